This is an optimization exercise on Yosys and OpenROAD, whose aim is small area, a short achievable clock period and few clock cycles, not a production implementation. Only simulation tests tie the RTL to the original design; equivalence was not proved. Order is by start time. A run may have started before the one above it ended, and the first run may already hold edits. The series may have gaps, and a smaller design here may also do less where the tests do not look. Power is estimated from default activity; no workload was simulated.

==> flow/design.v <==
module onc_pp (
    input  wire        clk,
    input  wire        rst,
    input  wire        bus_en,
    input  wire        bus_we,
    input  wire [11:0] bus_addr,
    input  wire [7:0]  bus_wdata,
    output reg  [7:0]  bus_rdata,
    output wire        irq
);
    localparam [7:0] OP_NOP      = 8'h00;
    localparam [7:0] OP_PKT_PROC = 8'h10;
    localparam [7:0] CRC_POLY    = 8'h07;
    localparam [7:0] CRC_INIT    = 8'h00;
    localparam [7:0] FULL_ROUNDS = 8'd32;
    localparam [7:0] RED_ROUNDS  = 8'd8;
    localparam [3:0] FR_NONE = 4'd0, FR_HDR_DECODE = 4'd1, FR_HDR_CRC = 4'd2,
                     FR_PID = 4'd3, FR_LEN = 4'd4, FR_HOP = 4'd5, FR_PLD = 4'd6,
                     FR_DECRYPT = 4'd7, FR_PARSE = 4'd8, FR_ABORT = 4'd9;
    localparam [2:0] EC_OK = 3'd0, EC_ILLEGAL = 3'd1, EC_BAD_INPUT = 3'd6,
                     EC_TOO_SHORT = 3'd7;
    function [6:0] dec8;
        input [7:0] s;
        reg [2:0] h, l;
        reg hv, lv;
        begin
            hv = 1'b1; lv = 1'b1; h = 3'd0; l = 3'd0;
            case (s[7:4])
                4'hB: h = 3'd0;
                4'hC: h = 3'd1;
                4'h3: h = 3'd2;
                4'hD: h = 3'd3;
                4'h5: h = 3'd4;
                4'h6: h = 3'd5;
                4'h9: h = 3'd6;
                4'hA: h = 3'd7;
                default: hv = 1'b0;
            endcase
            case (s[3:0])
                4'h4: l = 3'd0;
                4'hC: l = 3'd1;
                4'h3: l = 3'd2;
                4'hA: l = 3'd3;
                4'h5: l = 3'd4;
                4'h6: l = 3'd5;
                4'h9: l = 3'd6;
                4'h2: l = 3'd7;
                default: lv = 1'b0;
            endcase
            dec8 = {hv & lv, h, l};
        end
    endfunction
    function [7:0] crc8_byte;
        input [7:0] c;
        input [7:0] d;
        integer b;
        reg [7:0] r;
        begin
            r = c ^ d;
            for (b = 0; b < 8; b = b + 1)
                r = r[7] ? ((r << 1) ^ CRC_POLY) : (r << 1);
            crc8_byte = r;
        end
    endfunction
    reg  [7:0] cmd_r;
    reg        busy, done, err, busy_wr;
    reg  [2:0] err_code;
    reg        irq_en;
    reg  [7:0] pkt_len;
    reg  [2:0] key_count, inv_key_count;
    reg        in_valid_digits;
    reg        f_digits, f_decode, f_hcrc, f_pid, f_decrypt, f_pcrc, f_valid, f_parse;
    reg  [7:0] field_err;
    reg  [3:0] fail_reason;
    reg  [7:0] pid_r;
    reg  [7:0] kind;
    reg  [1:0] pid_flags;
    reg [11:0] rptr_did, dst_did, src_did;
    reg [35:0] nid;
    reg  [7:0] hcrc_rx, hcrc_calc, pcrc_rx, pcrc_calc;
    reg  [7:0] key_idx;
    reg        key_ring;
    reg  [3:0] variant;
    reg  [7:0] msg_id, msg_type, admin_type;
    reg  [1:0] resp_kind;
    reg  [7:0] resp_reason, resp_handle, resp_len;
    reg  [2:0] hops, max_hops;
    reg  [5:0] pld_len;
    reg  [7:0] rounds;
    reg  [2:0] keys_tried;
    reg  [7:0] pkt_buf [0:63];    
    reg  [7:0] key_buf [0:127];   
    reg  [7:0] pld_buf [0:32];    
    reg  [7:0] d_buf   [0:32];    
    assign irq = irq_en & done;
    wire host_wr = bus_en &  bus_we;
    wire host_rd = bus_en & ~bus_we;
    wire a_cmd    = (bus_addr == 12'h000);
    wire a_status = (bus_addr == 12'h001);
    wire a_ctrl   = (bus_addr == 12'h003);
    wire a_pktlen = (bus_addr == 12'h004);
    wire a_kcnt   = (bus_addr == 12'h005);
    wire a_ikcnt  = (bus_addr == 12'h006);
    wire a_inflg  = (bus_addr == 12'h007);
    wire a_pkt    = (bus_addr[11:6] == 6'b0001_00);           
    wire a_kr     = (bus_addr[11:6] == 6'b0100_00);           
    wire a_ikr    = (bus_addr[11:6] == 6'b0101_00);           
    wire a_pld    = (bus_addr[11:8] == 4'h2) && (bus_addr[7:0] < 8'd33);
    wire idle_wr = host_wr & ~busy;
    localparam [3:0] S_IDLE = 4'd0, S_CHK = 4'd1, S_HDR = 4'd2, S_HFIN = 4'd3,
                     S_HOP = 4'd4, S_PLD = 4'd5, S_K0 = 4'd6, S_TRY = 4'd7,
                     S_KEND = 4'd8, S_COPY = 4'd9, S_DISP = 4'd10, S_FIN = 4'd11,
                     S_END = 4'd12;
    reg  [3:0] state;
    reg  [5:0] idx;           
    reg  [1:0] kidx;          
    reg  [7:0] crc;
    reg        vdec;          
    reg        accepted;
    reg  [7:0] pt1, pt2, pt3;
    reg  [5:0] hraw [0:15];
    reg [15:0] hbad;
    reg  [5:0] g_prev;        
    reg  [2:0] end_code;      
    wire       kind_small  = (kind[3:0] <= 4'd5);
    wire [5:0] pe_len      = kind_small ? 6'd12 : 6'd44;     
    wire [5:0] d_len       = kind_small ? 6'd9  : 6'd33;     
    wire [5:0] ct_len      = kind_small ? 6'd8  : 6'd32;     
    wire       kind_invite = (kind[3:0] == 4'd14) || (kind[3:0] == 4'd15);
    wire       kind_stream = (kind[3:0] >= 4'd10) && (kind[3:0] <= 4'd13);
    wire [2:0] ring_n      = kind_invite ? inv_key_count : key_count;
    reg  [5:0] pkt_ridx;
    always @(*) begin
        case (state)
            S_HOP:   pkt_ridx = 6'd16 + pe_len;
            S_PLD:   pkt_ridx = 6'd16 + idx;
            default: pkt_ridx = idx;
        endcase
    end
    wire [7:0] pkt_rd = pkt_buf[pkt_ridx];
    wire [6:0] pkt_dec = dec8(pkt_rd);
    wire [7:0] key_rd = key_buf[{key_ring, kidx, idx[3:0]}];
    wire [7:0] d_rd   = d_buf[idx];
    wire [7:0] pt_rd  = d_rd ^ key_rd ^ rounds;
    wire [11:0] h_rptr = {hraw[0],  hraw[1]};
    wire [11:0] h_hcrc = {hraw[2],  hraw[3]};
    wire [11:0] h_dst  = {hraw[4],  hraw[5]};
    wire [35:0] h_nid  = {hraw[6],  hraw[7], hraw[8], hraw[9], hraw[10], hraw[11]};
    wire [11:0] h_src  = {hraw[12], hraw[13]};
    wire [11:0] h_pid  = {hraw[14], hraw[15]};
    wire [5:0]  h_ferr = { hbad[14] | hbad[15] | (h_pid[11:8] != 4'd0),
                           hbad[12] | hbad[13],
                           |hbad[11:6],
                           hbad[4]  | hbad[5],
                           hbad[2]  | hbad[3]  | (h_hcrc[11:8] != 4'd0),
                           hbad[0]  | hbad[1] };
    wire [7:0]  pid_v  = h_ferr[5] ? 8'd0 : h_pid[7:0];
    wire [7:0]  hcrc_v = h_ferr[1] ? 8'd0 : h_hcrc[7:0];
    wire        hcrc_ok = !h_ferr[1] && (h_hcrc[7:0] == crc);
    wire        pid_kind_ok = !h_ferr[5] && (h_pid[5:0] < 6'd16);
    wire [5:0]  exp_pe  = (h_pid[3:0] <= 4'd5) ? 6'd12 : 6'd44;
    wire [7:0]  exp_len = 8'd16 + {2'b00, exp_pe} + {7'd0, h_pid[6]};
    wire        len_ok  = (pkt_len == exp_len);
    always @(posedge clk) begin
        if (idle_wr && a_pkt)
            pkt_buf[bus_addr[5:0]] <= bus_wdata;
    end
    always @(posedge clk) begin
        if (idle_wr && (a_kr || a_ikr))
            key_buf[{bus_addr[8], bus_addr[5:0]}] <= bus_wdata;
    end
    reg        d_we;
    reg  [5:0] d_widx;
    reg  [7:0] d_wdata;
    always @(*) begin
        d_we    = 1'b0;
        d_widx  = 6'd0;
        d_wdata = 8'd0;
        if (state == S_PLD && pkt_dec[6]) begin
            case (idx[1:0])
                2'd1: begin d_we = 1'b1; d_widx = {idx[5:2], 1'b0} + {1'b0, idx[5:2]};        d_wdata = {g_prev,      pkt_dec[5:4]}; end
                2'd2: begin d_we = 1'b1; d_widx = {idx[5:2], 1'b0} + {1'b0, idx[5:2]} + 6'd1; d_wdata = {g_prev[3:0], pkt_dec[5:2]}; end
                2'd3: begin d_we = 1'b1; d_widx = {idx[5:2], 1'b0} + {1'b0, idx[5:2]} + 6'd2; d_wdata = {g_prev[1:0], pkt_dec[5:0]}; end
                default: ;
            endcase
        end
    end
    always @(posedge clk) begin
        if (d_we)
            d_buf[d_widx] <= d_wdata;
    end
    wire       pld_we    = (state == S_COPY);
    wire [7:0] pld_wdata = (accepted && (idx < ct_len)) ? pt_rd : d_rd;
    always @(posedge clk) begin
        if (pld_we)
            pld_buf[idx] <= pld_wdata;
    end
    always @(posedge clk) begin
        if (state == S_HDR)
            hraw[idx[3:0]] <= pkt_dec[5:0];
    end
    reg [3:0] fr;             
    reg       completing;
    always @(posedge clk) begin
        if (rst) begin
            cmd_r <= 8'h00; busy <= 1'b0; done <= 1'b0; err <= 1'b0; busy_wr <= 1'b0;
            err_code <= EC_OK; irq_en <= 1'b0; pkt_len <= 8'h00;
            key_count <= 3'd0; inv_key_count <= 3'd0; in_valid_digits <= 1'b1;
            f_digits <= 1'b0; f_decode <= 1'b0; f_hcrc <= 1'b0; f_pid <= 1'b0;
            f_decrypt <= 1'b0; f_pcrc <= 1'b0; f_valid <= 1'b0; f_parse <= 1'b0;
            field_err <= 8'h00; fail_reason <= FR_NONE; pid_r <= 8'h00; kind <= 8'hFF;
            pid_flags <= 2'b00; rptr_did <= 12'h000; dst_did <= 12'h000; src_did <= 12'h000;
            nid <= 36'h0; hcrc_rx <= 8'h00; hcrc_calc <= 8'h00; pcrc_rx <= 8'h00;
            pcrc_calc <= 8'h00; key_idx <= 8'hFF; key_ring <= 1'b0; variant <= 4'd0;
            msg_id <= 8'h00; msg_type <= 8'h00; admin_type <= 8'h00; resp_kind <= 2'd0;
            resp_reason <= 8'h00; resp_handle <= 8'h00; resp_len <= 8'h00;
            hops <= 3'd0; max_hops <= 3'd0; pld_len <= 6'd0; rounds <= 8'h00;
            keys_tried <= 3'd0;
            state <= S_IDLE; idx <= 6'd0; kidx <= 2'd0; crc <= 8'h00; vdec <= 1'b0;
            accepted <= 1'b0; pt1 <= 8'h00; pt2 <= 8'h00; pt3 <= 8'h00; hbad <= 16'h0;
            g_prev <= 6'd0; end_code <= EC_OK;
        end else begin
            completing = 1'b0;
            fr = fail_reason;
            if (idle_wr) begin
                if (a_pktlen) pkt_len <= bus_wdata;
                if (a_kcnt)   key_count <= (bus_wdata > 8'd4) ? 3'd4 : bus_wdata[2:0];
                if (a_ikcnt)  inv_key_count <= (bus_wdata > 8'd4) ? 3'd4 : bus_wdata[2:0];
                if (a_inflg)  in_valid_digits <= bus_wdata[0];
                if (a_cmd) begin
                    cmd_r    <= bus_wdata;
                    done     <= 1'b0;
                    err      <= 1'b0;
                    err_code <= EC_OK;
                    busy     <= 1'b1;
                    if (bus_wdata == OP_PKT_PROC) begin
                        f_digits <= 1'b0; f_decode <= 1'b0; f_hcrc <= 1'b0; f_pid <= 1'b0;
                        f_decrypt <= 1'b0; f_pcrc <= 1'b0; f_valid <= 1'b0; f_parse <= 1'b0;
                        field_err <= 8'h00; fail_reason <= FR_NONE; pid_r <= 8'h00; kind <= 8'hFF;
                        pid_flags <= 2'b00; rptr_did <= 12'h000; dst_did <= 12'h000; src_did <= 12'h000;
                        nid <= 36'h0; hcrc_rx <= 8'h00; hcrc_calc <= 8'h00; pcrc_rx <= 8'h00;
                        pcrc_calc <= 8'h00; key_idx <= 8'hFF; key_ring <= 1'b0; variant <= 4'd0;
                        msg_id <= 8'h00; msg_type <= 8'h00; admin_type <= 8'h00; resp_kind <= 2'd0;
                        resp_reason <= 8'h00; resp_handle <= 8'h00; resp_len <= 8'h00;
                        hops <= 3'd0; max_hops <= 3'd0; pld_len <= 6'd0; rounds <= 8'h00;
                        keys_tried <= 3'd0;
                        state    <= S_CHK;
                        end_code <= EC_OK;
                        fr = FR_NONE;
                    end else begin
                        state    <= S_END;
                        end_code <= (bus_wdata == OP_NOP) ? EC_OK : EC_ILLEGAL;
                    end
                end
            end
            if (host_wr && a_ctrl)
                irq_en <= bus_wdata[0];
            if (host_wr && busy && !a_status && !a_ctrl)
                busy_wr <= 1'b1;
            case (state)
                S_IDLE: ;
                S_CHK: begin
                    if (pkt_len == 8'd0) begin
                        fr = FR_ABORT; end_code <= EC_TOO_SHORT; state <= S_END;
                    end else if (!in_valid_digits) begin
                        fr = FR_ABORT; end_code <= EC_BAD_INPUT; state <= S_END;
                    end else if (pkt_len < 8'd16) begin
                        fr = FR_ABORT; end_code <= EC_TOO_SHORT; state <= S_END;
                    end else begin
                        f_digits <= 1'b1;
                        vdec     <= 1'b1;
                        crc      <= CRC_INIT;
                        idx      <= 6'd0;
                        state    <= S_HDR;
                    end
                end
                S_HDR: begin
                    hbad[idx[3:0]] <= ~pkt_dec[6];
                    if (idx != 6'd2 && idx != 6'd3)
                        crc <= crc8_byte(crc, pkt_rd);
                    if (idx == 6'd15) begin
                        idx   <= 6'd0;
                        state <= S_HFIN;
                    end else begin
                        idx <= idx + 6'd1;
                    end
                end
                S_HFIN: begin
                    field_err[5:0] <= h_ferr;
                    rptr_did <= h_ferr[0] ? 12'd0 : h_rptr;
                    dst_did  <= h_ferr[2] ? 12'd0 : h_dst;
                    nid      <= h_ferr[3] ? 36'd0 : h_nid;
                    src_did  <= h_ferr[4] ? 12'd0 : h_src;
                    pid_r    <= pid_v;
                    hcrc_rx  <= hcrc_v;
                    hcrc_calc <= crc;
                    if (h_ferr != 6'd0) begin
                        vdec <= 1'b0;
                        if (fr == FR_NONE) fr = FR_HDR_DECODE;
                    end
                    if (hcrc_ok) f_hcrc <= 1'b1;
                    else if (fr == FR_NONE) fr = FR_HDR_CRC;
                    if (h_ferr[5]) begin
                        if (fr == FR_NONE) fr = FR_PID;
                        state <= S_FIN;
                    end else begin
                        pid_flags <= {h_pid[7], h_pid[6]};
                        if (!pid_kind_ok) begin
                            if (fr == FR_NONE) fr = FR_PID;
                            state <= S_FIN;
                        end else begin
                            kind <= {4'd0, h_pid[3:0]};
                            if (!len_ok) begin
                                if (fr == FR_NONE) fr = FR_LEN;
                                state <= S_FIN;
                            end else begin
                                f_pid <= 1'b1;
                                state <= h_pid[6] ? S_HOP : S_PLD;
                            end
                        end
                    end
                end
                S_HOP: begin
                    if (pkt_dec[6]) begin
                        hops     <= pkt_dec[5:3];
                        max_hops <= pkt_dec[2:0];
                    end else begin
                        field_err[6] <= 1'b1;
                        vdec <= 1'b0;
                        if (fr == FR_NONE) fr = FR_HOP;
                    end
                    idx   <= 6'd0;
                    state <= S_PLD;
                end
                S_PLD: begin
                    if (!pkt_dec[6]) begin
                        field_err[7] <= 1'b1;
                        vdec <= 1'b0;
                        if (fr == FR_NONE) fr = FR_PLD;
                        state <= S_FIN;
                    end else begin
                        g_prev <= pkt_dec[5:0];
                        if (idx == pe_len - 6'd1) begin
                            pld_len <= d_len;
                            state   <= S_K0;
                        end else begin
                            idx <= idx + 6'd1;
                        end
                    end
                end
                S_K0: begin
                    key_ring <= kind_invite;
                    rounds   <= kind_stream ? RED_ROUNDS : FULL_ROUNDS;
                    kidx     <= 2'd0;
                    idx      <= 6'd0;
                    accepted <= 1'b0;
                    if (ring_n == 3'd0) begin
                        if (fr == FR_NONE) fr = FR_DECRYPT;
                        state <= S_COPY;
                    end else begin
                        state <= S_TRY;
                    end
                end
                S_TRY: begin
                    if (idx == 6'd0) begin
                        pcrc_rx <= pt_rd;
                        crc     <= CRC_INIT;
                    end else begin
                        crc <= crc8_byte(crc, pt_rd);
                    end
                    if (idx == 6'd1) pt1 <= pt_rd;
                    if (idx == 6'd2) pt2 <= pt_rd;
                    if (idx == 6'd3) pt3 <= pt_rd;
                    if (idx == ct_len - 6'd1) begin
                        idx   <= 6'd0;
                        state <= S_KEND;
                    end else begin
                        idx <= idx + 6'd1;
                    end
                end
                S_KEND: begin
                    keys_tried <= {1'b0, kidx} + 3'd1;
                    pcrc_calc  <= crc;
                    if (crc == pcrc_rx) begin
                        accepted  <= 1'b1;
                        key_idx   <= {6'd0, kidx};
                        f_decrypt <= 1'b1;
                        f_pcrc    <= 1'b1;
                        state     <= S_COPY;
                    end else if ({1'b0, kidx} + 3'd1 < ring_n) begin
                        kidx  <= kidx + 2'd1;
                        state <= S_TRY;
                    end else begin
                        if (fr == FR_NONE) fr = FR_DECRYPT;
                        state <= S_COPY;
                    end
                end
                S_COPY: begin
                    if (idx == d_len - 6'd1) begin
                        idx   <= 6'd0;
                        state <= accepted ? S_DISP : S_FIN;
                    end else begin
                        idx <= idx + 6'd1;
                    end
                end
                S_DISP: begin
                    msg_id <= pt1;
                    case (kind[3:0])
                        4'd0: begin
                            msg_type <= pt2;
                            case (pt2)
                                8'd0: variant <= 4'd1;
                                8'd1: begin variant <= 4'd2; admin_type <= pt3; end
                                8'd2: variant <= 4'd3;
                                8'd3: variant <= 4'd4;
                                default: begin
                                    f_parse <= 1'b1;
                                    if (fr == FR_NONE) fr = FR_PARSE;
                                end
                            endcase
                        end
                        4'd3: variant <= 4'd4;
                        4'd1, 4'd4, 4'd7, 4'd11, 4'd2, 4'd5, 4'd8, 4'd12: begin
                            variant     <= 4'd6;
                            resp_kind   <= (kind[3:0] == 4'd1 || kind[3:0] == 4'd4 ||
                                            kind[3:0] == 4'd7 || kind[3:0] == 4'd11) ? 2'd1 : 2'd2;
                            resp_reason <= pt2;
                            resp_handle <= pt3;
                            resp_len    <= 8'd4;
                        end
                        4'd6, 4'd9:   variant <= 4'd7;
                        4'd10, 4'd13: variant <= 4'd8;
                        default:      variant <= 4'd5;    
                    endcase
                    state <= S_FIN;
                end
                S_FIN: begin
                    f_decode <= vdec;
                    f_valid  <= f_digits & vdec & f_hcrc & f_pid & f_decrypt & f_pcrc;
                    state    <= S_END;
                end
                S_END: begin
                    completing = 1'b1;
                    err_code <= end_code;
                    err      <= (end_code != EC_OK);
                    busy     <= 1'b0;
                    state    <= S_IDLE;
                end
                default: state <= S_IDLE;
            endcase
            fail_reason <= fr;
            if (host_wr && a_status) begin
                if (bus_wdata[1]) done <= 1'b0; else if (completing) done <= 1'b1;
                if (bus_wdata[2]) err  <= 1'b0;
                if (bus_wdata[3]) busy_wr <= 1'b0;
            end else if (completing) begin
                done <= 1'b1;
            end
        end
    end
    reg [7:0] rd_mux;
    always @(*) begin
        rd_mux = 8'h00;
        if (bus_addr[11:8] == 4'h0) begin
            case (bus_addr[7:0])
                8'h00: rd_mux = cmd_r;
                8'h01: rd_mux = {4'd0, busy_wr, err, done, busy};
                8'h02: rd_mux = {5'd0, err_code};
                8'h03: rd_mux = {7'd0, irq_en};
                8'h04: rd_mux = pkt_len;
                8'h05: rd_mux = {5'd0, key_count};
                8'h06: rd_mux = {5'd0, inv_key_count};
                8'h07: rd_mux = {7'd0, in_valid_digits};
                8'h20: rd_mux = {f_parse, f_valid, f_pcrc, f_decrypt, f_pid, f_hcrc, f_decode, f_digits};
                8'h21: rd_mux = field_err;
                8'h22: rd_mux = {4'd0, fail_reason};
                8'h23: rd_mux = pid_r;
                8'h24: rd_mux = kind;
                8'h25: rd_mux = {6'd0, pid_flags};
                8'h26: rd_mux = rptr_did[7:0];
                8'h27: rd_mux = {4'd0, rptr_did[11:8]};
                8'h28: rd_mux = dst_did[7:0];
                8'h29: rd_mux = {4'd0, dst_did[11:8]};
                8'h2A: rd_mux = src_did[7:0];
                8'h2B: rd_mux = {4'd0, src_did[11:8]};
                8'h2C: rd_mux = nid[7:0];
                8'h2D: rd_mux = nid[15:8];
                8'h2E: rd_mux = nid[23:16];
                8'h2F: rd_mux = nid[31:24];
                8'h30: rd_mux = {4'd0, nid[35:32]};
                8'h31: rd_mux = hcrc_rx;
                8'h32: rd_mux = hcrc_calc;
                8'h33: rd_mux = pcrc_rx;
                8'h34: rd_mux = pcrc_calc;
                8'h35: rd_mux = key_idx;
                8'h36: rd_mux = {7'd0, key_ring};
                8'h37: rd_mux = {4'd0, variant};
                8'h38: rd_mux = msg_id;
                8'h39: rd_mux = msg_type;
                8'h3A: rd_mux = admin_type;
                8'h3B: rd_mux = {6'd0, resp_kind};
                8'h3C: rd_mux = resp_reason;
                8'h3D: rd_mux = resp_handle;
                8'h3E: rd_mux = resp_len;
                8'h3F: rd_mux = {5'd0, hops};
                8'h40: rd_mux = {5'd0, max_hops};
                8'h41: rd_mux = {2'd0, pld_len};
                8'h42: rd_mux = rounds;
                8'h43: rd_mux = {5'd0, keys_tried};
                default: rd_mux = 8'h00;
            endcase
        end else if (a_pkt) begin
            rd_mux = pkt_buf[bus_addr[5:0]];
        end else if (a_pld) begin
            rd_mux = pld_buf[bus_addr[5:0]];
        end else if (a_kr || a_ikr) begin
            rd_mux = key_buf[{bus_addr[8], bus_addr[5:0]}];
        end
    end
    always @(posedge clk) begin
        if (rst)
            bus_rdata <= 8'h00;
        else if (host_rd)
            bus_rdata <= rd_mux;
    end
endmodule
==> flow/run.sh <==
#!/bin/bash
# synth_recipe.tcl (not shown) runs the flow's synth.tcl, then flattens the netlist and writes it again
# the make line also repeats each setting of config.mk as NAME=value (left out here)
make -C /OpenROAD-flow-scripts/flow DESIGN_CONFIG=/design/flow/config.mk WORK_HOME=/design/flow/orfs CLKGATE_MAP_FILE= SYNTH_SCRIPT=/design/flow/synth_recipe.tcl finish
==> flow/config.mk <==
export PLATFORM = sky130hd
export DESIGN_NAME = onc_pp
export DESIGN_NICKNAME = onc_pp
export VERILOG_FILES = /design/flow/design.v
export SDC_FILE = /design/flow/constraint.sdc
export NUM_CORES = 4
export LEC_CHECK = 0
export CAP_MARGIN = 20
export CORE_MARGIN = 2
export CORE_UTILIZATION = 40
export PLACE_DENSITY = 0.6
export SLEW_MARGIN = 20
==> flow/constraint.sdc <==
create_clock -name core_clock -period 10.0 [get_ports {clk}]
set_input_delay 2.0000 -clock core_clock [delete_from_list [all_inputs] [get_ports {clk}]]
set_output_delay 2.0000 -clock core_clock [all_outputs]
set_load 0.01 [all_outputs]
==> results by group, run 1 <==
Outcome
  – Outcome: complete, no violations

Timing
  – Crit path time final: 7.917 ns
  – Setup TNS: 0 ns
  – Unrepaired setup endpoints after global routing: no
  – Clock skew: 0.05924 ns
  – Period utilisation layout: around four fifths
  – Final Slew Violations: 0
  – Finish-stage setup viols: 0
  – Slew Limit Headroom: 16.95%
  – Slew @ Worst Pin: ~1.2 ns
  – Fmax: 126.3 MHz
  – Final hold vios: 0

Logic synthesis
  – Async S/R FF share, synth: 0%
  – Synth area leader: edfxtp_1
  – FF+latch count, synth: 2498
  – EDFF count, synth: 2160
  – Synth top area share: 57.28%
  – Top post-synthesis cells by area: edfxtp_1 57%, mux4_2 14%, dfxtp_1 6.0%, mux2i_1 2.4%, nor2_1 2.3%
  – Net Count, Synth: about 7600
  – Netlist cell types: 97
  – Synth Flop Type: edfxtp_1
  – Post-synthesis cell count: around 7500
  – Mapped Area: 113200 um2
  – Seq/Total Area, Yosys: 63.25%
  – Syn_area_per_cell: approximately 15 um2
  – Synth warn: 1

Clock tree
  – Post-cts sizing count: 0
  – Clk pin slew, worst setup/hold paths: around 0.060 ns
  – Clk buf depth: 4
  – Clk Tree Root Cell: clkbuf_16
  – Clock latency on the worst-skew pair: 0.89 ns
  – # clock sinks: 2498
  – CTS Hold Buffers Added: 0
  – H-Tree Depth: 5
  – CTS Buf Count: 278
  – Postcts setup bufs: 0
  – CTS tree: done

Floorplanning
  – Die height: roughly 540 um
  – Top-Level Pins: 33
  – Row count: 195
  – Initial Util: 40.15%
  – Die width: 536.1 um
  – Core footprint: around 280000 um2
  – Die area: 287400 um2

Route
  – # DRC: 0
  – Vias: 76170
  – Post-DRT Antenna Nets: 0
  – WL/cell: ~36 um
  – DR vias/cell: 6.673
  – 1st-iter DRT viols: 11878
  – Drt first pass iters: 8
  – Final wirelength: 412.4 mm

Power and ir drop
  – Power per Cell Area: 228.7 nW/um2
  – Part of the power in combinational logic: 23.3%
  – IR drop worst, VDD: 0.3149 mV
  – P_int: 19.90 mW
  – LEAKAGE: 38.36 nW
  – Switching power: 9.140 mW
  – Sequential power share: around 41%
  – Pwr Total: 29.04 mW
  – Clock share of power: 35.4%
  – Net Sw Frac: a little under a third

Setup path
  – Nature of the critical path endpoint: register
  – Critical path fanouts, max: 33
  – Setup crit start kind: register
  – WS Path Type: register to register
  – Worst path required time: between 10 and 15 ns
  – WP data arrival: 8.41 ns

Global routing
  – GR peak layer: met2
  – Gr ovfl total: 0
  – Met1 usage: 38.25%
  – First-pass GRT wire length: 572.7 mm
  – Initial antenna violation count: 27
  – Tot GR Track Use: 28.02%
  – Largest net degree at the start of global routing: 182
  – Vias in the first global route: 72276
  – Met2 Use GR: 41.88%
  – Met3 usage: 7.763%

Min path
  – Worst Hold Class: register to register

Placed design
  – PortBufs: 32
  – GP Congestion: 0.9761
  – Placed Instances: 10914
  – Placed wire-length estimate: 266.6 mm

Finish
  – Final nets: approximately 7500
  – Layout cell share with drive strength beyond 1: 20.09%
  – Area delta synth->final: 12.12%
  – Layout Cells excl Fill: 11415
  – Most frequent cells in the layout: 2160 x edfxtp_1, 700 x mux4_2, 676 x nor2_1, 463 x nand2_1, 337 x a21oi_1
  – Commonest non-fill, non-tap cell in the layout: edfxtp_1

Run
  – Total of max-cap violations: 0
-- flip-flops by register name, summed over array words and instances (netlist names), 12 cells and up, named ones only --
| signal | flops |
|---|---|
| d_buf | 264 |
| src_did | 12 |
| dst_did | 12 |
| pkt_buf | 512 |
| key_buf | 1024 |
| hbad | 16 |
| pld_buf | 264 |
| rptr_did | 12 |
| hraw | 96 |
| nid | 36 |
-- area by class of cell --
type / count / area [um2]
antenna: 5 / 12.51
clock buffer: 371 / 7647
fill: 24630 / 155100
inverter: 36 / 142.6
clock inverter: 122 / 1340
timing repair buffer: 245 / 2188
sequential: 2498 / 71650
tap: 3743 / 4683
multi-input combinational: 4395 / 39300
-- worst max-delay path, cell delays in order (launching register included) --
cell	delay, ns
dfxtp_1	0.80
or4b_4	0.83
nand2_2	0.62
buf_4	0.50
a211oi_1	0.10
a31oi_1	0.20
a311oi_1	0.20
a211oi_1	0.36
nor2_1	0.13
nor3_4	0.46
inv_1	0.15
ha_1	0.22
mux2_2	0.27
mux2i_2	0.27
nand2_2	0.45
nor4b_4	0.47
nand4_1	0.61
nor2_1	0.77
-- power groups by stage --
stage,Clock (mW),Combinational [mW],Sequential (mW)
finish,10.3,6.77,12.0
global route,10.8,6.94,12.0
CTS,10.4,6.54,12.0
detailed placement,0,6.52,12.2
global placement,0,6.48,12.2
floorplan,0,3.92,12.1
-- path summary, 6_finish.rpt --
kind	startpoint	to	slack, ns	cells past startpoint
max reg2reg	state[2]$_SDFF_PP0_	d_buf[13][7]$_DFFE_PP_	2.08	17
min reg2reg	pt1[4]$_SDFFE_PP0P_	msg_id[4]$_SDFFE_PP0P_	0.45	2
min	pt1[4]$_SDFFE_PP0P_	msg_id[4]$_SDFFE_PP0P_	0.45	2
max	state[2]$_SDFF_PP0_	d_buf[13][7]$_DFFE_PP_	2.08	17
-- layer usage --
metal,wire length [um],up-vias
met5,161,-
li1,-,30242
met4,21440,24
met1,156200,39159
met2,182000,5711
met3,52580,1034
-- synth_stat cells (16+ instances only) --
master and n:
edfxtp_1 2160, mux4_2 700, nor2_1 700, nand2_1 465
a21oi_1 338, dfxtp_1 338, clkbuf_1 309, mux2i_1 271
a22oi_1 245, o21ai_0 192, nand3_1 163, a221oi_1 150
buf_2 112, buf_1 106, mux2_2 100, nor3_1 84
a211oi_1 79, a22o_1 76, xnor2_1 70, a31oi_1 68
and3_1 57, buf_4 40, nand4_1 38, o22ai_1 38
o211ai_1 37, nor2b_1 35, inv_1 34, ha_1 31
nand2b_1 31, a221o_1 29, xor2_1 29, o221ai_1 25
and2_1 24, a222oi_1 23, a311oi_1 20, o21a_1 16
-- cells by family after synthesis --
group,count (synthesis),share of synthesized area [%]
xor gates and xnor gates,101,0.7944
DFF,2498,63.25
adders and majority gates,32,0.3602
buffers and inverters,612,2.339
AOI/OAI and AO/OA,1501,9.320
muxes,1073,17.34
and+or+nand+nor,1688,6.600
-- per-stage QoR --
step	instance area (um2)	util, %	hold WS (ns)	setup WS, ns
detailed placement	117900	41.79	0.4447	2.332
floorplan	113200	-	0.4274	4.639
global route	127000	45.01	0.4667	1.872
CTS	126800	44.97	0.4520	2.277
finish	127000	45.02	0.4520	2.083
global placement	117800	41.77	0.4344	2.467
Testbench counts, summed over its fixed seeds: cycles 77,866.
==> run 2: changes to the inputs <==
==> flow/design.v (replaced) <==
module onc_pp (
    input  wire        clk,
    input  wire        rst,
    input  wire        bus_en,
    input  wire        bus_we,
    input  wire [11:0] bus_addr,
    input  wire [7:0]  bus_wdata,
    output reg  [7:0]  bus_rdata,
    output wire        irq
);
    localparam [7:0] OP_NOP      = 8'h00;
    localparam [7:0] OP_PKT_PROC = 8'h10;
    function [6:0] dec8;
        input [7:0] s;
        reg [3:0] n, m;
        reg [2:0] h, l;
        reg hv, lv;
        begin
            n = s[7:4]; m = s[3:0];
            h[2] = (n == 4'h5) | (n == 4'h6) | (n == 4'h9) | (n == 4'hA);
            h[1] = (n == 4'h3) | (n == 4'hD) | (n == 4'h9) | (n == 4'hA);
            h[0] = (n == 4'hC) | (n == 4'hD) | (n == 4'h6) | (n == 4'hA);
            hv   = (n == 4'hB) | (n == 4'hC) | (n == 4'h3) | (n == 4'hD) | h[2];
            l[2] = (m == 4'h5) | (m == 4'h6) | (m == 4'h9) | (m == 4'h2);
            l[1] = (m == 4'h3) | (m == 4'hA) | (m == 4'h9) | (m == 4'h2);
            l[0] = (m == 4'hC) | (m == 4'hA) | (m == 4'h6) | (m == 4'h2);
            lv   = (m == 4'h4) | (m == 4'hC) | (m == 4'h3) | (m == 4'hA) | l[2];
            dec8 = {hv & lv, h, l};
        end
    endfunction
    function [7:0] crc_l8;
        input [63:0] x;
        begin
            crc_l8[0] = x[0] ^ x[6] ^ x[7] ^ x[8] ^ x[12] ^ x[14] ^ x[16] ^ x[18] ^ x[19] ^ x[21] ^ x[23] ^ x[28] ^ x[30] ^ x[31] ^ x[34] ^ x[35] ^ x[39] ^ x[40] ^ x[43] ^ x[45] ^ x[48] ^ x[49] ^ x[50] ^ x[52] ^ x[53] ^ x[54] ^ x[56] ^ x[60] ^ x[63];
            crc_l8[1] = x[0] ^ x[1] ^ x[6] ^ x[9] ^ x[12] ^ x[13] ^ x[14] ^ x[15] ^ x[16] ^ x[17] ^ x[18] ^ x[20] ^ x[21] ^ x[22] ^ x[23] ^ x[24] ^ x[28] ^ x[29] ^ x[30] ^ x[32] ^ x[34] ^ x[36] ^ x[39] ^ x[41] ^ x[43] ^ x[44] ^ x[45] ^ x[46] ^ x[48] ^ x[51] ^ x[52] ^ x[55] ^ x[56] ^ x[57] ^ x[60] ^ x[61] ^ x[63];
            crc_l8[2] = x[0] ^ x[1] ^ x[2] ^ x[6] ^ x[8] ^ x[10] ^ x[12] ^ x[13] ^ x[15] ^ x[17] ^ x[22] ^ x[24] ^ x[25] ^ x[28] ^ x[29] ^ x[33] ^ x[34] ^ x[37] ^ x[39] ^ x[42] ^ x[43] ^ x[44] ^ x[46] ^ x[47] ^ x[48] ^ x[50] ^ x[54] ^ x[57] ^ x[58] ^ x[60] ^ x[61] ^ x[62] ^ x[63];
            crc_l8[3] = x[1] ^ x[2] ^ x[3] ^ x[7] ^ x[9] ^ x[11] ^ x[13] ^ x[14] ^ x[16] ^ x[18] ^ x[23] ^ x[25] ^ x[26] ^ x[29] ^ x[30] ^ x[34] ^ x[35] ^ x[38] ^ x[40] ^ x[43] ^ x[44] ^ x[45] ^ x[47] ^ x[48] ^ x[49] ^ x[51] ^ x[55] ^ x[58] ^ x[59] ^ x[61] ^ x[62] ^ x[63];
            crc_l8[4] = x[2] ^ x[3] ^ x[4] ^ x[8] ^ x[10] ^ x[12] ^ x[14] ^ x[15] ^ x[17] ^ x[19] ^ x[24] ^ x[26] ^ x[27] ^ x[30] ^ x[31] ^ x[35] ^ x[36] ^ x[39] ^ x[41] ^ x[44] ^ x[45] ^ x[46] ^ x[48] ^ x[49] ^ x[50] ^ x[52] ^ x[56] ^ x[59] ^ x[60] ^ x[62] ^ x[63];
            crc_l8[5] = x[3] ^ x[4] ^ x[5] ^ x[9] ^ x[11] ^ x[13] ^ x[15] ^ x[16] ^ x[18] ^ x[20] ^ x[25] ^ x[27] ^ x[28] ^ x[31] ^ x[32] ^ x[36] ^ x[37] ^ x[40] ^ x[42] ^ x[45] ^ x[46] ^ x[47] ^ x[49] ^ x[50] ^ x[51] ^ x[53] ^ x[57] ^ x[60] ^ x[61] ^ x[63];
            crc_l8[6] = x[4] ^ x[5] ^ x[6] ^ x[10] ^ x[12] ^ x[14] ^ x[16] ^ x[17] ^ x[19] ^ x[21] ^ x[26] ^ x[28] ^ x[29] ^ x[32] ^ x[33] ^ x[37] ^ x[38] ^ x[41] ^ x[43] ^ x[46] ^ x[47] ^ x[48] ^ x[50] ^ x[51] ^ x[52] ^ x[54] ^ x[58] ^ x[61] ^ x[62];
            crc_l8[7] = x[5] ^ x[6] ^ x[7] ^ x[11] ^ x[13] ^ x[15] ^ x[17] ^ x[18] ^ x[20] ^ x[22] ^ x[27] ^ x[29] ^ x[30] ^ x[33] ^ x[34] ^ x[38] ^ x[39] ^ x[42] ^ x[44] ^ x[47] ^ x[48] ^ x[49] ^ x[51] ^ x[52] ^ x[53] ^ x[55] ^ x[59] ^ x[62] ^ x[63];
        end
    endfunction
    function [7:0] adv2;
        input [7:0] x;
        begin
            adv2[0] = x[0] ^ x[4] ^ x[6];
            adv2[1] = x[1] ^ x[4] ^ x[5] ^ x[6] ^ x[7];
            adv2[2] = x[0] ^ x[2] ^ x[4] ^ x[5] ^ x[7];
            adv2[3] = x[1] ^ x[3] ^ x[5] ^ x[6];
            adv2[4] = x[0] ^ x[2] ^ x[4] ^ x[6] ^ x[7];
            adv2[5] = x[1] ^ x[3] ^ x[5] ^ x[7];
            adv2[6] = x[2] ^ x[4] ^ x[6];
            adv2[7] = x[3] ^ x[5] ^ x[7];
        end
    endfunction
    function [7:0] adv6;
        input [7:0] x;
        begin
            adv6[0] = x[0] ^ x[3] ^ x[5];
            adv6[1] = x[1] ^ x[3] ^ x[4] ^ x[5] ^ x[6];
            adv6[2] = x[2] ^ x[3] ^ x[4] ^ x[6] ^ x[7];
            adv6[3] = x[0] ^ x[3] ^ x[4] ^ x[5] ^ x[7];
            adv6[4] = x[1] ^ x[4] ^ x[5] ^ x[6];
            adv6[5] = x[0] ^ x[2] ^ x[5] ^ x[6] ^ x[7];
            adv6[6] = x[1] ^ x[3] ^ x[6] ^ x[7];
            adv6[7] = x[2] ^ x[4] ^ x[7];
        end
    endfunction
    function [7:0] adv8;
        input [7:0] x;
        begin
            adv8[0] = x[0] ^ x[4] ^ x[7];
            adv8[1] = x[0] ^ x[1] ^ x[4] ^ x[5] ^ x[7];
            adv8[2] = x[1] ^ x[2] ^ x[4] ^ x[5] ^ x[6] ^ x[7];
            adv8[3] = x[2] ^ x[3] ^ x[5] ^ x[6] ^ x[7];
            adv8[4] = x[0] ^ x[3] ^ x[4] ^ x[6] ^ x[7];
            adv8[5] = x[1] ^ x[4] ^ x[5] ^ x[7];
            adv8[6] = x[2] ^ x[5] ^ x[6];
            adv8[7] = x[3] ^ x[6] ^ x[7];
        end
    endfunction
    function [7:0] kpost;
        input [15:0] x;
        begin
            kpost[0] = x[0] ^ x[7] ^ x[8] ^ x[15];
            kpost[1] = x[0] ^ x[1] ^ x[7] ^ x[8] ^ x[9] ^ x[15];
            kpost[2] = x[1] ^ x[2] ^ x[7] ^ x[9] ^ x[10] ^ x[15];
            kpost[3] = x[2] ^ x[3] ^ x[10] ^ x[11];
            kpost[4] = x[3] ^ x[4] ^ x[11] ^ x[12];
            kpost[5] = x[4] ^ x[5] ^ x[12] ^ x[13];
            kpost[6] = x[5] ^ x[6] ^ x[13] ^ x[14];
            kpost[7] = x[6] ^ x[7] ^ x[14] ^ x[15];
        end
    endfunction
    localparam [7:0] CR_S32 = 8'h3D, CR_L32 = 8'h10, CR_L8 = 8'h04;
    reg  [7:0] cmd_r;
    reg        busy, done, err, busy_wr;
    reg  [2:0] err_code;
    reg        irq_en;
    reg  [7:0] pkt_len;
    reg  [2:0] key_count, inv_key_count;
    reg        in_valid_digits;
    assign irq = irq_en & done;
    reg        r_ab;           
    reg        r_dig;          
    reg  [7:0] r_ferr;         
    reg  [7:0] r_pid;          
    reg        r_lok;          
    reg [11:0] r_rptr, r_dst, r_src;
    reg [35:0] r_nid;
    reg  [7:0] r_hrx, r_hcalc;
    reg  [5:0] r_hop;          
    reg  [2:0] r_kt;           
    reg  [7:0] r_prx, r_pcalc;
    reg        r_acc;          
    reg  [7:0] r_pt1, r_pt2, r_pt3;
    wire host_wr = bus_en &  bus_we;
    wire host_rd = bus_en & ~bus_we;
    wire a_lo     = (bus_addr[11:8] == 4'h0);
    wire a_cmd    = (bus_addr == 12'h000);
    wire a_status = (bus_addr == 12'h001);
    wire a_ctrl   = (bus_addr == 12'h003);
    wire a_pktlen = (bus_addr == 12'h004);
    wire a_kcnt   = (bus_addr == 12'h005);
    wire a_ikcnt  = (bus_addr == 12'h006);
    wire a_inflg  = (bus_addr == 12'h007);
    wire a_pkt    = (bus_addr[11:6] == 6'b0001_00);           
    wire a_key    = (bus_addr[11:9] == 3'b010) && (bus_addr[7:6] == 2'b00);  
    wire a_pld    = (bus_addr[11:8] == 4'h2) && (bus_addr[7:0] < 8'd33);
    wire idle_wr = host_wr & ~busy;
    localparam [2:0] S_IDLE = 3'd0, S_H0 = 3'd1, S_H1 = 3'd2, S_D = 3'd3,
                     S_KA = 3'd4, S_KB = 3'd5, S_NK = 3'd6, S_END = 3'd7;
    reg  [2:0] state;
    reg  [2:0] w;              
    reg  [1:0] kidx;           
    reg  [7:0] crc;            
    reg  [7:0] ks;             
    reg  [2:0] end_code;
    wire [511:0] pkt_v;        
    wire [1023:0] key_v;       
    wire [263:0] pld_v;
    genvar gi;
    generate
        for (gi = 0; gi < 64; gi = gi + 1) begin : g_pkt
            reg [7:0] b;
            always @(posedge clk)
                if (idle_wr && a_pkt && bus_addr[5:0] == gi)
                    b <= bus_wdata;
            assign pkt_v[8*gi +: 8] = b;
        end
        for (gi = 0; gi < 128; gi = gi + 1) begin : g_key
            reg [7:0] b;
            always @(posedge clk)
                if (idle_wr && a_key && {bus_addr[8], bus_addr[5:0]} == gi)
                    b <= bus_wdata;
            assign key_v[8*gi +: 8] = b;
        end
    endgenerate
    wire [2:0]  pw_sel = busy ? w : bus_addr[5:3];
    wire [63:0] pw_raw = pkt_v[64*pw_sel +: 64];      
    reg  [63:0] pw;                                   
    integer li;
    always @(*)
        for (li = 0; li < 8; li = li + 1)
            pw[63-8*li -: 8] = pw_raw[8*li +: 8];
    wire        ring = (r_pid[3:1] == 3'b111);         
    wire [2:0]  kw_sel = busy ? {ring, kidx} : {bus_addr[8], bus_addr[5:4]};
    wire [127:0] kw = key_v[128*kw_sel +: 128];        
    wire [426:0] sdv;          
    generate
        for (gi = 0; gi < 61; gi = gi + 1) begin : g_dec
            assign sdv[7*gi +: 7] = dec8(pkt_v[8*gi +: 8]);
        end
    endgenerate
    wire [11:0] h_rptr = {sdv[7*(0) +: 6],  sdv[7*(1) +: 6]};
    wire [11:0] h_hcrc = {sdv[7*(2) +: 6],  sdv[7*(3) +: 6]};
    wire [11:0] h_dst  = {sdv[7*(4) +: 6],  sdv[7*(5) +: 6]};
    wire [35:0] h_nid  = {sdv[7*(6) +: 6],  sdv[7*(7) +: 6], sdv[7*(8) +: 6], sdv[7*(9) +: 6], sdv[7*(10) +: 6], sdv[7*(11) +: 6]};
    wire [11:0] h_src  = {sdv[7*(12) +: 6], sdv[7*(13) +: 6]};
    wire [11:0] h_pid  = {sdv[7*(14) +: 6], sdv[7*(15) +: 6]};
    wire [5:0]  h_ferr = { ~(sdv[7*(14)+6] & sdv[7*(15)+6]) | (h_pid[11:8] != 4'd0),
                           ~(sdv[7*(12)+6] & sdv[7*(13)+6]),
                           ~(sdv[7*(6)+6] & sdv[7*(7)+6] & sdv[7*(8)+6] & sdv[7*(9)+6] & sdv[7*(10)+6] & sdv[7*(11)+6]),
                           ~(sdv[7*(4)+6] & sdv[7*(5)+6]),
                           ~(sdv[7*(2)+6] & sdv[7*(3)+6]) | (h_hcrc[11:8] != 4'd0),
                           ~(sdv[7*(0)+6] & sdv[7*(1)+6]) };
    wire        h_kv    = ~h_ferr[5] & (h_pid[5:4] == 2'b00);
    wire        h_small = (h_pid[3:0] <= 4'd5);
    wire        h_mh    = h_pid[6];
    wire [7:0]  h_explen = h_small ? (8'd28 + {7'd0, h_mh}) : (8'd60 + {7'd0, h_mh});
    wire        h_lok   = (pkt_len == h_explen);
    reg         pv_s, pv_l;
    integer pj;
    always @(*) begin
        pv_s = 1'b1;
        for (pj = 16; pj < 28; pj = pj + 1) pv_s = pv_s & sdv[7*(pj)+6];
        pv_l = pv_s;
        for (pj = 28; pj < 60; pj = pj + 1) pv_l = pv_l & sdv[7*(pj)+6];
    end
    wire        h_pvalid = h_small ? pv_s : pv_l;
    wire [6:0]  h_hopsym = h_small ? sdv[7*(28) +: 7] : sdv[7*(60) +: 7];
    wire [263:0] dflat;        
    generate
        for (gi = 0; gi < 44; gi = gi + 1) begin : g_dflat
            assign dflat[263-6*gi -: 6] = sdv[7*(16+gi) +: 6];
        end
    endgenerate
    wire       e_small  = (r_pid[3:0] <= 4'd5);
    wire       e_stream = (r_pid[3:1] == 3'b101) || (r_pid[3:1] == 3'b110);
    wire [7:0] e_r      = e_stream ? 8'd8 : 8'd32;
    wire [7:0] e_cr     = e_small ? CR_S32 : (e_stream ? CR_L8 : CR_L32);
    wire [2:0] e_ringn  = ring ? inv_key_count : key_count;
    wire       e_lastk  = ({1'b0, kidx} + 3'd1 >= e_ringn);
    reg  [47:0] wd;
    always @(*)
        for (li = 0; li < 8; li = li + 1)
            wd[47-6*li -: 6] = dec8(pw[63-8*li -: 8]);
    wire d_first = (w == 3'd2);
    wire d_last  = e_small ? (w == 3'd3) : (w == 3'd7);
    reg [63:0] cl;
    reg [7:0]  cadv;
    always @(*) begin
        cl   = 64'd0;
        cadv = 8'd0;
        case (state)
            S_H0: cl = {16'd0, pw[63:48], pw[31:0]};           
            S_H1: begin cl = pw; cadv = adv8(crc); end           
            S_KA: cl = {8'd0, kw[8*(1) +: 8], kw[8*(2) +: 8], kw[8*(3) +: 8], kw[8*(4) +: 8], kw[8*(5) +: 8], kw[8*(6) +: 8], kw[8*(7) +: 8]};
            S_KB: begin cl = {kw[8*(8) +: 8], kw[8*(9) +: 8], kw[8*(10) +: 8], kw[8*(11) +: 8], kw[8*(12) +: 8], kw[8*(13) +: 8], kw[8*(14) +: 8], kw[8*(15) +: 8]}; cadv = adv8(ks); end
            default: begin                                       
                if (d_first)     cl = {24'd0, wd[39:0]};         
                else if (d_last) begin cl = {48'd0, wd[47:32]}; cadv = adv2(crc); end
                else             begin cl = {16'd0, wd};        cadv = adv6(crc); end
            end
        endcase
    end
    wire [7:0] crc_next = cadv ^ crc_l8(cl);
    wire [7:0] k_lhs_s = crc_next ^ kw[8*(0) +: 8];
    wire [7:0] k_a     = crc_next;
    wire [7:0] k_lhs_l = kpost({crc_next, kw[8*(0) +: 8]});
    wire [7:0] k_lhs   = (state == S_KB) ? k_lhs_l : k_lhs_s;
    wire [7:0] k_t     = crc ^ e_cr ^ dflat[263-8*(0) -: 8] ^ e_r;        
    wire       k_match = (k_lhs == k_t);
    wire       k_try   = (state == S_KB) || (state == S_KA && e_small);
    wire        use_key = (state != S_NK);
    wire [127:0] kx;
    generate
        for (gi = 0; gi < 16; gi = gi + 1) begin : g_kx
            assign kx[8*gi +: 8] = use_key ? (kw[8*(gi) +: 8] ^ e_r) : 8'd0;
        end
    endgenerate
    wire [263:0] pld_dv;       
    generate
        for (gi = 0; gi < 32; gi = gi + 1) begin : g_pd
            if (gi == 8) begin : g8
                assign pld_dv[8*(gi) +: 8] = dflat[263-8*(gi) -: 8] ^ (e_small ? 8'd0 : kx[8*(gi%16) +: 8]);
            end else begin : gn
                assign pld_dv[8*(gi) +: 8] = dflat[263-8*(gi) -: 8] ^ kx[8*(gi%16) +: 8];
            end
        end
    endgenerate
    assign pld_dv[8*(32) +: 8] = dflat[263-8*(32) -: 8];
    wire pld_we   = k_try || (state == S_NK);
    wire pld_we_l = pld_we && !e_small;
    generate
        for (gi = 0; gi < 33; gi = gi + 1) begin : g_pld
            reg [7:0] b;
            always @(posedge clk)
                if (gi < 9 ? pld_we : pld_we_l)
                    b <= pld_dv[8*(gi) +: 8];
            assign pld_v[8*gi +: 8] = b;
        end
    endgenerate
    reg completing;
    reg fin;
    reg [2:0] fin_code;
    always @(posedge clk) begin
        if (rst) begin
            cmd_r <= 8'h00; busy <= 1'b0; done <= 1'b0; err <= 1'b0; busy_wr <= 1'b0;
            err_code <= 3'd0; irq_en <= 1'b0; pkt_len <= 8'h00;
            key_count <= 3'd0; inv_key_count <= 3'd0; in_valid_digits <= 1'b1;
            r_ab <= 1'b0; r_dig <= 1'b0;
            state <= S_IDLE;
        end else begin
            completing = 1'b0;
            fin = 1'b0;
            fin_code = 3'd0;
            if (idle_wr) begin
                if (a_pktlen) pkt_len <= bus_wdata;
                if (a_kcnt)   key_count <= (bus_wdata > 8'd4) ? 3'd4 : bus_wdata[2:0];
                if (a_ikcnt)  inv_key_count <= (bus_wdata > 8'd4) ? 3'd4 : bus_wdata[2:0];
                if (a_inflg)  in_valid_digits <= bus_wdata[0];
                if (a_cmd) begin
                    cmd_r    <= bus_wdata;
                    done     <= 1'b0;
                    err      <= 1'b0;
                    err_code <= 3'd0;
                    busy     <= 1'b1;
                    if (bus_wdata == OP_PKT_PROC) begin
                        state    <= S_H0;
                    end else begin
                        state    <= S_END;
                        end_code <= (bus_wdata == OP_NOP) ? 3'd0 : 3'd1;
                    end
                end
            end
            if (host_wr && a_ctrl)
                irq_en <= bus_wdata[0];
            if (host_wr && busy && !a_status && !a_ctrl)
                busy_wr <= 1'b1;
            case (state)
                S_IDLE: ;
                S_H0: begin
                    if (pkt_len == 8'd0 || !in_valid_digits || pkt_len < 8'd16) begin
                        r_ab  <= 1'b1;
                        r_dig <= 1'b0;
                        fin = 1'b1;
                        fin_code = (pkt_len != 8'd0 && !in_valid_digits) ? 3'd6 : 3'd7;
                    end else begin
                        r_ab  <= 1'b0;
                        r_dig <= 1'b1;
                        state <= S_H1;
                    end
                end
                S_H1: begin
                    r_ferr[5:0] <= h_ferr;
                    r_ferr[6]   <= h_kv & h_lok & h_mh & ~h_hopsym[6];
                    r_ferr[7]   <= h_kv & h_lok & ~h_pvalid;
                    r_pid   <= h_pid[7:0];
                    r_lok   <= h_lok;
                    r_rptr  <= h_rptr;
                    r_dst   <= h_dst;
                    r_nid   <= h_nid;
                    r_src   <= h_src;
                    r_hrx   <= h_hcrc[7:0];
                    r_hcalc <= crc_next;
                    r_hop   <= h_hopsym[5:0];
                    r_kt    <= 3'd0;
                    r_acc   <= 1'b0;
                    if (h_kv & h_lok & h_pvalid) begin
                        if ((h_pid[3:1] == 3'b111 ? inv_key_count : key_count) == 3'd0)
                            state <= S_NK;
                        else
                            state <= S_D;
                    end else begin
                        fin = 1'b1;
                    end
                end
                S_D: begin
                    if (d_last) begin
                        kidx  <= 2'd0;
                        state <= S_KA;
                    end
                end
                S_KA: begin
                    if (!e_small)
                        state <= S_KB;
                end
                S_KB: begin
                    state <= S_KA;
                end
                S_NK: begin
                    fin = 1'b1;
                end
                S_END: begin
                    fin = 1'b1;
                    fin_code = end_code;
                end
                default: ;
            endcase
            if (k_try) begin
                r_kt    <= {1'b0, kidx} + 3'd1;
                r_prx   <= dflat[263-8*(0) -: 8] ^ kw[8*(0) +: 8] ^ e_r;
                r_pcalc <= crc ^ e_cr ^ k_lhs ^ kw[8*(0) +: 8];
                if (k_match) begin
                    r_acc <= 1'b1;
                    r_pt1 <= pld_dv[8*(1) +: 8];
                    r_pt2 <= pld_dv[8*(2) +: 8];
                    r_pt3 <= pld_dv[8*(3) +: 8];
                    fin = 1'b1;
                end else if (e_lastk) begin
                    state <= S_NK;
                end else begin
                    kidx  <= kidx + 2'd1;
                    state <= S_KA;
                end
            end
            if (fin) begin
                completing = 1'b1;
                err_code <= fin_code;
                err      <= (fin_code != 3'd0);
                busy     <= 1'b0;
                state    <= S_IDLE;
            end
            if (host_wr && a_status) begin
                if (bus_wdata[1]) done <= 1'b0; else if (completing) done <= 1'b1;
                if (bus_wdata[2]) err  <= 1'b0;
                if (bus_wdata[3]) busy_wr <= 1'b0;
            end else if (completing) begin
                done <= 1'b1;
            end
        end
    end
    always @(posedge clk) begin
        if (idle_wr && a_cmd)
            w <= 3'd0;
        else if (state == S_H0 || state == S_H1 || state == S_D)
            w <= w + 3'd1;
        if (state == S_H0 || state == S_D)
            crc <= crc_next;
        else if (state == S_H1)
            crc <= 8'd0;
        if (state == S_KA)
            ks <= k_a;
    end
    wire [7:0] q_ferr  = r_dig ? r_ferr : 8'd0;
    wire       q_pidok = r_dig & ~r_ferr[5];
    wire [7:0] q_pid   = q_pidok ? r_pid : 8'd0;
    wire       q_kv    = q_pidok & (r_pid[5:4] == 2'b00);
    wire [3:0] q_kind  = r_pid[3:0];
    wire       q_fpid  = q_kv & r_lok;
    wire       q_s7    = q_fpid & ~r_ferr[7];            
    wire       q_acc   = q_s7 & r_acc;
    wire       q_tried = q_s7 & (r_kt != 3'd0);
    wire       q_hcok  = r_dig & ~r_ferr[1] & (r_hrx == r_hcalc);
    wire       q_dec   = r_dig & (r_ferr == 8'd0);
    wire       q_k0    = (q_kind == 4'd0);
    wire       q_ack   = (q_kind == 4'd1) || (q_kind == 4'd4) || (q_kind == 4'd7) || (q_kind == 4'd11);
    wire       q_nack  = (q_kind == 4'd2) || (q_kind == 4'd5) || (q_kind == 4'd8) || (q_kind == 4'd12);
    wire       q_resp  = q_acc & (q_ack | q_nack);
    wire       q_parse = q_acc & q_k0 & (r_pt2 > 8'd3);
    wire       q_valid = r_dig & q_dec & q_hcok & q_fpid & q_acc;
    wire [7:0] q_flags = {q_parse, q_valid, q_acc, q_acc, q_fpid, q_hcok, q_dec, r_dig};
    wire       q_hops  = q_fpid & r_pid[6] & ~r_ferr[6];
    wire       q_small = (q_kind <= 4'd5);
    wire       q_inv   = (q_kind[3:1] == 3'b111);
    wire       q_strm  = (q_kind[3:1] == 3'b101) || (q_kind[3:1] == 3'b110);
    reg [3:0] q_fr;
    always @(*) begin
        if (r_ab)                    q_fr = 4'd9;
        else if (!r_dig)             q_fr = 4'd0;
        else if (r_ferr[5:0] != 0)   q_fr = 4'd1;
        else if (!q_hcok)            q_fr = 4'd2;
        else if (!q_kv)              q_fr = 4'd3;
        else if (!r_lok)             q_fr = 4'd4;
        else if (r_ferr[6])          q_fr = 4'd5;
        else if (r_ferr[7])          q_fr = 4'd6;
        else if (!r_acc)             q_fr = 4'd7;
        else if (q_parse)            q_fr = 4'd8;
        else                         q_fr = 4'd0;
    end
    wire [3:0] q_var =
        !q_acc                              ? 4'd0 :
        q_k0                                ? ((r_pt2 <= 8'd3) ? (r_pt2[3:0] + 4'd1) : 4'd0) :
        (q_kind == 4'd3)                    ? 4'd4 :
        (q_ack | q_nack)                    ? 4'd6 :
        (q_kind == 4'd6 || q_kind == 4'd9)  ? 4'd7 :
        (q_kind == 4'd10 || q_kind == 4'd13) ? 4'd8 : 4'd5;
    wire [7:0] pkt_byte = pw_raw[8*bus_addr[2:0] +: 8];
    wire [7:0] key_byte = kw[8*bus_addr[3:0] +: 8];
    wire [7:0] pld_byte = pld_v[8*bus_addr[5:0] +: 8];
    reg [7:0] rd_reg;
    always @(*) begin
        rd_reg = 8'h00;
        case (bus_addr[7:0])
            8'h00: rd_reg = cmd_r;
            8'h01: rd_reg = {4'd0, busy_wr, err, done, busy};
            8'h02: rd_reg = {5'd0, err_code};
            8'h03: rd_reg = {7'd0, irq_en};
            8'h04: rd_reg = pkt_len;
            8'h05: rd_reg = {5'd0, key_count};
            8'h06: rd_reg = {5'd0, inv_key_count};
            8'h07: rd_reg = {7'd0, in_valid_digits};
            8'h20: rd_reg = q_flags;
            8'h21: rd_reg = q_ferr;
            8'h22: rd_reg = {4'd0, q_fr};
            8'h23: rd_reg = q_pid;
            8'h24: rd_reg = q_kv ? {4'd0, q_kind} : 8'hFF;
            8'h25: rd_reg = {6'd0, q_pid[7:6]};
            8'h26: rd_reg = (r_dig & ~r_ferr[0]) ? r_rptr[7:0] : 8'd0;
            8'h27: rd_reg = (r_dig & ~r_ferr[0]) ? {4'd0, r_rptr[11:8]} : 8'd0;
            8'h28: rd_reg = (r_dig & ~r_ferr[2]) ? r_dst[7:0] : 8'd0;
            8'h29: rd_reg = (r_dig & ~r_ferr[2]) ? {4'd0, r_dst[11:8]} : 8'd0;
            8'h2A: rd_reg = (r_dig & ~r_ferr[4]) ? r_src[7:0] : 8'd0;
            8'h2B: rd_reg = (r_dig & ~r_ferr[4]) ? {4'd0, r_src[11:8]} : 8'd0;
            8'h2C: rd_reg = (r_dig & ~r_ferr[3]) ? r_nid[7:0] : 8'd0;
            8'h2D: rd_reg = (r_dig & ~r_ferr[3]) ? r_nid[15:8] : 8'd0;
            8'h2E: rd_reg = (r_dig & ~r_ferr[3]) ? r_nid[23:16] : 8'd0;
            8'h2F: rd_reg = (r_dig & ~r_ferr[3]) ? r_nid[31:24] : 8'd0;
            8'h30: rd_reg = (r_dig & ~r_ferr[3]) ? {4'd0, r_nid[35:32]} : 8'd0;
            8'h31: rd_reg = (r_dig & ~r_ferr[1]) ? r_hrx : 8'd0;
            8'h32: rd_reg = r_dig ? r_hcalc : 8'd0;
            8'h33: rd_reg = q_tried ? r_prx : 8'd0;
            8'h34: rd_reg = q_tried ? r_pcalc : 8'd0;
            8'h35: rd_reg = q_acc ? {6'd0, r_kt[1:0] - 2'd1} : 8'hFF;
            8'h36: rd_reg = {7'd0, q_s7 & q_inv};
            8'h37: rd_reg = {4'd0, q_var};
            8'h38: rd_reg = q_acc ? r_pt1 : 8'd0;
            8'h39: rd_reg = (q_acc & q_k0) ? r_pt2 : 8'd0;
            8'h3A: rd_reg = (q_acc & q_k0 & (r_pt2 == 8'd1)) ? r_pt3 : 8'd0;
            8'h3B: rd_reg = q_resp ? (q_ack ? 8'd1 : 8'd2) : 8'd0;
            8'h3C: rd_reg = q_resp ? r_pt2 : 8'd0;
            8'h3D: rd_reg = q_resp ? r_pt3 : 8'd0;
            8'h3E: rd_reg = q_resp ? 8'd4 : 8'd0;
            8'h3F: rd_reg = q_hops ? {5'd0, r_hop[5:3]} : 8'd0;
            8'h40: rd_reg = q_hops ? {5'd0, r_hop[2:0]} : 8'd0;
            8'h41: rd_reg = q_s7 ? (q_small ? 8'd9 : 8'd33) : 8'd0;
            8'h42: rd_reg = q_s7 ? (q_strm ? 8'd8 : 8'd32) : 8'd0;
            8'h43: rd_reg = q_s7 ? {5'd0, r_kt} : 8'd0;
            default: rd_reg = 8'h00;
        endcase
    end
    reg [7:0] rd_mux;
    always @(*) begin
        rd_mux = 8'h00;
        if (a_lo)        rd_mux = rd_reg;
        else if (a_pkt)  rd_mux = pkt_byte;
        else if (a_pld)  rd_mux = pld_byte;
        else if (a_key)  rd_mux = key_byte;
    end
    always @(posedge clk) begin
        if (rst)
            bus_rdata <= 8'h00;
        else if (host_rd)
            bus_rdata <= rd_mux;
    end
endmodule
==> run 2 against run 1 <==
  * Non-clock buffer count is 433 higher
  * Synthesized cell count up 40%
  * Sequential share of layout area down 9.1 points
  * Register-to-register slack got worse by 0.92 ns
  * Total power shrank 9.6%
  * Sequential cell count fell by 478
  * Critical endpoint is now done$_SDFF_PP0_
  * Largest power group unchanged
==> results by group, run 2 <==
Finish
  – Filler Cells Inserted: 25990 (was 24630)
  – Fin util: 45.04% (was 45.02%)
  – Commonest non-fill, non-tap cell in the layout: edfxtp_1 (unchanged)
  – Area delta synth->final: 11.98% (was 12.12%)
  – Layout Cells excl Fill: 14491 (was 11415)
  – Final nets: 10562 (was 7510)
  – Layout cell share with drive strength beyond 1: 12.41% (was 20.09%)
  – Largest register FFs: 1024 (unchanged)
  – Most frequent cells in the layout: 1974 x edfxtp_1, 1174 x nand2_1, 863 x nor2_1, 637 x a21oi_1, 601 x buf_4 (was 2160 x edfxtp_1, 700 x mux4_2, 676 x nor2_1, 463 x nand2_1, 337 x a21oi_1)

Floorplanning
  – Initial Util: 40.23% (was 40.15%)
  – Core footprint: 282300 um2 (was 282000 um2)
  – Row count: 195 (unchanged)
  – Die width: 536.8 um (was 536.1 um)
  – Die height: 536.8 um (was 536.1 um)
  – Die area: 288200 um2 (was 287400 um2)
  – Top-Level Pins: 33 (unchanged)

Logic synthesis
  – Net Count, Synth: 10558 (was 7561)
  – Synth warn: 1 (unchanged)
  – Netlist cell types: 127 (was 97)
  – FF+latch count, synth: 2020 (was 2498)
  – Top post-synthesis cells by area: edfxtp_1 52%, nand2_1 3.9%, xnor2_1 3.5%, mux4_2 2.9%, nor2_1 2.9% (was edfxtp_1 57%, mux4_2 14%, dfxtp_1 6.0%, mux2i_1 2.4%, nor2_1 2.3%)
  – EDFF count, synth: 1974 (was 2160)
  – Most frequent cell after synthesis: edfxtp_1 (unchanged)
  – Post-synth top cells: 1974 x edfxtp_1, 1190 x nand2_1, 877 x nor2_1 (was 2160 x edfxtp_1, 700 x mux4_2, 700 x nor2_1)
  – Synth Flop Type: edfxtp_1 (unchanged)
  – Synth area leader: edfxtp_1 (unchanged)
  – Syn_area_per_cell: 10.79 um2 (was 15.09 um2)
  – Seq/Total Area, Yosys: 53.01% (was 63.25%)
  – Mapped Area: 113600 um2 (was 113200 um2)
  – Async S/R FF share, synth: 0% (unchanged)
  – Post-synthesis cell count: 10523 (was 7505)
  – Synth top area share: 52.20% (was 57.28%)

Placed design
  – GP Congestion: 1.120 (was 0.9761)
  – Placed Instances: 14044 (was 10914)
  – Placement Setup Slack: 0.4265 ns (was 2.332 ns)
  – PortBufs: 32 (unchanged)
  – Placed wire-length estimate: 473.9 mm (was 266.6 mm)

Clock tree
  – Clk pin slew, worst setup/hold paths: 0.06 ns (about the same)
  – CTS tree: done (unchanged)
  – Clk buf depth: 4 (unchanged)
  – Postcts setup bufs: 0 (unchanged)
  – Post-cts sizing count: 0 (unchanged)
  – Clock latency on the worst-skew pair: 0.97 ns (was 0.89 ns)
  – Clk Tree Root Cell: clkbuf_16 (unchanged)
  – H-Tree Depth: 4 (was 5)
  – CTS Hold Buffers Added: 0 (unchanged)
  – # clock sinks: 2020 (was 2498)
  – CTS Buf Count: 221 (was 278)

Global routing
  – Gr ovfl total: 0 (unchanged)
  – Tot GR Track Use: 42.49% (was 28.02%)
  – Initial antenna violation count: 69 (was 27)
  – First-pass GRT wire length: 818.8 mm (was 572.7 mm)
  – Vias in the first global route: 88082 (was 72276)
  – Largest net degree at the start of global routing: 114 (was 182)

Setup path
  – Reg2reg start: busy$_SDFFE_PP0P_ (was state[2]$_SDFF_PP0_)
  – WP data arrival: 9.66 ns (was 8.41 ns)
  – Nature of the critical path endpoint: register (unchanged)
  – WS Path Type: register to register (unchanged)
  – Critical path fanouts, max: 28 (was 33)
  – Crit path launch: busy$_SDFFE_PP0P_ (was state[2]$_SDFF_PP0_)
  – Worst path required time: 10.82 ns (was 10.49 ns)
  – Setup crit start kind: register (unchanged)

Power and ir drop
  – LEAKAGE: 41.64 nW (was 38.36 nW)
  – IR drop worst, VDD: 0.4740 mV (was 0.3149 mV)
  – Power per Cell Area: 206.5 nW/um2 (was 228.7 nW/um2)

Min path
  – Worst Hold Class: register to register (unchanged)
  – HP Start: cmd_r[5]$_SDFFE_PP0P_ (was pt1[4]$_SDFFE_PP0P_)

Route
  – Final wirelength: 627.6 mm (was 412.4 mm)
  – Routed met2 length: 262.4 mm (was 182.0 mm)
  – Met1 wire length: 235.6 mm (was 156.2 mm)
  – Post-DRT Antenna Nets: 0 (unchanged)
  – # DRC: 0 (unchanged)
  – Met3 routed WL: 76.63 mm (was 52.58 mm)
  – Vias: 97998 (was 76170)
  – 1st-iter DRT viols: 17240 (was 11878)
  – WL/cell: 43.31 um (was 36.12 um)
  – DR vias/cell: 6.763 (was 6.673)
  – Drt first pass iters: 10 (was 8)
  – Top Metal Used: met5 (unchanged)

Timing
  – Crit path time final: 8.838 ns (was 7.917 ns)
  – Final hold vios: 0 (unchanged)
  – Clock skew: 0.1047 ns (was 0.05924 ns)
  – Slew Limit Headroom: 9.199% (was 16.95%)
  – Final Slew Violations: 0 (unchanged)
  – Unrepaired setup endpoints after global routing: no (unchanged)
  – Fin Hold WS: 0.4569 ns (was 0.4520 ns)
  – Period utilisation layout: 88.38% (was 79.17%)
  – Slew @ Worst Pin: 1.362 ns (was 1.211 ns)
  – Setup TNS: 0 ns (unchanged)
  – Final WS setup: 1.162 ns (was 2.083 ns)
  – Finish-stage setup viols: 0 (unchanged)
  – Fmax: 113.1 MHz (was 126.3 MHz)

Outcome
  – Outcome: complete, no violations (unchanged)

Run
  – Total of max-cap violations: 0 (unchanged)
-- run 2: metal layers --
metal,global-route usage (%),vias to the layer above
met4,29.23,30
met2,61.38,7526
met1,55.34,49399
met3,11.64,1577
li1,-,39466
met5,0,-
-- run 2: layout make-up --
cell class,instances,area [um2],area share [%]
repair buffers,678,5737,4.512
inverters,65,244.0,0.1919
diodes,41,102.6,0.08069
clock inverters,125,1132,0.8905
multi-input cells,7541,49190,38.68
flip-flops and latches,2020,60210,47.35
clock buffers,278,5859,4.608
well taps,3743,4683,3.683
-- run 2: final timing paths --
| check | to | slack [ns] | cells after the start |
|---|---|---|---|
| setup / recovery | done$_SDFF_PP0_ | 1.16 | 21 |
| hold / removal | cmd_r[5]$_SDFFE_PP0P_ | 0.46 | 2 |
| setup reg to reg | done$_SDFF_PP0_ | 1.16 | 21 |
| hold reg to reg | cmd_r[5]$_SDFFE_PP0P_ | 0.46 | 2 |
-- run 2: power by group --
part	internal, mW	switching (mW)	total [mW]
registers	9.54	0.0476	9.59
clock network	4.54	3.62	8.15
logic	3.82	4.70	8.52
total	17.9	8.36	26.3
-- run 2: cell families (layout without fill, tap and decap cells) --
group                    after synthesis  count (layout)  share of synthesized area (%)
AO/OA/AOI/OAI                       2814            2814                          16.19
XOR/XNOR                             810             810                          6.764
adder cells (fa/ha/maj)              112             112                          1.012
buffers and inverters                962            1146                          4.007
flip-flops                          2020            2020                          53.01
multiplexers                         333             333                          4.724
other                                  0              41                              0
AND/OR/NAND/NOR                     3472            3472                          14.29
-- run 2: through the flow --
| step | power, mW | instance area [um2] |
|---|---|---|
| 2_1_floorplan | 13.97 | 113600 |
| 4_1_cts | 26.08 | 127000 |
| 5_1_grt | 26.79 | 127100 |
| 3_5_place_dp | 18.05 | 120000 |
| 6_report | 26.26 | 127200 |
| 3_3_place_gp | 18.13 | 120000 |
-- run 2: critical path, stage by stage, from the launching register on --
cell and delay [ns]:
dfxtp_4 0.96, buf_4 0.41, or2_4 0.68, buf_4 0.33, o22ai_1 0.19, o21ai_0 0.73
a21oi_1 0.53, nor4_4 0.75, xnor3_1 0.46, o22ai_2 0.16, xor2_1 0.30, buf_4 0.19
xnor3_1 0.32, xnor3_1 0.38, xor2_1 0.27, xnor2_1 0.17, xnor3_1 0.44, nor4_1 0.21
buf_4 0.16, or4b_4 0.50, o21ba_4 0.25, a221oi_2 0.23
Testbench counts for the RTL of run 2, summed over its fixed seeds: cycles 44,108.
==> run 3: changes to the inputs <==
--- a/flow/design.v
+++ b/flow/design.v
@@ -116,3 +116,5 @@
     reg        r_acc;          
-    reg  [7:0] r_pt1, r_pt2, r_pt3;
+    wire [7:0] r_pt1 = pld_v[8 +: 8];
+    wire [7:0] r_pt2 = pld_v[16 +: 8];
+    wire [7:0] r_pt3 = pld_v[24 +: 8];
     wire host_wr = bus_en &  bus_we;
@@ -132,3 +134,3 @@
     localparam [2:0] S_IDLE = 3'd0, S_H0 = 3'd1, S_H1 = 3'd2, S_D = 3'd3,
-                     S_KA = 3'd4, S_KB = 3'd5, S_NK = 3'd6, S_END = 3'd7;
+                     S_KA = 3'd4, S_KB = 3'd5, S_X = 3'd6, S_END = 3'd7;
     reg  [2:0] state;
@@ -138,2 +140,14 @@
     reg  [7:0] ks;             
+    reg        cmp_v;          
+    reg  [1:0] kq;             
+    reg  [7:0] lhs_q;          
+    reg  [7:0] k0q;            
+    reg        lastq;          
+    localparam [3:0] T_NONE = 4'd0, T_H0 = 4'd1, T_H1 = 4'd2, T_DF = 4'd3, T_DM = 4'd4,
+                     T_DL = 4'd5, T_KA1 = 4'd6, T_KS = 4'd7, T_KL = 4'd8;
+    reg  [3:0] tmode;
+    reg [63:0] cl_q;
+    reg  [7:0] k0_2;           
+    reg  [1:0] kq2;
+    reg        last2;
     reg  [2:0] end_code;
@@ -169,21 +183,31 @@
     wire [127:0] kw = key_v[128*kw_sel +: 128];        
-    wire [426:0] sdv;          
+    function symv;
+        input [7:0] s;
+        reg [3:0] n, m;
+        begin
+            n = s[7:4]; m = s[3:0];
+            symv = ((n == 4'hB) | (n == 4'hC) | (n == 4'h3) | (n == 4'hD) |
+                    (n == 4'h5) | (n == 4'h6) | (n == 4'h9) | (n == 4'hA)) &
+                   ((m == 4'h4) | (m == 4'hC) | (m == 4'h3) | (m == 4'hA) |
+                    (m == 4'h5) | (m == 4'h6) | (m == 4'h9) | (m == 4'h2));
+        end
+    endfunction
+    wire [60:16] sv;
     generate
-        for (gi = 0; gi < 61; gi = gi + 1) begin : g_dec
-            assign sdv[7*gi +: 7] = dec8(pkt_v[8*gi +: 8]);
+        for (gi = 16; gi < 61; gi = gi + 1) begin : g_sv
+            assign sv[gi] = symv(pkt_v[8*gi +: 8]);
         end
     endgenerate
-    wire [11:0] h_rptr = {sdv[7*(0) +: 6],  sdv[7*(1) +: 6]};
-    wire [11:0] h_hcrc = {sdv[7*(2) +: 6],  sdv[7*(3) +: 6]};
-    wire [11:0] h_dst  = {sdv[7*(4) +: 6],  sdv[7*(5) +: 6]};
-    wire [35:0] h_nid  = {sdv[7*(6) +: 6],  sdv[7*(7) +: 6], sdv[7*(8) +: 6], sdv[7*(9) +: 6], sdv[7*(10) +: 6], sdv[7*(11) +: 6]};
-    wire [11:0] h_src  = {sdv[7*(12) +: 6], sdv[7*(13) +: 6]};
-    wire [11:0] h_pid  = {sdv[7*(14) +: 6], sdv[7*(15) +: 6]};
-    wire [5:0]  h_ferr = { ~(sdv[7*(14)+6] & sdv[7*(15)+6]) | (h_pid[11:8] != 4'd0),
-                           ~(sdv[7*(12)+6] & sdv[7*(13)+6]),
-                           ~(sdv[7*(6)+6] & sdv[7*(7)+6] & sdv[7*(8)+6] & sdv[7*(9)+6] & sdv[7*(10)+6] & sdv[7*(11)+6]),
-                           ~(sdv[7*(4)+6] & sdv[7*(5)+6]),
-                           ~(sdv[7*(2)+6] & sdv[7*(3)+6]) | (h_hcrc[11:8] != 4'd0),
-                           ~(sdv[7*(0)+6] & sdv[7*(1)+6]) };
-    wire        h_kv    = ~h_ferr[5] & (h_pid[5:4] == 2'b00);
+    wire pv_s = &sv[27:16];
+    wire pv_l = pv_s & (&sv[59:28]);
+    reg  [47:0] wd;
+    reg  [7:0]  wv;            
+    always @(*)
+        for (li = 0; li < 8; li = li + 1)
+            {wv[li], wd[47-6*li -: 6]} = dec8(pw[63-8*li -: 8]);
+    wire [6:0]  h_p14 = dec8(pkt_v[8*14 +: 8]);
+    wire [6:0]  h_p15 = dec8(pkt_v[8*15 +: 8]);
+    wire [11:0] h_pid   = {h_p14[5:0], h_p15[5:0]};
+    wire        h_pidbad = ~(h_p14[6] & h_p15[6]) | (h_pid[11:8] != 4'd0);
+    wire        h_kv    = ~h_pidbad & (h_pid[5:4] == 2'b00);
     wire        h_small = (h_pid[3:0] <= 4'd5);
@@ -192,18 +216,4 @@
     wire        h_lok   = (pkt_len == h_explen);
-    reg         pv_s, pv_l;
-    integer pj;
-    always @(*) begin
-        pv_s = 1'b1;
-        for (pj = 16; pj < 28; pj = pj + 1) pv_s = pv_s & sdv[7*(pj)+6];
-        pv_l = pv_s;
-        for (pj = 28; pj < 60; pj = pj + 1) pv_l = pv_l & sdv[7*(pj)+6];
-    end
     wire        h_pvalid = h_small ? pv_s : pv_l;
-    wire [6:0]  h_hopsym = h_small ? sdv[7*(28) +: 7] : sdv[7*(60) +: 7];
-    wire [263:0] dflat;        
-    generate
-        for (gi = 0; gi < 44; gi = gi + 1) begin : g_dflat
-            assign dflat[263-6*gi -: 6] = sdv[7*(16+gi) +: 6];
-        end
-    endgenerate
+    wire [6:0]  h_hopsym = dec8(h_small ? pkt_v[8*28 +: 8] : pkt_v[8*60 +: 8]);
     wire       e_small  = (r_pid[3:0] <= 4'd5);
@@ -214,6 +224,2 @@
     wire       e_lastk  = ({1'b0, kidx} + 3'd1 >= e_ringn);
-    reg  [47:0] wd;
-    always @(*)
-        for (li = 0; li < 8; li = li + 1)
-            wd[47-6*li -: 6] = dec8(pw[63-8*li -: 8]);
     wire d_first = (w == 3'd2);
@@ -221,46 +227,29 @@
     reg [63:0] cl;
-    reg [7:0]  cadv;
+    reg [3:0]  cmode;
     always @(*) begin
-        cl   = 64'd0;
-        cadv = 8'd0;
+        cl    = 64'd0;
+        cmode = T_NONE;
         case (state)
-            S_H0: cl = {16'd0, pw[63:48], pw[31:0]};           
-            S_H1: begin cl = pw; cadv = adv8(crc); end           
-            S_KA: cl = {8'd0, kw[8*(1) +: 8], kw[8*(2) +: 8], kw[8*(3) +: 8], kw[8*(4) +: 8], kw[8*(5) +: 8], kw[8*(6) +: 8], kw[8*(7) +: 8]};
-            S_KB: begin cl = {kw[8*(8) +: 8], kw[8*(9) +: 8], kw[8*(10) +: 8], kw[8*(11) +: 8], kw[8*(12) +: 8], kw[8*(13) +: 8], kw[8*(14) +: 8], kw[8*(15) +: 8]}; cadv = adv8(ks); end
-            default: begin                                       
-                if (d_first)     cl = {24'd0, wd[39:0]};         
-                else if (d_last) begin cl = {48'd0, wd[47:32]}; cadv = adv2(crc); end
-                else             begin cl = {16'd0, wd};        cadv = adv6(crc); end
+            S_H0: begin cl = {16'd0, pw[63:48], pw[31:0]}; cmode = T_H0; end    
+            S_H1: begin cl = pw; cmode = T_H1; end                                
+            S_KA: begin
+                cl = {8'd0, kw[8*(1) +: 8], kw[8*(2) +: 8], kw[8*(3) +: 8], kw[8*(4) +: 8], kw[8*(5) +: 8], kw[8*(6) +: 8], kw[8*(7) +: 8]};
+                cmode = e_small ? T_KS : T_KA1;
+            end
+            S_KB: begin cl = {kw[8*(8) +: 8], kw[8*(9) +: 8], kw[8*(10) +: 8], kw[8*(11) +: 8], kw[8*(12) +: 8], kw[8*(13) +: 8], kw[8*(14) +: 8], kw[8*(15) +: 8]}; cmode = T_KL; end
+            S_D: begin                                                            
+                if (d_first)     begin cl = {24'd0, wd[39:0]}; cmode = T_DF; end   
+                else if (d_last) begin cl = {48'd0, wd[47:32]}; cmode = T_DL; end  
+                else             begin cl = {16'd0, wd};        cmode = T_DM; end
             end
+            default: ;
         endcase
     end
-    wire [7:0] crc_next = cadv ^ crc_l8(cl);
-    wire [7:0] k_lhs_s = crc_next ^ kw[8*(0) +: 8];
-    wire [7:0] k_a     = crc_next;
-    wire [7:0] k_lhs_l = kpost({crc_next, kw[8*(0) +: 8]});
-    wire [7:0] k_lhs   = (state == S_KB) ? k_lhs_l : k_lhs_s;
-    wire [7:0] k_t     = crc ^ e_cr ^ dflat[263-8*(0) -: 8] ^ e_r;        
-    wire       k_match = (k_lhs == k_t);
-    wire       k_try   = (state == S_KB) || (state == S_KA && e_small);
-    wire        use_key = (state != S_NK);
-    wire [127:0] kx;
-    generate
-        for (gi = 0; gi < 16; gi = gi + 1) begin : g_kx
-            assign kx[8*gi +: 8] = use_key ? (kw[8*(gi) +: 8] ^ e_r) : 8'd0;
-        end
-    endgenerate
-    wire [263:0] pld_dv;       
-    generate
-        for (gi = 0; gi < 32; gi = gi + 1) begin : g_pd
-            if (gi == 8) begin : g8
-                assign pld_dv[8*(gi) +: 8] = dflat[263-8*(gi) -: 8] ^ (e_small ? 8'd0 : kx[8*(gi%16) +: 8]);
-            end else begin : gn
-                assign pld_dv[8*(gi) +: 8] = dflat[263-8*(gi) -: 8] ^ kx[8*(gi%16) +: 8];
-            end
-        end
-    endgenerate
-    assign pld_dv[8*(32) +: 8] = dflat[263-8*(32) -: 8];
-    wire pld_we   = k_try || (state == S_NK);
-    wire pld_we_l = pld_we && !e_small;
+    wire [7:0] tree = crc_l8(cl_q);
+    wire [7:0] k_lhs_s = tree ^ k0_2;                         
+    wire [7:0] k_lhs_l = kpost({adv8(ks) ^ tree, k0_2});      
+    wire [7:0] k_t     = crc ^ e_cr ^ pld_v[7:0] ^ e_r;        
+    wire       k_match = (lhs_q == k_t);
+    wire       k_issue = (state == S_KB) || (state == S_KA && e_small);
+    wire        e_x = (state == S_X);
     generate
@@ -268,5 +257,8 @@
             reg [7:0] b;
+            wire in_ct = (gi < 8) || (gi < 32 && !e_small);
+            wire we = (state == S_D && w == 3'd2 + gi / 6 && (gi < 9 || !e_small)) ||
+                      (e_x && in_ct);
             always @(posedge clk)
-                if (gi < 9 ? pld_we : pld_we_l)
-                    b <= pld_dv[8*(gi) +: 8];
+                if (we)
+                    b <= e_x ? (b ^ kw[8*(gi % 16) +: 8] ^ e_r) : wd[47-8*(gi%6) -: 8];
             assign pld_v[8*gi +: 8] = b;
@@ -283,3 +275,3 @@
             r_ab <= 1'b0; r_dig <= 1'b0;
-            state <= S_IDLE;
+            state <= S_IDLE; cmp_v <= 1'b0; tmode <= T_NONE;
         end else begin
@@ -301,2 +293,3 @@
                         state    <= S_H0;
+                        end_code <= 3'd0;
                     end else begin
@@ -324,15 +317,21 @@
                     end
+                    r_rptr      <= {wd[47-6*(0) -: 6], wd[47-6*(1) -: 6]};
+                    r_hrx       <= {wd[47-6*(2) -: 6], wd[47-6*(3) -: 6]};
+                    r_dst       <= {wd[47-6*(4) -: 6], wd[47-6*(5) -: 6]};
+                    r_nid[35:24] <= {wd[47-6*(6) -: 6], wd[47-6*(7) -: 6]};
+                    r_ferr[0]   <= ~(wv[0] & wv[1]);
+                    r_ferr[1]   <= ~(wv[2] & wv[3]) | (wd[47-6*(2) -: 6] >> 2 != 6'd0);
+                    r_ferr[2]   <= ~(wv[4] & wv[5]);
+                    r_ferr[3]   <= ~(wv[6] & wv[7]);
                 end
                 S_H1: begin
-                    r_ferr[5:0] <= h_ferr;
+                    r_nid[23:0] <= {wd[47-6*(0) -: 6], wd[47-6*(1) -: 6], wd[47-6*(2) -: 6], wd[47-6*(3) -: 6]};
+                    r_src       <= {wd[47-6*(4) -: 6], wd[47-6*(5) -: 6]};
+                    r_pid       <= h_pid[7:0];
+                    r_ferr[3]   <= r_ferr[3] | ~(&wv[3:0]);
+                    r_ferr[4]   <= ~(wv[4] & wv[5]);
+                    r_ferr[5]   <= h_pidbad;
                     r_ferr[6]   <= h_kv & h_lok & h_mh & ~h_hopsym[6];
                     r_ferr[7]   <= h_kv & h_lok & ~h_pvalid;
-                    r_pid   <= h_pid[7:0];
                     r_lok   <= h_lok;
-                    r_rptr  <= h_rptr;
-                    r_dst   <= h_dst;
-                    r_nid   <= h_nid;
-                    r_src   <= h_src;
-                    r_hrx   <= h_hcrc[7:0];
-                    r_hcalc <= crc_next;
                     r_hop   <= h_hopsym[5:0];
@@ -340,10 +339,6 @@
                     r_acc   <= 1'b0;
-                    if (h_kv & h_lok & h_pvalid) begin
-                        if ((h_pid[3:1] == 3'b111 ? inv_key_count : key_count) == 3'd0)
-                            state <= S_NK;
-                        else
-                            state <= S_D;
-                    end else begin
-                        fin = 1'b1;
-                    end
+                    if (h_kv & h_lok & h_pvalid)
+                        state <= S_D;
+                    else
+                        state <= S_END;      
                 end
@@ -352,3 +347,7 @@
                         kidx  <= 2'd0;
-                        state <= S_KA;
+                        cmp_v <= 1'b0;
+                        if (e_ringn == 3'd0)
+                            state <= S_END;
+                        else
+                            state <= S_KA;
                     end
@@ -359,6 +358,4 @@
                 end
-                S_KB: begin
-                    state <= S_KA;
-                end
-                S_NK: begin
+                S_KB: ;
+                S_X: begin
                     fin = 1'b1;
@@ -366,4 +363,18 @@
                 S_END: begin
-                    fin = 1'b1;
-                    fin_code = end_code;
+                    if (!cmp_v && tmode != T_KA1 && tmode != T_KS && tmode != T_KL) begin
+                        fin = 1'b1;
+                        fin_code = end_code;
+                    end
+                end
+                default: ;
+            endcase
+            cmp_v <= 1'b0;
+            case (tmode)
+                T_H1: r_hcalc <= adv8(crc) ^ tree;
+                T_KS, T_KL: begin
+                    lhs_q <= (tmode == T_KS) ? k_lhs_s : k_lhs_l;
+                    k0q   <= k0_2;
+                    kq    <= kq2;
+                    lastq <= last2;
+                    cmp_v <= 1'b1;
                 end
@@ -371,17 +382,23 @@
             endcase
-            if (k_try) begin
-                r_kt    <= {1'b0, kidx} + 3'd1;
-                r_prx   <= dflat[263-8*(0) -: 8] ^ kw[8*(0) +: 8] ^ e_r;
-                r_pcalc <= crc ^ e_cr ^ k_lhs ^ kw[8*(0) +: 8];
+            tmode <= cmode;
+            cl_q  <= cl;
+            if (k_issue) begin
+                k0_2  <= kw[8*(0) +: 8];
+                kq2   <= kidx;
+                last2 <= e_lastk;
+                kidx  <= kidx + 2'd1;
+                state <= e_lastk ? S_END : S_KA;
+            end
+            if (cmp_v && state != S_X) begin
+                r_kt    <= {1'b0, kq} + 3'd1;
+                r_prx   <= pld_v[7:0] ^ k0q ^ e_r;
+                r_pcalc <= crc ^ e_cr ^ lhs_q ^ k0q;
                 if (k_match) begin
                     r_acc <= 1'b1;
-                    r_pt1 <= pld_dv[8*(1) +: 8];
-                    r_pt2 <= pld_dv[8*(2) +: 8];
-                    r_pt3 <= pld_dv[8*(3) +: 8];
+                    kidx  <= kq;
+                    cmp_v <= 1'b0;
+                    tmode <= T_NONE;
+                    state <= S_X;
+                end else if (lastq) begin
                     fin = 1'b1;
-                end else if (e_lastk) begin
-                    state <= S_NK;
-                end else begin
-                    kidx  <= kidx + 2'd1;
-                    state <= S_KA;
                 end
@@ -394,2 +411,4 @@
                 state    <= S_IDLE;
+                cmp_v    <= 1'b0;
+                tmode    <= T_NONE;
             end
@@ -409,8 +428,9 @@
             w <= w + 3'd1;
-        if (state == S_H0 || state == S_D)
-            crc <= crc_next;
-        else if (state == S_H1)
-            crc <= 8'd0;
-        if (state == S_KA)
-            ks <= k_a;
+        case (tmode)
+            T_H0, T_DF: crc <= tree;
+            T_DM:       crc <= adv6(crc) ^ tree;
+            T_DL:       crc <= adv2(crc) ^ tree;
+            T_KA1:      ks  <= tree;
+            default: ;
+        endcase
     end
--- a/flow/config.mk
+++ b/flow/config.mk
@@ -11,2 +11,3 @@
 export PLACE_DENSITY = 0.6
+export SETUP_SLACK_MARGIN = 5
 export SLEW_MARGIN = 20
==> run 3 against run 2 <==
  * Synthesized cell count fell by 29%
  * Total power grew 6.2%
  * Highest routed layer unchanged
  * Still clean
  * Fmax increased by 66%
  * Sequential power increased by 14%
  * Via count is 26% lower
  * Final cell count decreased by 23%
  * Sequential share of layout area up 7.5 points
  * Cell area decreased by 10%
  * Critical endpoint is now bus_rdata[7]$_SDFFE_PP0P_
  * Worst setup slack improved by 3.5 ns
  * Non-clock buffer count decreased by 343
==> results by group, run 3 <==
Finish
  – Filler Cells Inserted: 22030 (was 25990)
  – Largest register FFs: 1024 (unchanged)
  – Most frequent cells in the layout: 2044 x edfxtp_1, 763 x nand2_1, 403 x nor2_1, 379 x xnor2_1, 302 x o21ai_0 (was 1974 x edfxtp_1, 1174 x nand2_1, 863 x nor2_1, 637 x a21oi_1, 601 x buf_4)
  – Fin util: 45.74% (was 45.04%)
  – Layout cell share with drive strength beyond 1: 15.34% (was 12.41%)
  – Commonest non-fill, non-tap cell in the layout: edfxtp_1 (unchanged)
  – Area delta synth->final: 13.63% (was 11.98%)
  – Final nets: 7616 (was 10562)

Clock tree
  – H-Tree Depth: 4 (unchanged)
  – Clk buf depth: 3 (was 4)
  – # clock sinks: 2095 (was 2020)
  – CTS Hold Buffers Added: 0 (unchanged)
  – Clk pin slew, worst setup/hold paths: 0.06 ns (about the same)
  – CTS tree: done (unchanged)
  – CTS Buf Count: 222 (was 221)
  – Clock latency on the worst-skew pair: 0.92 ns (was 0.97 ns)
  – Clk Tree Root Cell: clkbuf_16 (unchanged)

Global routing
  – Tot GR Track Use: 31.97% (was 42.49%)
  – Initial antenna violation count: 37 (was 69)
  – First-pass GRT wire length: 570.1 mm (was 818.8 mm)
  – Largest net degree at the start of global routing: 214 (was 114)
  – Vias in the first global route: 67779 (was 88082)
  – Gr ovfl total: 0 (unchanged)

Setup path
  – WS Path Type: input port to register (was register to register)
  – Setup crit start kind: input port (was register)
  – WP data arrival: 6.05 ns (was 9.66 ns)
  – Nature of the critical path endpoint: register (unchanged)
  – R2R Setup Slk: 4.84 ns (was 1.16 ns)
  – Critical path fanouts, max: 104 (was 28)
  – Worst path required time: 10.72 ns (was 10.82 ns)

Logic synthesis
  – Async S/R FF share, synth: 0% (unchanged)
  – Largest family of logic cells by synthesized area: compound AO/OA/AOI/OAI gates (unchanged)
  – Net Count, Synth: 7509 (was 10558)
  – Adder-Cell Fraction of Synth Area: 0.7943% (was 1.012%)
  – Mux contribution to synthesized area: 8.579% (was 4.724%)
  – Compound-gate portion of the synthesized area: 10.95% (was 16.19%)
  – Seq/Total Area, Yosys: 62.28% (was 53.01%)
  – Post-synth top cells: 2044 x edfxtp_1, 768 x nand2_1, 434 x nor2_1 (was 1974 x edfxtp_1, 1190 x nand2_1, 877 x nor2_1)
  – Synth warn: 1 (unchanged)
  – EDFF count, synth: 2044 (was 1974)
  – Synth Flop Type: edfxtp_1 (unchanged)
  – Synth top area share: 61.26% (was 52.20%)
  – Synth area leader: edfxtp_1 (unchanged)
  – Top post-synthesis cells by area: edfxtp_1 61%, mux4_2 5.9%, xnor2_1 3.3%, nand2_1 2.9%, mux2i_1 2.3% (was edfxtp_1 52%, nand2_1 3.9%, xnor2_1 3.5%, mux4_2 2.9%, nor2_1 2.9%)
  – FF+latch count, synth: 2095 (was 2020)
  – Netlist cell types: 107 (was 127)
  – Syn_area_per_cell: 13.41 um2 (was 10.79 um2)
  – Post-synthesis cell count: 7471 (was 10523)
  – Simple-Gate Fraction of Synth Area: 9.316% (was 14.29%)
  – Mapped Area: 100200 um2 (was 113600 um2)
  – Most frequent cell after synthesis: edfxtp_1 (unchanged)
  – XOR/XNOR Fraction of Synth Area: 5.630% (was 6.764%)

Timing
  – Crit path time final: 5.321 ns (was 8.838 ns)
  – Final WS setup: 4.679 ns (was 1.162 ns)
  – Final Slew Violations: 0 (unchanged)
  – Fmax: 187.9 MHz (was 113.1 MHz)
  – Setup TNS: 0 ns (unchanged)
  – Slew @ Worst Pin: 1.377 ns (was 1.362 ns)
  – Period utilisation layout: 53.21% (was 88.38%)
  – Clock skew: 0.07103 ns (was 0.1047 ns)
  – Finish-stage setup viols: 0 (unchanged)
  – Slew Limit Headroom: 8.213% (was 9.199%)
  – Final hold vios: 0 (unchanged)
  – Fin Hold WS: 0.4228 ns (was 0.4569 ns)
  – Unrepaired setup endpoints after global routing: yes (was no)

Route
  – Final wirelength: 418.2 mm (was 627.6 mm)
  – 1st-iter DRT viols: 12509 (was 17240)
  – Vias: 72829 (was 97998)
  – WL/cell: 37.62 um (was 43.31 um)
  – Drt first pass iters: 9 (was 10)
  – Post-DRT Antenna Nets: 0 (unchanged)
  – DR vias/cell: 6.552 (was 6.763)
  – # DRC: 0 (unchanged)

Floorplanning
  – Die height: 504.5 um (was 536.8 um)
  – Row count: 183 (was 195)
  – Top-Level Pins: 33 (unchanged)
  – Die width: 504.5 um (was 536.8 um)
  – Die area: 254500 um2 (was 288200 um2)
  – Initial Util: 40.25% (was 40.23%)
  – Core footprint: 248900 um2 (was 282300 um2)

Outcome
  – Outcome: complete, no violations (unchanged)

Placed design
  – GP Congestion: 1.023 (was 1.120)
  – Placement Setup Slack: 3.009 ns (was 0.4265 ns)
  – Placed wire-length estimate: 286.5 mm (was 473.9 mm)
  – PortBufs: 32 (unchanged)

Power and ir drop
  – IR drop worst, VDD: 1.097 mV (was 0.4740 mV)
  – Power per Cell Area: 244.8 nW/um2 (was 206.5 nW/um2)
  – LEAKAGE: 37.01 nW (was 41.64 nW)

Run
  – Total of max-cap violations: 0 (unchanged)

Min path
  – Worst Hold Class: register to register (unchanged)
## run 3: changes by cell type after synthesis, sizes merged, moves of 304 or more
cell / before / now
nand2: 1192 / 771
nor2b: 468 / 115
a22oi: 414 / 102
clkbuf: 549 / 245
a21oi: 643 / 284
o22ai: 509 / 105
nor2: 878 / 434
## run 3: cell families after synthesis
| logic type | count (synthesis) |
|---|---|
| compound gates | 1628 |
| flops | 2095 |
| xor+xnor | 616 |
| mux | 519 |
| fa+ha+maj | 76 |
| simple gates | 2001 |
| buf+inv | 536 |
## run 3: path summary, 6_finish.rpt
check,start,endpoint,cells after the start
worst max-delay path,bus_addr[4],bus_rdata[7]$_SDFFE_PP0P_,12
worst min-delay path,last2$_DFFE_PP_,lastq$_DFFE_PP_,0
worst max register to register,busy$_SDFFE_PP0P_,cl_q[11]$_DFFE_PN_,11
worst min register to register,last2$_DFFE_PP_,lastq$_DFFE_PP_,0
## run 3: layout make-up
| class | count | area (um2) | area share (%) |
|---|---|---|---|
| inverters | 77 | 294.0 | 0.2583 |
| well taps | 3330 | 4167 | 3.660 |
| diodes | 12 | 30.03 | 0.02638 |
| clock inverters | 149 | 1672 | 1.468 |
| clock buffers | 270 | 5781 | 5.078 |
| repair buffers | 335 | 2973 | 2.611 |
| flip-flops and latches | 2095 | 62410 | 54.82 |
| multi-input cells | 4847 | 36520 | 32.08 |
## run 3: critical path, stage by stage
cell and delay [ns]:
buf_2 0.30, mux2i_4 0.13, buf_12 0.20, nor3_4 0.63, buf_4 0.41, nand3_1 0.16, o21ai_0 0.11, a21oi_1 0.21
mux4_2 0.56, and2_0 0.22, o311ai_2 0.45, a21oi_1 0.14
## run 3: timing repair
item,4_1_cts,5_1_grt
gates cloned,7,1
setup buffers,19,19
pin swaps,9,5
setup endpoints to repair,543,417
hold endpoints to repair,0,0
gates resized for setup,100,44
## run 3: power by group
group / switching (mW) / internal (mW)
combinational: 5.00 / 3.53
sequential: 0.365 / 10.5
clock: 3.70 / 4.79
total: 9.07 / 18.8
## run 3: metrics by stage
stage,instances,instance area [um2],total power [mW]
floorplan,7471,100200,16.32
global placement,10637,105200,19.33
detailed placement,10638,105200,19.37
CTS,11083,113400,27.82
global route,11103,113800,28.66
finish,11115,113800,27.87
## run 3: routing by layer
metal | up-vias | GRT usage [%] | routed length (um)
met3 | 1116 | 9.503 | 51610
met2 | 5300 | 46.46 | 177800
met5 | - | 0 | 369
met4 | 30 | 16.89 | 26750
li1 | 29231 | - | -
met1 | 37152 | 43.12 | 161600
Testbench counts for the RTL of run 3, summed over its fixed seeds: cycles 44,932.
==> run 4: changes to the inputs <==
--- a/flow/design.v
+++ b/flow/design.v
@@ -202,2 +202,7 @@
     wire pv_l = pv_s & (&sv[59:28]);
+    localparam [2:0] P_NONE = 3'd0, P_H0 = 3'd1, P_H1 = 3'd2, P_DF = 3'd3, P_DM = 3'd4, P_DL = 3'd5;
+    reg [63:0] pw_q;
+    reg  [2:0] wq;
+    reg  [2:0] pmode;
+    wire       p_d = (pmode == P_DF) || (pmode == P_DM) || (pmode == P_DL);
     reg  [47:0] wd;
@@ -206,3 +211,3 @@
         for (li = 0; li < 8; li = li + 1)
-            {wv[li], wd[47-6*li -: 6]} = dec8(pw[63-8*li -: 8]);
+            {wv[li], wd[47-6*li -: 6]} = dec8(pw_q[63-8*li -: 8]);
     wire [6:0]  h_p14 = dec8(pkt_v[8*14 +: 8]);
@@ -232,4 +237,2 @@
         case (state)
-            S_H0: begin cl = {16'd0, pw[63:48], pw[31:0]}; cmode = T_H0; end    
-            S_H1: begin cl = pw; cmode = T_H1; end                                
             S_KA: begin
@@ -239,7 +242,2 @@
             S_KB: begin cl = {kw[8*(8) +: 8], kw[8*(9) +: 8], kw[8*(10) +: 8], kw[8*(11) +: 8], kw[8*(12) +: 8], kw[8*(13) +: 8], kw[8*(14) +: 8], kw[8*(15) +: 8]}; cmode = T_KL; end
-            S_D: begin                                                            
-                if (d_first)     begin cl = {24'd0, wd[39:0]}; cmode = T_DF; end   
-                else if (d_last) begin cl = {48'd0, wd[47:32]}; cmode = T_DL; end  
-                else             begin cl = {16'd0, wd};        cmode = T_DM; end
-            end
             default: ;
@@ -247,3 +245,13 @@
     end
-    wire [7:0] tree = crc_l8(cl_q);
+    reg [63:0] pl;
+    always @(*) begin
+        case (pmode)
+            P_H0:    pl = {16'd0, pw_q[63:48], pw_q[31:0]};       
+            P_H1:    pl = pw_q;                                    
+            P_DF:    pl = {24'd0, wd[39:0]};                       
+            P_DL:    pl = {48'd0, wd[47:32]};                      
+            default: pl = {16'd0, wd};
+        endcase
+    end
+    wire [7:0] tree = crc_l8((pmode != P_NONE) ? pl : cl_q);
     wire [7:0] k_lhs_s = tree ^ k0_2;                         
@@ -258,3 +266,3 @@
             wire in_ct = (gi < 8) || (gi < 32 && !e_small);
-            wire we = (state == S_D && w == 3'd2 + gi / 6 && (gi < 9 || !e_small)) ||
+            wire we = (p_d && wq == 3'd2 + gi / 6 && (gi < 9 || !e_small)) ||
                       (e_x && in_ct);
@@ -275,3 +283,3 @@
             r_ab <= 1'b0; r_dig <= 1'b0;
-            state <= S_IDLE; cmp_v <= 1'b0; tmode <= T_NONE;
+            state <= S_IDLE; cmp_v <= 1'b0; tmode <= T_NONE; pmode <= P_NONE;
         end else begin
@@ -317,17 +325,5 @@
                     end
-                    r_rptr      <= {wd[47-6*(0) -: 6], wd[47-6*(1) -: 6]};
-                    r_hrx       <= {wd[47-6*(2) -: 6], wd[47-6*(3) -: 6]};
-                    r_dst       <= {wd[47-6*(4) -: 6], wd[47-6*(5) -: 6]};
-                    r_nid[35:24] <= {wd[47-6*(6) -: 6], wd[47-6*(7) -: 6]};
-                    r_ferr[0]   <= ~(wv[0] & wv[1]);
-                    r_ferr[1]   <= ~(wv[2] & wv[3]) | (wd[47-6*(2) -: 6] >> 2 != 6'd0);
-                    r_ferr[2]   <= ~(wv[4] & wv[5]);
-                    r_ferr[3]   <= ~(wv[6] & wv[7]);
                 end
                 S_H1: begin
-                    r_nid[23:0] <= {wd[47-6*(0) -: 6], wd[47-6*(1) -: 6], wd[47-6*(2) -: 6], wd[47-6*(3) -: 6]};
-                    r_src       <= {wd[47-6*(4) -: 6], wd[47-6*(5) -: 6]};
                     r_pid       <= h_pid[7:0];
-                    r_ferr[3]   <= r_ferr[3] | ~(&wv[3:0]);
-                    r_ferr[4]   <= ~(wv[4] & wv[5]);
                     r_ferr[5]   <= h_pidbad;
@@ -370,5 +366,24 @@
             endcase
+            if (pmode == P_H0) begin
+                r_rptr       <= {wd[47-6*(0) -: 6], wd[47-6*(1) -: 6]};
+                r_hrx        <= {wd[47-6*(2) -: 6], wd[47-6*(3) -: 6]};
+                r_dst        <= {wd[47-6*(4) -: 6], wd[47-6*(5) -: 6]};
+                r_nid[35:24] <= {wd[47-6*(6) -: 6], wd[47-6*(7) -: 6]};
+                r_ferr[0]    <= ~(wv[0] & wv[1]);
+                r_ferr[1]    <= ~(wv[2] & wv[3]) | (wd[47-6*(2) -: 6] >> 2 != 6'd0);
+                r_ferr[2]    <= ~(wv[4] & wv[5]);
+                r_ferr[3]    <= ~(wv[6] & wv[7]);
+            end
+            if (pmode == P_H1) begin
+                r_nid[23:0]  <= {wd[47-6*(0) -: 6], wd[47-6*(1) -: 6], wd[47-6*(2) -: 6], wd[47-6*(3) -: 6]};
+                r_src        <= {wd[47-6*(4) -: 6], wd[47-6*(5) -: 6]};
+                r_ferr[3]    <= r_ferr[3] | ~(&wv[3:0]);
+                r_ferr[4]    <= ~(wv[4] & wv[5]);
+                r_hcalc      <= adv8(crc) ^ tree;
+            end
+            pmode <= (state == S_H0) ? P_H0 :
+                     (state == S_H1) ? P_H1 :
+                     (state == S_D)  ? (d_first ? P_DF : (d_last ? P_DL : P_DM)) : P_NONE;
             cmp_v <= 1'b0;
             case (tmode)
-                T_H1: r_hcalc <= adv8(crc) ^ tree;
                 T_KS, T_KL: begin
@@ -413,2 +428,3 @@
                 tmode    <= T_NONE;
+                pmode    <= P_NONE;
             end
@@ -428,9 +444,12 @@
             w <= w + 3'd1;
-        case (tmode)
-            T_H0, T_DF: crc <= tree;
-            T_DM:       crc <= adv6(crc) ^ tree;
-            T_DL:       crc <= adv2(crc) ^ tree;
-            T_KA1:      ks  <= tree;
+        pw_q <= pw;
+        wq   <= w;
+        case (pmode)
+            P_H0, P_DF: crc <= tree;
+            P_DM:       crc <= adv6(crc) ^ tree;
+            P_DL:       crc <= adv2(crc) ^ tree;
             default: ;
         endcase
+        if (pmode == P_NONE && tmode == T_KA1)
+            ks <= tree;
     end
==> run 4 against run 3 <==
  * Via count increased by 1.3%
  * Routed wire length decreased by 0.65%
  * Synthesized cell count grew 1.8%
  * Critical path type unchanged
  * Largest cell class unchanged
==> results by group, run 4 <==
Timing
  – Finish-stage setup viols: 0 (unchanged)
  – Clock skew: 0.08427 ns (was 0.07103 ns)
  – Final hold vios: 0 (unchanged)
  – Final WS setup: 4.810 ns (was 4.679 ns)
  – Slew @ Worst Pin: 1.330 ns (was 1.377 ns)
  – Setup TNS: 0 ns (unchanged)
  – Final Slew Violations: 0 (unchanged)
  – Fmax: 192.7 MHz (was 187.9 MHz)
  – Slew Limit Headroom: 11.26% (was 8.213%)
  – Unrepaired setup endpoints after global routing: yes (unchanged)
  – Crit path time final: 5.190 ns (was 5.321 ns)
  – Period utilisation layout: 51.90% (was 53.21%)

Finish
  – Most frequent cells in the layout: 2044 x edfxtp_1, 901 x nand2_1, 490 x nor2_1, 400 x o21ai_0, 339 x xnor2_1 (was 2044 x edfxtp_1, 763 x nand2_1, 403 x nor2_1, 379 x xnor2_1, 302 x o21ai_0)
  – Final nets: 7691 (was 7616)
  – Area occupied by multi-input gates: 36190 um2 (was 36520 um2)
  – FF+latch area: 63790 um2 (was 62410 um2)
  – Commonest non-fill, non-tap cell in the layout: edfxtp_1 (unchanged)
  – Filler Cells Inserted: 22378 (was 22030)
  – Largest register FFs: 1024 (unchanged)
  – Area delta synth->final: 13.02% (was 13.63%)
  – Layout cell share with drive strength beyond 1: 15.07% (was 15.34%)

Placed design
  – GP Congestion: 1.048 (was 1.023)
  – Placement Setup Slack: 2.944 ns (was 3.009 ns)
  – PortBufs: 32 (unchanged)
  – Placed wire-length estimate: 284.3 mm (was 286.5 mm)

Setup path
  – Critical path fanouts, max: 9 (was 104)
  – WS Path Type: input port to register (unchanged)
  – Critical R2R Capture: lhs_q[0]$_DFFE_PP_ (was cl_q[11]$_DFFE_PN_)
  – Worst path required time: 10.83 ns (was 10.72 ns)
  – Setup crit start kind: input port (unchanged)
  – Nature of the critical path endpoint: register (unchanged)
  – Crit path launch: bus_addr[6] (was bus_addr[4])
  – R2R Setup Slk: 5.07 ns (was 4.84 ns)
  – WP data arrival: 6.02 ns (was 6.05 ns)
  – End point of the critical path: bus_rdata[7]$_SDFFE_PP0P_ (unchanged)
  – R2r worst-path depth: 14 (was 11)
  – Reg2reg start: pmode[1]$_SDFF_PP0_ (was busy$_SDFFE_PP0P_)

Min path
  – HP Start: last2$_DFFE_PP_ (unchanged)
  – Worst Hold Class: register to register (unchanged)

Global routing
  – Vias in the first global route: 68239 (was 67779)
  – Initial antenna violation count: 43 (was 37)
  – Gr ovfl total: 0 (unchanged)
  – First-pass GRT wire length: 564.6 mm (was 570.1 mm)
  – Largest net degree at the start of global routing: 197 (was 214)
  – Tot GR Track Use: 31.32% (was 31.97%)

Run
  – Total of max-cap violations: 0 (unchanged)

Logic synthesis
  – Post-synthesis cell count: 7603 (was 7471)
  – EDFF count, synth: 2044 (unchanged)
  – FF+latch count, synth: 2164 (was 2095)
  – Synth area leader: edfxtp_1 (unchanged)
  – Mapped Area: 101200 um2 (was 100200 um2)
  – Syn_area_per_cell: 13.31 um2 (was 13.41 um2)
  – Synth Flop Type: edfxtp_1 (unchanged)
  – Synth warn: 1 (unchanged)
  – Top post-synthesis cells by area: edfxtp_1 61%, mux4_2 7.3%, nand2_1 3.4%, xnor2_1 2.9%, dfxtp_1 2.4% (was edfxtp_1 61%, mux4_2 5.9%, xnor2_1 3.3%, nand2_1 2.9%, mux2i_1 2.3%)
  – Async S/R FF share, synth: 0% (unchanged)
  – Most frequent cell after synthesis: edfxtp_1 (unchanged)
  – Seq/Total Area, Yosys: 63.03% (was 62.28%)
  – Synth top area share: 60.66% (was 61.26%)
  – Net Count, Synth: 7639 (was 7509)
  – Netlist cell types: 109 (was 107)
  – Post-synth top cells: 2044 x edfxtp_1, 913 x nand2_1, 541 x nor2_1 (was 2044 x edfxtp_1, 768 x nand2_1, 434 x nor2_1)

Route
  – Top Metal Used: met5 (unchanged)
  – Post-DRT Antenna Nets: 0 (unchanged)
  – WL/cell: 37.08 um (was 37.62 um)
  – Routed met2 length: 173.7 mm (was 177.8 mm)
  – Met3 routed WL: 56.37 mm (was 51.61 mm)
  – # DRC: 0 (unchanged)
  – Met1 wire length: 158.9 mm (was 161.6 mm)
  – Drt first pass iters: 7 (was 9)
  – DR vias/cell: 6.587 (was 6.552)
  – 1st-iter DRT viols: 13207 (was 12509)
  – Vias: 73802 (was 72829)
  – Final wirelength: 415.4 mm (was 418.2 mm)

Floorplanning
  – Core footprint: 251400 um2 (was 248900 um2)
  – Die width: 507.0 um (was 504.5 um)
  – Initial Util: 40.25% (about the same)
  – Row count: 184 (was 183)
  – Top-Level Pins: 33 (unchanged)
  – Die area: 257000 um2 (was 254500 um2)
  – Die height: 507.0 um (was 504.5 um)

Power and ir drop
  – LEAKAGE: 36.84 nW (was 37.01 nW)
  – Power per Cell Area: 237.3 nW/um2 (was 244.8 nW/um2)
  – IR drop worst, VDD: 0.6355 mV (was 1.097 mV)

Clock tree
  – Clk buf depth: 3 (unchanged)
  – H-Tree Depth: 4 (unchanged)
  – CTS tree: done (unchanged)
  – CTS Buf Count: 222 (unchanged)
  – Clk Tree Root Cell: clkbuf_16 (unchanged)
  – Clock latency on the worst-skew pair: 0.91 ns (was 0.92 ns)
  – Clk pin slew, worst setup/hold paths: 0.06 ns (about the same)
  – # clock sinks: 2164 (was 2095)

Outcome
  – Outcome: complete, no violations (unchanged)
## run 4: cell types whose count changed after synthesis, moves of 49 or more
| cell | before | now |
|---|---|---|
| clkbuf_1 | 245 | 312 |
| mux2i_1 | 230 | 133 |
| mux4_2 | 264 | 327 |
| nand2_1 | 768 | 913 |
| nor2b_1 | 115 | 24 |
| o21ai_0 | 312 | 408 |
| a211oi_1 | 234 | 149 |
| dfxtp_1 | 51 | 120 |
| a21o_1 | 67 | 18 |
| a21oi_1 | 284 | 338 |
| nor2_1 | 434 | 541 |
## run 4: cell type report
class	instances	share of cell area [%]
Sequential cell	2164	55.78
Multi-Input combinational cell	4922	31.65
Clock buffer	275	5.142
Tap cell	3348	3.663
Timing Repair Buffer	292	2.271
Clock inverter	139	1.296
Inverter	53	0.1772
Antenna cell	12	0.02626
## run 4: what timing repair did
action	CTS	global route
hold buffers	0	0
pin swaps	1	4
gates resized for setup	76	77
cloned	5	5
setup buffers	4	15
endpoints found under the setup margin	366	356
## run 4: kinds of logic (layout without fill, tap and decap cells)
kind of cell,count (synthesis),in the layout,synth area share (%)
AO/OA/AOI/OAI,1633,1634,10.33
XOR/XNOR,611,611,5.710
adder cells (fa/ha/maj),74,74,0.7617
buffers and inverters,524,759,2.132
flip-flops,2164,2164,63.03
multiplexers,482,485,8.849
other,0,12,0
AND/OR/NAND/NOR,2115,2118,9.182
## run 4: per-layer routing
| layer | track usage [%] | vias to the layer above |
|---|---|---|
| li1 | - | 29378 |
| met1 | 42.88 | 37474 |
| met2 | 44.63 | 5694 |
| met3 | 9.975 | 1232 |
| met4 | 15.94 | 24 |
| met5 | 0 | - |
## run 4: worst min path at each step
stage                     slack, ns         endpoint  cells past startpoint
final                          0.42  lastq$_DFFE_PP_                      0
after floorplan                0.35    wq[0]$_DFF_P_                      0
after global placement         0.40  lastq$_DFFE_PP_                      0
after detailed placement       0.41  lastq$_DFFE_PP_                      0
after CTS                      0.42  lastq$_DFFE_PP_                      0
after global routing           0.44  kq[1]$_DFFE_PP_                      0
## run 4: through the flow
stage	utilization, %	cells	power (mW)	hold slack, ns	cell area (um2)
2_1_floorplan	-	7603	16.33	0.3540	101200
3_3_place_gp	42.13	10748	18.55	0.4025	105900
3_5_place_dp	42.15	10748	18.63	0.4066	106000
4_1_cts	45.26	11171	27.10	0.4222	113800
5_1_grt	45.48	11194	27.91	0.4395	114300
6_report	45.49	11205	27.14	0.4200	114400
## run 4: power by group
part           leakage [nW]  switching [mW]  internal (mW)
clock                  3.58            3.71           4.77
sequential             19.5           0.276           10.6
combinational          13.8            4.47           3.31
## run 4: critical path, stage by stage
cell and delay (ns):
clkdlybuf4s50_1 0.66, nor2_2 0.49, nand3_1 0.49, nor2_1 0.51
o211ai_1 0.23, nor2_1 0.41, a22oi_1 0.18, nand3_1 0.25
a211oi_2 0.12, o221ai_1 0.41, a21oi_1 0.08, a21oi_1 0.15
Testbench counts for the RTL of run 4, summed over its fixed seeds: cycles 44,932.
==> run 5: changes to the inputs <==
--- a/flow/config.mk
+++ b/flow/config.mk
@@ -9,4 +9,4 @@
 export CORE_MARGIN = 2
-export CORE_UTILIZATION = 40
-export PLACE_DENSITY = 0.6
+export CORE_UTILIZATION = 55
+export PLACE_DENSITY = 0.7
 export SETUP_SLACK_MARGIN = 5
==> run 5 against run 4 <==
  * Still clean
  * Routed wire length fell by 6.9%
  * Clock power fell by 2.5%
  * Global-route usage rose by 9.5 points
  * Via count fell by 0.46%
  * Register-to-register slack got worse by 0.17 ns
  * Sequential cell count did not move
  * Worst setup slack got worse by 0.12 ns
  * Critical endpoint unchanged
  * Largest power group unchanged
==> results by group, run 5 <==
Outcome
  – Outcome: complete, no violations (unchanged)

Route
  – Final wirelength: 386.7 mm (was 415.4 mm)
  – DR vias/cell: 7.115 (was 6.587)
  – Vias: 73460 (was 73802)
  – Drt first pass iters: 15 (was 7)
  – # DRC: 0 (unchanged)
  – Post-DRT Antenna Nets: 0 (unchanged)
  – WL/cell: 37.46 um (was 37.08 um)
  – 1st-iter DRT viols: 13366 (was 13207)

Placed design
  – PortBufs: 32 (unchanged)
  – GP Congestion: 1.190 (was 1.048)
  – Placed Instances: 9879 (was 10748)
  – Placed wire-length estimate: 264.3 mm (was 284.3 mm)

Clock tree
  – CTS tree: done (unchanged)
  – Clock latency on the worst-skew pair: 0.92 ns (was 0.91 ns)
  – CTS Hold Buffers Added: 0 (unchanged)
  – Clk buf depth: 3 (unchanged)
  – Clk Tree Root Cell: clkbuf_16 (unchanged)
  – # clock sinks: 2164 (unchanged)
  – Clk pin slew, worst setup/hold paths: 0.07 ns (was 0.06 ns)
  – H-Tree Depth: 4 (unchanged)
  – CTS Buf Count: 216 (was 222)

Finish
  – Layout cell share with drive strength beyond 1: 15.64% (was 15.07%)
  – Filler Cells Inserted: 13624 (was 22378)
  – Commonest non-fill, non-tap cell in the layout: edfxtp_1 (unchanged)
  – Area delta synth->final: 12.00% (was 13.02%)
  – Layout Cells excl Fill: 10325 (was 11205)
  – Most frequent cells in the layout: 2044 x edfxtp_1, 898 x nand2_1, 454 x nor2_1, 405 x o21ai_0, 338 x xnor2_1 (was 2044 x edfxtp_1, 901 x nand2_1, 490 x nor2_1, 400 x o21ai_0, 339 x xnor2_1)
  – Final nets: 7694 (was 7691)
  – Largest register FFs: 1024 (unchanged)

Setup path
  – WP data arrival: 6.11 ns (was 6.02 ns)
  – Reg2reg start: busy$_SDFFE_PP0P_ (was pmode[1]$_SDFF_PP0_)
  – Worst path required time: 10.80 ns (was 10.83 ns)
  – Crit path launch: bus_addr[4] (was bus_addr[6])
  – Nature of the critical path endpoint: register (unchanged)
  – WS Path Type: input port to register (unchanged)
  – Setup crit start kind: input port (unchanged)
  – Critical path fanouts, max: 22 (was 9)

Timing
  – Finish-stage setup viols: 0 (unchanged)
  – Fin Hold WS: 0.4176 ns (was 0.4200 ns)
  – Period utilisation layout: 53.07% (was 51.90%)
  – Fmax: 188.4 MHz (was 192.7 MHz)
  – Slew Limit Headroom: 14.96% (was 11.26%)
  – Setup TNS: 0 ns (unchanged)
  – Final Slew Violations: 0 (unchanged)
  – Unrepaired setup endpoints after global routing: yes (unchanged)
  – Clock skew: 0.08231 ns (was 0.08427 ns)
  – Crit path time final: 5.307 ns (was 5.190 ns)
  – Final hold vios: 0 (unchanged)
  – Slew @ Worst Pin: 1.270 ns (was 1.330 ns)

Global routing
  – Largest net degree at the start of global routing: 225 (was 197)
  – Tot GR Track Use: 40.84% (was 31.32%)
  – Gr ovfl total: 0 (unchanged)
  – First-pass GRT wire length: 529.8 mm (was 564.6 mm)
  – Vias in the first global route: 68328 (was 68239)
  – Initial antenna violation count: 31 (was 43)

Floorplanning
  – Die area: 187400 um2 (was 257000 um2)
  – Initial Util: 55.33% (was 40.25%)
  – Die width: 432.9 um (was 507.0 um)
  – Die height: 432.9 um (was 507.0 um)
  – Row count: 157 (was 184)
  – Top-Level Pins: 33 (unchanged)
  – Core footprint: 182900 um2 (was 251400 um2)

Logic synthesis
  – Post-synth top cells: 2044 x edfxtp_1, 913 x nand2_1, 541 x nor2_1 (unchanged)
  – Synth area leader: edfxtp_1 (unchanged)
  – Top post-synthesis cells by area: edfxtp_1 61%, mux4_2 7.3%, nand2_1 3.4%, xnor2_1 2.9%, dfxtp_1 2.4% (unchanged)
  – FF+latch count, synth: 2164 (unchanged)
  – Syn_area_per_cell: 13.31 um2 (unchanged)
  – Synth Flop Type: edfxtp_1 (unchanged)
  – Most frequent cell after synthesis: edfxtp_1 (unchanged)
  – Synth top area share: 60.66% (unchanged)
  – Seq/Total Area, Yosys: 63.03% (unchanged)
  – Net Count, Synth: 7639 (unchanged)
  – Async S/R FF share, synth: 0% (unchanged)
  – Synth warn: 1 (unchanged)
  – Mapped Area: 101200 um2 (unchanged)
  – EDFF count, synth: 2044 (unchanged)
  – Netlist cell types: 109 (unchanged)
  – Post-synthesis cell count: 7603 (unchanged)

Min path
  – Worst Hold Class: register to register (unchanged)
  – HP Start: last2$_DFFE_PP_ (unchanged)

Power and ir drop
  – Power per Cell Area: 235.5 nW/um2 (was 237.3 nW/um2)
  – IR drop worst, VDD: 0.8278 mV (was 0.6355 mV)
  – Pwr Total: 26.69 mW (was 27.14 mW)
  – LEAKAGE: 36.81 nW (was 36.84 nW)

Run
  – Total of max-cap violations: 0 (unchanged)
-- run 5: final timing paths --
check	endpoint	slack, ns	depth (start not counted)
setup / recovery	bus_rdata[7]$_SDFFE_PP0P_	4.69	13
hold reg to reg	lastq$_DFFE_PP_	0.42	0
setup reg to reg	bus_rdata[7]$_SDFFE_PP0P_	4.90	11
hold / removal	lastq$_DFFE_PP_	0.42	0
-- run 5: logic make-up after synthesis --
logic type / share of synthesized area (%)
AOI/OAI and AO/OA: 10.33
xor gates and xnor gates: 5.710
adders and majority gates: 0.7617
buffers and inverters: 2.132
DFF: 63.03
muxes: 8.849
and+or+nand+nor: 9.182
-- run 5: report_power, final --
group,switching [mW],internal [mW]
clock network,3.63,4.64
logic,4.28,3.28
registers,0.258,10.6
-- run 5: through the flow --
stage          utilization, %  instance area (um2)  setup slack [ns]
2_1_floorplan               -               101200             5.021
3_3_place_gp            57.41               105000             2.544
3_5_place_dp            57.43               105000             2.576
4_1_cts                 61.64               112700             4.836
5_1_grt                 61.94               113300             4.861
6_report                61.97               113300             4.693
-- run 5: what timing repair did --
| item | CTS | global route |
|---|---|---|
| setup endpoints to repair | 596 | 1043 |
| gates resized for setup | 96 | 107 |
| gates cloned | 6 | 5 |
| hold endpoints to repair | 0 | 0 |
| pin swaps | 4 | 3 |
| setup buffers | 7 | 6 |
-- run 5: cell type report --
cell class	instances	area, um2	share of cell area (%)
Antenna cell	24	60.06	0.05299
Clock buffer	262	5720	5.048
Clock inverter	135	1414	1.248
Inverter	53	211.5	0.1866
Multi-Input combinational cell	4922	36320	32.05
Sequential cell	2164	63790	56.29
Tap cell	2464	3083	2.720
Timing Repair Buffer	300	2723	2.402
Timing Repair inverter	1	5.005	0.004416
-- run 5: critical path, cell delays in order --
cell and delay (ns):
buf_4 0.46, nor2b_4 0.44, buf_4 0.27, a21oi_1 0.06, buf_4 0.20, nor2_1 0.15
buf_4 0.31, nand3_1 0.31, and4_1 0.34, mux4_2 0.56, mux2_2 0.34, a21oi_1 0.44
a21oi_1 0.13
-- run 5: routing by layer --
| metal | global-route usage, % | wire length, um | vias up |
|---|---|---|---|
| li1 | - | - | 29405 |
| met1 | 53.42 | 135500 | 36372 |
| met2 | 57.17 | 160800 | 6176 |
| met3 | 16.09 | 59650 | 1473 |
| met4 | 24.87 | 30110 | 34 |
| met5 | 1.509 | 714 | - |
==> run 6: changes to the inputs <==
--- a/flow/design.v
+++ b/flow/design.v
@@ -140,7 +140,2 @@
     reg  [7:0] ks;             
-    reg        cmp_v;          
-    reg  [1:0] kq;             
-    reg  [7:0] lhs_q;          
-    reg  [7:0] k0q;            
-    reg        lastq;          
     localparam [3:0] T_NONE = 4'd0, T_H0 = 4'd1, T_H1 = 4'd2, T_DF = 4'd3, T_DM = 4'd4,
@@ -259,5 +254,9 @@
     wire [7:0] k_t     = crc ^ e_cr ^ pld_v[7:0] ^ e_r;        
-    wire       k_match = (lhs_q == k_t);
+    wire       k_tk    = (tmode == T_KS) || (tmode == T_KL);    
+    wire [7:0] k_lhs   = (tmode == T_KS) ? k_lhs_s : k_lhs_l;
+    wire       k_match = (k_lhs == k_t);
     wire       k_issue = (state == S_KB) || (state == S_KA && e_small);
-    wire        e_x = (state == S_X);
+    wire        e_xl = k_tk && last2;
+    wire        e_x  = (state == S_X) || e_xl;
+    wire        e_xw = (state == S_X) || (e_xl && k_match);
     generate
@@ -267,3 +266,3 @@
             wire we = (p_d && wq == 3'd2 + gi / 6 && (gi < 9 || !e_small)) ||
-                      (e_x && in_ct);
+                      (e_xw && in_ct);
             always @(posedge clk)
@@ -283,3 +282,3 @@
             r_ab <= 1'b0; r_dig <= 1'b0;
-            state <= S_IDLE; cmp_v <= 1'b0; tmode <= T_NONE; pmode <= P_NONE;
+            state <= S_IDLE; tmode <= T_NONE; pmode <= P_NONE;
         end else begin
@@ -300,3 +299,3 @@
                     if (bus_wdata == OP_PKT_PROC) begin
-                        state    <= S_H0;
+                        state    <= S_H1;
                         end_code <= 3'd0;
@@ -314,14 +313,2 @@
                 S_IDLE: ;
-                S_H0: begin
-                    if (pkt_len == 8'd0 || !in_valid_digits || pkt_len < 8'd16) begin
-                        r_ab  <= 1'b1;
-                        r_dig <= 1'b0;
-                        fin = 1'b1;
-                        fin_code = (pkt_len != 8'd0 && !in_valid_digits) ? 3'd6 : 3'd7;
-                    end else begin
-                        r_ab  <= 1'b0;
-                        r_dig <= 1'b1;
-                        state <= S_H1;
-                    end
-                end
                 S_H1: begin
@@ -339,2 +326,11 @@
                         state <= S_END;      
+                    if (pkt_len == 8'd0 || !in_valid_digits || pkt_len < 8'd16) begin
+                        r_ab  <= 1'b1;
+                        r_dig <= 1'b0;
+                        fin = 1'b1;
+                        fin_code = (pkt_len != 8'd0 && !in_valid_digits) ? 3'd6 : 3'd7;
+                    end else begin
+                        r_ab  <= 1'b0;
+                        r_dig <= 1'b1;
+                    end
                 end
@@ -343,3 +339,2 @@
                         kidx  <= 2'd0;
-                        cmp_v <= 1'b0;
                         if (e_ringn == 3'd0)
@@ -359,3 +354,3 @@
                 S_END: begin
-                    if (!cmp_v && tmode != T_KA1 && tmode != T_KS && tmode != T_KL) begin
+                    if (tmode != T_KA1 && !k_tk) begin
                         fin = 1'b1;
@@ -383,18 +378,6 @@
             end
-            pmode <= (state == S_H0) ? P_H0 :
+            pmode <= (idle_wr && a_cmd && bus_wdata == OP_PKT_PROC) ? P_H0 :
                      (state == S_H1) ? P_H1 :
                      (state == S_D)  ? (d_first ? P_DF : (d_last ? P_DL : P_DM)) : P_NONE;
-            cmp_v <= 1'b0;
-            case (tmode)
-                T_KS, T_KL: begin
-                    lhs_q <= (tmode == T_KS) ? k_lhs_s : k_lhs_l;
-                    k0q   <= k0_2;
-                    kq    <= kq2;
-                    lastq <= last2;
-                    cmp_v <= 1'b1;
-                end
-                default: ;
-            endcase
             tmode <= cmode;
-            cl_q  <= cl;
             if (k_issue) begin
@@ -403,16 +386,18 @@
                 last2 <= e_lastk;
-                kidx  <= kidx + 2'd1;
+                kidx  <= e_lastk ? kidx : kidx + 2'd1;
                 state <= e_lastk ? S_END : S_KA;
             end
-            if (cmp_v && state != S_X) begin
-                r_kt    <= {1'b0, kq} + 3'd1;
-                r_prx   <= pld_v[7:0] ^ k0q ^ e_r;
-                r_pcalc <= crc ^ e_cr ^ lhs_q ^ k0q;
+            if (k_tk) begin
+                r_kt    <= {1'b0, kq2} + 3'd1;
+                r_prx   <= pld_v[7:0] ^ k0_2 ^ e_r;
+                r_pcalc <= crc ^ e_cr ^ k_lhs ^ k0_2;
                 if (k_match) begin
                     r_acc <= 1'b1;
-                    kidx  <= kq;
-                    cmp_v <= 1'b0;
+                    kidx  <= kq2;
                     tmode <= T_NONE;
-                    state <= S_X;
-                end else if (lastq) begin
+                    if (last2)
+                        fin = 1'b1;          
+                    else
+                        state <= S_X;
+                end else if (last2) begin
                     fin = 1'b1;
@@ -426,3 +411,2 @@
                 state    <= S_IDLE;
-                cmp_v    <= 1'b0;
                 tmode    <= T_NONE;
@@ -441,3 +425,3 @@
         if (idle_wr && a_cmd)
-            w <= 3'd0;
+            w <= 3'd1;
         else if (state == S_H0 || state == S_H1 || state == S_D)
@@ -446,2 +430,3 @@
         wq   <= w;
+        cl_q <= cl;
         case (pmode)
--- a/flow/config.mk
+++ b/flow/config.mk
@@ -9,4 +9,7 @@
 export CORE_MARGIN = 2
-export CORE_UTILIZATION = 55
-export PLACE_DENSITY = 0.7
+export CORE_UTILIZATION = 40
+export CTS_BUF_LIST = sky130_fd_sc_hd__clkbuf_16
+export CTS_CLUSTER_DIAMETER = 100
+export CTS_CLUSTER_SIZE = 24
+export PLACE_DENSITY = 0.6
 export SETUP_SLACK_MARGIN = 5
==> run 6 against run 5 <==
  * Routed wire length shrank 7.9%
  * Clock skew shrank 0.026 ns
  * Hold slack gained 0.042 ns
  * Count of clock-buffer cells in the layout shrank 160
  * Clock power shrank 42%
  * Synthesized cell count shrank 17%
  * Critical path depth grew 6
  * Total power shrank 28%
  * Die area grew 32%
  * Sequential share of layout area grew 0.92 points
  * Critical path type is now register to register
  * Largest cell class unchanged
==> results by group, run 6 <==
Logic synthesis
  – Seq/Total Area, Yosys: 64.22% (was 63.03%)
  – Synth Flop Type: edfxtp_1 (unchanged)
  – EDFF count, synth: 1961 (was 2044)
  – Synth warn: 1 (unchanged)
  – Async S/R FF share, synth: 0% (unchanged)
  – Synth area leader: edfxtp_1 (unchanged)
  – Syn_area_per_cell: 15.50 um2 (was 13.31 um2)
  – Synth top area share: 60.46% (was 60.66%)
  – FF+latch count, synth: 2144 (was 2164)
  – Mapped Area: 97390 um2 (was 101200 um2)
  – Top post-synthesis cells by area: edfxtp_1 60%, mux4_2 11%, dfxtp_1 3.8%, xor2_1 2.8%, xnor2_1 2.3% (was edfxtp_1 61%, mux4_2 7.3%, nand2_1 3.4%, xnor2_1 2.9%, dfxtp_1 2.4%)
  – Most frequent cell after synthesis: edfxtp_1 (unchanged)
  – Netlist cell types: 107 (was 109)
  – Post-synthesis cell count: 6284 (was 7603)
  – Post-synth top cells: 1961 x edfxtp_1, 475 x mux4_2, 415 x nor2_1 (was 2044 x edfxtp_1, 913 x nand2_1, 541 x nor2_1)
  – Net Count, Synth: 6318 (was 7639)

Power and ir drop
  – Power per Cell Area: 175.9 nW/um2 (was 235.5 nW/um2)
  – LEAKAGE: 34.55 nW (was 36.81 nW)
  – IR drop worst, VDD: 0.2333 mV (was 0.8278 mV)

Timing
  – Slew @ Worst Pin: 1.282 ns (was 1.270 ns)
  – Slew Limit Headroom: 14.52% (was 14.96%)
  – Finish-stage setup viols: 0 (unchanged)
  – Final hold vios: 0 (unchanged)
  – Final Slew Violations: 0 (unchanged)
  – Clock skew: 0.05648 ns (was 0.08231 ns)
  – Fin Hold WS: 0.4597 ns (was 0.4176 ns)
  – Period utilisation layout: 53.28% (was 53.07%)
  – Final WS setup: 4.672 ns (was 4.693 ns)
  – Crit path time final: 5.328 ns (was 5.307 ns)
  – Setup TNS: 0 ns (unchanged)
  – Fmax: 187.7 MHz (was 188.4 MHz)
  – Unrepaired setup endpoints after global routing: yes (unchanged)

Placed design
  – GP Congestion: 1.066 (was 1.190)
  – Placed cell area: 102100 um2 (was 105000 um2)
  – Placed wire-length estimate: 244.9 mm (was 264.3 mm)
  – Placed Instances: 9366 (was 9879)
  – Placement Setup Slack: 2.938 ns (was 2.576 ns)
  – PortBufs: 32 (unchanged)

Route
  – Vias: 62566 (was 73460)
  – Final wirelength: 356.4 mm (was 386.7 mm)
  – DR vias/cell: 6.433 (was 7.115)
  – Post-DRT Antenna Nets: 0 (unchanged)
  – Drt first pass iters: 8 (was 15)
  – # DRC: 0 (unchanged)
  – 1st-iter DRT viols: 10050 (was 13366)
  – WL/cell: 36.64 um (was 37.46 um)

Floorplanning
  – Initial Util: 40.12% (was 55.33%)
  – Die height: 497.4 um (was 432.9 um)
  – Row count: 181 (was 157)
  – Die width: 497.4 um (was 432.9 um)
  – Core footprint: 242800 um2 (was 182900 um2)
  – Top-Level Pins: 33 (unchanged)
  – Die area: 247400 um2 (was 187400 um2)

Finish
  – Most frequent cells in the layout: 1961 x edfxtp_1, 475 x mux4_2, 390 x nor2_1, 353 x o21ai_0, 293 x xor2_1 (was 2044 x edfxtp_1, 898 x nand2_1, 454 x nor2_1, 405 x o21ai_0, 338 x xnor2_1)
  – Final nets: 6488 (was 7694)
  – Layout cell share with drive strength beyond 1: 21.78% (was 15.64%)
  – Area delta synth->final: 12.39% (was 12.00%)
  – Layout Cells excl Fill: 9726 (was 10325)
  – Largest register FFs: 1024 (unchanged)
  – Commonest non-fill, non-tap cell in the layout: edfxtp_1 (unchanged)
  – Final instance area: 109500 um2 (was 113300 um2)

Clock tree
  – H-Tree Depth: 3 (was 4)
  – CTS tree: done (unchanged)
  – Clock latency on the worst-skew pair: 0.84 ns (was 0.92 ns)
  – Clk buf depth: 3 (unchanged)
  – CTS Buf Count: 101 (was 216)
  – # clock sinks: 2144 (was 2164)
  – Clk Tree Root Cell: clkbuf_16 (unchanged)
  – Clk pin slew, worst setup/hold paths: 0.11 ns (was 0.07 ns)

Setup path
  – Worst path required time: 10.52 ns (was 10.80 ns)
  – WP data arrival: 5.84 ns (was 6.11 ns)
  – Critical path fanouts, max: 8 (was 22)
  – R2R Setup Slk: 4.67 ns (was 4.90 ns)
  – Nature of the critical path endpoint: register (unchanged)
  – WS Path Type: register to register (was input port to register)
  – Setup crit start kind: register (was input port)

Global routing
  – Largest net degree at the start of global routing: 273 (was 225)
  – Tot GR Track Use: 27.83% (was 40.84%)
  – First-pass GRT wire length: 484.9 mm (was 529.8 mm)
  – Gr ovfl total: 0 (unchanged)
  – Vias in the first global route: 59576 (was 68328)
  – Initial antenna violation count: 23 (was 31)

Outcome
  – Outcome: complete, no violations (unchanged)

Run
  – Total of max-cap violations: 0 (unchanged)

Min path
  – Worst Hold Class: register to register (unchanged)
## run 6: cell type report
| class | count | area (um2) |
|---|---|---|
| multi-input combinational | 3749 | 34950 |
| clock buffer | 102 | 2552 |
| timing repair inverter | 1 | 7.507 |
| antenna | 9 | 22.52 |
| clock inverter | 62 | 367.9 |
| inverter | 40 | 160.2 |
| tap | 3202 | 4006 |
| timing repair buffer | 417 | 4767 |
| sequential | 2144 | 62620 |
| fill | 21132 | 133300 |
## run 6: critical path, cell delays in order, from the launching register on
cell     delay [ns]
dfxtp_1        0.59
nand2_1        0.12
o22ai_2        0.71
o22ai_1        0.14
a211o_1        0.35
xor2_1         0.18
xnor2_1        0.20
xnor3_2        0.34
xnor3_1        0.41
nor2_2         0.15
xnor3_2        0.37
xnor2_2        0.15
a21oi_2        0.20
a31oi_4        0.14
buf_12         0.17
buf_16         0.13
o32ai_4        0.14
buf_12         0.19
buf_12         0.15
buf_16         0.16
## run 6: repair_timing
item / CTS / global route
cloned: 24 / 20
pin swaps: 53 / 29
resized for setup: 337 / 109
setup buffers: 102 / 41
hold buffers: 0 / 0
endpoints found under the setup margin: 574 / 278
## run 6: cell families after synthesis
logic type / after synthesis / share of synthesized area [%]
compound gates: 1157 / 7.599
xor+xnor: 608 / 6.095
fa+ha+maj: 76 / 0.8068
buf+inv: 395 / 1.696
flops: 2144 / 64.22
mux: 772 / 14.17
simple gates: 1132 / 5.411
## run 6: layer usage
layer	part of all wire, %	GRT usage (%)	vias to the layer above
met5	0.013	0	-
met4	7.4	16.08	6
met3	11	6.966	954
met2	44	41.56	4132
met1	38	36.99	32378
li1	-	-	25096
## run 6: worst paths after layout
kind / startpoint / to / cells after the start
worst min register to register: cmd_r[4]$_SDFFE_PP0P_ / cmd_r[4]$_SDFFE_PP0P_ / 2
worst min-delay path: cmd_r[4]$_SDFFE_PP0P_ / cmd_r[4]$_SDFFE_PP0P_ / 2
worst max-delay path: pw_q[47]$_DFF_P_ / g_pld[29].b[0]$_DFFE_PP_ / 19
worst max register to register: pw_q[47]$_DFF_P_ / g_pld[29].b[0]$_DFFE_PP_ / 19
## run 6: power by group
group          switching (mW)  internal, mW  leakage [nW]
Combinational            2.34          1.94          13.8
Clock                    2.91          1.92          1.61
Sequential              0.155          10.0          19.2
## run 6: metrics by stage
| stage | total power [mW] | util [%] |
|---|---|---|
| after floorplan | 12.68 | - |
| after global placement | 13.85 | 42.06 |
| after detailed placement | 13.83 | 42.07 |
| after CTS | 18.99 | 44.55 |
| after global routing | 19.72 | 45.08 |
| final | 19.26 | 45.09 |
Testbench counts for the RTL of run 6, summed over its fixed seeds: cycles 44,124.
==> run 7: changes to the inputs <==
==> flow/flow/run.sh (new file) <==
#!/bin/bash
set -o pipefail
export BUFFER_PORTS_ARGS="-buffer_cell sky130_fd_sc_hd__buf_4"
bash standard.sh > standard.log 2>&1
==> flow/standard.sh (new file) <==
#!/bin/bash
# synth_recipe.tcl (not shown) runs the flow's synth.tcl, then flattens the netlist and writes it again
# the make line also repeats each setting of config.mk as NAME=value (left out here)
make -C /OpenROAD-flow-scripts/flow DESIGN_CONFIG=/design/flow/config.mk WORK_HOME=/design/flow/orfs CLKGATE_MAP_FILE= SYNTH_SCRIPT=/design/flow/synth_recipe.tcl "${@:-finish}"
--- a/flow/config.mk
+++ b/flow/config.mk
@@ -10,5 +10,2 @@
 export CORE_UTILIZATION = 40
-export CTS_BUF_LIST = sky130_fd_sc_hd__clkbuf_16
-export CTS_CLUSTER_DIAMETER = 100
-export CTS_CLUSTER_SIZE = 24
 export PLACE_DENSITY = 0.6
removed: flow/run.sh
==> run 7 against run 6 <==
  * Still clean
  * Worst setup slack improved by 0.080 ns
  * Count of clock-buffer cells in the layout rose by 164
  * Area after synthesis is the same
  * Combinational power about the same
  * Die area unchanged
  * Sequential share of layout area shrank 2.0 points
  * Non-clock buffer count rose by 30
  * Fmax grew 1.5%
  * Register-to-register slack better by 0.08 ns
  * Global-route usage increased by 0.38 points
  * Clock skew increased by 0.050 ns
  * First-iteration DRC count decreased by 0.25%
  * Largest power group unchanged
  * Highest routed layer unchanged
==> results by group, run 7 <==
Outcome
  – Outcome: complete, no violations (unchanged)

Placed design
  – PortBufs: 32 (unchanged)
  – Placed wire-length estimate: 246.3 mm (was 244.9 mm)
  – Placed Instances: 9382 (was 9366)
  – GP Congestion: 1.038 (was 1.066)
  – Placed cell area: 102300 um2 (was 102100 um2)

Setup path
  – Crit path launch: pw_q[22]$_DFF_P_ (was pw_q[47]$_DFF_P_)
  – Critical path fanouts, max: 8 (unchanged)
  – CP bufs+invs: 4 (was 5)
  – Nature of the critical path endpoint: register (unchanged)
  – R2R Setup Slk: 4.75 ns (was 4.67 ns)
  – Critical R2R Capture: g_pld[15].b[2]$_DFFE_PP_ (was g_pld[29].b[0]$_DFFE_PP_)
  – Reg2reg start: pw_q[22]$_DFF_P_ (was pw_q[47]$_DFF_P_)
  – WS Path Type: register to register (unchanged)
  – CP max stage delay: 0.54 ns (was 0.71 ns)
  – WP data arrival: 5.85 ns (was 5.84 ns)
  – Worst path required time: 10.60 ns (was 10.52 ns)
  – Crit path max-delay cell type: xnor3_2 (was o22ai_2)
  – R2r worst-path depth: 18 (was 19)
  – CP top delay family: XOR/XNOR gates (was compound AO/OA/AOI/OAI gates)
  – Setup crit start kind: register (unchanged)
  – Crit-path cells: xnor2_1 -> o22ai_4 -> o22ai_1 -> a21oi_1 -> xnor2_1 -> xnor2_1 -> xnor3_2 -> xnor2_4 -> xnor2_2 -> xnor3_1 -> o21ai_2 -> and4b_2 -> a31oi_4 -> buf_12 -> buf_12 -> buf_6 -> o22ai_4 -> buf_12 (was nand2_1 -> o22ai_2 -> o22ai_1 -> a211o_1 -> xor2_1 -> xnor2_1 -> xnor3_2 -> xnor3_1 -> nor2_2 -> xnor3_2 -> xnor2_2 -> a21oi_2 -> a31oi_4 -> buf_12 -> buf_16 -> o32ai_4 -> buf_12 -> buf_12 -> buf_16)

Power and ir drop
  – LEAKAGE: 36.56 nW (was 34.55 nW)
  – IR drop worst, VDD: 0.1851 mV (was 0.2333 mV)
  – Power per Cell Area: 200.2 nW/um2 (was 175.9 nW/um2)
  – Pwr Total: 22.70 mW (was 19.26 mW)

Logic synthesis
  – Seq/Total Area, Yosys: 64.22% (unchanged)
  – EDFF count, synth: 1961 (unchanged)
  – Mapped Area: 97390 um2 (unchanged)
  – Net Count, Synth: 6318 (unchanged)
  – Netlist cell types: 107 (unchanged)
  – Synth top area share: 60.46% (unchanged)
  – Syn_area_per_cell: 15.50 um2 (unchanged)
  – FF+latch count, synth: 2144 (unchanged)
  – Async S/R FF share, synth: 0% (unchanged)
  – Synth warn: 1 (unchanged)
  – Post-synth top cells: 1961 x edfxtp_1, 475 x mux4_2, 415 x nor2_1 (unchanged)
  – Top post-synthesis cells by area: edfxtp_1 60%, mux4_2 11%, dfxtp_1 3.8%, xor2_1 2.8%, xnor2_1 2.3% (unchanged)
  – Synth area leader: edfxtp_1 (unchanged)
  – Post-synthesis cell count: 6284 (unchanged)
  – Most frequent cell after synthesis: edfxtp_1 (unchanged)
  – Synth Flop Type: edfxtp_1 (unchanged)

Timing
  – Crit path time final: 5.247 ns (was 5.328 ns)
  – Period utilisation layout: 52.47% (was 53.28%)
  – Setup TNS: 0 ns (unchanged)
  – Unrepaired setup endpoints after global routing: yes (unchanged)
  – Finish-stage setup viols: 0 (unchanged)
  – Fmax: 190.6 MHz (was 187.7 MHz)
  – Clock skew: 0.1063 ns (was 0.05648 ns)
  – Slew Limit Headroom: 18.03% (was 14.52%)
  – Slew @ Worst Pin: 1.195 ns (was 1.282 ns)
  – Final hold vios: 0 (unchanged)
  – Final Slew Violations: 0 (unchanged)

Finish
  – Area occupied by multi-input gates: 34740 um2 (was 34950 um2)
  – FF+latch area: 62610 um2 (was 62620 um2)
  – Final instance area: 113400 um2 (was 109500 um2)
  – Largest register FFs: 1024 (unchanged)
  – Final nets: 6632 (was 6488)
  – Layout cell share with drive strength beyond 1: 24.30% (was 21.78%)
  – Layout Cells excl Fill: 9988 (was 9726)
  – Filler Cells Inserted: 20860 (was 21132)
  – Commonest non-fill, non-tap cell in the layout: edfxtp_1 (unchanged)
  – Most frequent cells in the layout: 1961 x edfxtp_1, 475 x mux4_2, 371 x nor2_1, 355 x o21ai_0, 328 x buf_4 (was 1961 x edfxtp_1, 475 x mux4_2, 390 x nor2_1, 353 x o21ai_0, 293 x xor2_1)
  – Area delta synth->final: 16.42% (was 12.39%)

Global routing
  – First-pass GRT wire length: 490.7 mm (was 484.9 mm)
  – Met2 Use GR: 41.68% (was 41.56%)
  – GR peak layer: met2 (unchanged)
  – Met1 usage: 38.12% (was 36.99%)
  – Initial antenna violation count: 21 (was 23)
  – Vias in the first global route: 60255 (was 59576)
  – Largest net degree at the start of global routing: 270 (was 273)
  – Gr ovfl total: 0 (unchanged)
  – Met3 usage: 7.433% (was 6.966%)
  – Tot GR Track Use: 28.21% (was 27.83%)

Floorplanning
  – Top-Level Pins: 33 (unchanged)
  – Die width: 497.4 um (unchanged)
  – Initial Util: 40.12% (unchanged)
  – Core footprint: 242800 um2 (unchanged)
  – Die area: 247400 um2 (unchanged)
  – Row count: 181 (unchanged)
  – Die height: 497.4 um (unchanged)

Min path
  – Hold depth: 0 (was 2)
  – Worst Hold Class: register to register (unchanged)
  – Hold EP: wq[2]$_DFF_P_ (was cmd_r[4]$_SDFFE_PP0P_)
  – HP Start: w[2]$_SDFFE_PP0P_ (was cmd_r[4]$_SDFFE_PP0P_)

Clock tree
  – Clk Tree Root Cell: clkbuf_16 (unchanged)
  – Clock latency on the worst-skew pair: 0.91 ns (was 0.84 ns)
  – CTS Buf Count: 214 (was 101)
  – CTS Hold Buffers Added: 0 (unchanged)
  – CTS tree: done (unchanged)
  – Clk pin slew, worst setup/hold paths: 0.07 ns (was 0.11 ns)
  – Clk buf depth: 3 (unchanged)
  – # clock sinks: 2144 (unchanged)
  – H-Tree Depth: 4 (was 3)

Route
  – WL/cell: 36.02 um (was 36.64 um)
  – # DRC: 0 (unchanged)
  – Vias: 63526 (was 62566)
  – 1st-iter DRT viols: 10025 (was 10050)
  – DR vias/cell: 6.360 (was 6.433)
  – Post-DRT Antenna Nets: 0 (unchanged)
  – Drt first pass iters: 7 (was 8)
  – Final wirelength: 359.7 mm (was 356.4 mm)

Run
  – Total of max-cap violations: 0 (unchanged)
## run 7: changes by cell type in the layout (fill, tap and decap cells not counted), sizes merged
cell / change
clkbuf: +157
buf: +53
clkdlybuf4s50: -19
bufinv: +22
diode: -1
bufbuf: +3
clkinvlp: +6
inv: -50
o22ai: +1
clkinv: +90
## run 7: repair_timing
action                                  in CTS  in global routing
gates resized for setup                    297                 84
setup buffers                              128                 38
endpoints found under the setup margin     836                512
gates cloned                                24                 11
hold endpoints to repair                     0                  0
pin swaps                                   55                 35
## run 7: cells by family after synthesis
family / Yosys count / synth area share [%]
compound gates: 1157 / 7.599
flops: 2144 / 64.22
xor+xnor: 608 / 6.095
fa+ha+maj: 76 / 0.8068
mux: 772 / 14.17
buf+inv: 395 / 1.696
simple gates: 1132 / 5.411
## run 7: worst max-delay path by stage
stage | slack (ns) | endpoint | cells after the start
floorplan | 4.99 | g_pld[12].b[0]$_DFFE_PP_ | 16
global placement | 2.75 | g_pld[14].b[5]$_DFFE_PP_ | 16
detailed placement | 2.74 | g_pld[15].b[5]$_DFFE_PP_ | 16
CTS | 4.88 | bus_rdata[6]$_SDFFE_PP0P_ | 13
global route | 4.71 | g_pld[12].b[7]$_DFFE_PP_ | 22
finish | 4.75 | g_pld[15].b[2]$_DFFE_PP_ | 18
## run 7: metal layers
layer  vias up  wire, um
li1      25549         -
met1     32873    137900
met2      4184    156800
met3       902     41100
met4        18     23630
met5         -       255
## run 7: final cells by class
cell class	instances	share of cell area [%]
repair buffers	447	4.165
diodes	8	0.01766
multi-input cells	3750	30.64
clock buffers	266	4.950
repair inverters	1	0.006621
clock inverters	130	1.332
well taps	3202	3.533
flip-flops and latches	2144	55.22
inverters	40	0.1412
## run 7: per-stage QoR
| stage | util [%] | setup slack (ns) | hold WS, ns |
|---|---|---|---|
| 2_1_floorplan | - | 4.987 | 0.3826 |
| 3_3_place_gp | 42.11 | 2.749 | 0.4429 |
| 3_5_place_dp | 42.12 | 2.743 | 0.4533 |
| 4_1_cts | 46.33 | 4.879 | 0.4605 |
| 5_1_grt | 46.70 | 4.711 | 0.4820 |
| 6_report | 46.70 | 4.753 | 0.4664 |
## run 7: where the power goes
group          internal, mW  leakage [nW]  switching (mW)
clock                  4.62          3.45            3.61
combinational          1.94          13.9            2.35
sequential             10.0          19.2           0.162
## run 7: worst register-to-register path, cell delays in order, from the launching register on
cell and delay (ns):
dfxtp_1 0.51, xnor2_1 0.19, o22ai_4 0.43, o22ai_1 0.16, a21oi_1 0.45, xnor2_1 0.18, xnor2_1 0.25, xnor3_2 0.54
xnor2_4 0.18, xnor2_2 0.21, xnor3_1 0.36, o21ai_2 0.17, and4b_2 0.30, a31oi_4 0.18, buf_12 0.21, buf_12 0.15
buf_6 0.12, o22ai_4 0.21, buf_12 0.18
==> run 8: changes to the inputs <==
==> flow/run.sh (new file) <==
#!/bin/bash
# synth_recipe.tcl (not shown) runs the flow's synth.tcl, then flattens the netlist and writes it again
# the make line also repeats each setting of config.mk as NAME=value (left out here)
make -C /OpenROAD-flow-scripts/flow DESIGN_CONFIG=/design/flow/config.mk WORK_HOME=/design/flow/orfs CLKGATE_MAP_FILE= SYNTH_SCRIPT=/design/flow/synth_recipe.tcl finish
--- a/flow/config.mk
+++ b/flow/config.mk
@@ -10,2 +10,5 @@
 export CORE_UTILIZATION = 40
+export CTS_BUF_LIST = sky130_fd_sc_hd__clkbuf_16
+export CTS_CLUSTER_DIAMETER = 60
+export CTS_CLUSTER_SIZE = 28
 export PLACE_DENSITY = 0.6
removed: flow/flow/run.sh
removed: flow/standard.sh
==> run 8 against run 7 <==
  * Still clean
  * First-iteration DRC count down 1.1%
  * Cell area down 1.3%
  * Worst setup slack better by 0.044 ns
  * Critical path type unchanged
==> results by group, run 8 <==
Logic synthesis
  – Mapped Area: 97390 um2 (unchanged)
  – Seq/Total Area, Yosys: 64.22% (unchanged)
  – Syn_area_per_cell: 15.50 um2 (unchanged)
  – EDFF count, synth: 1961 (unchanged)
  – Synth warn: 1 (unchanged)
  – Synth Flop Type: edfxtp_1 (unchanged)
  – Post-synth top cells: 1961 x edfxtp_1, 475 x mux4_2, 415 x nor2_1 (unchanged)
  – Top post-synthesis cells by area: edfxtp_1 60%, mux4_2 11%, dfxtp_1 3.8%, xor2_1 2.8%, xnor2_1 2.3% (unchanged)
  – Synth area leader: edfxtp_1 (unchanged)
  – Post-synthesis cell count: 6284 (unchanged)
  – FF+latch count, synth: 2144 (unchanged)
  – Async S/R FF share, synth: 0% (unchanged)
  – Net Count, Synth: 6318 (unchanged)
  – Netlist cell types: 107 (unchanged)
  – Synth top area share: 60.46% (unchanged)
  – Most frequent cell after synthesis: edfxtp_1 (unchanged)

Timing
  – Finish-stage setup viols: 0 (unchanged)
  – Crit path time final: 5.203 ns (was 5.247 ns)
  – Unrepaired setup endpoints after global routing: yes (unchanged)
  – Period utilisation layout: 52.03% (was 52.47%)
  – Final Slew Violations: 0 (unchanged)
  – Final hold vios: 0 (unchanged)
  – Slew Limit Headroom: 14.64% (was 18.03%)
  – Final WS setup: 4.797 ns (was 4.753 ns)
  – Setup TNS: 0 ns (unchanged)
  – Fmax: 192.2 MHz (was 190.6 MHz)
  – Clock skew: 0.07833 ns (was 0.1063 ns)
  – Slew @ Worst Pin: 1.245 ns (was 1.195 ns)

Setup path
  – WP data arrival: 5.78 ns (was 5.85 ns)
  – Nature of the critical path endpoint: register (unchanged)
  – Critical path fanouts, max: 14 (was 8)
  – WS Path Type: register to register (unchanged)
  – Setup crit start kind: register (unchanged)
  – Worst path required time: 10.58 ns (was 10.60 ns)

Placed design
  – Placed Instances: 9366 (was 9382)
  – Placement Setup Slack: 2.938 ns (was 2.743 ns)
  – GP Congestion: 1.066 (was 1.038)
  – Placed wire-length estimate: 244.9 mm (was 246.3 mm)
  – PortBufs: 32 (unchanged)

Power and ir drop
  – IR drop worst, VDD: 0.2868 mV (was 0.1851 mV)
  – LEAKAGE: 35.60 nW (was 36.56 nW)
  – Sequential power share: 47.9% (was 44.8%)
  – Clock share of power: 31.5% (was 36.3%)
  – Part of the power in combinational logic: 20.6% (was 18.9%)
  – Pwr Total: 21.18 mW (was 22.70 mW)
  – Switching power: 6.137 mW (was 6.123 mW)
  – Power per Cell Area: 189.3 nW/um2 (was 200.2 nW/um2)
  – Net Sw Frac: 28.97% (was 26.98%)
  – P_int: 15.04 mW (was 16.57 mW)

Finish
  – Area delta synth->final: 14.87% (was 16.42%)
  – Filler Cells Inserted: 20893 (was 20860)
  – Most frequent cells in the layout: 1961 x edfxtp_1, 475 x mux4_2, 389 x nor2_1, 350 x o21ai_0 (was 1961 x edfxtp_1, 475 x mux4_2, 371 x nor2_1, 355 x o21ai_0, 328 x buf_4)
  – Largest register FFs: 1024 (unchanged)
  – Commonest non-fill, non-tap cell in the layout: edfxtp_1 (unchanged)
  – Layout Cells excl Fill: 9850 (was 9988)
  – Final nets: 6549 (was 6632)
  – Layout cell share with drive strength beyond 1: 24.31% (was 24.30%)

Min path
  – Worst Hold Class: register to register (unchanged)

Floorplanning
  – Die width: 497.4 um (unchanged)
  – Core footprint: 242800 um2 (unchanged)
  – Initial Util: 40.12% (unchanged)
  – Top-Level Pins: 33 (unchanged)
  – Row count: 181 (unchanged)
  – Die area: 247400 um2 (unchanged)
  – Die height: 497.4 um (unchanged)

Route
  – DR vias/cell: 6.429 (was 6.360)
  – Post-DRT Antenna Nets: 0 (unchanged)
  – Vias: 63330 (was 63526)
  – Drt first pass iters: 10 (was 7)
  – # DRC: 0 (unchanged)
  – WL/cell: 36.33 um (was 36.02 um)
  – 1st-iter DRT viols: 9911 (was 10025)
  – Final wirelength: 357.9 mm (was 359.7 mm)

Global routing
  – Tot GR Track Use: 27.93% (was 28.21%)
  – First-pass GRT wire length: 486.6 mm (was 490.7 mm)
  – Largest net degree at the start of global routing: 273 (was 270)
  – Initial antenna violation count: 28 (was 21)
  – Gr ovfl total: 0 (unchanged)
  – Vias in the first global route: 60293 (was 60255)

Clock tree
  – CTS tree: done (unchanged)
  – # clock sinks: 2144 (unchanged)
  – Clk pin slew, worst setup/hold paths: 0.09 ns (was 0.07 ns)
  – CTS Buf Count: 146 (was 214)
  – Clock latency on the worst-skew pair: 0.88 ns (was 0.91 ns)
  – Clk Tree Root Cell: clkbuf_16 (unchanged)
  – H-Tree Depth: 4 (unchanged)
  – Clk buf depth: 3 (unchanged)

Outcome
  – Outcome: complete, no violations (unchanged)

Run
  – Total of max-cap violations: 0 (unchanged)
## run 8: cell count changes in the layout (fill, tap and decap cells not counted), moves of 25 or more
cell	delta
clkbuf_16	-58
clkbuf_1	-48
buf_4	-37
clkinv_2	-37
clkinv_1	-35
mux2i_1	-25
## run 8: kinds of logic after synthesis
group / Yosys count / synth area share [%]
simple gates: 1132 / 5.411
compound gates: 1157 / 7.599
xor+xnor: 608 / 6.095
flops: 2144 / 64.22
buf+inv: 395 / 1.696
mux: 772 / 14.17
fa+ha+maj: 76 / 0.8068
## run 8: worst max-delay path: stages (launching register included)
cell and delay [ns]:
dfxtp_4 0.47, buf_4 0.18, buf_16 0.17, mux2i_1 0.23, nor2_2 0.06, a21oi_1 0.14, o311a_1 0.31, xor2_2 0.21
xnor3_2 0.49, xnor3_2 0.49, xnor3_1 0.26, nor2_2 0.13, xnor3_2 0.38, xnor2_2 0.17, a21oi_4 0.19, a31oi_4 0.13
buf_12 0.17, buf_16 0.13, o32ai_4 0.11, buf_12 0.18, buf_4 0.17, clkbuf_16 0.19
## run 8: cell type report
cell class	instances	area [um2]	share of cell area, %
antenna	10	25.02	0.02237
multi-input combinational	3750	35070	31.35
sequential	2144	62640	56.00
clock buffer	152	3804	3.400
clock inverter	119	1473	1.316
timing repair buffer	432	4678	4.182
tap	3202	4006	3.581
inverter	40	165.2	0.1476
timing repair inverter	1	7.507	0.006711
## run 8: path summary, 6_finish.rpt
kind                               from                  endpoint  slack [ns]  cells past startpoint
setup / recovery    pmode[0]$_SDFF_PP0_  g_pld[25].b[7]$_DFFE_PP_        4.80                     21
hold / removal    cmd_r[4]$_SDFFE_PP0P_     cmd_r[4]$_SDFFE_PP0P_        0.45                      2
setup reg to reg    pmode[0]$_SDFF_PP0_  g_pld[25].b[7]$_DFFE_PP_        4.80                     21
hold reg to reg   cmd_r[4]$_SDFFE_PP0P_     cmd_r[4]$_SDFFE_PP0P_        0.45                      2
## run 8: repair_timing
item / 4_1_cts / 5_1_grt
gates resized for setup: 367 / 97
cloned: 16 / 24
pin swaps: 74 / 43
setup buffers: 126 / 35
setup endpoints to repair: 551 / 335
hold buffers: 0 / 0
## run 8: through the flow
stage	area (um2)	hold WS, ns	util (%)
CTS	110600	0.4562	45.56
detailed placement	102100	0.4469	42.07
finish	111900	0.4548	46.08
floorplan	97520	0.3826	-
global route	111900	0.4709	46.07
global placement	102100	0.4435	42.06
## run 8: metal layers
layer  vias up  global-route usage (%)  part of all wire, %
met1     32726                   36.86                   37
met2      4254                   41.69                   44
met4        22                   15.70                  7.4
met3      1038                   7.680                   12
li1      25290                       -                    -
met5         -                       0                0.047
## run 8: power by group through the flow
| stage | Clock [mW] | Combinational (mW) | Sequential [mW] |
|---|---|---|---|
| floorplan | 0 | 2.45 | 10.2 |
| global placement | 0 | 3.51 | 10.3 |
| detailed placement | 0 | 3.48 | 10.3 |
| CTS | 6.74 | 4.06 | 10.1 |
| global route | 7.05 | 4.51 | 10.2 |
| finish | 6.67 | 4.35 | 10.2 |
==> run 9: changes to the inputs <==
--- a/flow/design.v
+++ b/flow/design.v
@@ -258,5 +258,3 @@
     wire       k_issue = (state == S_KB) || (state == S_KA && e_small);
-    wire        e_xl = k_tk && last2;
-    wire        e_x  = (state == S_X) || e_xl;
-    wire        e_xw = (state == S_X) || (e_xl && k_match);
+    wire        e_x  = (state == S_X);
     generate
@@ -266,3 +264,3 @@
             wire we = (p_d && wq == 3'd2 + gi / 6 && (gi < 9 || !e_small)) ||
-                      (e_xw && in_ct);
+                      (e_x && in_ct);
             always @(posedge clk)
@@ -386,3 +384,3 @@
                 last2 <= e_lastk;
-                kidx  <= e_lastk ? kidx : kidx + 2'd1;
+                kidx  <= kidx + 2'd1;
                 state <= e_lastk ? S_END : S_KA;
@@ -397,6 +395,3 @@
                     tmode <= T_NONE;
-                    if (last2)
-                        fin = 1'b1;          
-                    else
-                        state <= S_X;
+                    state <= S_X;
                 end else if (last2) begin
--- a/flow/config.mk
+++ b/flow/config.mk
@@ -11,4 +11,4 @@
 export CTS_BUF_LIST = sky130_fd_sc_hd__clkbuf_16
-export CTS_CLUSTER_DIAMETER = 60
-export CTS_CLUSTER_SIZE = 28
+export CTS_CLUSTER_DIAMETER = 100
+export CTS_CLUSTER_SIZE = 24
 export PLACE_DENSITY = 0.6
==> run 9 against run 8 <==
  * Combinational power is 66% lower
  * Global-route usage is 0.25 points higher
  * Synthesized cell count hardly changed
  * Hold slack hardly changed
  * Non-clock buffer count is 8 higher
  * Final cell count is 0.90% lower
  * Register-to-register slack worse by 0.06 ns
  * Sequential cell count stayed put
  * Via count is 1.0% lower
  * Largest cell class unchanged
  * Largest power group unchanged
==> results by group, run 9 <==
Clock tree
  – H-Tree Depth: 3 (was 4)
  – Clk pin slew, worst setup/hold paths: 0.11 ns (was 0.09 ns)
  – CTS Buf Count: 102 (was 146)
  – CTS tree: done (unchanged)
  – Clk Tree Root Cell: clkbuf_16 (unchanged)
  – # clock sinks: 2144 (unchanged)
  – Clk buf depth: 3 (unchanged)
  – Clock latency on the worst-skew pair: 0.86 ns (was 0.88 ns)
  – CTS Hold Buffers Added: 0 (unchanged)

Power and ir drop
  – IR drop worst, VDD: 0.2054 mV (was 0.2868 mV)
  – LEAKAGE: 34.82 nW (was 35.60 nW)
  – Power per Cell Area: 147.8 nW/um2 (was 189.3 nW/um2)

Placed design
  – GP Congestion: 1.038 (was 1.066)
  – Placed Instances: 9403 (was 9366)
  – Placed cell area: 102600 um2 (was 102100 um2)
  – PortBufs: 32 (unchanged)
  – Placed wire-length estimate: 250.3 mm (was 244.9 mm)
  – Placement Setup Slack: 2.808 ns (was 2.938 ns)

Global routing
  – GR peak layer: met2 (unchanged)
  – Met3 usage: 5.129% (was 7.680%)
  – Vias in the first global route: 59712 (was 60293)
  – Gr ovfl total: 0 (unchanged)
  – Largest net degree at the start of global routing: 118 (was 273)
  – Tot GR Track Use: 28.18% (was 27.93%)
  – Met1 usage: 38.04% (was 36.86%)
  – Initial antenna violation count: 17 (was 28)
  – Met2 Use GR: 43.23% (was 41.69%)
  – First-pass GRT wire length: 490.8 mm (was 486.6 mm)

Logic synthesis
  – Top post-synthesis cells by area: edfxtp_1 60%, mux4_2 11%, dfxtp_1 3.8%, xor2_1 2.9%, xnor2_1 2.2% (was edfxtp_1 60%, mux4_2 11%, dfxtp_1 3.8%, xor2_1 2.8%, xnor2_1 2.3%)
  – Seq/Total Area, Yosys: 64.12% (was 64.22%)
  – Most frequent cell after synthesis: edfxtp_1 (unchanged)
  – Synth area leader: edfxtp_1 (unchanged)
  – Post-synth top cells: 1961 x edfxtp_1, 477 x mux4_2, 410 x nor2_1 (was 1961 x edfxtp_1, 475 x mux4_2, 415 x nor2_1)
  – EDFF count, synth: 1961 (unchanged)
  – Net Count, Synth: 6324 (was 6318)
  – Post-synthesis cell count: 6290 (was 6284)
  – Async S/R FF share, synth: 0% (unchanged)
  – Mapped Area: 97550 um2 (was 97390 um2)
  – FF+latch count, synth: 2144 (unchanged)
  – Synth Flop Type: edfxtp_1 (unchanged)
  – Syn_area_per_cell: 15.51 um2 (was 15.50 um2)
  – Synth warn: 1 (unchanged)
  – Synth top area share: 60.36% (was 60.46%)
  – Netlist cell types: 97 (was 107)

Route
  – Post-DRT Antenna Nets: 0 (unchanged)
  – DR vias/cell: 6.420 (was 6.429)
  – Vias: 62669 (was 63330)
  – Drt first pass iters: 6 (was 10)
  – # DRC: 0 (unchanged)
  – Final wirelength: 359.1 mm (was 357.9 mm)
  – WL/cell: 36.79 um (was 36.33 um)
  – 1st-iter DRT viols: 9597 (was 9911)

Finish
  – Commonest non-fill, non-tap cell in the layout: edfxtp_1 (unchanged)
  – Final nets: 6521 (was 6549)
  – Layout Cells excl Fill: 9761 (was 9850)
  – Final instance area: 109600 um2 (was 111900 um2)
  – Most frequent cells in the layout: 1961 x edfxtp_1, 477 x mux4_2, 361 x nor2_1, 339 x o21ai_0, 331 x buf_4 (was 1961 x edfxtp_1, 475 x mux4_2, 389 x nor2_1, 350 x o21ai_0)
  – Largest register FFs: 1024 (unchanged)
  – Area delta synth->final: 12.31% (was 14.87%)
  – Layout cell share with drive strength beyond 1: 22.95% (was 24.31%)

Setup path
  – Nature of the critical path endpoint: register (unchanged)
  – Crit path max-delay cell type: xnor3_2 (unchanged)
  – Worst path required time: 10.58 ns (about the same)
  – Crit-path cells: buf_12 -> nor2b_4 -> buf_8 -> a22o_1 -> o22ai_2 -> xnor2_2 -> xnor3_2 -> xnor2_2 -> xnor3_2 -> buf_6 -> buf_6 -> xor2_1 -> o211ai_1 -> a21oi_1 -> nor4_2 -> buf_4 -> nand3_2 -> or4b_4 -> mux2_4 (was buf_4 -> buf_16 -> mux2i_1 -> nor2_2 -> a21oi_1 -> o311a_1 -> xor2_2 -> xnor3_2 -> xnor3_2 -> xnor3_1 -> nor2_2 -> xnor3_2 -> xnor2_2 -> a21oi_4 -> a31oi_4 -> buf_12 -> buf_16 -> o32ai_4 -> buf_12 -> buf_4 -> clkbuf_16)
  – Critical path fanouts, max: 8 (was 14)
  – Setup crit start kind: register (unchanged)
  – WS Path Type: register to register (unchanged)
  – CP max stage delay: 0.55 ns (was 0.49 ns)
  – R2r worst-path depth: 19 (was 21)
  – WP data arrival: 5.84 ns (was 5.78 ns)

Floorplanning
  – Initial Util: 40.18% (was 40.12%)
  – Die area: 247800 um2 (was 247400 um2)
  – Row count: 181 (unchanged)
  – Core footprint: 242800 um2 (unchanged)
  – Die width: 497.8 um (was 497.4 um)
  – Top-Level Pins: 33 (unchanged)
  – Die height: 497.8 um (was 497.4 um)

Timing
  – Clock skew: 0.07986 ns (was 0.07833 ns)
  – Slew @ Worst Pin: 1.275 ns (was 1.245 ns)
  – Slew Limit Headroom: 12.57% (was 14.64%)
  – Fin Hold WS: 0.4547 ns (was 0.4548 ns)
  – Fmax: 190.1 MHz (was 192.2 MHz)
  – Crit path time final: 5.261 ns (was 5.203 ns)
  – Period utilisation layout: 52.61% (was 52.03%)
  – Setup TNS: 0 ns (unchanged)
  – Finish-stage setup viols: 0 (unchanged)
  – Final Slew Violations: 0 (unchanged)
  – Unrepaired setup endpoints after global routing: yes (unchanged)
  – Final WS setup: 4.739 ns (was 4.797 ns)
  – Final hold vios: 0 (unchanged)

Outcome
  – Outcome: complete, no violations (unchanged)

Min path
  – Worst Hold Class: register to register (unchanged)
  – Hold depth: 0 (was 2)

Run
  – Total of max-cap violations: 0 (unchanged)
run 9: changes by cell type in the layout (fill, tap and decap cells not counted), moves of 25 or more:
cell / previous run / this run
buf_4: 291 / 331
clkbuf_16: 168 / 105
inv_1: 45 / 90
nand2_1: 287 / 262
nor2_1: 389 / 361
nor2_2: 16 / 42
run 9: power breakdown:
group | total (mW) | switching (mW) | leakage [nW] | internal, mW
Sequential | 9.89 | 0.0830 | 19.2 | 9.81
Clock | 4.80 | 2.91 | 1.61 | 1.89
Combinational | 1.50 | 0.990 | 14.0 | 0.511
run 9: critical path: cells and delay by family, from the launching register on:
kind / cells / cell delay, ns
muxes: 1 / 0.32
and+or+nand+nor: 4 / 1.20
xor gates and xnor gates: 5 / 1.60
buffers and inverters: 5 / 0.82
DFF: 1 / 0.45
AOI/OAI and AO/OA: 4 / 0.59
run 9: cell families (layout without fill, tap and decap cells):
group / after synthesis / in the layout / synth area share [%]
AOI/OAI and AO/OA: 1159 / 1160 / 7.647
xor gates and xnor gates: 613 / 613 / 6.000
adders and majority gates: 67 / 67 / 0.7131
buffers and inverters: 393 / 650 / 1.655
DFF: 2144 / 2144 / 64.12
muxes: 795 / 795 / 14.45
other: 0 / 10 / 0
and+or+nand+nor: 1119 / 1120 / 5.416
run 9: per-stage QoR:
stage                     utilization [%]  power, mW
after floorplan                         -      10.73
after global placement              42.22      11.42
after detailed placement            42.26      11.44
after CTS                           44.67      16.16
after global routing                45.12      16.55
final                               45.13      16.19
run 9: layer usage:
metal / up-vias / routed length, um
met5: - / 44
li1: 25226 / -
met4: 6 / 26160
met1: 32702 / 137900
met2: 3898 / 160300
met3: 837 / 34670
run 9: final timing paths:
check	endpoint	startpoint	slack, ns
min	wq[1]$_DFF_P_	w[1]$_SDFFE_PP0P_	0.45
min reg2reg	wq[1]$_DFF_P_	w[1]$_SDFFE_PP0P_	0.45
max	kidx[0]$_DFFE_PN_	pmode[1]$_SDFF_PP0_	4.74
max reg2reg	kidx[0]$_DFFE_PN_	pmode[1]$_SDFF_PP0_	4.74
run 9: layout make-up:
| type | instances | area (um2) |
|---|---|---|
| well taps | 3202 | 4006 |
| repair buffers | 440 | 4285 |
| flip-flops and latches | 2144 | 62620 |
| diodes | 10 | 25.02 |
| multi-input cells | 3755 | 35500 |
| clock buffers | 102 | 2552 |
| fillers | 21174 | 133200 |
| clock inverters | 64 | 391.6 |
| inverters | 44 | 177.7 |
run 9: timing repair:
action | in CTS | in global routing
setup endpoints to repair | 437 | 245
setup buffers | 112 | 53
resized for setup | 344 | 118
gates cloned | 12 | 3
pin swaps | 75 | 36
hold endpoints to repair | 0 | 0
Testbench counts for the RTL of run 9, summed over its fixed seeds: cycles 44,210.
==> run 10: changes to the inputs <==
--- a/flow/config.mk
+++ b/flow/config.mk
@@ -16 +16,2 @@
 export SLEW_MARGIN = 20
+export TNS_END_PERCENT = 10
==> run 10 against run 9 <==
  * Total power rose by 1.9%
  * First-iteration DRC count rose by 3.5%
  * Cell area rose by 0.21%
  * Still clean on timing, DRC and antenna
  * Critical endpoint is now kidx[1]$_DFFE_PN_
  * Largest power group unchanged
  * Core utilization rose by 0.096 points
  * Sequential share of layout area fell by 0.10 points
  * Sequential power barely moved
  * Clock skew rose by 0.0094 ns
  * Hold slack improved by 0.018 ns
  * Clock power rose by 5.6%
==> results by group, run 10 <==
Route
  – WL/cell: 37.82 um (was 36.79 um)
  – Final wirelength: 368.1 mm (was 359.1 mm)
  – Post-DRT Antenna Nets: 0 (unchanged)
  – DR vias/cell: 6.496 (was 6.420)
  – # DRC: 0 (unchanged)
  – Drt first pass iters: 9 (was 6)
  – 1st-iter DRT viols: 9931 (was 9597)
  – Vias: 63215 (was 62669)

Timing
  – Finish-stage setup viols: 0 (unchanged)
  – Slew Limit Headroom: 9.517% (was 12.57%)
  – Clock skew: 0.08925 ns (was 0.07986 ns)
  – Setup TNS: 0 ns (unchanged)
  – Final hold vios: 0 (unchanged)
  – Unrepaired setup endpoints after global routing: yes (unchanged)
  – Fmax: 188.4 MHz (was 190.1 MHz)
  – Crit path time final: 5.307 ns (was 5.261 ns)
  – Period utilisation layout: 53.07% (was 52.61%)
  – Final Slew Violations: 0 (unchanged)
  – Slew @ Worst Pin: 1.357 ns (was 1.275 ns)

Logic synthesis
  – Synth top area share: 60.36% (unchanged)
  – Most frequent cell after synthesis: edfxtp_1 (unchanged)
  – Synth Flop Type: edfxtp_1 (unchanged)
  – Seq/Total Area, Yosys: 64.12% (unchanged)
  – FF+latch count, synth: 2144 (unchanged)
  – Mapped Area: 97550 um2 (unchanged)
  – Netlist cell types: 97 (unchanged)
  – Post-synthesis cell count: 6290 (unchanged)
  – Synth area leader: edfxtp_1 (unchanged)
  – Top post-synthesis cells by area: edfxtp_1 60%, mux4_2 11%, dfxtp_1 3.8%, xor2_1 2.9%, xnor2_1 2.2% (unchanged)
  – Syn_area_per_cell: 15.51 um2 (unchanged)
  – Net Count, Synth: 6324 (unchanged)
  – Post-synth top cells: 1961 x edfxtp_1, 477 x mux4_2, 410 x nor2_1 (unchanged)
  – Synth warn: 1 (unchanged)
  – EDFF count, synth: 1961 (unchanged)
  – Async S/R FF share, synth: 0% (unchanged)

Floorplanning
  – Initial Util: 40.18% (unchanged)
  – Die width: 497.8 um (unchanged)
  – Die height: 497.8 um (unchanged)
  – Top-Level Pins: 33 (unchanged)
  – Row count: 181 (unchanged)
  – Die area: 247800 um2 (unchanged)
  – Core footprint: 242800 um2 (unchanged)

Finish
  – Final nets: 6479 (was 6521)
  – Largest register FFs: 1024 (unchanged)
  – Area delta synth->final: 12.55% (was 12.31%)
  – Final instance area: 109800 um2 (was 109600 um2)
  – Most frequent cells in the layout: 1961 x edfxtp_1, 477 x mux4_2, 370 x nor2_1, 334 x o21ai_0, 310 x xor2_1 (was 1961 x edfxtp_1, 477 x mux4_2, 361 x nor2_1, 339 x o21ai_0, 331 x buf_4)
  – Layout cell share with drive strength beyond 1: 23.05% (was 22.95%)
  – Layout Cells excl Fill: 9731 (was 9761)
  – Fin util: 45.22% (was 45.13%)
  – Filler Cells Inserted: 21112 (was 21174)
  – Commonest non-fill, non-tap cell in the layout: edfxtp_1 (unchanged)

Placed design
  – PortBufs: 32 (unchanged)
  – Placed wire-length estimate: 256.2 mm (was 250.3 mm)
  – Placed cell area: 102400 um2 (was 102600 um2)
  – GP Congestion: 1.088 (was 1.038)
  – Placed Instances: 9386 (was 9403)

Min path
  – Worst Hold Class: register to register (unchanged)

Clock tree
  – Clk pin slew, worst setup/hold paths: 0.10 ns (was 0.11 ns)
  – Clk buf depth: 3 (unchanged)
  – CTS Buf Count: 105 (was 102)
  – # clock sinks: 2144 (unchanged)
  – Clk Tree Root Cell: clkbuf_16 (unchanged)
  – Clock latency on the worst-skew pair: 0.87 ns (was 0.86 ns)
  – CTS tree: done (unchanged)
  – H-Tree Depth: 3 (unchanged)

Setup path
  – R2R Setup Slk: 4.69 ns (was 4.74 ns)
  – Critical path fanouts, max: 7 (was 8)
  – Setup crit start kind: register (unchanged)
  – WS Path Type: register to register (unchanged)
  – Nature of the critical path endpoint: register (unchanged)
  – Worst path required time: 10.57 ns (was 10.58 ns)
  – WP data arrival: 5.87 ns (was 5.84 ns)

Power and ir drop
  – LEAKAGE: 34.84 nW (was 34.82 nW)
  – Power per Cell Area: 150.3 nW/um2 (was 147.8 nW/um2)
  – IR drop worst, VDD: 0.1486 mV (was 0.2054 mV)

Global routing
  – Tot GR Track Use: 28.90% (was 28.18%)
  – Initial antenna violation count: 37 (was 17)
  – First-pass GRT wire length: 499.8 mm (was 490.8 mm)
  – Largest net degree at the start of global routing: 104 (was 118)
  – Vias in the first global route: 59742 (was 59712)
  – Gr ovfl total: 0 (unchanged)

Outcome
  – Outcome: complete, no violations (unchanged)

Run
  – Total of max-cap violations: 0 (unchanged)
## run 10: per-layer routing
layer	share of wire [%]	GRT usage, %
met3	12	8.689
met4	6.4	14.93
met1	38	38.85
met2	43	42.35
met5	0.060	0
## run 10: cells by family (layout without fill, tap and decap cells)
logic type	after synthesis	count (layout)	synth area share, %
XOR/XNOR	613	613	6.000
multiplexers	795	795	14.45
buffers and inverters	393	613	1.655
flip-flops	2144	2144	64.12
adder cells (fa/ha/maj)	67	67	0.7131
AO/OA/AOI/OAI	1159	1159	7.647
AND/OR/NAND/NOR	1119	1120	5.416
other	0	18	0
## run 10: final cells by class
class | instances | area, um2 | area share (%)
well taps | 3202 | 4006 | 3.649
multi-input cells | 3754 | 35530 | 32.36
clock buffers | 109 | 2728 | 2.484
flip-flops and latches | 2144 | 62640 | 57.06
inverters | 44 | 171.4 | 0.1561
clock inverters | 64 | 531.8 | 0.4843
diodes | 18 | 45.04 | 0.04103
repair buffers | 396 | 4139 | 3.770
## run 10: repair_timing
item / in CTS / in global routing
setup buffers: 95 / 38
resized for setup: 391 / 113
endpoints found under the setup margin: 725 / 214
pin swaps: 73 / 25
hold buffers: 0 / 0
gates cloned: 12 / 7
## run 10: worst paths after layout
path                                end                  start  cells after the start
setup / recovery      kidx[1]$_DFFE_PN_    pmode[0]$_SDFF_PP0_                     18
hold / removal    cmd_r[3]$_SDFFE_PP0P_  cmd_r[3]$_SDFFE_PP0P_                      2
setup reg to reg      kidx[1]$_DFFE_PN_    pmode[0]$_SDFF_PP0_                     18
hold reg to reg   cmd_r[3]$_SDFFE_PP0P_  cmd_r[3]$_SDFFE_PP0P_                      2
## run 10: metrics by stage
stage          hold WS [ns]  power, mW  worst slack (ns)
2_1_floorplan        0.3826      10.73             4.075
3_3_place_gp         0.4504      11.44             2.938
3_5_place_dp         0.4615      11.45             3.062
4_1_cts              0.4742      16.44             4.882
5_1_grt              0.4815      16.85             4.640
6_report             0.4732      16.50             4.693
## run 10: report_power, final
group | switching, mW | internal, mW | leakage [nW] | total, mW
Clock | 2.99 | 2.08 | 1.74 | 5.07
Combinational | 1.01 | 0.506 | 13.9 | 1.52
Sequential | 0.101 | 9.81 | 19.2 | 9.91
Total | 4.10 | 12.4 | 34.8 | 16.5
## run 10: critical path, stage by stage (launching register included)
cell,delay (ns)
dfxtp_4,0.41
buf_6,0.14
buf_12,0.13
buf_4,0.17
mux2i_1,0.13
a2bb2oi_1,0.40
o22ai_1,0.17
a21oi_2,0.28
xnor2_1,0.18
xnor3_2,0.52
xnor2_4,0.18
xnor2_4,0.27
xnor2_1,0.20
nor2_2,0.09
xor3_2,0.43
nor4_4,0.34
nand3_1,0.13
or4b_4,0.57
mux2_4,0.32
==> run 11: changes to the inputs <==
--- a/flow/config.mk
+++ b/flow/config.mk
@@ -11,3 +11,3 @@
 export CTS_BUF_LIST = sky130_fd_sc_hd__clkbuf_16
-export CTS_CLUSTER_DIAMETER = 100
+export CTS_CLUSTER_DIAMETER = 150
 export CTS_CLUSTER_SIZE = 24
@@ -16,2 +16 @@
 export SLEW_MARGIN = 20
-export TNS_END_PERCENT = 10
==> run 11 against run 10 <==
  * Clock power decreased by 5.3%
  * Sequential power about the same
  * Routed wire length decreased by 2.2%
  * Highest routed layer unchanged
==> results by group, run 11 <==
Timing
  – Final hold vios: 0 (unchanged)
  – Period utilisation layout: 52.56% (was 53.07%)
  – Unrepaired setup endpoints after global routing: yes (unchanged)
  – Final Slew Violations: 0 (unchanged)
  – Fin Hold WS: 0.4611 ns (was 0.4732 ns)
  – Crit path time final: 5.256 ns (was 5.307 ns)
  – Finish-stage setup viols: 0 (unchanged)
  – Clock skew: 0.06705 ns (was 0.08925 ns)
  – Fmax: 190.3 MHz (was 188.4 MHz)
  – Setup TNS: 0 ns (unchanged)
  – Slew Limit Headroom: 13.64% (was 9.517%)
  – Slew @ Worst Pin: 1.295 ns (was 1.357 ns)

Setup path
  – Setup crit start kind: register (unchanged)
  – Nature of the critical path endpoint: register (unchanged)
  – WS Path Type: register to register (unchanged)
  – Worst path required time: 10.58 ns (was 10.57 ns)
  – Critical path fanouts, max: 8 (was 7)
  – WP data arrival: 5.84 ns (was 5.87 ns)

Logic synthesis
  – Post-synthesis cell count: 6290 (unchanged)
  – Netlist cell types: 97 (unchanged)
  – Synth warn: 1 (unchanged)
  – Top post-synthesis cells by area: edfxtp_1 60%, mux4_2 11%, dfxtp_1 3.8%, xor2_1 2.9%, xnor2_1 2.2% (unchanged)
  – Synth top area share: 60.36% (unchanged)
  – Mapped Area: 97550 um2 (unchanged)
  – Synth area leader: edfxtp_1 (unchanged)
  – Net Count, Synth: 6324 (unchanged)
  – EDFF count, synth: 1961 (unchanged)
  – Synth Flop Type: edfxtp_1 (unchanged)
  – Post-synth top cells: 1961 x edfxtp_1, 477 x mux4_2, 410 x nor2_1 (unchanged)
  – Most frequent cell after synthesis: edfxtp_1 (unchanged)
  – Syn_area_per_cell: 15.51 um2 (unchanged)
  – Async S/R FF share, synth: 0% (unchanged)
  – Seq/Total Area, Yosys: 64.12% (unchanged)
  – FF+latch count, synth: 2144 (unchanged)

Power and ir drop
  – Clock share of power: 29.7% (was 30.7%)
  – LEAKAGE: 34.72 nW (was 34.84 nW)
  – Switching power: 3.997 mW (was 4.104 mW)
  – Power per Cell Area: 148.1 nW/um2 (was 150.3 nW/um2)
  – Net Sw Frac: 24.67% (was 24.87%)
  – Pwr Total: 16.20 mW (was 16.50 mW)
  – IR drop worst, VDD: 0.2083 mV (was 0.1486 mV)
  – Sequential power share: 61.1% (was 60.1%)
  – Part of the power in combinational logic: 9.3% (was 9.2%)
  – P_int: 12.20 mW (was 12.40 mW)

Clock tree
  – CTS Hold Buffers Added: 0 (unchanged)
  – H-Tree Depth: 3 (unchanged)
  – # clock sinks: 2144 (unchanged)
  – CTS tree: done (unchanged)
  – Clk buf depth: 3 (unchanged)
  – Clock latency on the worst-skew pair: 0.86 ns (was 0.87 ns)
  – Clk pin slew, worst setup/hold paths: 0.10 ns (about the same)
  – CTS Buf Count: 100 (was 105)
  – Clk Tree Root Cell: clkbuf_16 (unchanged)

Route
  – 1st-iter DRT viols: 9394 (was 9931)
  – # DRC: 0 (unchanged)
  – Final wirelength: 359.8 mm (was 368.1 mm)
  – Vias: 62760 (was 63215)
  – Drt first pass iters: 9 (unchanged)
  – DR vias/cell: 6.434 (was 6.496)
  – WL/cell: 36.89 um (was 37.82 um)
  – Post-DRT Antenna Nets: 0 (unchanged)

Floorplanning
  – Row count: 181 (unchanged)
  – Top-Level Pins: 33 (unchanged)
  – Core footprint: 242800 um2 (unchanged)
  – Initial Util: 40.18% (unchanged)
  – Die width: 497.8 um (unchanged)
  – Die height: 497.8 um (unchanged)
  – Die area: 247800 um2 (unchanged)

Finish
  – Layout cell share with drive strength beyond 1: 22.63% (was 23.05%)
  – Area delta synth->final: 12.13% (was 12.55%)
  – Fin util: 45.05% (was 45.22%)
  – Commonest non-fill, non-tap cell in the layout: edfxtp_1 (unchanged)
  – Most frequent cells in the layout: 1961 x edfxtp_1, 477 x mux4_2, 364 x nor2_1, 339 x o21ai_0, 320 x buf_4 (was 1961 x edfxtp_1, 477 x mux4_2, 370 x nor2_1, 334 x o21ai_0, 310 x xor2_1)
  – Final nets: 6504 (was 6479)
  – Largest register FFs: 1024 (unchanged)

Global routing
  – Gr ovfl total: 0 (unchanged)
  – Initial antenna violation count: 28 (was 37)
  – Tot GR Track Use: 28.19% (was 28.90%)
  – Vias in the first global route: 59770 (was 59742)
  – Largest net degree at the start of global routing: 118 (was 104)
  – First-pass GRT wire length: 491.6 mm (was 499.8 mm)

Placed design
  – GP Congestion: 1.038 (was 1.088)
  – Placed wire-length estimate: 250.3 mm (was 256.2 mm)
  – PortBufs: 32 (unchanged)

Run
  – Total of max-cap violations: 0 (unchanged)

Outcome
  – Outcome: complete, no violations (unchanged)

Min path
  – Worst Hold Class: register to register (unchanged)
run 11: cell families (layout without fill, tap and decap cells):
logic type               after synthesis  count (layout)  share of synthesized area (%)
buffers and inverters                393             645                          1.655
adder cells (fa/ha/maj)               67              67                         0.7131
AO/OA/AOI/OAI                       1159            1160                          7.647
AND/OR/NAND/NOR                     1119            1120                          5.416
XOR/XNOR                             613             613                          6.000
flip-flops                          2144            2144                          64.12
multiplexers                         795             795                          14.45
other                                  0               8                              0
run 11: final timing paths:
check	from	to	slack (ns)	cells past startpoint
worst min register to register	w[1]$_SDFFE_PP0P_	wq[1]$_DFF_P_	0.46	0
worst min-delay path	w[1]$_SDFFE_PP0P_	wq[1]$_DFF_P_	0.46	0
worst max register to register	pmode[1]$_SDFF_PP0_	kidx[0]$_DFFE_PN_	4.74	19
worst max-delay path	pmode[1]$_SDFF_PP0_	kidx[0]$_DFFE_PN_	4.74	19
run 11: power by group through the flow:
stage / logic (mW) / registers (mW) / clock network, mW
after floorplan: 0.703 / 10.0 / 0
after global placement: 1.34 / 10.1 / 0
after detailed placement: 1.35 / 10.1 / 0
after CTS: 1.42 / 9.88 / 4.85
after global routing: 1.53 / 9.89 / 5.14
final: 1.50 / 9.89 / 4.80
run 11: final cells by class:
class / instances / area (um2)
sequential: 2144 / 62630
clock buffer: 102 / 2552
tap: 3202 / 4006
antenna: 8 / 20.02
multi-input combinational: 3755 / 35420
fill: 21208 / 133400
inverter: 44 / 180.2
clock inverter: 74 / 401.6
timing repair buffer: 425 / 4164
run 11: what timing repair did:
item,CTS,global route
setup buffers,104,45
gates resized for setup,298,155
setup endpoints to repair,418,233
gates cloned,11,5
pin swaps,57,48
run 11: worst max-delay path, cell delays in order (launching register included):
cell and delay (ns):
dfxtp_4 0.50, buf_12 0.18, nor2b_4 0.18, buf_8 0.16, nand2_4 0.06, a32oi_4 0.33
o22ai_4 0.14, xor2_1 0.19, buf_4 0.14, xnor3_2 0.44, xnor3_2 0.45, xnor2_4 0.37
xnor2_2 0.19, xnor2_1 0.15, a31oi_1 0.13, nor4_2 0.24, buf_4 0.17, nand3_2 0.06
or4b_4 0.57, mux2_4 0.32
run 11: through the flow:
| step | std cells | cell area, um2 | setup WS [ns] |
|---|---|---|---|
| floorplan | 6290 | 97600 | 5.003 |
| global placement | 9401 | 102500 | 2.869 |
| detailed placement | 9403 | 102600 | 2.808 |
| CTS | 9694 | 108100 | 4.866 |
| global route | 9748 | 109400 | 4.665 |
| finish | 9754 | 109400 | 4.744 |
run 11: routing by layer:
layer  vias to the layer above  track usage (%)  wire (um)
met4                        20            15.52      25960
li1                      25217                -          -
met5                         -                0        128
met2                      4009            43.14     160200
met1                     32625            37.91     137900
met3                       889            5.485      35570

## re-timing with driven ports
The results above use ideal ports. As a check the final layouts listed here were re-extracted and re-timed, cells and wires unchanged. Step 1, drivers: a clkbuf_16 drives clk and a buf_2 each remaining input, both assumed. Step 2 also shifts input and output timing later by t, the mid clock arrival at the registers, as if the neighbouring blocks saw the same clock. Slacks: ideal ports / drivers / drivers and shift; pairs: ideal ports / drivers.
run | shift t [ns] | slack for setup (ns) | latest minus earliest clock arrival (ns) | worst data-port slew with drivers (ns)
run 1 | 0.977 | 2.083 / 2.083 / 2.083 | 0.062 / 0.062 | 0.18
run 2 | 1.036 | 1.162 / 1.162 / 0.173 | 0.109 / 0.108 | 0.10
run 3 | 0.986 | 4.679 / 4.757 / 3.771 | 0.073 / 0.073 | 0.09
run 4 | 0.960 | 4.810 / 4.864 / 3.904 | 0.090 / 0.090 | 0.18
run 5 | 0.967 | 4.693 / 4.738 / 3.771 | 0.084 / 0.084 | 0.11
run 6 | 0.899 | 4.672 / 4.672 / 3.928 | 0.059 / 0.059 | 0.16
run 7 | 0.964 | 4.753 / 4.753 / 4.024 | 0.106 / 0.107 | 0.08
run 8 | 0.939 | 4.797 / 4.745 / 3.806 | 0.078 / 0.078 | 0.15
run 9 | 0.911 | 4.739 / 4.739 / 3.977 | 0.084 / 0.084 | 0.09
run 10 | 0.909 | 4.693 / 4.693 / 3.956 | 0.090 / 0.091 | 0.11
run 11 | 0.928 | 4.744 / 4.744 / 4.007 | 0.070 / 0.070 | 0.09
After both steps setup and hold are still met in every run listed. For run 8, which loses most, drivers alone change the setup slack by -0.052 ns; drivers and shift together by -0.991 ns.
